This is an optimization exercise on Yosys and OpenROAD, whose aim is small area, not a production implementation. At most, simulation tests tie the RTL to the original design; equivalence was not proved. The runs stand in the order in which they began. Some may have run side by side, so a run need not build on the results above it, and the first need not be the original design. The series may have gaps, and a smaller design here may also do less where the tests do not look. The RTL of run 4 was laid out without a check of its function. Power is estimated from default activity; no workload was simulated.

==> flow/design.v <==
module murx_core (
    input  wire         clk,
    input  wire         rst,           
    input  wire [16:0]  code_len,      
    output wire [15:0]  code_addr,
    input  wire [31:0]  code_rdata,
    output wire [15:0]  dmem_addr,
    output wire         dmem_we,
    output wire [15:0]  dmem_wdata,
    input  wire [15:0]  dmem_rdata,
    output wire [9:0]   fs_addr,
    output wire         fs_we,
    output wire [272:0] fs_wdata,
    input  wire [272:0] fs_rdata,
    input  wire [3:0]   dbg_raddr,
    output wire [15:0]  dbg_rdata,
    output wire [1:0]   status,        
    output wire [2:0]   err_code,
    output wire [15:0]  err_info,
    output wire [16:0]  pc,
    output wire         carry,
    output wire [1:0]   cmp,           
    output wire [9:0]   depth
);
    localparam [1:0] ST_RUN = 2'd0, ST_HALT = 2'd1, ST_FAULT = 2'd2;
    localparam [1:0] CMP_NONE = 2'd0, CMP_LT = 2'd1, CMP_EQ = 2'd2, CMP_GT = 2'd3;
    localparam [2:0] E_DIV0 = 3'd1, E_UNKNOWN = 3'd2, E_OVERFLOW = 3'd3,
                     E_UNDERFLOW = 3'd4, E_BOUNDS = 3'd5, E_SHIFT = 3'd6,
                     E_UNSPEC = 3'd7;
    localparam [2:0] S_FETCH = 3'd0, S_DECODE = 3'd1, S_MEM = 3'd2, S_EXEC = 3'd3,
                     S_DIV = 3'd4, S_RET = 3'd5, S_DONE = 3'd6;
    localparam [2:0] F_RR = 3'd0, F_RI = 3'd1, F_RM = 3'd2, F_MR = 3'd3,
                     F_R = 3'd4, F_M = 3'd5, F_A = 3'd6, F_N = 3'd7;
    reg [15:0] x [0:15];
    reg [16:0] pc_q;
    reg        carry_q;
    reg [1:0]  cmp_q;
    reg [9:0]  depth_q;
    reg [1:0]  status_q;
    reg [2:0]  err_code_q;
    reg [15:0] err_info_q;
    reg [2:0]  state;
    reg [7:0]  op_q;
    reg [3:0]  ra_q;
    reg [15:0] addr_q;        
    reg [15:0] a_q;           
    reg [15:0] b_q;           
    reg [16:0] next_q;        
    reg [4:0]  div_cnt;
    reg [15:0] div_rem;
    reg [15:0] div_quo;
    reg [15:0] div_den;
    reg        div_neg;
    wire [7:0] b0 = code_rdata[7:0];
    wire [7:0] b1 = code_rdata[15:8];
    wire [7:0] b2 = code_rdata[23:16];
    wire [7:0] b3 = code_rdata[31:24];
    reg  [2:0] form;
    always @(*) begin
        case (b0)
            8'h01, 8'h05, 8'h08, 8'h0B, 8'h0E, 8'h13, 8'h16, 8'h19,
            8'h1E, 8'h20, 8'h22:                               form = F_RR;
            8'h02, 8'h06, 8'h09, 8'h0C, 8'h0F, 8'h14, 8'h17, 8'h1A,
            8'h1F, 8'h21, 8'h23:                               form = F_RI;
            8'h04, 8'h07, 8'h0A, 8'h0D, 8'h10, 8'h15, 8'h18, 8'h1B,
            8'h24:                                             form = F_RM;
            8'h03:                                             form = F_MR;
            8'h11, 8'h1C:                                      form = F_R;
            8'h12, 8'h1D:                                      form = F_M;
            8'h30, 8'h31:                                      form = F_N;
            default:                                           form = F_A;
        endcase
    end
    reg [2:0] ilen;
    always @(*) begin
        case (form)
            F_RR, F_R:              ilen = 3'd2;
            F_RI, F_RM, F_MR:       ilen = 3'd4;
            F_M, F_A:               ilen = 3'd3;
            default:                ilen = 3'd1;
        endcase
    end
    wire op_unknown = (b0 == 8'h00) || (b0 > 8'h31);
    wire op_unspec  = (b0 == 8'h2D) || (b0 == 8'h2E);
    wire [17:0] end_pc = {1'b0, pc_q} + {15'd0, ilen};
    wire truncated  = end_pc > {1'b0, code_len};
    wire [3:0]  d_ra    = (form == F_RR) ? b1[7:4] :
                          (form == F_MR) ? b3[3:0] : b1[3:0];
    wire [3:0]  d_rb    = b1[3:0];
    wire [15:0] d_field = (form == F_RI || form == F_RM) ? {b3, b2} : {b2, b1};
    wire [16:0] sum  = {a_q[15], a_q} + {b_q[15], b_q};
    wire [16:0] diff = {a_q[15], a_q} - {b_q[15], b_q};
    wire [16:0] negv = 17'd0 - {a_q[15], a_q};
    wire signed [31:0] prod = $signed(a_q) * $signed(b_q);
    wire sum_ovf  = sum[16]  != sum[15];
    wire diff_ovf = diff[16] != diff[15];
    wire neg_ovf  = negv[16] != negv[15];
    wire mul_ovf  = !((prod[31:15] == 17'h00000) || (prod[31:15] == 17'h1FFFF));
    wire shamt_bad = b_q[15:4] != 12'd0;
    wire [15:0] shr_v = a_q >> b_q[3:0];
    wire [15:0] shl_v = a_q << b_q[3:0];
    wire lt = $signed(a_q) < $signed(b_q);
    wire [1:0] cmp_res = lt ? CMP_LT : (a_q == b_q) ? CMP_EQ : CMP_GT;
    reg br_taken;
    always @(*) begin
        case (op_q)
            8'h25: br_taken = (cmp_q == CMP_EQ);
            8'h26: br_taken = (cmp_q == CMP_LT) || (cmp_q == CMP_GT);
            8'h27: br_taken = (cmp_q == CMP_GT);
            8'h28: br_taken = (cmp_q == CMP_EQ) || (cmp_q == CMP_GT);
            8'h29: br_taken = (cmp_q == CMP_LT);
            8'h2A: br_taken = (cmp_q == CMP_EQ) || (cmp_q == CMP_LT);
            8'h2B: br_taken = carry_q;
            default: br_taken = 1'b1;    
        endcase
    end
    wire [16:0] div_try  = {div_rem[15:0], div_quo[15]} - {1'b0, div_den};
    wire [15:0] div_res  = div_neg ? (16'd0 - div_quo) : div_quo;
    wire        div_ovf  = !div_neg && div_quo[15];
    wire [15:0] a_mag    = a_q[15] ? (16'd0 - a_q) : a_q;
    wire [15:0] b_mag    = b_q[15] ? (16'd0 - b_q) : b_q;
    wire in_decode = (state == S_DECODE);
    wire in_exec   = (state == S_EXEC);
    wire is_mem_wr = in_exec && (op_q == 8'h03 || op_q == 8'h12 || op_q == 8'h1D);
    wire is_call   = in_exec && (op_q == 8'h2F) && (depth_q != 10'd1000);
    reg [15:0] mem_wdata;
    always @(*) begin
        case (op_q)
            8'h12:   mem_wdata = negv[15:0];
            8'h1D:   mem_wdata = ~a_q;
            default: mem_wdata = a_q;            
        endcase
    end
    assign code_addr  = pc_q[15:0];
    assign dmem_addr  = in_decode ? d_field : addr_q;
    assign dmem_we    = is_mem_wr;
    assign dmem_wdata = mem_wdata;
    assign fs_addr  = in_exec ? depth_q : (depth_q - 10'd1);
    assign fs_we    = is_call;
    assign fs_wdata = {next_q, x[15], x[14], x[13], x[12], x[11], x[10], x[9], x[8],
                       x[7], x[6], x[5], x[4], x[3], x[2], x[1], x[0]};
    assign dbg_rdata = x[dbg_raddr];
    assign status    = status_q;
    assign err_code  = err_code_q;
    assign err_info  = err_info_q;
    assign pc        = pc_q;
    assign carry     = carry_q;
    assign cmp       = cmp_q;
    assign depth     = depth_q;
    integer i;
    reg        flt;
    reg [2:0]  flt_code;
    reg [15:0] flt_info;
    always @(*) begin
        flt      = 1'b0;
        flt_code = 3'd0;
        flt_info = 16'd0;
        case (state)
            S_FETCH:
                if (pc_q >= code_len) begin flt = 1'b1; flt_code = E_BOUNDS; end
            S_DECODE:
                if (op_unknown)      begin flt = 1'b1; flt_code = E_UNKNOWN; flt_info = {8'd0, b0}; end
                else if (op_unspec)  begin flt = 1'b1; flt_code = E_UNSPEC;  flt_info = {8'd0, b0}; end
                else if (truncated)  begin flt = 1'b1; flt_code = E_BOUNDS; end
                else if (b0 == 8'h30 && depth_q == 10'd0)    begin flt = 1'b1; flt_code = E_UNDERFLOW; end
                else if (b0 == 8'h2F && depth_q == 10'd1000) begin flt = 1'b1; flt_code = E_OVERFLOW; end
            S_EXEC:
                if ((op_q == 8'h0E || op_q == 8'h0F || op_q == 8'h10) && b_q == 16'd0) begin
                    flt = 1'b1; flt_code = E_DIV0;
                end else if ((op_q >= 8'h1E && op_q <= 8'h21) && shamt_bad) begin
                    flt = 1'b1; flt_code = E_SHIFT; flt_info = b_q;
                end
            default: ;
        endcase
    end
    always @(posedge clk) begin
        if (rst) begin
            for (i = 0; i < 16; i = i + 1) x[i] <= 16'd0;
            pc_q       <= 17'd0;
            carry_q    <= 1'b0;
            cmp_q      <= CMP_NONE;
            depth_q    <= 10'd0;
            status_q   <= ST_RUN;
            err_code_q <= 3'd0;
            err_info_q <= 16'd0;
            state      <= S_FETCH;
            op_q       <= 8'd0;
            ra_q       <= 4'd0;
            addr_q     <= 16'd0;
            a_q        <= 16'd0;
            b_q        <= 16'd0;
            next_q     <= 17'd0;
            div_cnt    <= 5'd0;
            div_rem    <= 16'd0;
            div_quo    <= 16'd0;
            div_den    <= 16'd0;
            div_neg    <= 1'b0;
        end else if (flt) begin
            status_q   <= ST_FAULT;
            err_code_q <= flt_code;
            err_info_q <= flt_info;
            state      <= S_DONE;
        end else begin
            case (state)
                S_FETCH: state <= S_DECODE;
                S_DECODE: begin
                    op_q   <= b0;
                    ra_q   <= d_ra;
                    addr_q <= d_field;
                    next_q <= end_pc[16:0];
                    a_q    <= x[d_ra];
                    b_q    <= (form == F_RR) ? x[d_rb] : d_field;
                    if (b0 == 8'h30)
                        state <= S_RET;
                    else if (form == F_RM || form == F_M)
                        state <= S_MEM;
                    else
                        state <= S_EXEC;
                end
                S_MEM: begin
                    if (op_q == 8'h12 || op_q == 8'h1D)
                        a_q <= dmem_rdata;
                    else
                        b_q <= dmem_rdata;
                    state <= S_EXEC;
                end
                S_EXEC: begin
                    state <= S_FETCH;
                    pc_q  <= next_q;
                    case (op_q)
                        8'h01, 8'h02, 8'h04: x[ra_q] <= b_q;
                        8'h03: ;
                        8'h05, 8'h06, 8'h07: begin x[ra_q] <= sum[15:0];  carry_q <= sum_ovf;  end
                        8'h08, 8'h09, 8'h0A: begin x[ra_q] <= diff[15:0]; carry_q <= diff_ovf; end
                        8'h0B, 8'h0C, 8'h0D: begin x[ra_q] <= prod[15:0]; carry_q <= mul_ovf;  end
                        8'h0E, 8'h0F, 8'h10: begin
                            pc_q    <= pc_q;
                            div_cnt <= 5'd0;
                            div_rem <= 16'd0;
                            div_quo <= a_mag;
                            div_den <= b_mag;
                            div_neg <= a_q[15] ^ b_q[15];
                            state   <= S_DIV;
                        end
                        8'h11: begin x[ra_q] <= negv[15:0]; carry_q <= neg_ovf; end
                        8'h12: carry_q <= neg_ovf;
                        8'h13, 8'h14, 8'h15: x[ra_q] <= a_q ^ b_q;
                        8'h16, 8'h17, 8'h18: x[ra_q] <= a_q & b_q;
                        8'h19, 8'h1A, 8'h1B: x[ra_q] <= a_q | b_q;
                        8'h1C: x[ra_q] <= ~a_q;
                        8'h1D: ;
                        8'h1E, 8'h1F, 8'h20, 8'h21:
                            x[ra_q] <= (op_q == 8'h1E || op_q == 8'h1F) ? shr_v : shl_v;
                        8'h22, 8'h23, 8'h24: cmp_q <= cmp_res;
                        8'h25, 8'h26, 8'h27, 8'h28, 8'h29, 8'h2A, 8'h2B, 8'h2C: begin
                            if (br_taken) pc_q <= {1'b0, addr_q};
                        end
                        8'h2F: begin
                            depth_q <= depth_q + 10'd1;
                            pc_q    <= {1'b0, addr_q};
                        end
                        8'h31: begin
                            status_q <= ST_HALT;
                            state    <= S_DONE;
                        end
                        default: ;
                    endcase
                end
                S_DIV: begin
                    if (div_cnt == 5'd16) begin
                        x[ra_q] <= div_res;
                        carry_q <= div_ovf;
                        pc_q    <= next_q;
                        state   <= S_FETCH;
                    end else begin
                        div_cnt <= div_cnt + 5'd1;
                        if (!div_try[16]) begin
                            div_rem <= div_try[15:0];
                            div_quo <= {div_quo[14:0], 1'b1};
                        end else begin
                            div_rem <= {div_rem[14:0], div_quo[15]};
                            div_quo <= {div_quo[14:0], 1'b0};
                        end
                    end
                end
                S_RET: begin
                    for (i = 0; i < 16; i = i + 1) x[i] <= fs_rdata[16*i +: 16];
                    pc_q    <= fs_rdata[272:256];
                    depth_q <= depth_q - 10'd1;
                    state   <= S_FETCH;
                end
                default: ;    
            endcase
        end
    end
endmodule
==> flow/run.sh <==
#!/bin/bash
# synth_recipe.tcl (not shown) runs the flow's synth.tcl, then flattens the netlist and writes it again
# the make line also repeats each setting of config.mk as NAME=value (left out here)
make -C /OpenROAD-flow-scripts/flow DESIGN_CONFIG=/design/flow/config.mk WORK_HOME=/design/flow/orfs CLKGATE_MAP_FILE= SYNTH_SCRIPT=/design/flow/synth_recipe.tcl finish
==> flow/config.mk <==
export PLATFORM = sky130hd
export DESIGN_NAME = murx_core
export DESIGN_NICKNAME = murx_core
export VERILOG_FILES = /design/flow/design.v
export SDC_FILE = /design/flow/constraint.sdc
export NUM_CORES = 4
export LEC_CHECK = 0
export CAP_MARGIN = 20
export CORE_MARGIN = 2
export CORE_UTILIZATION = 40
export SLEW_MARGIN = 20
==> flow/constraint.sdc <==
create_clock -name core_clock -period 10.0 [get_ports {clk}]
set_input_delay 2.0000 -clock core_clock [delete_from_list [all_inputs] [get_ports {clk}]]
set_output_delay 2.0000 -clock core_clock [all_outputs]
set_load 0.01 [all_outputs]
==> impl_metrics.py, run 1 <==
metrics = {
    "run_status": {
        "status": "finished clean",
    },
    "logic_synthesis": {
        "synth_nets": 5810,
        "yosys.area.top_type": "edfxtp_1",
        "synth_edf_count": 256,
        "ys_ff_latch": 441,
        "yosysSeqAreaShare": 0.259,
        "syn_area_um2": 44100,
        "synth_cells": 5000,
        "synthTopCellsByCount": "736 x nand2_1, 412 x nor2_1, 400 x inv_1, 301 x o21ai_0, 266 x fa_1",
        "ys_async_sr_fraction": 0,
        "yosys-top-cells-area": "edfxtp_1 17%, fa_1 12%, mux4_2 8.8%",
        "yosys_warnings": 1,
        "ys_types": 118,
        "avgSynthCellArea_um2": 8.81,
        "synth.top_cell.area_share": 0.174,
        "synth_most_common_cell": "nand2_1",
        "synthFlopType": "edfxtp_1",
    },
    "floorplan": {
        "core_um2": 109000,
        "die_h_um": 336,
        "ios": 744,
        "rows": 121,
        "initial_core_util": 0.404,
        "die_w_um": 336,
        "die_area_um2": 113000,
    },
    "clock_tree": {
        "cts_tree": "built",
        "h-tree-depth": 2,
        "hold_buffers": 0,
        "cts_setup_buffers": 0,
        "cts_buffers": 55,
        "path_clk_slew_ns": 0.06,
        "ctsResizeCount": 0,
        "clockRootBuffer": "clkbuf_16",
        "cts.sinks": 441,
        "clk_path_buf_depth": 3,
        "clk_latency_ns": 0.72,
    },
    "pwr": {
        "seqPwrFrac": 0.217,
        "internal_power_mw": 6.33,
        "fin_total_pwr_mw": 13.2,
        "p_sw_frac": 0.522,
        "p_per_area_nw_per_um2": 242,
        "combPwrFrac": 0.624,
        "p_leak_nw": 20.7,
        "power_switching_mw": 6.91,
        "ir_worst_vdd_v": 0.000196,
        "p_clk_frac": 0.159,
    },
    "place": {
        "gp_congestion": 1.04,
        "port-buffer-count": 743,
        "dp_hpwl_um": 184000,
    },
    "finish": {
        "drive_above_1_share": 0.0893,
        "final_core_util": 0.502,
        "fin_nets": 6364,
        "nFillCells": 10500,
        "syn2layout_area_growth_pct": 24.1,
    },
    "routing": {
        "viasPerCell": 6.40,
        "wirelength_um": 237000,
        "drc": 0,
        "dr.pass1.iters": 6,
        "dr_total_vias": 45000,
        "final_antenna_net_count": 0,
        "drtIter0Drc": 5908,
        "wire_per_inst_um": 33.7,
    },
    "global_route": {
        "grtUsageTotal": 0.409,
        "grt_pass1_vias": 42500,
        "grt_max_degree": 103,
        "grt-ovfl-total": 0,
        "antenna_found_initial": 36,
        "grt_pass1_wl_um": 326000,
    },
    "timing": {
        "setup_tns_ns": 0,
        "hold_violations": 0,
        "setup_viol": 0,
        "drv_slew": 0,
        "fin_skew_ns": 0.0637,
        "slew_headroom": 0.168,
        "tightestPinTransition_ns": 1.24,
        "post-route-period-util": 0.867,
        "rsz0062_at_grt": "no",
        "min_period_ns": 8.67,
        "fmax_mhz": 115,
    },
    "critical_path": {
        "worstRegToRegCells": 22,
        "required_ns": 8.00,
        "cp-start-kind": "input port",
        "r2r-start": "a_q[15]$_SDFFE_PP0P_",
        "timing.rr.end": "carry_q$_SDFFE_PP0P_",
        "cp_max_fo": 16,
        "r2r_slack_ns": 1.72,
        "path_class": "input port to primary output",
        "cp.arrival_ns": 6.67,
        "endpoint_kind": "primary output",
    },
    "hold_path": {
        "whs_path_depth": 2,
        "holdCritStartpoint": "op_q[3]$_SDFFE_PP0P_",
        "whs_endpoint": "op_q[3]$_SDFFE_PP0P_",
        "hold_path.class": "flop to flop",
    },
    "job": {
        "drv_cap": 0,
    },
}
power by group through the flow:
stage	Combinational, mW	Clock (mW)	Sequential, mW
6_report	8.26	2.11	2.87
5_1_grt	8.67	2.17	2.87
4_1_cts	8.00	2.10	2.83
3_5_place_dp	7.95	0	2.87
3_3_place_gp	7.94	0	2.87
2_1_floorplan	4.60	0	2.62
metrics by stage:
step | hold slack [ns] | instance area [µm²] | setup WS (ns) | cells
2_1_floorplan | 0.449 | 44100 | 2.09 | 5000
3_3_place_gp | 0.456 | 52800 | 0.948 | 6911
3_5_place_dp | 0.453 | 52800 | 0.933 | 6911
4_1_cts | 0.461 | 54600 | 1.42 | 7013
5_1_grt | 0.491 | 54600 | 1.03 | 7018
6_report | 0.466 | 54700 | 1.33 | 7036
worst max-delay path, stage by stage:
cell	delay, ns
clkdlybuf4s50_1	0.68
inv_1	0.17
ha_1	0.38
and2_1	0.20
o211a_1	0.26
o41a_1	0.45
nor3_1	0.47
o21ai_2	0.08
buf_4	0.23
mux2i_1	0.25
o21ai_0	0.78
clkdlybuf4s50_1	0.72
layer usage:
layer,track usage,share of wire
met1,0.479,0.35
met3,0.128,0.12
met5,0,0.00083
met2,0.629,0.44
met4,0.306,0.092
final cells by class:
class / instances / area, µm² / area share
inverters: 417 / 1570 / 0.0286
diodes: 23 / 57.6 / 0.00105
repair buffers: 884 / 8500 / 0.155
clock inverters: 33 / 342 / 0.00625
multi-input cells: 3755 / 29600 / 0.541
well taps: 1414 / 1770 / 0.0324
clock buffers: 69 / 1490 / 0.0272
flip-flops and latches: 441 / 11400 / 0.208
layout by cell type, fill, tap and decap left out, types with 22 or more instances in the layout:
cell               n
nand3_1          210
o221ai_1          30
o211ai_1          37
a311oi_1          27
edfxtp_1         256
nand4_1           33
fa_1             266
nand2_1          735
xor2_1            41
diode_2           23
a211oi_1          50
a21oi_1          202
a32oi_1           35
buf_4            145
clkdlybuf4s50_1  738
nor3_1            75
xnor2_1          112
mux4_2           172
a22oi_1           37
a31oi_1           44
nor2_1           408
a21o_1            50
inv_1            398
nand2b_1          22
or3_1             25
nor2b_1           22
ha_1             200
a211o_1           27
and3_1            37
mux2i_1           87
o31ai_1           34
o21ai_0          300
o21ai_1           82
clkbuf_16         55
dfxtp_1          184
worst max path at each step:
stage | startpoint | to | slack, ns | depth (start not counted)
3_3_place_gp | code_rdata[0] | op_q[1]$_SDFFE_PP0P_ | 0.95 | 25
3_5_place_dp | code_rdata[0] | next_q[15]$_SDFFE_PP0P_ | 0.93 | 25
4_1_cts | code_rdata[0] | dmem_addr[11] | 1.42 | 12
2_1_floorplan | b_q[2]$_SDFFE_PP0P_ | carry_q$_SDFFE_PP0P_ | 2.09 | 25
6_report | code_rdata[0] | dmem_addr[11] | 1.33 | 12
5_1_grt | code_rdata[0] | next_q[10]$_SDFFE_PP0P_ | 1.03 | 29
kinds of logic (layout without fill, tap and decap cells):
group,count (synthesis),in the layout,synth area share
AND/OR/NAND/NOR,1693,1693,0.172
AO/OA/AOI/OAI,1181,1181,0.179
buffers and inverters,804,1403,0.0738
adder cells (fa/ha/maj),466,466,0.178
flip-flops,441,441,0.259
multiplexers,262,262,0.109
XOR/XNOR,153,153,0.0304
other,0,23,0
state kept, by name, indices dropped and copies added, names as in the netlist, 16 cells and up:
register / count
a_q: 16
addr_q: 16
b_q: 16
div_den: 16
div_quo: 16
div_rem: 16
err_info_q: 16
next_q: 17
pc_q: 17
x: 256
==> run 2, diff against run 1 <==
==> flow/design.v (replaced) <==
module murx_core (
    input  wire         clk,
    input  wire         rst,           
    input  wire [16:0]  code_len,      
    output wire [15:0]  code_addr,
    input  wire [31:0]  code_rdata,
    output wire [15:0]  dmem_addr,
    output wire         dmem_we,
    output wire [15:0]  dmem_wdata,
    input  wire [15:0]  dmem_rdata,
    output wire [9:0]   fs_addr,
    output wire         fs_we,
    output wire [272:0] fs_wdata,
    input  wire [272:0] fs_rdata,
    input  wire [3:0]   dbg_raddr,
    output wire [15:0]  dbg_rdata,
    output wire [1:0]   status,        
    output wire [2:0]   err_code,
    output wire [15:0]  err_info,
    output wire [16:0]  pc,
    output wire         carry,
    output wire [1:0]   cmp,           
    output wire [9:0]   depth
);
    localparam [1:0] ST_RUN = 2'd0, ST_HALT = 2'd1, ST_FAULT = 2'd2;
    localparam [1:0] CMP_NONE = 2'd0, CMP_LT = 2'd1, CMP_EQ = 2'd2, CMP_GT = 2'd3;
    localparam [2:0] E_DIV0 = 3'd1, E_UNKNOWN = 3'd2, E_OVERFLOW = 3'd3,
                     E_UNDERFLOW = 3'd4, E_BOUNDS = 3'd5, E_SHIFT = 3'd6,
                     E_UNSPEC = 3'd7;
    localparam [4:0] S_INIT = 5'd0, S_F0 = 5'd1, S_F1 = 5'd2, S_COL = 5'd3,
                     S_MEM = 5'd4, S_P1 = 5'd5, S_P2 = 5'd6, S_CMP = 5'd7,
                     S_WB = 5'd8, S_ADV = 5'd9, S_CW = 5'd10, S_C2 = 5'd11,
                     S_R1 = 5'd12, S_R2 = 5'd13, S_R3 = 5'd14, S_R4 = 5'd16,
                     S_DONE = 5'd15;
    reg [4:0]  state;
    reg [3:0]  rot;           
    reg        stale;         
    reg [16:0] pc_q;
    reg        carry_q;
    reg [1:0]  cmp_q;
    reg [9:0]  depth_q;
    reg [1:0]  status_q;
    reg [2:0]  err_code_q;
    reg [15:0] A, ACC;
    reg [4:0]  cnt;
    reg        dneg;
    wire fresh = ~stale;
    wire [7:0] b0 = code_rdata[7:0];
    wire [7:0] b1 = code_rdata[15:8];
    wire [7:0] b2 = code_rdata[23:16];
    wire [7:0] b3 = code_rdata[31:24];
    reg f_rr, f_ri, f_rm, f_mr, f_r, f_m, f_a, f_n;
    always @(*) begin
        {f_rr, f_ri, f_rm, f_mr, f_r, f_m, f_a, f_n} = 8'd0;
        case (b0)
            8'h01, 8'h05, 8'h08, 8'h0B, 8'h0E, 8'h13, 8'h16, 8'h19,
            8'h1E, 8'h20, 8'h22:                               f_rr = 1'b1;
            8'h02, 8'h06, 8'h09, 8'h0C, 8'h0F, 8'h14, 8'h17, 8'h1A,
            8'h1F, 8'h21, 8'h23:                               f_ri = 1'b1;
            8'h04, 8'h07, 8'h0A, 8'h0D, 8'h10, 8'h15, 8'h18, 8'h1B,
            8'h24:                                             f_rm = 1'b1;
            8'h03:                                             f_mr = 1'b1;
            8'h11, 8'h1C:                                      f_r  = 1'b1;
            8'h12, 8'h1D:                                      f_m  = 1'b1;
            8'h30, 8'h31:                                      f_n  = 1'b1;
            default:                                           f_a  = 1'b1;
        endcase
    end
    wire [2:0] ilen = (f_rr | f_r) ? 3'd2 : (f_ri | f_rm | f_mr) ? 3'd4 :
                      (f_m | f_a) ? 3'd3 : 3'd1;
    reg k_cp, k_add, k_sub, k_mul, k_div, k_neg, k_negm, k_xor, k_and, k_or,
        k_not, k_shr, k_shl, k_cmp, k_br, k_call, k_ret, k_halt, op_unknown, op_unspec;
    always @(*) begin
        {k_cp, k_add, k_sub, k_mul, k_div, k_neg, k_negm, k_xor, k_and, k_or,
         k_not, k_shr, k_shl, k_cmp, k_br, k_call, k_ret, k_halt, op_unknown, op_unspec} = 20'd0;
        case (b0)
            8'h01, 8'h02, 8'h04: k_cp  = 1'b1;
            8'h05, 8'h06, 8'h07: k_add = 1'b1;
            8'h08, 8'h09, 8'h0A: k_sub = 1'b1;
            8'h0B, 8'h0C, 8'h0D: k_mul = 1'b1;
            8'h0E, 8'h0F, 8'h10: k_div = 1'b1;
            8'h11:               k_neg = 1'b1;
            8'h12:               k_negm = 1'b1;
            8'h13, 8'h14, 8'h15: k_xor = 1'b1;
            8'h16, 8'h17, 8'h18: k_and = 1'b1;
            8'h19, 8'h1A, 8'h1B: k_or  = 1'b1;
            8'h1C:               k_not = 1'b1;
            8'h1E, 8'h1F:        k_shr = 1'b1;
            8'h20, 8'h21:        k_shl = 1'b1;
            8'h22, 8'h23, 8'h24: k_cmp = 1'b1;
            8'h25, 8'h26, 8'h27, 8'h28, 8'h29, 8'h2A, 8'h2B, 8'h2C: k_br = 1'b1;
            8'h2D, 8'h2E:        op_unspec = 1'b1;
            8'h2F:               k_call = 1'b1;
            8'h30:               k_ret  = 1'b1;
            8'h31:               k_halt = 1'b1;
            8'h03, 8'h1D:        ;
            default:             op_unknown = 1'b1;
        endcase
    end
    wire k_shift = k_shr | k_shl;
    wire k_iter  = k_mul | k_div | k_shift;
    wire [3:0]  ra    = f_rr ? b1[7:4] : f_mr ? b3[3:0] : b1[3:0];
    wire [15:0] imm   = {b3, b2};
    wire [15:0] field = {b2, b1};
    reg taken;
    always @(*) begin
        case (b0[3:0])
            4'h5: taken = (cmp_q == CMP_EQ);
            4'h6: taken = (cmp_q == CMP_LT) || (cmp_q == CMP_GT);
            4'h7: taken = (cmp_q == CMP_GT);
            4'h8: taken = (cmp_q == CMP_EQ) || (cmp_q == CMP_GT);
            4'h9: taken = (cmp_q == CMP_LT);
            4'hA: taken = (cmp_q == CMP_EQ) || (cmp_q == CMP_LT);
            4'hB: taken = carry_q;
            default: taken = 1'b1;    
        endcase
    end
    wire [15:0] s15 = fs_rdata[255:240];
    wire [3:0]  rd_reg = (state == S_DONE) ? dbg_raddr :
                         (state == S_P2 || state == S_MEM) ? ra : b1[3:0];
    wire [3:0]  rd_sel = rd_reg + rot;
    wire [15:0] rd = fs_rdata[16*rd_sel +: 16];
    wire        at_ra = (rot == ~ra);           
    wire [15:0] bsrc = (f_rr | f_r | f_mr) ? rd : f_ri ? imm : dmem_rdata;
    wire first = cnt[4];
    reg [16:0] X;
    reg [15:0] Y;
    reg        sub, cin1;
    always @(*) begin
        X = 17'd0; Y = 16'd0; sub = 1'b0; cin1 = 1'b0;
        case (state)
            S_F0:  begin X = pc_q; Y = 16'd1; end
            S_F1, S_ADV: begin X = pc_q; Y = {13'd0, ilen}; end
            S_COL: begin
                X   = (k_cp | k_neg | k_not) ? 17'd0 : {s15[15], s15};
                Y   = bsrc;
                sub = k_sub | k_cmp | k_neg | k_not;
            end
            S_MEM: begin Y = bsrc; sub = f_m; end
            S_P1:  begin Y = bsrc; end
            S_P2:  begin Y = rd; sub = k_div & rd[15]; end
            S_CMP: begin
                if (cnt == 5'd0) begin
                    X = {ACC[15], ACC}; cin1 = A[15];
                end else if (k_mul) begin
                    X   = first ? 17'd0 : {ACC[15], ACC};
                    Y   = A[0] ? bsrc : 16'd0;
                    sub = (cnt == 5'd1);
                end else if (k_div) begin
                    X   = {first ? 16'd0 : ACC, A[15]};
                    Y   = bsrc;
                    sub = ~(ACC[15] & ~first) ^ bsrc[15];
                end else if (k_shl) begin
                    X   = {ACC, A[15]};
                end
            end
            S_WB:  begin Y = A; sub = k_div & dneg; end
            S_CW:  begin X = {7'd0, depth_q}; Y = 16'd1; end
            S_R1:  begin X = {7'd0, depth_q}; Y = 16'd1; sub = 1'b1; end
            default: ;
        endcase
    end
    wire [16:0] Ye = {Y[15], Y} ^ {17{sub}};
    wire [16:0] S  = X + Ye + {16'd0, sub | cin1};
    wire [15:0] p  = X[15:0] ^ Ye[15:0];
    wire [15:0] g  = X[15:0] & Ye[15:0];
    wire        s_ovf  = S[16] ^ S[15];
    wire        s_zero = (S[15:0] == 16'd0);
    wire        oob    = S > code_len;
    reg [15:0] res;
    always @(*) begin
        if (k_and)                                   res = g;
        else if (k_or)                               res = p | g;
        else if (k_xor | k_cp | f_mr | k_not | b0 == 8'h1D) res = p;
        else                                         res = S[15:0];
    end
    reg wr, rotw;
    always @(*) begin
        wr = 1'b0; rotw = 1'b0;
        case (state)
            S_INIT: begin rotw = fresh; wr = 1'b1; end
            S_COL:  begin rotw = fresh; wr = at_ra & ~k_cmp; end
            S_WB:   begin rotw = fresh; wr = at_ra; end
            S_CW:   rotw = fresh;
            default: ;
        endcase
    end
    wire [15:0] rin = wr ? res : s15;
    assign fs_addr  = depth_q;
    assign fs_we    = rotw | (state == S_C2);
    assign fs_wdata = {pc_q, fs_rdata[239:0], rin};
    assign code_addr  = pc_q[15:0];
    assign dmem_addr  = (f_ri | f_rm) ? imm : field;
    assign dmem_we    = (state == S_MEM);
    assign dmem_wdata = res;
    assign dbg_rdata = rd;
    assign status   = status_q;
    assign err_code = err_code_q;
    assign err_info = (err_code_q == E_UNKNOWN || err_code_q == E_UNSPEC) ? {8'd0, b0} :
                      (err_code_q == E_SHIFT) ? A : 16'd0;
    assign pc       = pc_q;
    assign carry    = carry_q;
    assign cmp      = cmp_q;
    assign depth    = depth_q;
    reg        flt;
    reg [2:0]  flt_code;
    always @(*) begin
        flt = 1'b0; flt_code = 3'd0;
        case (state)
            S_F0: if (oob) begin flt = 1'b1; flt_code = E_BOUNDS; end
            S_F1:
                if (op_unknown)      begin flt = 1'b1; flt_code = E_UNKNOWN; end
                else if (op_unspec)  begin flt = 1'b1; flt_code = E_UNSPEC; end
                else if (oob)        begin flt = 1'b1; flt_code = E_BOUNDS; end
                else if (k_ret && depth_q == 10'd0)     begin flt = 1'b1; flt_code = E_UNDERFLOW; end
                else if (k_call && depth_q == 10'd1000) begin flt = 1'b1; flt_code = E_OVERFLOW; end
            S_P1:
                if (k_div && s_zero) begin flt = 1'b1; flt_code = E_DIV0; end
                else if (k_shift && S[15:4] != 12'd0) begin flt = 1'b1; flt_code = E_SHIFT; end
            default: ;
        endcase
    end
    always @(posedge clk) begin
        if (rst) begin
            state      <= S_INIT;
            rot        <= 4'd0;
            stale      <= 1'b1;
            pc_q       <= 17'd0;
            carry_q    <= 1'b0;
            cmp_q      <= CMP_NONE;
            depth_q    <= 10'd0;
            status_q   <= ST_RUN;
            err_code_q <= 3'd0;
        end else begin
            stale <= fs_we;
            if (rotw) rot <= rot + 4'd1;
            if (state == S_P1) A <= S[15:0];    
            if (flt) begin
                status_q   <= ST_FAULT;
                err_code_q <= flt_code;
                state      <= S_DONE;
            end else begin
                case (state)
                    S_INIT: if (rotw && rot == 4'd15) state <= S_F0;
                    S_F0: state <= S_F1;
                    S_F1: begin
                        if (k_br) begin
                            pc_q  <= taken ? {1'b0, field} : S;
                            state <= S_F0;
                        end else if (k_halt) begin
                            pc_q     <= S;
                            status_q <= ST_HALT;
                            state    <= S_DONE;
                        end else if (k_call) begin
                            state <= S_CW;
                        end else if (k_ret) begin
                            state <= S_R1;
                        end else if (f_mr | f_m) begin
                            state <= S_MEM;
                        end else if (k_iter) begin
                            state <= S_P1;
                        end else begin
                            state <= S_COL;
                        end
                    end
                    S_COL: begin
                        if (fresh && at_ra) begin
                            if (k_add | k_sub | k_neg) carry_q <= s_ovf;
                            if (k_cmp) cmp_q <= S[16] ? CMP_LT : s_zero ? CMP_EQ : CMP_GT;
                            state <= S_ADV;
                        end
                    end
                    S_MEM: begin
                        if (k_negm) carry_q <= s_ovf;
                        state <= S_ADV;
                    end
                    S_P1: begin
                        cnt   <= k_shift ? {1'b0, S[3:0]} : 5'd16;
                        dneg  <= S[15];
                        state <= S_P2;
                    end
                    S_P2: begin
                        A     <= S[15:0];
                        dneg  <= dneg ^ rd[15];
                        state <= S_CMP;
                    end
                    S_CMP: begin
                        if (cnt == 5'd0) begin
                            if (k_mul) carry_q <= ~s_zero;
                            state <= S_WB;
                        end else begin
                            cnt <= cnt - 5'd1;
                            if (k_mul | k_shr) begin
                                ACC <= S[16:1];
                                A   <= {S[0], A[15:1]};
                            end else begin
                                ACC <= S[15:0];
                                A   <= {A[14:0], k_div & ~S[16]};
                            end
                        end
                    end
                    S_WB: begin
                        if (fresh && at_ra) begin
                            if (k_div) carry_q <= ~dneg & A[15];
                            state <= S_ADV;
                        end
                    end
                    S_ADV: begin
                        pc_q  <= S;
                        state <= S_F0;
                    end
                    S_CW: begin
                        if (fresh && rot == 4'd15) begin
                            depth_q <= S[9:0];
                            state   <= S_C2;
                        end
                    end
                    S_C2: begin
                        pc_q  <= {1'b0, field};
                        state <= S_F0;
                    end
                    S_R1: begin
                        depth_q <= S[9:0];
                        rot     <= 4'd0;
                        state   <= S_R2;
                    end
                    S_R2: state <= S_R3;
                    S_R3: begin
                        pc_q  <= fs_rdata[272:256];
                        state <= S_R4;
                    end
                    S_R4: state <= S_ADV;
                    default: ;    
                endcase
            end
        end
    end
endmodule
==> run 2 against run 1 <==
The run now fails in 3_2_place_iop. Synthesized cell count shrank 64%. Area after synthesis fell by 67%.
==> impl_metrics.py, run 2 <==
metrics = {
    "run_status": {
        "status": "did not finish",
        "stop_stage": "3_2_place_iop",
        "error": "[ERROR PPL-0024] Number of IO pins (744) exceeds maximum number of available positions (700). Increase the die perimeter from 780.34um to 1011.84um.",
    },
    "logic_synthesis": {
        "yosys_warnings": 1,
        "synth_comb_area_leader": "compound AO/OA/AOI/OAI gates",
        "yosysSeqAreaShare": 0.140,
        "synth_most_common_cell": "buf_4",
        "syn_area_um2": 14600,
        "ys_async_sr_fraction": 0,
        "ys_ff_latch": 83,
        "synth_cells": 1825,
        "synth-simple-area-share": 0.166,
        "yosys-top-cells-area": "buf_4 15%, mux4_2 12%, edfxtp_1 7.8%",
        "synthFlopType": "dfxtp_1",
        "ys_types": 94,
        "synth_nets": 2233,
        "synth.top_cell.area_share": 0.147,
        "synthTopCellsByCount": "286 x buf_4, 180 x nand2_1, 123 x a21oi_1, 113 x nor2_1, 104 x o21ai_0",
        "synth.area.mux_share": 0.172,
        "synth-xor-area-share": 0.0371,
        "avgSynthCellArea_um2": 8.00,
        "synth_compound_area_frac": 0.230,
        "synthAdderAreaFrac": 0.0564,
        "yosys.area.top_type": "buf_4",
        "synth_edf_count": 38,
    },
    "floorplan": {
        "rows": 69,
        "die_h_um": 195,
        "initial_core_util": 0.409,
        "die_w_um": 195,
    },
}
run 2: changes by cell type after synthesis, moves of 218 or more:
cell,change
edfxtp_1,-218
nor2_1,-299
fa_1,-263
inv_1,-325
buf_4,+263
nand2_1,-556
run 2: cell families after synthesis:
family,after synthesis
buf+inv,476
fa+ha+maj,64
xor+xnor,61
simple gates,500
flops,83
mux,148
compound gates,493
==> run 3, diff against run 2 <==
--- a/flow/config.mk
+++ b/flow/config.mk
@@ -6,6 +6,6 @@
 export NUM_CORES = 4
 export LEC_CHECK = 0
 export CAP_MARGIN = 20
-export CORE_MARGIN = 2
-export CORE_UTILIZATION = 40
+export CORE_AREA = 10 10 270 270
+export DIE_AREA = 0 0 280 280
 export SLEW_MARGIN = 20
==> run 3 against run 2 <==
The layout now fails its checks (setup timing). Synthesized cell count unchanged. Area after synthesis unchanged.
==> impl_metrics.py, run 3 <==
metrics = {
    "timing": {
        "tightestPinTransition_ns": 0.987,
        "timing.hold.ws_ns": 0.471,
        "fmax_mhz": 89.8,
        "fin_skew_ns": 0.00902,
        "min_period_ns": 11.14,
        "post-route-period-util": 1.11,
        "worst_slack_ns": -1.14,
        "setup_tns_ns": -53.73,
        "hold_violations": 0,
        "slew_headroom": 0.340,
        "setup_viol": 81,
        "drv_slew": 0,
        "rsz0062_at_grt": "yes",
    },
    "critical_path": {
        "cp_max_fo": 7,
        "cp_slowest_cell": "fa_4",
        "endpoint_kind": "primary output",
        "path_class": "input port to primary output",
        "cp-start-kind": "input port",
        "crit_top_cell": "buf_4",
        "required_ns": 8.00,
        "cp.arrival_ns": 9.14,
        "slowest_delay_ns": 0.84,
    },
    "routing": {
        "viasPerCell": 5.40,
        "drc": 0,
        "dr_total_vias": 18700,
        "final_antenna_net_count": 0,
        "wire_per_inst_um": 37.1,
        "wirelength_um": 129000,
        "dr.pass1.iters": 6,
        "drtIter0Drc": 2079,
    },
    "place": {
        "placed_area_um2": 23300,
        "dp_slack_ns": -2.16,
        "dp_cells": 3358,
        "port-buffer-count": 743,
        "gp_congestion": 1.09,
        "dp_hpwl_um": 111000,
    },
    "global_route": {
        "grt_pass1_vias": 18600,
        "grtUsageTotal": 0.309,
        "grt_max_degree": 41,
        "grt-ovfl-total": 0,
        "grt_pass1_wl_um": 167000,
        "antenna_found_initial": 14,
    },
    "clock_tree": {
        "clk_path_buf_depth": 2,
        "cts.sinks": 83,
        "h-tree-depth": 3,
        "cts_tree": "built",
        "cts_buffers": 9,
        "path_clk_slew_ns": 0.07,
        "clk_latency_ns": 0.36,
        "clockRootBuffer": "clkbuf_16",
    },
    "pwr": {
        "fin_total_pwr_mw": 6.22,
        "ir_worst_vdd_v": 0.000112,
        "p_leak_nw": 10.1,
        "p_per_area_nw_per_um2": 247,
    },
    "logic_synthesis": {
        "synth_most_common_cell": "buf_4",
        "synthFlopType": "dfxtp_1",
        "synth_nets": 2233,
        "syn_area_um2": 14600,
        "yosys_warnings": 1,
        "synthTopCellsByCount": "286 x buf_4, 180 x nand2_1, 123 x a21oi_1, 113 x nor2_1, 104 x o21ai_0",
        "ys_async_sr_fraction": 0,
        "avgSynthCellArea_um2": 8.00,
        "ys_ff_latch": 83,
        "synth_cells": 1825,
        "yosys.area.top_type": "buf_4",
        "yosys-top-cells-area": "buf_4 15%, mux4_2 12%, edfxtp_1 7.8%",
        "ys_types": 94,
        "yosysSeqAreaShare": 0.140,
        "synth.top_cell.area_share": 0.147,
        "synth_edf_count": 38,
    },
    "finish": {
        "nFillCells": 6763,
        "syn2layout_area_growth_pct": 72.4,
        "fin_area_um2": 25200,
        "top_regs": "pc_q: 17 flops, ACC: 16 flops, A: 16 flops",
        "drive_above_1_share": 0.286,
        "finalNonFillerCells": 3466,
        "largest_register_ffs": 17,
        "final_cell_mix": "704 x clkdlybuf4s50_1, 365 x buf_4, 177 x nand2_1",
        "final_core_util": 0.376,
        "regMostFlops": "pc_q",
        "fin_nets": 2990,
        "layout_commonest_cell": "clkdlybuf4s50_1",
    },
    "floorplan": {
        "die_w_um": 280,
        "ios": 744,
        "die_area_um2": 78400,
        "initial_core_util": 0.218,
        "rows": 95,
        "die_h_um": 280,
        "core_um2": 67000,
    },
    "run_status": {
        "check.faults": "setup timing",
        "status": "complete, but fails checks",
    },
    "job": {
        "drv_cap": 0,
    },
    "hold_path": {
        "hold_path.class": "flop to flop",
    },
}
run 3: cell counts after synthesis:
Identical to the previous run, type by type.
run 3: power by group:
group / switching [mW] / internal, mW / total [mW]
Sequential: 0.143 / 0.438 / 0.581
Clock: 0.174 / 0.178 / 0.352
Combinational: 2.75 / 2.54 / 5.29
Total: 3.06 / 3.16 / 6.22
run 3: critical path, delay by kind of cell:
family          cells  cell delay [ns]
simple gates        2             0.15
buf+inv            11             1.40
mux                 3             1.40
compound gates     12             2.21
xor+xnor            2             0.38
fa+ha+maj           3             1.58
run 3: kinds of logic (layout without fill, tap and decap cells):
group | Yosys count | in the layout | share of synthesized area
buf+inv | 476 | 1238 | 0.199
simple gates | 500 | 500 | 0.166
xor+xnor | 61 | 61 | 0.0371
compound gates | 493 | 493 | 0.230
other cells | 0 | 6 | 0
fa+ha+maj | 64 | 64 | 0.0564
flops | 83 | 83 | 0.140
mux | 148 | 148 | 0.172
run 3: worst paths after layout:
kind | from | to | slack [ns] | depth (start not counted)
worst max-delay path | code_rdata[2] | fs_wdata[8] | -1.14 | 33
worst min-delay path | err_code_q[2]$_SDFFE_PP0P_ | err_code_q[2]$_SDFFE_PP0P_ | 0.47 | 2
worst max register to register | state[4]$_SDFFE_PP0P_ | ACC[3]$_DFFE_PP_ | 0.84 | 38
worst min register to register | err_code_q[2]$_SDFFE_PP0P_ | err_code_q[2]$_SDFFE_PP0P_ | 0.47 | 2
run 3: routing by layer:
layer,global-route usage,up-vias,share of wire
li1,-,7957,-
met1,0.364,9351,0.39
met2,0.463,1215,0.43
met3,0.135,195,0.12
met4,0.171,12,0.064
met5,0,-,0.00062
run 3: timing repair:
action | in CTS | in global routing
hold buffers | 0 | 0
resized for setup | 232 | 111
setup buffers | 48 | 41
cloned | 2 | 4
pin swaps | 51 | 64
setup endpoints to repair | 83 | 82
run 3: layout make-up:
cell class,count,area [µm²],area share
antenna,6,15.0,0.000596
clock buffer,9,225,0.00894
clock inverter,7,86.3,0.00343
inverter,77,313,0.0124
multi-input combinational,1266,10700,0.423
sequential,83,2040,0.0811
tap,873,1090,0.0434
timing repair buffer,1145,10800,0.427
==> run 4, diff against run 3 <==
--- a/flow/design.v
+++ b/flow/design.v
@@ -29,9 +29,9 @@
                      E_UNSPEC = 3'd7;
     localparam [4:0] S_INIT = 5'd0, S_F0 = 5'd1, S_F1 = 5'd2, S_COL = 5'd3,
                      S_MEM = 5'd4, S_P1 = 5'd5, S_P2 = 5'd6, S_CMP = 5'd7,
-                     S_WB = 5'd8, S_ADV = 5'd9, S_CW = 5'd10, S_C2 = 5'd11,
+                     S_WR = 5'd8, S_ADV = 5'd9, S_CW = 5'd10, S_C2 = 5'd11,
                      S_R1 = 5'd12, S_R2 = 5'd13, S_R3 = 5'd14, S_R4 = 5'd16,
-                     S_DONE = 5'd15;
+                     S_MEMW = 5'd17, S_DONE = 5'd15;
     reg [4:0]  state;
     reg [3:0]  rot;           
     reg        stale;         
@@ -44,6 +44,8 @@
     reg [15:0] A, ACC;
     reg [4:0]  cnt;
     reg        dneg;
+    reg        iterd;         
+    reg [1:0]  trc;           
     wire fresh = ~stale;
     wire [7:0] b0 = code_rdata[7:0];
     wire [7:0] b1 = code_rdata[15:8];
@@ -117,59 +119,83 @@
     end
     wire [15:0] s15 = fs_rdata[255:240];
     wire [3:0]  rd_reg = (state == S_DONE) ? dbg_raddr :
-                         (state == S_P2 || state == S_MEM) ? ra : b1[3:0];
+                         (state == S_P2 || (state == S_MEM && f_mr)) ? ra : b1[3:0];
     wire [3:0]  rd_sel = rd_reg + rot;
-    wire [15:0] rd = fs_rdata[16*rd_sel +: 16];
+    reg  [15:0] rd;
+    integer ri;
+    always @(*) begin
+        rd = 16'd0;
+        for (ri = 0; ri < 16; ri = ri + 1)
+            rd = rd | (fs_rdata[16*ri +: 16] & {16{rd_sel == ri}});
+    end
     wire        at_ra = (rot == ~ra);           
     wire [15:0] bsrc = (f_rr | f_r | f_mr) ? rd : f_ri ? imm : dmem_rdata;
     wire first = cnt[4];
     reg [16:0] X;
-    reg [15:0] Y;
+    reg [16:0] Y;
     reg        sub, cin1;
     always @(*) begin
-        X = 17'd0; Y = 16'd0; sub = 1'b0; cin1 = 1'b0;
+        X = 17'd0; Y = 17'd0; sub = 1'b0; cin1 = 1'b0;
         case (state)
-            S_F0:  begin X = pc_q; Y = 16'd1; end
-            S_F1, S_ADV: begin X = pc_q; Y = {13'd0, ilen}; end
+            S_F0:  begin X = pc_q; Y = code_len; sub = 1'b1; end
+            S_F1, S_ADV: begin X = pc_q; Y = {14'd0, ilen}; end
             S_COL: begin
-                X   = (k_cp | k_neg | k_not) ? 17'd0 : {s15[15], s15};
-                Y   = bsrc;
-                sub = k_sub | k_cmp | k_neg | k_not;
+                if (iterd) begin
+                    Y   = {A[15], A};
+                    sub = k_div & dneg;
+                end else begin
+                    X   = (k_cp | k_neg | k_not) ? 17'd0 : {s15[15], s15};
+                    Y   = {bsrc[15], bsrc};
+                    sub = k_sub | k_cmp | k_neg | k_not;
+                end
             end
-            S_MEM: begin Y = bsrc; sub = f_m; end
-            S_P1:  begin Y = bsrc; end
-            S_P2:  begin Y = rd; sub = k_div & rd[15]; end
+            S_MEM: begin Y = {bsrc[15], bsrc}; sub = f_m; end
+            S_P1:  begin Y = {bsrc[15], bsrc}; end
+            S_P2:  begin Y = {rd[15], rd}; sub = k_div & rd[15]; end
             S_CMP: begin
                 if (cnt == 5'd0) begin
                     X = {ACC[15], ACC}; cin1 = A[15];
                 end else if (k_mul) begin
                     X   = first ? 17'd0 : {ACC[15], ACC};
-                    Y   = A[0] ? bsrc : 16'd0;
+                    Y   = A[0] ? {bsrc[15], bsrc} : 17'd0;
                     sub = (cnt == 5'd1);
                 end else if (k_div) begin
                     X   = {first ? 16'd0 : ACC, A[15]};
-                    Y   = bsrc;
+                    Y   = {bsrc[15], bsrc};
                     sub = ~(ACC[15] & ~first) ^ bsrc[15];
                 end else if (k_shl) begin
                     X   = {ACC, A[15]};
                 end
             end
-            S_WB:  begin Y = A; sub = k_div & dneg; end
-            S_CW:  begin X = {7'd0, depth_q}; Y = 16'd1; end
-            S_R1:  begin X = {7'd0, depth_q}; Y = 16'd1; sub = 1'b1; end
+            S_CW:  begin X = {7'd0, depth_q}; Y = 17'd1; end
+            S_R1:  begin X = {7'd0, depth_q}; Y = 17'd1; sub = 1'b1; end
             default: ;
         endcase
     end
-    wire [16:0] Ye = {Y[15], Y} ^ {17{sub}};
-    wire [16:0] S  = X + Ye + {16'd0, sub | cin1};
+    wire [16:0] Ye = Y ^ {17{sub}};
+    wire        cin = sub | cin1;
+    wire [18:0] Sx = {1'b0, X, cin} + {1'b0, Ye, cin};
+    wire [16:0] S  = Sx[17:1];
+    wire        c17 = Sx[18];
     wire [15:0] p  = X[15:0] ^ Ye[15:0];
     wire [15:0] g  = X[15:0] & Ye[15:0];
     wire        s_ovf  = S[16] ^ S[15];
     wire        s_zero = (S[15:0] == 16'd0);
-    wire        oob    = S > code_len;
+    wire        pc_oob = c17;
+    wire [1:0]  trc_n  = (&S[16:2]) ? S[1:0] : 2'd0;
+    reg         trunc;    
+    always @(*) begin
+        case (trc)
+            2'd3:    trunc = (ilen != 3'd1);
+            2'd2:    trunc = (ilen == 3'd3) || (ilen == 3'd4);
+            2'd1:    trunc = (ilen == 3'd4);
+            default: trunc = 1'b0;
+        endcase
+    end
     reg [15:0] res;
     always @(*) begin
-        if (k_and)                                   res = g;
+        if (iterd)                                   res = S[15:0];
+        else if (k_and)                              res = g;
         else if (k_or)                               res = p | g;
         else if (k_xor | k_cp | f_mr | k_not | b0 == 8'h1D) res = p;
         else                                         res = S[15:0];
@@ -179,20 +205,20 @@
         wr = 1'b0; rotw = 1'b0;
         case (state)
             S_INIT: begin rotw = fresh; wr = 1'b1; end
-            S_COL:  begin rotw = fresh; wr = at_ra & ~k_cmp; end
-            S_WB:   begin rotw = fresh; wr = at_ra; end
+            S_COL:  rotw = fresh & ~at_ra;
+            S_WR:   begin rotw = 1'b1; wr = 1'b1; end
             S_CW:   rotw = fresh;
             default: ;
         endcase
     end
-    wire [15:0] rin = wr ? res : s15;
+    wire [15:0] rin = (state == S_INIT) ? 16'd0 : wr ? A : s15;
     assign fs_addr  = depth_q;
     assign fs_we    = rotw | (state == S_C2);
     assign fs_wdata = {pc_q, fs_rdata[239:0], rin};
     assign code_addr  = pc_q[15:0];
     assign dmem_addr  = (f_ri | f_rm) ? imm : field;
-    assign dmem_we    = (state == S_MEM);
-    assign dmem_wdata = res;
+    assign dmem_we    = (state == S_MEMW);
+    assign dmem_wdata = A;
     assign dbg_rdata = rd;
     assign status   = status_q;
     assign err_code = err_code_q;
@@ -202,24 +228,6 @@
     assign carry    = carry_q;
     assign cmp      = cmp_q;
     assign depth    = depth_q;
-    reg        flt;
-    reg [2:0]  flt_code;
-    always @(*) begin
-        flt = 1'b0; flt_code = 3'd0;
-        case (state)
-            S_F0: if (oob) begin flt = 1'b1; flt_code = E_BOUNDS; end
-            S_F1:
-                if (op_unknown)      begin flt = 1'b1; flt_code = E_UNKNOWN; end
-                else if (op_unspec)  begin flt = 1'b1; flt_code = E_UNSPEC; end
-                else if (oob)        begin flt = 1'b1; flt_code = E_BOUNDS; end
-                else if (k_ret && depth_q == 10'd0)     begin flt = 1'b1; flt_code = E_UNDERFLOW; end
-                else if (k_call && depth_q == 10'd1000) begin flt = 1'b1; flt_code = E_OVERFLOW; end
-            S_P1:
-                if (k_div && s_zero) begin flt = 1'b1; flt_code = E_DIV0; end
-                else if (k_shift && S[15:4] != 12'd0) begin flt = 1'b1; flt_code = E_SHIFT; end
-            default: ;
-        endcase
-    end
     always @(posedge clk) begin
         if (rst) begin
             state      <= S_INIT;
@@ -235,16 +243,28 @@
             stale <= fs_we;
             if (rotw) rot <= rot + 4'd1;
             if (state == S_P1) A <= S[15:0];    
-            if (flt) begin
-                status_q   <= ST_FAULT;
-                err_code_q <= flt_code;
-                state      <= S_DONE;
-            end else begin
+            begin
                 case (state)
                     S_INIT: if (rotw && rot == 4'd15) state <= S_F0;
-                    S_F0: state <= S_F1;
+                    S_F0: begin
+                        trc   <= trc_n;
+                        if (pc_oob) begin
+                            status_q <= ST_FAULT; err_code_q <= E_BOUNDS; state <= S_DONE;
+                        end else
+                            state <= S_F1;
+                    end
                     S_F1: begin
-                        if (k_br) begin
+                        if (op_unknown) begin
+                            status_q <= ST_FAULT; err_code_q <= E_UNKNOWN; state <= S_DONE;
+                        end else if (op_unspec) begin
+                            status_q <= ST_FAULT; err_code_q <= E_UNSPEC; state <= S_DONE;
+                        end else if (trunc) begin
+                            status_q <= ST_FAULT; err_code_q <= E_BOUNDS; state <= S_DONE;
+                        end else if (k_ret && depth_q == 10'd0) begin
+                            status_q <= ST_FAULT; err_code_q <= E_UNDERFLOW; state <= S_DONE;
+                        end else if (k_call && depth_q == 10'd1000) begin
+                            status_q <= ST_FAULT; err_code_q <= E_OVERFLOW; state <= S_DONE;
+                        end else if (k_br) begin
                             pc_q  <= taken ? {1'b0, field} : S;
                             state <= S_F0;
                         end else if (k_halt) begin
@@ -262,32 +282,48 @@
                         end else begin
                             state <= S_COL;
                         end
+                        iterd <= 1'b0;
                     end
                     S_COL: begin
                         if (fresh && at_ra) begin
-                            if (k_add | k_sub | k_neg) carry_q <= s_ovf;
-                            if (k_cmp) cmp_q <= S[16] ? CMP_LT : s_zero ? CMP_EQ : CMP_GT;
-                            state <= S_ADV;
+                            A <= res;
+                            if (iterd) begin
+                                if (k_div) carry_q <= ~dneg & A[15];
+                            end else begin
+                                if (k_add | k_sub | k_neg) carry_q <= s_ovf;
+                                if (k_cmp) cmp_q <= S[16] ? CMP_LT : s_zero ? CMP_EQ : CMP_GT;
+                            end
+                            state <= k_cmp ? S_ADV : S_WR;
                         end
                     end
+                    S_WR: state <= S_ADV;
                     S_MEM: begin
+                        A <= res;
                         if (k_negm) carry_q <= s_ovf;
-                        state <= S_ADV;
+                        state <= S_MEMW;
                     end
+                    S_MEMW: state <= S_ADV;
                     S_P1: begin
+                        err_code_q <= (k_div && s_zero) ? E_DIV0 :
+                                      (k_shift && S[15:4] != 12'd0) ? E_SHIFT : 3'd0;
                         cnt   <= k_shift ? {1'b0, S[3:0]} : 5'd16;
                         dneg  <= S[15];
                         state <= S_P2;
                     end
                     S_P2: begin
-                        A     <= S[15:0];
-                        dneg  <= dneg ^ rd[15];
-                        state <= S_CMP;
+                        if (err_code_q != 3'd0) begin
+                            status_q <= ST_FAULT; state <= S_DONE;
+                        end else begin
+                            A     <= S[15:0];
+                            dneg  <= dneg ^ rd[15];
+                            state <= S_CMP;
+                        end
                     end
                     S_CMP: begin
                         if (cnt == 5'd0) begin
                             if (k_mul) carry_q <= ~s_zero;
-                            state <= S_WB;
+                            iterd <= 1'b1;
+                            state <= S_COL;
                         end else begin
                             cnt <= cnt - 5'd1;
                             if (k_mul | k_shr) begin
@@ -299,12 +335,6 @@
                             end
                         end
                     end
-                    S_WB: begin
-                        if (fresh && at_ra) begin
-                            if (k_div) carry_q <= ~dneg & A[15];
-                            state <= S_ADV;
-                        end
-                    end
                     S_ADV: begin
                         pc_q  <= S;
                         state <= S_F0;
==> flow/flow/run.sh (new file) <==
#!/bin/bash
# Layout flow: the standard flow (standard.sh) with two changes to how the
# layout is made:
#  - synthesis maps with an area-oriented ABC script (abc_area_min.script)
#    instead of ORFS's delay-oriented one; everything else in synthesis,
#    including the registers, is the standard synthesis;
#  - port buffers are the smallest buffer cell, buf_1, instead of the cell
#    buffer_ports picks by default.
# Each tool's output goes to a log file in this folder.
set -euo pipefail
here=$(pwd)
rm -rf "$here/scripts_mod"
cp -r "$FLOW_HOME/scripts" "$here/scripts_mod"
cp "$here/flow/abc_area_min.script" "$here/scripts_mod/abc_speed.script"
bash standard.sh SCRIPTS_DIR="$here/scripts_mod" \
  BUFFER_PORTS_ARGS="-buffer_cell sky130_fd_sc_hd__buf_1" finish > "$here/flow_make.log" 2>&1
==> flow/flow/abc_area_min.script (new file) <==
&get -n
&st
&syn2
&dch -f
&nf -a -R 1000
&put
==> flow/standard.sh (new file) <==
#!/bin/bash
# synth_recipe.tcl (not shown) runs the flow's synth.tcl, then flattens the netlist and writes it again
# the make line also repeats each setting of config.mk as NAME=value (left out here)
make -C /OpenROAD-flow-scripts/flow DESIGN_CONFIG=/design/flow/config.mk WORK_HOME=/design/flow/orfs CLKGATE_MAP_FILE= SYNTH_SCRIPT=/design/flow/synth_recipe.tcl "${@:-finish}"
--- a/flow/config.mk
+++ b/flow/config.mk
@@ -7,5 +7,6 @@
 export LEC_CHECK = 0
 export CAP_MARGIN = 20
 export CORE_AREA = 10 10 270 270
+export CTS_BUF_LIST = sky130_fd_sc_hd__clkbuf_4 sky130_fd_sc_hd__clkbuf_8
 export DIE_AREA = 0 0 280 280
 export SLEW_MARGIN = 20
removed: flow/run.sh
==> run 4 against run 3 <==
Still fails the layout checks on setup timing. First-iteration DRC count is 60% higher. Synthesized cell count is 3.2% lower. Via count is 0.29% higher. Die area stayed put. Count of clock-buffer cells in the layout stayed put. Highest routed layer unchanged. Sequential share of layout area is 4.3 points higher.
==> impl_metrics.py, run 4 <==
metrics = {
    "run_status": {
        "check.faults": "setup timing",
        "status": "complete, but fails checks",
    },
    "global_route": {
        "grt-ovfl-total": 0,
        "grtUsageTotal": 0.319,
        "grt_pass1_vias": 17700,
        "grt_pass1_wl_um": 168000,
        "antenna_found_initial": 24,
        "grt_max_degree": 43,
    },
    "floorplan": {
        "die_h_um": 280,
        "rows": 95,
        "core_um2": 67000,
        "initial_core_util": 0.189,
        "die_w_um": 280,
        "die_area_um2": 78400,
        "ios": 744,
    },
    "critical_path": {
        "worstRegToRegCells": 43,
        "slowest_delay_ns": 0.51,
        "path_delay_family": "simple AND/OR/NAND/NOR gates",
        "path_class": "input port to flop",
        "critical_path_depth": 50,
        "worst-path-buf-inv": 8,
        "cp_slowest_cell": "or4_1",
        "cp_max_fo": 7,
        "cp.arrival_ns": 10.33,
        "endpoint_kind": "flop",
        "required_ns": 10.28,
        "cp-start-kind": "input port",
    },
    "finish": {
        "drive_above_1_share": 0.149,
        "nFillCells": 7755,
        "largest_register_ffs": 17,
        "final_core_util": 0.257,
        "syn2layout_area_growth_pct": 36.4,
        "final_cell_mix": "741 x buf_1, 254 x buf_4, 183 x nand2_1",
        "top_regs": "pc_q: 17 flops, ACC: 16 flops, A: 16 flops",
        "regMostFlops": "pc_q",
        "fin_nets": 2893,
        "layout_commonest_cell": "buf_1",
    },
    "clock_tree": {
        "path_clk_slew_ns": 0.10,
        "cts_tree": "built",
        "clockRootBuffer": "clkbuf_8",
        "h-tree-depth": 3,
        "cts_buffers": 9,
        "cts.sinks": 86,
        "clk_latency_ns": 0.41,
        "clk_path_buf_depth": 2,
    },
    "timing": {
        "drv_slew": 0,
        "worst_slack_ns": -0.0489,
        "tightestPinTransition_ns": 1.06,
        "min_period_ns": 10.05,
        "slew_headroom": 0.289,
        "hold_violations": 0,
        "rsz0062_at_grt": "yes",
        "setup_viol": 2,
        "post-route-period-util": 1.00,
        "fin_skew_ns": 0.0105,
        "setup_tns_ns": -0.0882,
        "fmax_mhz": 99.5,
    },
    "pwr": {
        "ir_worst_vdd_v": 0.000158,
        "p_leak_nw": 5.99,
        "p_per_area_nw_per_um2": 286,
    },
    "routing": {
        "wire_per_inst_um": 39.3,
        "wirelength_um": 133000,
        "dr.pass1.iters": 9,
        "drc": 0,
        "drtIter0Drc": 3331,
        "dr_total_vias": 18800,
        "final_antenna_net_count": 0,
        "viasPerCell": 5.54,
    },
    "logic_synthesis": {
        "synth.top_cell.area_share": 0.168,
        "synth_nets": 2158,
        "yosys_warnings": 1,
        "yosys-top-cells-area": "buf_4 17%, edfxtp_1 9.7%, a21oi_1 7.4%",
        "ys_ff_latch": 86,
        "yosys.area.top_type": "buf_4",
        "synth_edf_count": 41,
        "ys_types": 56,
        "synth_most_common_cell": "buf_4",
        "avgSynthCellArea_um2": 7.16,
        "synthFlopType": "dfxtp_1",
        "synth_cells": 1767,
        "yosysSeqAreaShare": 0.169,
        "syn_area_um2": 12600,
        "ys_async_sr_fraction": 0,
        "synthTopCellsByCount": "283 x buf_4, 192 x nand2_1, 192 x nor2_1, 188 x a21oi_1, 141 x o21ai_0",
    },
    "place": {
        "port-buffer-count": 743,
        "dp_hpwl_um": 116000,
        "gp_congestion": 1.04,
    },
    "hold_path": {
        "hold_path.class": "flop to flop",
        "whs_path_depth": 2,
    },
    "job": {
        "drv_cap": 0,
    },
}
[run 4: kinds of logic (layout without fill, tap and decap cells)]
family | after synthesis | in the layout | synth area share
other | 0 | 10 | 0
and+or+nand+nor | 566 | 566 | 0.199
muxes | 35 | 35 | 0.0293
buffers and inverters | 338 | 1078 | 0.184
DFF | 86 | 86 | 0.169
adders and majority gates | 47 | 47 | 0.0477
AOI/OAI and AO/OA | 642 | 642 | 0.335
xor gates and xnor gates | 53 | 53 | 0.0367
[run 4: worst register-to-register path: cells and delay by family (launching register included)]
family / cells / cell delay, ns
AO/OA/AOI/OAI: 13 / 2.36
adder cells (fa/ha/maj): 2 / 0.64
AND/OR/NAND/NOR: 19 / 3.42
buffers and inverters: 5 / 0.77
XOR/XNOR: 4 / 0.53
flip-flops: 1 / 0.68
[run 4: routing by layer]
metal  vias up  share of wire  GRT usage
met5         -        0.00083          0
met4        18          0.058      0.153
met3       240           0.18      0.212
met2      1507           0.40      0.460
met1      9117           0.36      0.355
li1       7902              -          -
[run 4: stage by stage]
stage | instance area (µm²) | total power, mW | hold slack (ns) | setup WS [ns] | instances
6_report | 17200 | 4.93 | 0.514 | -0.0489 | 3390
5_1_grt | 17200 | 5.14 | 0.576 | -0.489 | 3383
4_1_cts | 16900 | 4.66 | 0.517 | 0.0560 | 3361
3_5_place_dp | 16500 | 4.34 | 0.493 | -0.619 | 3337
3_3_place_gp | 16500 | 4.34 | 0.483 | -0.538 | 3337
2_1_floorplan | 12900 | 2.44 | 0.523 | -1.27 | 1767
[run 4: worst paths after layout]
| path | from | to | slack [ns] |
|---|---|---|---|
| setup / recovery | code_rdata[0] | trc[0]$_SDFFCE_PN0P_ | -0.05 |
| hold / removal | status_q[0]$_SDFFE_PP0P_ | status_q[0]$_SDFFE_PP0P_ | 0.51 |
| setup reg to reg | state[2]$_SDFFE_PP0P_ | trc[0]$_SDFFCE_PN0P_ | 1.48 |
| hold reg to reg | status_q[0]$_SDFFE_PP0P_ | status_q[0]$_SDFFE_PP0P_ | 0.51 |
[run 4: final cells by class]
class / count / area [µm²] / share of cell area
Inverter: 55 / 245 / 0.0142
Multi-Input combinational cell: 1343 / 8720 / 0.506
Antenna cell: 10 / 25.0 / 0.00145
Clock inverter: 7 / 72.6 / 0.00421
Tap cell: 873 / 1090 / 0.0633
Sequential cell: 86 / 2130 / 0.124
Timing Repair Buffer: 1007 / 4840 / 0.281
Clock buffer: 9 / 124 / 0.00718
[run 4: repair_timing]
action | in CTS | in global routing
setup buffers | 8 | 20
setup endpoints to repair | 3 | 20
pin swaps | 7 | 38
cloned | 0 | 0
hold buffers | 0 | 0
resized for setup | 10 | 57
[run 4: power breakdown]
group | total (mW) | internal [mW] | switching, mW
sequential | 0.706 | 0.489 | 0.217
clock | 0.276 | 0.117 | 0.160
combinational | 3.94 | 1.47 | 2.47
==> run 5, diff against run 4 <==
==> flow/design.v (replaced) <==
module murx_core (
    input  wire         clk,
    input  wire         rst,           
    input  wire [16:0]  code_len,      
    output wire [15:0]  code_addr,
    input  wire [31:0]  code_rdata,
    output wire [15:0]  dmem_addr,
    output wire         dmem_we,
    output wire [15:0]  dmem_wdata,
    input  wire [15:0]  dmem_rdata,
    output wire [9:0]   fs_addr,
    output wire         fs_we,
    output wire [272:0] fs_wdata,
    input  wire [272:0] fs_rdata,
    input  wire [3:0]   dbg_raddr,
    output wire [15:0]  dbg_rdata,
    output wire [1:0]   status,        
    output wire [2:0]   err_code,
    output wire [15:0]  err_info,
    output wire [16:0]  pc,
    output wire         carry,
    output wire [1:0]   cmp,           
    output wire [9:0]   depth
);
    localparam [1:0] CMP_NONE = 2'd0, CMP_LT = 2'd1, CMP_EQ = 2'd2, CMP_GT = 2'd3;
    localparam [2:0] E_DIV0 = 3'd1, E_UNKNOWN = 3'd2, E_OVERFLOW = 3'd3,
                     E_UNDERFLOW = 3'd4, E_BOUNDS = 3'd5, E_SHIFT = 3'd6,
                     E_UNSPEC = 3'd7;
    localparam [4:0] S_INIT = 5'd0, S_F0 = 5'd1, S_F1 = 5'd2, S_COL = 5'd3,
                     S_MEM = 5'd4, S_P1 = 5'd5, S_P2 = 5'd6, S_CMP = 5'd7,
                     S_WR = 5'd8, S_ADV = 5'd9, S_CW = 5'd10, S_C2 = 5'd11,
                     S_R1 = 5'd12, S_R2 = 5'd13, S_R3 = 5'd14, S_DONE = 5'd15,
                     S_R4 = 5'd16, S_MEMW = 5'd17, S_WB = 5'd18;
    reg [4:0]  state;
    reg [3:0]  rot;           
    reg        stale;         
    reg [16:0] pc_q;
    reg        carry_q;
    reg [1:0]  cmp_q;
    reg [9:0]  depth_q;
    reg [2:0]  err_code_q;
    reg [15:0] A, ACC;
    reg [4:0]  cnt;
    reg        dneg;
    reg [1:0]  trc;           
    wire fresh = ~stale;
    wire sINIT = (state == S_INIT);
    wire sF0   = (state == S_F0);
    wire sF1   = (state == S_F1);
    wire sCOL  = (state == S_COL);      
    wire sWB   = (state == S_WB);       
    wire sWR   = (state == S_WR);
    wire sMEM  = (state == S_MEM);
    wire sMEMW = (state == S_MEMW);
    wire sP1   = (state == S_P1);
    wire sP2   = (state == S_P2);
    wire sCMP  = (state == S_CMP);
    wire sADV  = (state == S_ADV);
    wire sCW   = (state == S_CW);
    wire sC2   = (state == S_C2);
    wire sR1   = (state == S_R1);
    wire sR3   = (state == S_R3);
    wire sDONE = (state == S_DONE);
    wire [7:0] b0 = code_rdata[7:0];
    wire [7:0] b1 = code_rdata[15:8];
    wire [7:0] b2 = code_rdata[23:16];
    wire [7:0] b3 = code_rdata[31:24];
    reg f_rr, f_ri, f_rm, f_mr, f_r, f_m, f_a;
    reg k_cp, k_add, k_sub, k_mul, k_div, k_neg, k_negm, k_xor, k_and, k_or,
        k_not, k_notm, k_shr, k_shl, k_cmp, k_br, k_call, k_ret, k_halt,
        op_unknown, op_unspec;
    always @(*) begin
        {f_rr, f_ri, f_rm, f_mr, f_r, f_m, f_a} = 7'd0;
        {k_cp, k_add, k_sub, k_mul, k_div, k_neg, k_negm, k_xor, k_and, k_or,
         k_not, k_notm, k_shr, k_shl, k_cmp, k_br, k_call, k_ret, k_halt,
         op_unknown, op_unspec} = 21'd0;
        case (b0)
            8'h01: begin k_cp  = 1'b1; f_rr = 1'b1; end
            8'h02: begin k_cp  = 1'b1; f_ri = 1'b1; end
            8'h03: f_mr = 1'b1;
            8'h04: begin k_cp  = 1'b1; f_rm = 1'b1; end
            8'h05: begin k_add = 1'b1; f_rr = 1'b1; end
            8'h06: begin k_add = 1'b1; f_ri = 1'b1; end
            8'h07: begin k_add = 1'b1; f_rm = 1'b1; end
            8'h08: begin k_sub = 1'b1; f_rr = 1'b1; end
            8'h09: begin k_sub = 1'b1; f_ri = 1'b1; end
            8'h0A: begin k_sub = 1'b1; f_rm = 1'b1; end
            8'h0B: begin k_mul = 1'b1; f_rr = 1'b1; end
            8'h0C: begin k_mul = 1'b1; f_ri = 1'b1; end
            8'h0D: begin k_mul = 1'b1; f_rm = 1'b1; end
            8'h0E: begin k_div = 1'b1; f_rr = 1'b1; end
            8'h0F: begin k_div = 1'b1; f_ri = 1'b1; end
            8'h10: begin k_div = 1'b1; f_rm = 1'b1; end
            8'h11: begin k_neg = 1'b1; f_r  = 1'b1; end
            8'h12: begin k_negm = 1'b1; f_m = 1'b1; end
            8'h13: begin k_xor = 1'b1; f_rr = 1'b1; end
            8'h14: begin k_xor = 1'b1; f_ri = 1'b1; end
            8'h15: begin k_xor = 1'b1; f_rm = 1'b1; end
            8'h16: begin k_and = 1'b1; f_rr = 1'b1; end
            8'h17: begin k_and = 1'b1; f_ri = 1'b1; end
            8'h18: begin k_and = 1'b1; f_rm = 1'b1; end
            8'h19: begin k_or  = 1'b1; f_rr = 1'b1; end
            8'h1A: begin k_or  = 1'b1; f_ri = 1'b1; end
            8'h1B: begin k_or  = 1'b1; f_rm = 1'b1; end
            8'h1C: begin k_not = 1'b1; f_r  = 1'b1; end
            8'h1D: begin k_notm = 1'b1; f_m = 1'b1; end
            8'h1E: begin k_shr = 1'b1; f_rr = 1'b1; end
            8'h1F: begin k_shr = 1'b1; f_ri = 1'b1; end
            8'h20: begin k_shl = 1'b1; f_rr = 1'b1; end
            8'h21: begin k_shl = 1'b1; f_ri = 1'b1; end
            8'h22: begin k_cmp = 1'b1; f_rr = 1'b1; end
            8'h23: begin k_cmp = 1'b1; f_ri = 1'b1; end
            8'h24: begin k_cmp = 1'b1; f_rm = 1'b1; end
            8'h25, 8'h26, 8'h27, 8'h28, 8'h29, 8'h2A, 8'h2B, 8'h2C:
                   begin k_br = 1'b1; f_a = 1'b1; end
            8'h2D, 8'h2E: op_unspec = 1'b1;
            8'h2F: begin k_call = 1'b1; f_a = 1'b1; end
            8'h30: k_ret  = 1'b1;
            8'h31: k_halt = 1'b1;
            default: op_unknown = 1'b1;
        endcase
    end
    wire k_shift = k_shr | k_shl;
    wire k_iter  = k_mul | k_div | k_shift;
    wire [2:0] ilen = {f_ri | f_rm | f_mr,
                       f_rr | f_r | f_m | f_a,
                       ~(f_rr | f_r | f_ri | f_rm | f_mr)};
    wire [3:0]  ra    = f_rr ? b1[7:4] : f_mr ? b3[3:0] : b1[3:0];
    wire [15:0] imm   = {b3, b2};
    wire [15:0] field = {b2, b1};
    reg taken;
    always @(*) begin
        case (b0[3:0])
            4'h5: taken = (cmp_q == CMP_EQ);
            4'h6: taken = cmp_q[0];
            4'h7: taken = (cmp_q == CMP_GT);
            4'h8: taken = cmp_q[1];
            4'h9: taken = (cmp_q == CMP_LT);
            4'hA: taken = cmp_q[1] ^ cmp_q[0];
            4'hB: taken = carry_q;
            default: taken = 1'b1;    
        endcase
    end
    wire [15:0] s15 = fs_rdata[255:240];
    wire [3:0]  rd_reg = sDONE ? dbg_raddr : (sP2 | (sMEM & f_mr)) ? ra : b1[3:0];
    wire [3:0]  rd_sel = rd_reg + rot;
    reg  [15:0] rd;
    integer ri;
    always @(*) begin
        rd = 16'd0;
        for (ri = 0; ri < 16; ri = ri + 1)
            rd = rd | (fs_rdata[16*ri +: 16] & {16{rd_sel == ri}});
    end
    wire        at_ra  = ((rot ^ ra) == 4'hF);      
    wire        target = (sCOL | sWB) & fresh & at_ra;
    wire [15:0] bsrc = ({16{f_rr | f_r | f_mr}} & rd) | ({16{f_ri}} & imm) |
                       ({16{f_rm | f_m}} & dmem_rdata);
    wire first = cnt[4];
    wire cnt0  = (cnt == 5'd0);
    wire step  = sCMP & ~cnt0;
    wire xs_pc   = sF0 | sF1 | sADV;
    wire xs_s15  = sCOL & ~(k_cp | k_neg | k_not);
    wire xs_dep  = sCW | sR1;
    wire xs_accm = sCMP & (cnt0 | (k_mul & ~first));
    wire xs_accd = step & k_div;
    wire [16:0] X = ({17{xs_pc}}   & pc_q) |
                    ({17{xs_s15}}  & {s15[15], s15}) |
                    ({17{xs_dep}}  & {7'd0, depth_q}) |
                    ({17{xs_accm}} & {ACC[15], ACC}) |
                    {{16{xs_accd & ~first}} & ACC, xs_accd & A[15]};
    wire ys_b    = sCOL | sMEM | sP1 | (step & (k_div | (k_mul & A[0])));
    wire ys_rd   = sP2;
    wire ys_a    = sWB;
    wire ys_code = sF0;
    wire ys_len  = sF1 | sADV;
    wire ys_one  = sCW | sR1;
    wire [15:0] yv = ({16{ys_b}} & bsrc) | ({16{ys_rd}} & rd) | ({16{ys_a}} & A) |
                     ({16{ys_code}} & code_len[15:0]) |
                     {13'd0, ({3{ys_len}} & ilen) | {2'b00, ys_one}};
    wire [16:0] Y = {ys_code ? code_len[16] : yv[15], yv};
    reg sub;
    always @(*) begin
        sub = 1'b0;
        if (sF0 | sR1)            sub = 1'b1;
        if (sCOL)                 sub = k_sub | k_cmp | k_neg | k_not;
        if (sWB)                  sub = k_div & dneg;
        if (sMEM)                 sub = f_m;
        if (sP2)                  sub = k_div & rd[15];
        if (step)                 sub = k_mul ? (cnt == 5'd1) : (~(ACC[15] & ~first) ^ bsrc[15]);
    end
    wire cin1 = sCMP & cnt0 & A[15];
    wire [16:0] Ye  = Y ^ {17{sub}};
    wire        cin = sub | cin1;
    wire [16:0] p   = X ^ Ye;
    wire [16:0] g   = X & Ye;
    reg  [17:0] G, P;
    reg  [17:0] Gn, Pn;
    integer li, bi;
    always @(*) begin
        G = {g, cin};
        P = {p, 1'b0};
        for (li = 0; li < 5; li = li + 1) begin
            Gn = G; Pn = P;
            for (bi = 0; bi < 18; bi = bi + 1)
                if ((bi >> li) & 1) begin
                    Gn[bi] = G[bi] | (P[bi] & G[((bi >> li) << li) - 1]);
                    Pn[bi] = P[bi] & P[((bi >> li) << li) - 1];
                end
            G = Gn; P = Pn;
        end
    end
    wire [16:0] S   = p ^ G[16:0];
    wire        c17 = G[17];
    wire        s_ovf  = S[16] ^ S[15];
    wire        s_zero = (S[15:0] == 16'd0);
    wire [1:0]  trc_n  = (&S[16:2]) ? S[1:0] : 2'd0;
    reg         trunc;    
    always @(*) begin
        case (trc)
            2'd3:    trunc = ~ilen[0] | ilen[1];
            2'd2:    trunc = ilen[2] | (ilen[1] & ilen[0]);
            2'd1:    trunc = ilen[2];
            default: trunc = 1'b0;
        endcase
    end
    wire sel_p = k_xor | k_cp | k_not | k_notm | f_mr;
    wire [15:0] res = ({16{k_and}} & g[15:0]) | ({16{k_or}} & (p[15:0] | g[15:0])) |
                      ({16{sel_p}} & p[15:0]) | ({16{~(k_and | k_or | sel_p)}} & S[15:0]);
    wire rotw = (fresh & (sINIT | ((sCOL | sWB) & ~at_ra) | sCW)) | sWR;
    wire [15:0] rin = (sWR | sINIT) ? A : s15;    
    assign fs_addr  = depth_q;
    assign fs_we    = rotw | sC2;
    assign fs_wdata = {pc_q, fs_rdata[239:0], rin};
    assign code_addr  = pc_q[15:0];
    assign dmem_addr  = (f_ri | f_rm) ? imm : field;
    assign dmem_we    = sMEMW;
    assign dmem_wdata = A;
    assign dbg_rdata = rd;
    assign status   = {sDONE & (err_code_q != 3'd0), sDONE & (err_code_q == 3'd0)};
    assign err_code = err_code_q;
    assign err_info = ({16{err_code_q == E_UNKNOWN || err_code_q == E_UNSPEC}} & {8'd0, b0}) |
                      ({16{err_code_q == E_SHIFT}} & A);
    assign pc       = pc_q;
    assign carry    = carry_q;
    assign cmp      = cmp_q;
    assign depth    = depth_q;
    wire f1_fault = op_unknown | op_unspec | trunc | (k_ret & (depth_q == 10'd0)) |
                    (k_call & (depth_q == 10'd1000));
    wire [2:0] f1_code = op_unknown ? E_UNKNOWN : op_unspec ? E_UNSPEC : trunc ? E_BOUNDS :
                         k_ret ? E_UNDERFLOW : E_OVERFLOW;
    always @(posedge clk) begin
        stale <= fs_we;
        if (sINIT | sP1 | (sP2 & (err_code_q == 3'd0)) | target | sMEM)
            A <= res;
        else if (step)
            A <= (k_mul | k_shr) ? {S[0], A[15:1]} : {A[14:0], k_div & ~S[16]};
        ACC <= (k_mul | k_shr) ? S[16:1] : S[15:0];
        if (sP1)
            cnt <= k_shift ? {1'b0, S[3:0]} : 5'd16;
        else if (step)
            cnt <= cnt - 5'd1;
        trc <= trc_n;
        if (sP1)
            dneg <= S[15];
        else if (sP2)
            dneg <= dneg ^ rd[15];
        if (rst) begin
            state      <= S_INIT;
            rot        <= 4'd0;
            pc_q       <= 17'd0;
            carry_q    <= 1'b0;
            cmp_q      <= CMP_NONE;
            depth_q    <= 10'd0;
            err_code_q <= 3'd0;
            stale      <= 1'b1;
        end else begin
            if (sR1)
                rot <= 4'd0;
            else if (rotw)
                rot <= rot + 4'd1;
            if (sP1)
                err_code_q <= (k_div && bsrc == 16'd0) ? E_DIV0 :
                              (k_shift && bsrc[15:4] != 12'd0) ? E_SHIFT : 3'd0;
            else if ((sF0 & c17) | (sF1 & f1_fault))
                err_code_q <= sF0 ? E_BOUNDS : f1_code;
            if ((sF1 & ~f1_fault & (k_halt | (k_br & ~taken))) | sADV)
                pc_q <= S;
            else if ((sF1 & ~f1_fault & k_br & taken) | sC2)
                pc_q <= {1'b0, field};
            else if (sR3)
                pc_q <= fs_rdata[272:256];
            if ((sCW & fresh & (rot == 4'd15)) | sR1)
                depth_q <= S[9:0];
            if ((target & sCOL & (k_add | k_sub | k_neg)) | (sMEM & k_negm))
                carry_q <= s_ovf;
            else if (target & sWB & k_div)
                carry_q <= ~dneg & A[15];
            else if (sCMP & cnt0 & k_mul)
                carry_q <= ~s_zero;
            if (target & sCOL & k_cmp)
                cmp_q <= S[16] ? CMP_LT : s_zero ? CMP_EQ : CMP_GT;
            case (state)
                S_INIT: if (fresh && rot == 4'd15) state <= S_F0;
                S_F0:   state <= c17 ? S_DONE : S_F1;
                S_F1: begin
                    if (f1_fault | k_halt)        state <= S_DONE;
                    else if (k_br)                state <= S_F0;
                    else if (k_call)              state <= S_CW;
                    else if (k_ret)               state <= S_R1;
                    else if (f_mr | f_m)          state <= S_MEM;
                    else if (k_iter)              state <= S_P1;
                    else                          state <= S_COL;
                end
                S_COL:  if (target) state <= k_cmp ? S_ADV : S_WR;
                S_WB:   if (target) state <= S_WR;
                S_WR:   state <= S_ADV;
                S_MEM:  state <= S_MEMW;
                S_MEMW: state <= S_ADV;
                S_P1:   state <= S_P2;
                S_P2:   state <= (err_code_q != 3'd0) ? S_DONE : S_CMP;
                S_CMP:  if (cnt0) state <= S_WB;
                S_ADV:  state <= S_F0;
                S_CW:   if (fresh && rot == 4'd15) state <= S_C2;
                S_C2:   state <= S_F0;
                S_R1:   state <= S_R2;
                S_R2:   state <= S_R3;
                S_R3:   state <= S_R4;
                S_R4:   state <= S_ADV;
                default: ;    
            endcase
        end
    end
endmodule
--- a/flow/config.mk
+++ b/flow/config.mk
@@ -9,4 +9,5 @@
 export CORE_AREA = 10 10 270 270
 export CTS_BUF_LIST = sky130_fd_sc_hd__clkbuf_4 sky130_fd_sc_hd__clkbuf_8
 export DIE_AREA = 0 0 280 280
+export SETUP_SLACK_MARGIN = 0.6
 export SLEW_MARGIN = 20
==> run 5 against run 4 <==
Still fails the layout checks on setup timing. Critical path depth is 5 higher. Sequential power shrank 24%. Core utilization down 1.8 points. Flip-flop and latch count fell by 3. Die area did not move. Global-route usage shrank 1.2 points. Combinational power shrank 38%. Total power decreased by 35%. Highest routed layer unchanged.
==> impl_metrics.py, run 5 <==
metrics = {
    "place": {
        "dp_hpwl_um": 114000,
        "dp_slack_ns": -1.07,
        "gp_congestion": 1.05,
        "port-buffer-count": 743,
    },
    "hold_path": {
        "hold_path.class": "flop to flop",
        "holdCritStartpoint": "pc_q[8]$_SDFFE_PP0P_",
        "whs_path_depth": 2,
        "whs_endpoint": "pc_q[8]$_SDFFE_PP0P_",
    },
    "global_route": {
        "grt_pass1_vias": 16100,
        "grt_pass1_wl_um": 160000,
        "grtUsageTotal": 0.307,
        "grt_max_degree": 41,
        "antenna_found_initial": 19,
        "grt-ovfl-total": 0,
    },
    "run_status": {
        "status": "complete, but fails checks",
        "check.faults": "setup timing",
    },
    "critical_path": {
        "required_ns": 10.26,
        "worst-path-buf-inv": 6,
        "cp_slowest_cell": "or4_4",
        "crit_top_cell": "a21o_1",
        "path_class": "input port to flop",
        "r2r-start": "state[1]$_SDFFE_PP0P_",
        "cp.arrival_ns": 10.46,
        "timing.rr.end": "carry_q$_SDFFE_PP0P_",
        "path_delay_family": "compound AO/OA/AOI/OAI gates",
        "r2r_slack_ns": 1.05,
        "endpoint_kind": "flop",
        "slowest_delay_ns": 0.44,
        "cp-start-kind": "input port",
        "cp_max_fo": 5,
        "worstRegToRegCells": 49,
    },
    "routing": {
        "drc": 0,
        "dr.pass1.iters": 9,
        "final_antenna_net_count": 0,
        "dr_total_vias": 16700,
        "wirelength_um": 128000,
        "viasPerCell": 5.29,
        "drtIter0Drc": 2574,
        "wire_per_inst_um": 40.6,
    },
    "logic_synthesis": {
        "synth_cells": 1521,
        "synth_most_common_cell": "buf_4",
        "ys_ff_latch": 83,
        "synth_edf_count": 22,
        "avgSynthCellArea_um2": 7.48,
        "yosys.area.top_type": "buf_4",
        "synth-simple-area-share": 0.206,
        "ys_async_sr_fraction": 0,
        "yosys_warnings": 1,
        "syn_area_um2": 11400,
        "synth.top_cell.area_share": 0.187,
        "yosysSeqAreaShare": 0.165,
        "synth.area.mux_share": 0.0648,
        "synth_compound_area_frac": 0.260,
        "ys_types": 53,
        "synthTopCellsByCount": "283 x buf_4, 199 x nand2_1, 134 x nor2_1, 72 x a21oi_1, 72 x o21ai_0",
        "yosys-top-cells-area": "buf_4 19%, dfxtp_1 11%, nand2_1 6.6%",
        "synthAdderAreaFrac": 0.0600,
        "synthFlopType": "dfxtp_1",
        "synth_nets": 1916,
        "synth-xor-area-share": 0.0377,
        "synth_comb_area_leader": "compound AO/OA/AOI/OAI gates",
    },
    "timing": {
        "rsz0062_at_grt": "yes",
        "setup_viol": 2,
        "slew_headroom": 0.242,
        "tightestPinTransition_ns": 1.13,
        "fin_skew_ns": 0.0139,
        "min_period_ns": 10.19,
        "worst_slack_ns": -0.191,
        "fmax_mhz": 98.1,
        "drv_slew": 0,
        "post-route-period-util": 1.02,
        "timing.hold.ws_ns": 0.600,
        "hold_violations": 0,
    },
    "clock_tree": {
        "cts_tree": "built",
        "cts_buffers": 9,
        "clockRootBuffer": "clkbuf_8",
        "h-tree-depth": 3,
        "hold_buffers": 0,
        "clk_path_buf_depth": 2,
        "cts.sinks": 83,
        "clk_latency_ns": 0.40,
        "path_clk_slew_ns": 0.09,
    },
    "finish": {
        "final_cell_mix": "741 x buf_1, 261 x buf_4, 190 x nand2_1",
        "nFillCells": 7730,
        "top_regs": "pc_q: 17 flops, ACC: 16 flops, A: 16 flops",
        "syn2layout_area_growth_pct": 40.8,
        "drive_above_1_share": 0.170,
        "fin_nets": 2657,
        "regMostFlops": "pc_q",
        "largest_register_ffs": 17,
        "layout_commonest_cell": "buf_1",
    },
    "floorplan": {
        "die_h_um": 280,
        "core_um2": 67000,
        "initial_core_util": 0.170,
        "ios": 744,
        "die_w_um": 280,
        "die_area_um2": 78400,
        "rows": 95,
    },
    "pwr": {
        "p_leak_nw": 5.71,
        "ir_worst_vdd_v": 0.0000888,
        "p_per_area_nw_per_um2": 200,
    },
    "job": {
        "drv_cap": 0,
    },
}
[run 5: cell count changes in the layout (fill, tap and decap cells not counted), sizes merged, moves of 11 or more]
cell,before,now
nand3,42,24
a222oi,49,62
a21oi,188,72
o2bb2ai,11,0
a22oi,68,52
nand4,26,37
o21ai,141,72
edfxtp,41,22
dfxtp,45,61
nor2,192,134
mux2,16,45
[run 5: repair_timing]
item	CTS	global route
pin swaps	33	37
setup buffers	13	14
setup endpoints to repair	20	30
resized for setup	20	40
[run 5: power by group]
group	total (mW)	leakage, nW	switching [mW]	internal, mW
clock network	0.234	0.0768	0.145	0.0890
registers	0.539	0.732	0.109	0.430
logic	2.43	4.90	1.48	0.948
[run 5: worst max path at each step]
stage                              from              endpoint  slack [ns]  cells past startpoint
after floorplan           code_rdata[0]  carry_q$_SDFFE_PP0P_       -0.37                     51
after global placement    code_rdata[1]  carry_q$_SDFFE_PP0P_        -1.0                     52
after detailed placement  code_rdata[1]  carry_q$_SDFFE_PP0P_       -1.07                     52
after CTS                 code_rdata[0]  carry_q$_SDFFE_PP0P_       -0.10                     54
after global routing      code_rdata[0]  carry_q$_SDFFE_PP0P_       -0.58                     55
final                     code_rdata[0]  carry_q$_SDFFE_PP0P_       -0.19                     55
[run 5: per-stage QoR]
stage                     setup TNS (ns)  instances  power (mW)  area [µm²]   util
after floorplan                   -0.657       1521        1.59       11700      -
after global placement             -4.12       3097        2.81       15400  0.229
after detailed placement           -5.26       3097        2.81       15400  0.229
after CTS                         -0.111       3126        3.10       15700  0.235
after global routing               -1.62       3140        3.34       16000  0.239
final                             -0.284       3150        3.20       16000  0.239
[run 5: cell type report]
class	instances	area [µm²]	area share
multi-input cells	1096	7700	0.481
inverters	59	260	0.0162
clock buffers	9	124	0.00773
diodes	10	25.0	0.00156
flip-flops and latches	83	1880	0.117
well taps	873	1090	0.0681
clock inverters	7	43.8	0.00273
repair buffers	1013	4900	0.306
[run 5: cell families after synthesis]
family          after synthesis
simple gates                516
mux                          68
flops                        83
fa+ha+maj                    51
xor+xnor                     49
compound gates              412
buf+inv                     342
[run 5: worst register-to-register path, delay by kind of cell, from the launching register on]
family / cells / cell delay, ns
AO/OA/AOI/OAI: 20 / 2.84
flip-flops: 1 / 0.49
buffers and inverters: 3 / 0.46
XOR/XNOR: 3 / 0.55
adder cells (fa/ha/maj): 3 / 1.03
AND/OR/NAND/NOR: 20 / 3.45
[run 5: layer usage]
layer / GRT usage / up-vias / routed length, µm
li1: - / 6931 / -
met1: 0.334 / 8203 / 45600
met2: 0.442 / 1311 / 51900
met3: 0.193 / 214 / 21000
met4: 0.190 / 12 / 9330
met5: 0 / - / 81
==> run 6, diff against run 5 <==
==> flow/run.sh (new file) <==
#!/bin/bash
# synth_recipe.tcl (not shown) runs the flow's synth.tcl, then flattens the netlist and writes it again
# the make line also repeats each setting of config.mk as NAME=value (left out here)
make -C /OpenROAD-flow-scripts/flow DESIGN_CONFIG=/design/flow/config.mk WORK_HOME=/design/flow/orfs CLKGATE_MAP_FILE= SYNTH_SCRIPT=/design/flow/synth_recipe.tcl finish
--- a/flow/config.mk
+++ b/flow/config.mk
@@ -9,5 +9,5 @@
 export CORE_AREA = 10 10 270 270
 export CTS_BUF_LIST = sky130_fd_sc_hd__clkbuf_4 sky130_fd_sc_hd__clkbuf_8
 export DIE_AREA = 0 0 280 280
-export SETUP_SLACK_MARGIN = 0.6
+export SETUP_SLACK_MARGIN = 0.3
 export SLEW_MARGIN = 20
removed: flow/flow/run.sh
removed: flow/flow/abc_area_min.script
removed: flow/standard.sh
==> run 6 against run 5 <==
Now clean on timing, DRC and antenna. Critical path depth fell by 14. Routed wire length grew 0.16%. Cell area is 43% higher. Register-to-register slack improved by 0.56 ns. Via count rose by 8.3%. Count of clock-buffer cells in the layout rose by 1. Highest routed layer unchanged.
==> impl_metrics.py, run 6 <==
metrics = {
    "routing": {
        "wirelength_um": 128000,
        "viasPerCell": 5.35,
        "drc": 0,
        "wire_per_inst_um": 37.9,
        "drtIter0Drc": 2229,
        "dr_total_vias": 18100,
        "dr.pass1.iters": 8,
        "final_antenna_net_count": 0,
    },
    "critical_path": {
        "slowest_delay_ns": 0.86,
        "path_class": "input port to flop",
        "required_ns": 10.26,
        "endpoint_kind": "flop",
        "cp-start-kind": "input port",
        "cp_slowest_cell": "fa_4",
        "worstRegToRegCells": 36,
        "cp.arrival_ns": 10.06,
        "cp_max_fo": 6,
    },
    "clock_tree": {
        "cts.sinks": 83,
        "path_clk_slew_ns": 0.10,
        "clk_path_buf_depth": 2,
        "h-tree-depth": 3,
        "clockRootBuffer": "clkbuf_8",
        "clk_latency_ns": 0.40,
        "cts_tree": "built",
        "cts_buffers": 9,
    },
    "global_route": {
        "grt_max_degree": 40,
        "grtUsageTotal": 0.310,
        "antenna_found_initial": 32,
        "grt_pass1_vias": 17700,
        "grt-ovfl-total": 0,
        "grt_pass1_wl_um": 166000,
    },
    "timing": {
        "drv_slew": 0,
        "setup_viol": 0,
        "rsz0062_at_grt": "yes",
        "hold_violations": 0,
        "setup_tns_ns": 0,
        "slew_headroom": 0.206,
        "post-route-period-util": 0.980,
        "fin_skew_ns": 0.0205,
        "fmax_mhz": 102,
        "tightestPinTransition_ns": 1.19,
        "min_period_ns": 9.80,
    },
    "place": {
        "dp_hpwl_um": 111000,
        "dp_cells": 3307,
        "gp_congestion": 1.02,
        "placed_area_um2": 22000,
        "port-buffer-count": 743,
    },
    "logic_synthesis": {
        "synth.top_cell.area_share": 0.159,
        "synth_cells": 1828,
        "synth_nets": 2223,
        "yosys_warnings": 1,
        "ys_ff_latch": 83,
        "syn_area_um2": 13800,
        "ys_async_sr_fraction": 0,
        "synth_edf_count": 22,
        "avgSynthCellArea_um2": 7.56,
        "synthTopCellsByCount": "292 x buf_4, 222 x nand2_1, 109 x nor2_1, 105 x a21oi_1, 89 x o21ai_0",
        "yosys.area.top_type": "buf_4",
        "yosysSeqAreaShare": 0.136,
        "ys_types": 97,
        "synthFlopType": "dfxtp_1",
        "synth_most_common_cell": "buf_4",
        "yosys-top-cells-area": "buf_4 16%, dfxtp_1 8.8%, nand2_1 6.0%",
    },
    "floorplan": {
        "die_area_um2": 78400,
        "ios": 744,
        "initial_core_util": 0.206,
        "die_w_um": 280,
        "die_h_um": 280,
        "rows": 95,
        "core_um2": 67000,
    },
    "pwr": {
        "p_per_area_nw_per_um2": 232,
        "ir_worst_vdd_v": 0.000130,
        "p_leak_nw": 8.87,
        "fin_total_pwr_mw": 5.31,
    },
    "job": {
        "drv_cap": 0,
    },
    "run_status": {
        "status": "finished clean",
    },
    "finish": {
        "regMostFlops": "pc_q",
        "layout_commonest_cell": "clkdlybuf4s50_1",
        "finalNonFillerCells": 3375,
        "final_cell_mix": "731 x clkdlybuf4s50_1, 288 x buf_4, 220 x nand2_1",
        "fin_area_um2": 22900,
        "fin_nets": 2884,
        "syn2layout_area_growth_pct": 65.5,
        "drive_above_1_share": 0.199,
        "largest_register_ffs": 17,
        "top_regs": "pc_q: 17 flops, ACC: 16 flops, A: 16 flops",
    },
    "hold_path": {
        "whs_path_depth": 2,
        "hold_path.class": "flop to flop",
    },
}
==> run 6: cell types whose count changed after synthesis, moves of 25 or more <==
cell / previous run / this run
a21oi_1: 72 / 105
a222oi_1: 62 / 30
a22oi_1: 52 / 25
a31oi_1: 13 / 40
buf_2: 0 / 33
clkbuf_1: 0 / 65
clkinv_1: 59 / 0
inv_1: 0 / 49
mux2_1: 45 / 0
mux2_2: 0 / 39
mux2i_1: 23 / 80
nand3_1: 24 / 66
nor2_1: 134 / 109
==> run 6: repair_timing <==
item	4_1_cts	5_1_grt
setup buffers	28	15
gates cloned	0	1
endpoints found under the setup margin	4	4
hold buffers	0	0
pin swaps	29	34
resized for setup	51	36
==> run 6: worst max-delay path, delay by kind of cell <==
kind	cells	cell delay [ns]
buf+inv	9	1.02
compound gates	13	2.09
simple gates	9	1.82
mux	5	1.09
xor+xnor	1	0.12
fa+ha+maj	4	1.89
==> run 6: worst paths after layout <==
kind                                               from                 endpoint  slack (ns)
worst max-delay path                      code_rdata[1]    cmp_q[0]$_SDFFE_PP0P_        0.20
worst min-delay path            depth_q[8]$_SDFFE_PP0P_  depth_q[8]$_SDFFE_PP0P_        0.63
worst max register to register    state[0]$_SDFFE_PP0P_    cmp_q[0]$_SDFFE_PP0P_        1.61
worst min register to register  depth_q[8]$_SDFFE_PP0P_  depth_q[8]$_SDFFE_PP0P_        0.63
==> run 6: kinds of logic (layout without fill, tap and decap cells) <==
group,Yosys count,count (layout),share of synthesized area
mux,142,142,0.125
xor+xnor,62,62,0.0442
fa+ha+maj,51,51,0.0494
compound gates,476,476,0.244
flops,83,83,0.136
simple gates,562,562,0.193
other cells,0,8,0
buf+inv,452,1118,0.208
==> run 6: area by class of cell <==
class                      count  area [µm²]
clock inverter                 6        71.3
antenna                        8        20.0
timing repair buffer        1051        9940
fill                        7168       44200
sequential                    83        1880
tap                          873        1090
clock buffer                  10         131
multi-input combinational   1293        9510
inverter                      51         215
==> run 6: through the flow <==
step	setup WS [ns]	hold slack, ns	util
detailed placement	-0.650	0.612	0.328
CTS	0.312	0.623	0.337
global placement	-0.485	0.597	0.328
floorplan	0.311	0.516	-
finish	0.200	0.627	0.341
global route	-0.0994	0.647	0.341
==> run 6: power by group <==
| part | internal (mW) | switching [mW] |
|---|---|---|
| clock | 0.122 | 0.154 |
| combinational | 1.99 | 2.32 |
| sequential | 0.481 | 0.243 |
==> run 6: metal layers <==
layer  GRT usage  vias to the layer above  routed length [µm]
met2       0.470                     1254               54700
met4       0.110                       36                5230
met5           0                        -                 264
li1            -                     7743                   -
met3       0.170                      212               18700
met1       0.362                     8809               49200
==> run 7, diff against run 6 <==
--- a/flow/design.v
+++ b/flow/design.v
@@ -30,7 +30,7 @@
                      S_MEM = 5'd4, S_P1 = 5'd5, S_P2 = 5'd6, S_CMP = 5'd7,
                      S_WR = 5'd8, S_ADV = 5'd9, S_CW = 5'd10, S_C2 = 5'd11,
                      S_R1 = 5'd12, S_R2 = 5'd13, S_R3 = 5'd14, S_DONE = 5'd15,
-                     S_R4 = 5'd16, S_MEMW = 5'd17, S_WB = 5'd18;
+                     S_R4 = 5'd16, S_MEMW = 5'd17, S_WB = 5'd18, S_F2 = 5'd19, S_R5 = 5'd20;
     reg [4:0]  state;
     reg [3:0]  rot;           
     reg        stale;         
@@ -43,10 +43,14 @@
     reg [4:0]  cnt;
     reg        dneg;
     reg [1:0]  trc;           
+    reg        bneg;          
+    reg [7:0]  b0q;           
+    reg [3:0]  raq, rbq;      
     wire fresh = ~stale;
     wire sINIT = (state == S_INIT);
     wire sF0   = (state == S_F0);
     wire sF1   = (state == S_F1);
+    wire sF2   = (state == S_F2);
     wire sCOL  = (state == S_COL);      
     wire sWB   = (state == S_WB);       
     wire sWR   = (state == S_WR);
@@ -61,71 +65,62 @@
     wire sR1   = (state == S_R1);
     wire sR3   = (state == S_R3);
     wire sDONE = (state == S_DONE);
-    wire [7:0] b0 = code_rdata[7:0];
+    wire [7:0] b0 = b0q;
     wire [7:0] b1 = code_rdata[15:8];
     wire [7:0] b2 = code_rdata[23:16];
     wire [7:0] b3 = code_rdata[31:24];
-    reg f_rr, f_ri, f_rm, f_mr, f_r, f_m, f_a;
-    reg k_cp, k_add, k_sub, k_mul, k_div, k_neg, k_negm, k_xor, k_and, k_or,
-        k_not, k_notm, k_shr, k_shl, k_cmp, k_br, k_call, k_ret, k_halt,
-        op_unknown, op_unspec;
-    always @(*) begin
-        {f_rr, f_ri, f_rm, f_mr, f_r, f_m, f_a} = 7'd0;
-        {k_cp, k_add, k_sub, k_mul, k_div, k_neg, k_negm, k_xor, k_and, k_or,
-         k_not, k_notm, k_shr, k_shl, k_cmp, k_br, k_call, k_ret, k_halt,
-         op_unknown, op_unspec} = 21'd0;
-        case (b0)
-            8'h01: begin k_cp  = 1'b1; f_rr = 1'b1; end
-            8'h02: begin k_cp  = 1'b1; f_ri = 1'b1; end
-            8'h03: f_mr = 1'b1;
-            8'h04: begin k_cp  = 1'b1; f_rm = 1'b1; end
-            8'h05: begin k_add = 1'b1; f_rr = 1'b1; end
-            8'h06: begin k_add = 1'b1; f_ri = 1'b1; end
-            8'h07: begin k_add = 1'b1; f_rm = 1'b1; end
-            8'h08: begin k_sub = 1'b1; f_rr = 1'b1; end
-            8'h09: begin k_sub = 1'b1; f_ri = 1'b1; end
-            8'h0A: begin k_sub = 1'b1; f_rm = 1'b1; end
-            8'h0B: begin k_mul = 1'b1; f_rr = 1'b1; end
-            8'h0C: begin k_mul = 1'b1; f_ri = 1'b1; end
-            8'h0D: begin k_mul = 1'b1; f_rm = 1'b1; end
-            8'h0E: begin k_div = 1'b1; f_rr = 1'b1; end
-            8'h0F: begin k_div = 1'b1; f_ri = 1'b1; end
-            8'h10: begin k_div = 1'b1; f_rm = 1'b1; end
-            8'h11: begin k_neg = 1'b1; f_r  = 1'b1; end
-            8'h12: begin k_negm = 1'b1; f_m = 1'b1; end
-            8'h13: begin k_xor = 1'b1; f_rr = 1'b1; end
-            8'h14: begin k_xor = 1'b1; f_ri = 1'b1; end
-            8'h15: begin k_xor = 1'b1; f_rm = 1'b1; end
-            8'h16: begin k_and = 1'b1; f_rr = 1'b1; end
-            8'h17: begin k_and = 1'b1; f_ri = 1'b1; end
-            8'h18: begin k_and = 1'b1; f_rm = 1'b1; end
-            8'h19: begin k_or  = 1'b1; f_rr = 1'b1; end
-            8'h1A: begin k_or  = 1'b1; f_ri = 1'b1; end
-            8'h1B: begin k_or  = 1'b1; f_rm = 1'b1; end
-            8'h1C: begin k_not = 1'b1; f_r  = 1'b1; end
-            8'h1D: begin k_notm = 1'b1; f_m = 1'b1; end
-            8'h1E: begin k_shr = 1'b1; f_rr = 1'b1; end
-            8'h1F: begin k_shr = 1'b1; f_ri = 1'b1; end
-            8'h20: begin k_shl = 1'b1; f_rr = 1'b1; end
-            8'h21: begin k_shl = 1'b1; f_ri = 1'b1; end
-            8'h22: begin k_cmp = 1'b1; f_rr = 1'b1; end
-            8'h23: begin k_cmp = 1'b1; f_ri = 1'b1; end
-            8'h24: begin k_cmp = 1'b1; f_rm = 1'b1; end
-            8'h25, 8'h26, 8'h27, 8'h28, 8'h29, 8'h2A, 8'h2B, 8'h2C:
-                   begin k_br = 1'b1; f_a = 1'b1; end
-            8'h2D, 8'h2E: op_unspec = 1'b1;
-            8'h2F: begin k_call = 1'b1; f_a = 1'b1; end
-            8'h30: k_ret  = 1'b1;
-            8'h31: k_halt = 1'b1;
-            default: op_unknown = 1'b1;
-        endcase
-    end
+    function is;    
+        input [7:0] v;
+        input [63:0] set;    
+        is = set[v[5:0]] & (v[7:6] == 2'b00);
+    endfunction
+    localparam [63:0] OP_RR = (64'd1 << 8'h01) | (64'd1 << 8'h05) | (64'd1 << 8'h08) | (64'd1 << 8'h0B) |
+                              (64'd1 << 8'h0E) | (64'd1 << 8'h13) | (64'd1 << 8'h16) | (64'd1 << 8'h19) |
+                              (64'd1 << 8'h1E) | (64'd1 << 8'h20) | (64'd1 << 8'h22);
+    localparam [63:0] OP_RI = OP_RR << 1;
+    localparam [63:0] OP_RM = (64'd1 << 8'h04) | (64'd1 << 8'h07) | (64'd1 << 8'h0A) | (64'd1 << 8'h0D) |
+                              (64'd1 << 8'h10) | (64'd1 << 8'h15) | (64'd1 << 8'h18) | (64'd1 << 8'h1B) |
+                              (64'd1 << 8'h24);
+    wire f_rr = is(b0, OP_RR);
+    wire f_ri = is(b0, OP_RI);
+    wire f_rm = is(b0, OP_RM);
+    wire f_mr = (b0 == 8'h03);
+    wire f_r  = (b0 == 8'h11) | (b0 == 8'h1C);
+    wire f_m  = (b0 == 8'h12) | (b0 == 8'h1D);
+    wire f_a  = is(b0, 64'h0000_9FE0_0000_0000);    
+    wire k_cp   = is(b0, 64'h16);                   
+    wire k_add  = is(b0, 64'hE0);                   
+    wire k_sub  = is(b0, 64'h700);                  
+    wire k_mul  = is(b0, 64'h3800);                 
+    wire k_div  = is(b0, 64'h1_C000);               
+    wire k_neg  = (b0 == 8'h11);
+    wire k_negm = (b0 == 8'h12);
+    wire k_xor  = is(b0, 64'h38_0000);              
+    wire k_and  = is(b0, 64'h1C0_0000);             
+    wire k_or   = is(b0, 64'hE00_0000);             
+    wire k_not  = (b0 == 8'h1C);
+    wire k_notm = (b0 == 8'h1D);
+    wire k_shr  = is(b0, 64'hC000_0000);            
+    wire k_shl  = is(b0, 64'h3_0000_0000);          
+    wire k_cmp  = is(b0, 64'h1C_0000_0000);         
+    wire k_br   = is(b0, 64'h1FE0_0000_0000);       
+    wire op_unspec = is(b0, 64'h6000_0000_0000);    
+    wire k_call = (b0 == 8'h2F);
+    wire k_ret  = (b0 == 8'h30);
+    wire k_halt = (b0 == 8'h31);
+    wire op_unknown = ~is(b0, 64'h3_FFFF_FFFF_FFFE);  
     wire k_shift = k_shr | k_shl;
     wire k_iter  = k_mul | k_div | k_shift;
     wire [2:0] ilen = {f_ri | f_rm | f_mr,
                        f_rr | f_r | f_m | f_a,
                        ~(f_rr | f_r | f_ri | f_rm | f_mr)};
-    wire [3:0]  ra    = f_rr ? b1[7:4] : f_mr ? b3[3:0] : b1[3:0];
+    wire        c_rr  = (code_rdata[7:0] == 8'h01) | (code_rdata[7:0] == 8'h05) | (code_rdata[7:0] == 8'h08) |
+                        (code_rdata[7:0] == 8'h0B) | (code_rdata[7:0] == 8'h0E) | (code_rdata[7:0] == 8'h13) |
+                        (code_rdata[7:0] == 8'h16) | (code_rdata[7:0] == 8'h19) | (code_rdata[7:0] == 8'h1E) |
+                        (code_rdata[7:0] == 8'h20) | (code_rdata[7:0] == 8'h22);
+    wire        c_mr  = (code_rdata[7:0] == 8'h03);
+    wire [3:0]  ra_n  = c_rr ? b1[7:4] : c_mr ? b3[3:0] : b1[3:0];
+    wire [3:0]  ra    = raq;
     wire [15:0] imm   = {b3, b2};
     wire [15:0] field = {b2, b1};
     reg taken;
@@ -142,7 +137,7 @@
         endcase
     end
     wire [15:0] s15 = fs_rdata[255:240];
-    wire [3:0]  rd_reg = sDONE ? dbg_raddr : (sP2 | (sMEM & f_mr)) ? ra : b1[3:0];
+    wire [3:0]  rd_reg = sDONE ? dbg_raddr : (sP2 | (sMEM & f_mr)) ? ra : rbq;
     wire [3:0]  rd_sel = rd_reg + rot;
     reg  [15:0] rd;
     integer ri;
@@ -158,7 +153,7 @@
     wire first = cnt[4];
     wire cnt0  = (cnt == 5'd0);
     wire step  = sCMP & ~cnt0;
-    wire xs_pc   = sF0 | sF1 | sADV;
+    wire xs_pc   = sF0 | sF1 | sF2 | sADV;
     wire xs_s15  = sCOL & ~(k_cp | k_neg | k_not);
     wire xs_dep  = sCW | sR1;
     wire xs_accm = sCMP & (cnt0 | (k_mul & ~first));
@@ -171,8 +166,8 @@
     wire ys_b    = sCOL | sMEM | sP1 | (step & (k_div | (k_mul & A[0])));
     wire ys_rd   = sP2;
     wire ys_a    = sWB;
-    wire ys_code = sF0;
-    wire ys_len  = sF1 | sADV;
+    wire ys_code = sF0 | sF1;
+    wire ys_len  = sF2 | sADV;
     wire ys_one  = sCW | sR1;
     wire [15:0] yv = ({16{ys_b}} & bsrc) | ({16{ys_rd}} & rd) | ({16{ys_a}} & A) |
                      ({16{ys_code}} & code_len[15:0]) |
@@ -181,12 +176,12 @@
     reg sub;
     always @(*) begin
         sub = 1'b0;
-        if (sF0 | sR1)            sub = 1'b1;
+        if (sF0 | sF1 | sR1)      sub = 1'b1;
         if (sCOL)                 sub = k_sub | k_cmp | k_neg | k_not;
         if (sWB)                  sub = k_div & dneg;
         if (sMEM)                 sub = f_m;
         if (sP2)                  sub = k_div & rd[15];
-        if (step)                 sub = k_mul ? (cnt == 5'd1) : (~(ACC[15] & ~first) ^ bsrc[15]);
+        if (step)                 sub = k_mul ? (cnt == 5'd1) : (~(ACC[15] & ~first) ^ bneg);
     end
     wire cin1 = sCMP & cnt0 & A[15];
     wire [16:0] Ye  = Y ^ {17{sub}};
@@ -260,6 +255,11 @@
         else if (step)
             cnt <= cnt - 5'd1;
         trc <= trc_n;
+        b0q <= code_rdata[7:0];
+        raq <= ra_n;
+        rbq <= b1[3:0];
+        if (sP1)
+            bneg <= S[15];
         if (sP1)
             dneg <= S[15];
         else if (sP2)
@@ -281,11 +281,11 @@
             if (sP1)
                 err_code_q <= (k_div && bsrc == 16'd0) ? E_DIV0 :
                               (k_shift && bsrc[15:4] != 12'd0) ? E_SHIFT : 3'd0;
-            else if ((sF0 & c17) | (sF1 & f1_fault))
+            else if ((sF0 & c17) | (sF2 & f1_fault))
                 err_code_q <= sF0 ? E_BOUNDS : f1_code;
-            if ((sF1 & ~f1_fault & (k_halt | (k_br & ~taken))) | sADV)
+            if ((sF2 & ~f1_fault & (k_halt | (k_br & ~taken))) | sADV)
                 pc_q <= S;
-            else if ((sF1 & ~f1_fault & k_br & taken) | sC2)
+            else if ((sF2 & ~f1_fault & k_br & taken) | sC2)
                 pc_q <= {1'b0, field};
             else if (sR3)
                 pc_q <= fs_rdata[272:256];
@@ -302,7 +302,8 @@
             case (state)
                 S_INIT: if (fresh && rot == 4'd15) state <= S_F0;
                 S_F0:   state <= c17 ? S_DONE : S_F1;
-                S_F1: begin
+                S_F1:   state <= S_F2;
+                S_F2: begin
                     if (f1_fault | k_halt)        state <= S_DONE;
                     else if (k_br)                state <= S_F0;
                     else if (k_call)              state <= S_CW;
@@ -325,7 +326,8 @@
                 S_R1:   state <= S_R2;
                 S_R2:   state <= S_R3;
                 S_R3:   state <= S_R4;
-                S_R4:   state <= S_ADV;
+                S_R4:   state <= S_R5;
+                S_R5:   state <= S_ADV;
                 default: ;    
             endcase
         end
==> flow/flow/run.sh (new file) <==
#!/bin/bash
# Layout flow: the standard flow (standard.sh) with three changes to how the
# layout is made:
#  - synthesis maps with an area-oriented ABC script (abc_area_min.script)
#    instead of ORFS's delay-oriented one; everything else in synthesis,
#    including the registers, is the standard synthesis;
#  - port buffers are the smallest buffer cell, buf_1, instead of the cell
#    buffer_ports picks by default;
#  - synthesis does not put its own buffer on wires that run straight from an
#    input port to an output port (SYNTH_INSBUF=0): buffer_ports still gives
#    each of those ports its own buffer.
# Each tool's output goes to a log file in this folder.
set -euo pipefail
here=$(pwd)
rm -rf "$here/scripts_mod"
cp -r "$FLOW_HOME/scripts" "$here/scripts_mod"
cp "$here/flow/abc_area_min.script" "$here/scripts_mod/abc_speed.script"
bash standard.sh SCRIPTS_DIR="$here/scripts_mod" SYNTH_INSBUF=0 \
  BUFFER_PORTS_ARGS="-buffer_cell sky130_fd_sc_hd__buf_1" finish > "$here/flow_make.log" 2>&1
==> flow/flow/abc_area_min.script (new file) <==
&get -n
&st
&syn2
&dch -f
&nf -a -R 1000
&put
==> flow/standard.sh (new file) <==
#!/bin/bash
# synth_recipe.tcl (not shown) runs the flow's synth.tcl, then flattens the netlist and writes it again
# the make line also repeats each setting of config.mk as NAME=value (left out here)
make -C /OpenROAD-flow-scripts/flow DESIGN_CONFIG=/design/flow/config.mk WORK_HOME=/design/flow/orfs CLKGATE_MAP_FILE= SYNTH_SCRIPT=/design/flow/synth_recipe.tcl "${@:-finish}"
--- a/flow/config.mk
+++ b/flow/config.mk
@@ -7,7 +7,10 @@
 export LEC_CHECK = 0
 export CAP_MARGIN = 20
 export CORE_AREA = 10 10 270 270
-export CTS_BUF_LIST = sky130_fd_sc_hd__clkbuf_4 sky130_fd_sc_hd__clkbuf_8
+export CTS_BUF_LIST = sky130_fd_sc_hd__clkbuf_8 sky130_fd_sc_hd__clkbuf_16
+export CTS_CLUSTER_DIAMETER = 60
+export CTS_CLUSTER_SIZE = 12
 export DIE_AREA = 0 0 280 280
+export PLACE_DENSITY = 0.75
 export SETUP_SLACK_MARGIN = 0.3
 export SLEW_MARGIN = 20
removed: flow/run.sh
==> run 7 against run 6 <==
Combinational power fell by 16%. Area after synthesis fell by 29%. Hold slack got worse by 0.063 ns.
==> impl_metrics.py, run 7 <==
metrics = {
    "run_status": {
        "status": "finished clean",
    },
    "finish": {
        "nFillCells": 7666,
        "final_cell_mix": "743 x buf_1, 157 x nand2_1, 100 x nor2_1",
        "fin_nets": 2491,
        "top_regs": "pc_q: 17 flops, ACC: 16 flops, A: 16 flops",
        "regMostFlops": "pc_q",
        "drive_above_1_share": 0.0628,
        "largest_register_ffs": 17,
        "layout_commonest_cell": "buf_1",
        "syn2layout_area_growth_pct": 50.9,
    },
    "logic_synthesis": {
        "synth_compound_area_frac": 0.348,
        "synth-simple-area-share": 0.216,
        "ys_async_sr_fraction": 0,
        "yosys.area.top_type": "dfxtp_1",
        "avgSynthCellArea_um2": 7.80,
        "synth_nets": 1653,
        "synth_most_common_cell": "nand2_1",
        "synth_cells": 1258,
        "syn_area_um2": 9820,
        "synth_comb_area_leader": "compound AO/OA/AOI/OAI gates",
        "synthFlopType": "dfxtp_1",
        "ys_ff_latch": 100,
        "synth.top_cell.area_share": 0.157,
        "synth-xor-area-share": 0.0446,
        "synthTopCellsByCount": "158 x nand2_1, 117 x nor2_1, 91 x a22oi_1, 89 x a21oi_1, 87 x o21ai_0",
        "synthAdderAreaFrac": 0.0696,
        "yosysSeqAreaShare": 0.227,
        "yosys-top-cells-area": "dfxtp_1 16%, edfxtp_1 7.0%, a22oi_1 7.0%",
        "synth.area.mux_share": 0.0725,
        "synth_edf_count": 23,
        "yosys_warnings": 1,
        "ys_types": 54,
    },
    "timing": {
        "post-route-period-util": 0.907,
        "tightestPinTransition_ns": 1.09,
        "hold_violations": 0,
        "slew_headroom": 0.272,
        "min_period_ns": 9.07,
        "fin_skew_ns": 0.0259,
        "fmax_mhz": 110,
        "setup_tns_ns": 0,
        "rsz0062_at_grt": "no",
        "setup_viol": 0,
        "drv_slew": 0,
    },
    "critical_path": {
        "endpoint_kind": "flop",
        "required_ns": 10.25,
        "cp.arrival_ns": 9.32,
        "r2r-start": "b0q[5]$_DFF_P_",
        "cp_max_fo": 10,
        "worst-path-buf-inv": 4,
        "cp_slowest_cell": "a22oi_1",
        "worstRegToRegCells": 42,
        "path_delay_family": "simple AND/OR/NAND/NOR gates",
        "cp-start-kind": "flop",
        "path_class": "flop to flop",
        "r2r_slack_ns": 0.93,
        "crit_start": "b0q[5]$_DFF_P_",
        "timing.rr.end": "carry_q$_SDFFE_PP0P_",
        "slowest_delay_ns": 0.46,
    },
    "floorplan": {
        "die_h_um": 280,
        "die_w_um": 280,
        "ios": 744,
        "core_um2": 67000,
        "die_area_um2": 78400,
        "initial_core_util": 0.146,
        "rows": 95,
    },
    "place": {
        "port-buffer-count": 743,
        "dp_hpwl_um": 91300,
        "gp_congestion": 1.03,
    },
    "hold_path": {
        "hold_path.class": "flop to flop",
        "holdCritStartpoint": "err_code_q[2]$_SDFFE_PP0P_",
        "whs_endpoint": "err_code_q[2]$_SDFFE_PP0P_",
        "whs_path_depth": 2,
    },
    "routing": {
        "drtIter0Drc": 2451,
        "dr_total_vias": 15900,
        "wire_per_inst_um": 34.8,
        "drc": 0,
        "viasPerCell": 5.33,
        "wirelength_um": 104000,
        "final_antenna_net_count": 0,
        "dr.pass1.iters": 8,
    },
    "global_route": {
        "grtUsageTotal": 0.248,
        "antenna_found_initial": 26,
        "grt-ovfl-total": 0,
        "grt_max_degree": 41,
        "grt_pass1_vias": 15100,
        "grt_pass1_wl_um": 135000,
    },
    "clock_tree": {
        "h-tree-depth": 3,
        "cts_buffers": 9,
        "clockRootBuffer": "clkbuf_16",
        "clk_latency_ns": 0.39,
        "clk_path_buf_depth": 2,
        "cts.sinks": 100,
        "path_clk_slew_ns": 0.08,
        "hold_buffers": 0,
        "cts_tree": "built",
    },
    "pwr": {
        "fin_total_pwr_mw": 4.75,
        "p_per_area_nw_per_um2": 321,
        "p_leak_nw": 5.01,
        "ir_worst_vdd_v": 0.000156,
    },
    "job": {
        "drv_cap": 0,
    },
}
## run 7: changes by cell type in the layout (fill, tap and decap cells not counted), sizes merged, moves of 18 or more
cell,change
mux2i,-47
a22oi,+66
clkdlybuf4s50,-731
xnor2,-18
a22o,+23
nand3,-38
nand2,-67
inv,-49
mux4,-20
clkinv,+57
a31oi,-36
a221oi,+19
buf,+514
## run 7: what timing repair did
item,CTS,global route
setup buffers,0,3
endpoints found under the hold margin,0,0
gates resized for setup,0,13
endpoints found under the setup margin,0,7
## run 7: logic make-up after synthesis
family / after synthesis
adders and majority gates: 51
xor gates and xnor gates: 50
buffers and inverters: 57
DFF: 100
AOI/OAI and AO/OA: 480
muxes: 67
and+or+nand+nor: 453
## run 7: worst max-delay path by stage
stage	endpoint	slack (ns)	cells after the start
floorplan	carry_q$_SDFFE_PP0P_	0.56	38
global placement	carry_q$_SDFFE_PP0P_	0.53	41
detailed placement	carry_q$_SDFFE_PP0P_	0.48	37
CTS	carry_q$_SDFFE_PP0P_	0.47	41
global route	carry_q$_SDFFE_PP0P_	0.32	42
finish	carry_q$_SDFFE_PP0P_	0.93	42
## run 7: per-stage QoR
stage | util | worst slack, ns | instances | area [µm²] | hold slack (ns)
6_report | 0.221 | 0.926 | 2986 | 14800 | 0.564
4_1_cts | 0.220 | 0.467 | 2971 | 14700 | 0.553
3_5_place_dp | 0.215 | 0.479 | 2955 | 14400 | 0.543
5_1_grt | 0.221 | 0.325 | 2975 | 14800 | 0.588
3_3_place_gp | 0.215 | 0.535 | 2955 | 14400 | 0.534
2_1_floorplan | - | 0.555 | 1258 | 9840 | 0.529
## run 7: where the power goes
part           switching (mW)  internal (mW)
clock                   0.192          0.176
sequential              0.181          0.585
combinational            2.39           1.23
## run 7: area by class of cell
type | instances | area, µm² | share of cell area
clock buffer | 9 | 225 | 0.0152
inverter | 57 | 214 | 0.0144
sequential | 100 | 2230 | 0.151
antenna | 12 | 30.0 | 0.00203
tap | 873 | 1090 | 0.0737
clock inverter | 7 | 68.8 | 0.00465
multi-input combinational | 1101 | 7530 | 0.508
timing repair buffer | 827 | 3420 | 0.231
## run 7: routing by layer
layer	up-vias	track usage	share of wire
met5	-	0	0.0015
met4	26	0.123	0.052
met3	177	0.0799	0.11
met2	1256	0.378	0.43
met1	7757	0.311	0.40
li1	6700	-	-
## run 7: worst min-delay path, stage by stage (launching register included)
cell and delay, ns:
dfxtp_1 0.35, nor2_1 0.11, a311oi_1 0.05
==> run 8, diff against run 7 <==
--- a/flow/config.mk
+++ b/flow/config.mk
@@ -5,7 +5,7 @@
 export SDC_FILE = /design/flow/constraint.sdc
 export NUM_CORES = 4
 export LEC_CHECK = 0
-export CAP_MARGIN = 20
+export CAP_MARGIN = 0
 export CORE_AREA = 10 10 270 270
 export CTS_BUF_LIST = sky130_fd_sc_hd__clkbuf_8 sky130_fd_sc_hd__clkbuf_16
 export CTS_CLUSTER_DIAMETER = 60
@@ -13,4 +13,4 @@
 export DIE_AREA = 0 0 280 280
 export PLACE_DENSITY = 0.75
 export SETUP_SLACK_MARGIN = 0.3
-export SLEW_MARGIN = 20
+export SLEW_MARGIN = 0
==> run 8 against run 7 <==
Routed wire length is the same. Critical endpoint unchanged. Total power unchanged. Count of clock-buffer cells in the layout did not move. Still clean. Sequential share of layout area unchanged. Largest cell class unchanged. Register-to-register slack barely moved. Area after synthesis stayed put.
==> impl_metrics.py, run 8 <==
metrics = {
    "clock_tree": {
        "cts.sinks": 100,
        "clk_path_buf_depth": 2,
        "hold_buffers": 0,
        "h-tree-depth": 3,
        "path_clk_slew_ns": 0.08,
        "cts_tree": "built",
        "clockRootBuffer": "clkbuf_16",
        "cts_buffers": 9,
        "clk_latency_ns": 0.39,
    },
    "timing": {
        "slew_headroom": 0.272,
        "worst_slack_ns": 0.926,
        "rsz0062_at_grt": "no",
        "setup_viol": 0,
        "min_period_ns": 9.07,
        "post-route-period-util": 0.907,
        "fmax_mhz": 110,
        "setup_tns_ns": 0,
        "drv_slew": 0,
        "fin_skew_ns": 0.0259,
        "hold_violations": 0,
        "tightestPinTransition_ns": 1.09,
    },
    "finish": {
        "drive_above_1_share": 0.0628,
        "top_regs": "pc_q: 17 flops, ACC: 16 flops, A: 16 flops",
        "layout_commonest_cell": "buf_1",
        "fin_nets": 2491,
        "syn2layout_area_growth_pct": 50.9,
        "regMostFlops": "pc_q",
        "final_cell_mix": "743 x buf_1, 157 x nand2_1, 100 x nor2_1",
        "largest_register_ffs": 17,
    },
    "hold_path": {
        "hold_path.class": "flop to flop",
    },
    "logic_synthesis": {
        "synth_most_common_cell": "nand2_1",
        "syn_area_um2": 9820,
        "avgSynthCellArea_um2": 7.80,
        "ys_async_sr_fraction": 0,
        "synth_edf_count": 23,
        "synth_cells": 1258,
        "ys_types": 54,
        "yosysSeqAreaShare": 0.227,
        "yosys.area.top_type": "dfxtp_1",
        "yosys_warnings": 1,
        "synth.top_cell.area_share": 0.157,
        "yosys-top-cells-area": "dfxtp_1 16%, edfxtp_1 7.0%, a22oi_1 7.0%",
        "ys_ff_latch": 100,
        "synthFlopType": "dfxtp_1",
        "synth_nets": 1653,
        "synthTopCellsByCount": "158 x nand2_1, 117 x nor2_1, 91 x a22oi_1, 89 x a21oi_1, 87 x o21ai_0",
    },
    "critical_path": {
        "endpoint_kind": "flop",
        "cp_max_fo": 10,
        "path_delay_family": "simple AND/OR/NAND/NOR gates",
        "cp-start-kind": "flop",
        "path_class": "flop to flop",
        "worst-path-buf-inv": 4,
        "cp_slowest_cell": "a22oi_1",
        "required_ns": 10.25,
        "cp.arrival_ns": 9.32,
        "slowest_delay_ns": 0.46,
    },
    "routing": {
        "wirelength_um": 104000,
        "wire_per_inst_um": 34.8,
        "final_antenna_net_count": 0,
        "dr_total_vias": 15900,
        "dr.pass1.iters": 8,
        "drc": 0,
        "drtIter0Drc": 2451,
        "viasPerCell": 5.33,
    },
    "job": {
        "drv_cap": 0,
    },
    "place": {
        "dp_hpwl_um": 91300,
        "dp_slack_ns": 0.479,
        "gp_congestion": 1.03,
        "port-buffer-count": 743,
    },
    "global_route": {
        "grt_max_degree": 41,
        "grt_pass1_vias": 15100,
        "antenna_found_initial": 26,
        "grtUsageTotal": 0.248,
        "grt_pass1_wl_um": 135000,
        "grt-ovfl-total": 0,
    },
    "floorplan": {
        "die_area_um2": 78400,
        "initial_core_util": 0.146,
        "die_h_um": 280,
        "die_w_um": 280,
        "ios": 744,
        "rows": 95,
        "core_um2": 67000,
    },
    "run_status": {
        "status": "finished clean",
    },
    "pwr": {
        "p_leak_nw": 5.01,
        "ir_worst_vdd_v": 0.000156,
        "p_per_area_nw_per_um2": 321,
        "fin_total_pwr_mw": 4.75,
    },
}
==> run 8: cell counts after synthesis <==
No cell type changed its count.
==> run 8: tightest hold or removal path, cell delays in order (launching register included) <==
cell	delay, ns
dfxtp_1	0.35
nor2_1	0.11
a311oi_1	0.05
==> run 8: final cells by class <==
class,count,area (µm²)
repair buffers,827,3420
well taps,873,1090
fillers,7666,52200
flip-flops and latches,100,2230
clock inverters,7,68.8
clock buffers,9,225
diodes,12,30.0
multi-input cells,1101,7530
inverters,57,214
==> run 8: layer usage <==
layer	global-route usage	routed length (µm)	vias up
met3	0.0799	11700	177
li1	-	-	6700
met5	0	161	-
met4	0.123	5400	26
met1	0.311	41600	7757
met2	0.378	45000	1256
==> run 8: cell families (layout without fill, tap and decap cells) <==
logic type,count (synthesis),in the layout,synth area share
AO/OA/AOI/OAI,480,480,0.348
XOR/XNOR,50,50,0.0446
adder cells (fa/ha/maj),51,51,0.0696
buffers and inverters,57,900,0.0218
flip-flops,100,100,0.227
multiplexers,67,67,0.0725
other,0,12,0
AND/OR/NAND/NOR,453,453,0.216
==> run 8: final timing paths <==
| path | startpoint | cells past startpoint | end | slack, ns |
|---|---|---|---|---|
| min reg2reg | err_code_q[2]$_SDFFE_PP0P_ | 2 | err_code_q[2]$_SDFFE_PP0P_ | 0.56 |
| max | b0q[5]$_DFF_P_ | 42 | carry_q$_SDFFE_PP0P_ | 0.93 |
| max reg2reg | b0q[5]$_DFF_P_ | 42 | carry_q$_SDFFE_PP0P_ | 0.93 |
| min | err_code_q[2]$_SDFFE_PP0P_ | 2 | err_code_q[2]$_SDFFE_PP0P_ | 0.56 |
==> run 8: metrics by stage <==
stage	util	cell area (µm²)	hold WS, ns	cells
after floorplan	-	9840	0.529	1258
after global placement	0.215	14400	0.534	2955
after detailed placement	0.215	14400	0.543	2955
after CTS	0.220	14700	0.553	2971
after global routing	0.221	14800	0.588	2975
final	0.221	14800	0.564	2986
==> run 8: where the power goes <==
group | internal, mW | switching, mW | total, mW | leakage (nW)
clock network | 0.176 | 0.192 | 0.369 | 0.143
registers | 0.585 | 0.181 | 0.766 | 0.861
logic | 1.23 | 2.39 | 3.62 | 4.01
total | 1.99 | 2.76 | 4.75 | 5.01
==> run 8: what timing repair did <==
item | 4_1_cts | 5_1_grt
setup buffers | 0 | 3
resized for setup | 0 | 13
endpoints found under the setup margin | 0 | 7
==> run 9, diff against run 8 <==
--- a/flow/design.v
+++ b/flow/design.v
@@ -29,8 +29,9 @@
     localparam [4:0] S_INIT = 5'd0, S_F0 = 5'd1, S_F1 = 5'd2, S_COL = 5'd3,
                      S_MEM = 5'd4, S_P1 = 5'd5, S_P2 = 5'd6, S_CMP = 5'd7,
                      S_WR = 5'd8, S_ADV = 5'd9, S_CW = 5'd10, S_C2 = 5'd11,
-                     S_R1 = 5'd12, S_R2 = 5'd13, S_R3 = 5'd14, S_DONE = 5'd15,
+                     S_R1 = 5'd12, S_R2 = 5'd13, S_R3 = 5'd14,
                      S_R4 = 5'd16, S_MEMW = 5'd17, S_WB = 5'd18, S_F2 = 5'd19, S_R5 = 5'd20;
+    localparam [1:0] S_DONE_HI = 2'b11;
     reg [4:0]  state;
     reg [3:0]  rot;           
     reg        stale;         
@@ -38,7 +39,6 @@
     reg        carry_q;
     reg [1:0]  cmp_q;
     reg [9:0]  depth_q;
-    reg [2:0]  err_code_q;
     reg [15:0] A, ACC;
     reg [4:0]  cnt;
     reg        dneg;
@@ -64,7 +64,7 @@
     wire sC2   = (state == S_C2);
     wire sR1   = (state == S_R1);
     wire sR3   = (state == S_R3);
-    wire sDONE = (state == S_DONE);
+    wire sDONE = (state[4:3] == S_DONE_HI);
     wire [7:0] b0 = b0q;
     wire [7:0] b1 = code_rdata[15:8];
     wire [7:0] b2 = code_rdata[23:16];
@@ -219,8 +219,9 @@
         endcase
     end
     wire sel_p = k_xor | k_cp | k_not | k_notm | f_mr;
-    wire [15:0] res = ({16{k_and}} & g[15:0]) | ({16{k_or}} & (p[15:0] | g[15:0])) |
-                      ({16{sel_p}} & p[15:0]) | ({16{~(k_and | k_or | sel_p)}} & S[15:0]);
+    wire        m_p = sel_p | k_or;
+    wire        m_g = k_and | k_or;
+    wire [15:0] res = (m_p | m_g) ? (({16{m_p}} & p[15:0]) | ({16{m_g}} & g[15:0])) : S[15:0];
     wire rotw = (fresh & (sINIT | ((sCOL | sWB) & ~at_ra) | sCW)) | sWR;
     wire [15:0] rin = (sWR | sINIT) ? A : s15;    
     assign fs_addr  = depth_q;
@@ -231,10 +232,10 @@
     assign dmem_we    = sMEMW;
     assign dmem_wdata = A;
     assign dbg_rdata = rd;
-    assign status   = {sDONE & (err_code_q != 3'd0), sDONE & (err_code_q == 3'd0)};
-    assign err_code = err_code_q;
-    assign err_info = ({16{err_code_q == E_UNKNOWN || err_code_q == E_UNSPEC}} & {8'd0, b0}) |
-                      ({16{err_code_q == E_SHIFT}} & A);
+    assign status   = {sDONE & (state[2:0] != 3'd0), sDONE & (state[2:0] == 3'd0)};
+    assign err_code = state[2:0];    
+    assign err_info = ({16{state == {S_DONE_HI, E_UNKNOWN} || state == {S_DONE_HI, E_UNSPEC}}} & {8'd0, b0}) |
+                      ({16{state == {S_DONE_HI, E_SHIFT}}} & A);
     assign pc       = pc_q;
     assign carry    = carry_q;
     assign cmp      = cmp_q;
@@ -245,7 +246,7 @@
                          k_ret ? E_UNDERFLOW : E_OVERFLOW;
     always @(posedge clk) begin
         stale <= fs_we;
-        if (sINIT | sP1 | (sP2 & (err_code_q == 3'd0)) | target | sMEM)
+        if (sINIT | sP1 | sP2 | target | sMEM)
             A <= res;
         else if (step)
             A <= (k_mul | k_shr) ? {S[0], A[15:1]} : {A[14:0], k_div & ~S[16]};
@@ -267,30 +268,22 @@
         if (rst) begin
             state      <= S_INIT;
             rot        <= 4'd0;
-            pc_q       <= 17'd0;
             carry_q    <= 1'b0;
             cmp_q      <= CMP_NONE;
-            depth_q    <= 10'd0;
-            err_code_q <= 3'd0;
             stale      <= 1'b1;
         end else begin
             if (sR1)
                 rot <= 4'd0;
             else if (rotw)
                 rot <= rot + 4'd1;
-            if (sP1)
-                err_code_q <= (k_div && bsrc == 16'd0) ? E_DIV0 :
-                              (k_shift && bsrc[15:4] != 12'd0) ? E_SHIFT : 3'd0;
-            else if ((sF0 & c17) | (sF2 & f1_fault))
-                err_code_q <= sF0 ? E_BOUNDS : f1_code;
-            if ((sF2 & ~f1_fault & (k_halt | (k_br & ~taken))) | sADV)
-                pc_q <= S;
+            if ((sF2 & ~f1_fault & (k_halt | (k_br & ~taken))) | sADV | sINIT)
+                pc_q <= S;                         
             else if ((sF2 & ~f1_fault & k_br & taken) | sC2)
                 pc_q <= {1'b0, field};
             else if (sR3)
                 pc_q <= fs_rdata[272:256];
-            if ((sCW & fresh & (rot == 4'd15)) | sR1)
-                depth_q <= S[9:0];
+            if ((sCW & fresh & (rot == 4'd15)) | sR1 | sINIT)
+                depth_q <= S[9:0];                 
             if ((target & sCOL & (k_add | k_sub | k_neg)) | (sMEM & k_negm))
                 carry_q <= s_ovf;
             else if (target & sWB & k_div)
@@ -301,10 +294,11 @@
                 cmp_q <= S[16] ? CMP_LT : s_zero ? CMP_EQ : CMP_GT;
             case (state)
                 S_INIT: if (fresh && rot == 4'd15) state <= S_F0;
-                S_F0:   state <= c17 ? S_DONE : S_F1;
+                S_F0:   state <= c17 ? {S_DONE_HI, E_BOUNDS} : S_F1;
                 S_F1:   state <= S_F2;
                 S_F2: begin
-                    if (f1_fault | k_halt)        state <= S_DONE;
+                    if (f1_fault)                 state <= {S_DONE_HI, f1_code};
+                    else if (k_halt)              state <= {S_DONE_HI, 3'd0};
                     else if (k_br)                state <= S_F0;
                     else if (k_call)              state <= S_CW;
                     else if (k_ret)               state <= S_R1;
@@ -317,8 +311,9 @@
                 S_WR:   state <= S_ADV;
                 S_MEM:  state <= S_MEMW;
                 S_MEMW: state <= S_ADV;
-                S_P1:   state <= S_P2;
-                S_P2:   state <= (err_code_q != 3'd0) ? S_DONE : S_CMP;
+                S_P1:   state <= (k_div && bsrc == 16'd0) ? {S_DONE_HI, E_DIV0} :
+                                 (k_shift && bsrc[15:4] != 12'd0) ? {S_DONE_HI, E_SHIFT} : S_P2;
+                S_P2:   state <= S_CMP;
                 S_CMP:  if (cnt0) state <= S_WB;
                 S_ADV:  state <= S_F0;
                 S_CW:   if (fresh && rot == 4'd15) state <= S_C2;
==> run 9 against run 8 <==
Still clean on timing, DRC and antenna. Largest cell class unchanged. Sequential power up 45%. Synthesized cell count down 8.8%. Critical endpoint unchanged. Final cell count down 3.5%.
==> impl_metrics.py, run 9 <==
metrics = {
    "global_route": {
        "grt_pass1_vias": 15000,
        "antenna_found_initial": 35,
        "grt_max_degree": 36,
        "met2_usage": 0.365,
        "grtUsageMet1": 0.351,
        "grt_pass1_wl_um": 136000,
        "grtUsageTotal": 0.253,
        "use_met3": 0.0928,
        "grt-ovfl-total": 0,
        "busiest_layer": "met2",
    },
    "place": {
        "gp_congestion": 1.08,
        "dp_hpwl_um": 92100,
        "dp_cells": 2849,
        "port-buffer-count": 743,
    },
    "floorplan": {
        "die_w_um": 280,
        "initial_core_util": 0.138,
        "ios": 744,
        "die_area_um2": 78400,
        "die_h_um": 280,
        "rows": 95,
        "core_um2": 67000,
    },
    "clock_tree": {
        "h-tree-depth": 3,
        "cts_tree": "built",
        "clk_path_buf_depth": 2,
        "cts_buffers": 9,
        "cts.sinks": 97,
        "clk_latency_ns": 0.39,
        "hold_buffers": 0,
        "clockRootBuffer": "clkbuf_16",
        "path_clk_slew_ns": 0.08,
    },
    "finish": {
        "regMostFlops": "pc_q",
        "top_regs": "pc_q: 17 flops, ACC: 16 flops, A: 16 flops",
        "syn2layout_area_growth_pct": 54.5,
        "finalNonFillerCells": 2882,
        "final_cell_mix": "743 x buf_1, 163 x nand2_1, 103 x nor2_1",
        "drive_above_1_share": 0.0707,
        "fin_nets": 2369,
        "layout_commonest_cell": "buf_1",
        "nFillCells": 7692,
        "largest_register_ffs": 17,
        "final_core_util": 0.213,
    },
    "job": {
        "drv_cap": 0,
    },
    "routing": {
        "wire_per_inst_um": 36.6,
        "viasPerCell": 5.39,
        "final_antenna_net_count": 0,
        "drc": 0,
        "dr_total_vias": 15500,
        "wirelength_um": 106000,
        "dr.pass1.iters": 13,
        "drtIter0Drc": 2626,
    },
    "logic_synthesis": {
        "ys_async_sr_fraction": 0,
        "yosysSeqAreaShare": 0.264,
        "yosys-top-cells-area": "edfxtp_1 16%, dfxtp_1 10%, a222oi_1 8.7%",
        "synthTopCellsByCount": "166 x nand2_1, 111 x nor2_1, 96 x a21oi_1, 80 x a222oi_1, 53 x o21ai_0",
        "ys_ff_latch": 97,
        "yosys_warnings": 1,
        "ys_types": 53,
        "synth_cells": 1147,
        "avgSynthCellArea_um2": 8.06,
        "yosys.area.top_type": "edfxtp_1",
        "synth.top_cell.area_share": 0.162,
        "synthFlopType": "edfxtp_1",
        "synth_most_common_cell": "nand2_1",
        "syn_area_um2": 9250,
        "synth_nets": 1526,
        "synth_edf_count": 50,
    },
    "timing": {
        "setup_viol": 0,
        "slew_headroom": 0.194,
        "post-route-period-util": 0.924,
        "hold_violations": 0,
        "drv_slew": 0,
        "fmax_mhz": 108,
        "setup_tns_ns": 0,
        "fin_skew_ns": 0.0170,
        "tightestPinTransition_ns": 1.20,
        "rsz0062_at_grt": "no",
        "min_period_ns": 9.24,
    },
    "hold_path": {
        "hold_path.class": "flop to flop",
    },
    "pwr": {
        "p_leak_nw": 4.82,
        "ir_worst_vdd_v": 0.000287,
        "p_per_area_nw_per_um2": 417,
    },
    "critical_path": {
        "path_class": "input port to flop",
        "required_ns": 10.24,
        "cp_max_fo": 12,
        "cp_slowest_cell": "fa_1",
        "endpoint_kind": "flop",
        "slowest_delay_ns": 0.50,
        "cp-start-kind": "input port",
        "cp.arrival_ns": 9.48,
    },
    "run_status": {
        "status": "finished clean",
    },
}
## run 9: stage by stage
step	instance area, µm²	total power [mW]	hold slack, ns	setup slack (ns)
after detailed placement	13900	5.46	0.572	0.0808
after CTS	14200	5.86	0.582	0.439
after global placement	13900	5.45	0.565	0.180
after global routing	14300	6.27	0.626	0.283
final	14300	5.95	0.589	0.761
after floorplan	9270	3.32	0.539	0.460
## run 9: power by group
part           internal [mW]  total (mW)  leakage, nW  switching [mW]
sequential             0.796        1.11        0.883           0.310
combinational           1.50        4.47         3.80            2.97
clock                  0.177       0.374        0.145           0.197
total                   2.48        5.95         4.82            3.48
## run 9: worst paths after layout
kind                     endpoint                 start  cells after the start  slack [ns]
max          carry_q$_SDFFE_PP0P_          dbg_raddr[1]                     42        0.76
min          carry_q$_SDFFE_PP0P_  carry_q$_SDFFE_PP0P_                      2        0.59
max reg2reg  carry_q$_SDFFE_PP0P_        b0q[7]$_DFF_P_                     46        0.84
min reg2reg  carry_q$_SDFFE_PP0P_  carry_q$_SDFFE_PP0P_                      2        0.59
## run 9: repair_timing
action | 4_1_cts | 5_1_grt
setup buffers | 0 | 3
endpoints found under the setup margin | 0 | 4
resized for setup | 0 | 18
endpoints found under the hold margin | 0 | 0
## run 9: cell families (layout without fill, tap and decap cells)
kind of cell / Yosys count / count (layout) / share of synthesized area
simple gates: 457 / 457 / 0.230
compound gates: 410 / 410 / 0.321
flops: 97 / 97 / 0.264
mux: 59 / 59 / 0.0688
xor+xnor: 52 / 52 / 0.0492
buf+inv: 37 / 885 / 0.0150
fa+ha+maj: 35 / 35 / 0.0522
other cells: 0 / 14 / 0
## run 9: area by class of cell
cell class                 count  area, µm²  area share
timing repair buffer         832       3460       0.242
inverter                      37        139     0.00972
antenna                       14       35.0     0.00245
sequential                    97       2440       0.171
multi-input combinational   1013       6820       0.477
clock buffer                   9        225      0.0158
clock inverter                 7       76.3     0.00534
tap                          873       1090      0.0765
## run 9: critical path, delay by kind of cell
| family | cells | cell delay [ns] |
|---|---|---|
| AOI/OAI and AO/OA | 14 | 2.39 |
| xor gates and xnor gates | 3 | 0.48 |
| adders and majority gates | 3 | 1.16 |
| buffers and inverters | 5 | 0.79 |
| muxes | 1 | 0.14 |
| and+or+nand+nor | 16 | 2.52 |
## run 9: layer usage
layer | routed length [µm] | vias to the layer above | part of all wire
met5 | 257 | - | 0.0024
met4 | 2260 | 20 | 0.021
met3 | 14900 | 141 | 0.14
met2 | 42800 | 1458 | 0.40
met1 | 45400 | 7550 | 0.43
li1 | - | 6364 | -
==> run 10, diff against run 9 <==
--- a/flow/config.mk
+++ b/flow/config.mk
@@ -11,6 +11,6 @@
 export CTS_CLUSTER_DIAMETER = 60
 export CTS_CLUSTER_SIZE = 12
 export DIE_AREA = 0 0 280 280
-export PLACE_DENSITY = 0.75
-export SETUP_SLACK_MARGIN = 0.3
+export PLACE_DENSITY = 0.9
+export SETUP_SLACK_MARGIN = 0.2
 export SLEW_MARGIN = 0
==> run 10 against run 9 <==
Still clean on timing, DRC and antenna. Critical path depth is 3 higher. Cell area decreased by 0.41%. Synthesized cell count unchanged. Hold slack better by 0.0037 ns. Sequential share of layout area is 0.071 points higher. Via count increased by 0.71%. Core utilization fell by 0.088 points. Critical endpoint unchanged.
==> impl_metrics.py, run 10 <==
metrics = {
    "place": {
        "port-buffer-count": 743,
        "dp_slack_ns": 0.0699,
        "gp_congestion": 1.07,
        "dp_cells": 2843,
        "dp_hpwl_um": 92600,
    },
    "critical_path": {
        "crit_top_cell": "nand2_1",
        "required_ns": 10.25,
        "cp_slowest_cell": "or4_1",
        "cp-start-kind": "input port",
        "cp.arrival_ns": 9.45,
        "endpoint_kind": "flop",
        "slowest_delay_ns": 0.51,
        "crit_start": "dbg_raddr[1]",
        "path_class": "input port to flop",
        "r2r-start": "b0q[7]$_DFF_P_",
        "cp_max_fo": 15,
    },
    "hold_path": {
        "holdCritStartpoint": "carry_q$_SDFFE_PP0P_",
        "hold_path.class": "flop to flop",
    },
    "global_route": {
        "grtUsageTotal": 0.254,
        "grt_pass1_vias": 14800,
        "grt_max_degree": 36,
        "grt-ovfl-total": 0,
        "antenna_found_initial": 44,
        "grt_pass1_wl_um": 136000,
    },
    "timing": {
        "slew_headroom": 0.137,
        "post-route-period-util": 0.920,
        "setup_tns_ns": 0,
        "fin_skew_ns": 0.0178,
        "timing.hold.ws_ns": 0.592,
        "worst_slack_ns": 0.799,
        "hold_violations": 0,
        "rsz0062_at_grt": "no",
        "drv_slew": 0,
        "tightestPinTransition_ns": 1.28,
        "min_period_ns": 9.20,
        "fmax_mhz": 109,
        "setup_viol": 0,
    },
    "logic_synthesis": {
        "syn_area_um2": 9250,
        "synth_most_common_cell": "nand2_1",
        "yosysSeqAreaShare": 0.264,
        "yosys-top-cells-area": "edfxtp_1 16%, dfxtp_1 10%, a222oi_1 8.7%",
        "yosys_warnings": 1,
        "synth-simple-area-share": 0.230,
        "ys_async_sr_fraction": 0,
        "synth-xor-area-share": 0.0492,
        "synthTopCellsByCount": "166 x nand2_1, 111 x nor2_1, 96 x a21oi_1, 80 x a222oi_1, 53 x o21ai_0",
        "synth_comb_area_leader": "compound AO/OA/AOI/OAI gates",
        "yosys.area.top_type": "edfxtp_1",
        "synthFlopType": "edfxtp_1",
        "synth_nets": 1526,
        "avgSynthCellArea_um2": 8.06,
        "synth_edf_count": 50,
        "synth.area.mux_share": 0.0688,
        "synthAdderAreaFrac": 0.0522,
        "synth_compound_area_frac": 0.321,
        "synth.top_cell.area_share": 0.162,
        "ys_ff_latch": 97,
        "synth_cells": 1147,
        "ys_types": 53,
    },
    "clock_tree": {
        "cts.sinks": 97,
        "clk_path_buf_depth": 2,
        "hold_buffers": 0,
        "clk_latency_ns": 0.39,
        "cts_buffers": 9,
        "path_clk_slew_ns": 0.09,
        "clockRootBuffer": "clkbuf_16",
        "cts_tree": "built",
        "h-tree-depth": 3,
    },
    "floorplan": {
        "die_area_um2": 78400,
        "ios": 744,
        "die_w_um": 280,
        "die_h_um": 280,
        "initial_core_util": 0.138,
        "rows": 95,
        "core_um2": 67000,
    },
    "finish": {
        "syn2layout_area_growth_pct": 53.8,
        "fin_nets": 2364,
        "largest_register_ffs": 17,
        "nFillCells": 7636,
        "finalNonFillerCells": 2876,
        "final_core_util": 0.212,
        "drive_above_1_share": 0.0638,
        "regMostFlops": "pc_q",
        "layout_commonest_cell": "buf_1",
        "final_cell_mix": "743 x buf_1, 166 x nand2_1, 104 x nor2_1",
        "top_regs": "pc_q: 17 flops, ACC: 16 flops, A: 16 flops",
    },
    "routing": {
        "wire_per_inst_um": 36.9,
        "wl_met2_um": 42900,
        "drtIter0Drc": 2659,
        "top_layer": "met5",
        "dr.pass1.iters": 9,
        "final_antenna_net_count": 0,
        "routed-wl-met3_um": 13800,
        "viasPerCell": 5.44,
        "dr_total_vias": 15600,
        "drt-met1-wl_um": 45600,
        "drc": 0,
        "wirelength_um": 106000,
    },
    "pwr": {
        "seqPwrFrac": 0.187,
        "p_per_area_nw_per_um2": 418,
        "ir_worst_vdd_v": 0.000233,
        "p_sw_frac": 0.588,
        "p_clk_frac": 0.064,
        "internal_power_mw": 2.45,
        "p_leak_nw": 4.80,
        "power_switching_mw": 3.50,
        "combPwrFrac": 0.750,
    },
    "job": {
        "drv_cap": 0,
    },
    "run_status": {
        "status": "finished clean",
    },
}
[run 10: cell types whose count changed in the layout (fill, tap and decap cells not counted), moves of 2 or more]
| cell | previous run | this run |
|---|---|---|
| buf_4 | 89 | 84 |
| nand2_1 | 163 | 166 |
| nand2_2 | 3 | 0 |
| a21oi_1 | 93 | 91 |
| a21oi_2 | 3 | 5 |
| a31oi_2 | 3 | 1 |
| nor3_1 | 28 | 30 |
[run 10: worst paths after layout]
| check | depth (start not counted) | endpoint | slack (ns) |
|---|---|---|---|
| setup / recovery | 45 | carry_q$_SDFFE_PP0P_ | 0.80 |
| hold / removal | 2 | carry_q$_SDFFE_PP0P_ | 0.59 |
| setup reg to reg | 50 | carry_q$_SDFFE_PP0P_ | 0.81 |
| hold reg to reg | 2 | carry_q$_SDFFE_PP0P_ | 0.59 |
[run 10: repair_timing]
action,CTS,global route
setup buffers,0,4
resized for setup,0,12
endpoints found under the setup margin,0,2
[run 10: logic make-up (layout without fill, tap and decap cells)]
family | Yosys count | after routing
other cells | 0 | 13
simple gates | 457 | 457
flops | 97 | 97
fa+ha+maj | 35 | 35
compound gates | 410 | 410
buf+inv | 37 | 880
xor+xnor | 52 | 52
mux | 59 | 59
[run 10: cell type report]
type | instances | area [µm²] | share of cell area
tap | 873 | 1090 | 0.0768
multi-input combinational | 1013 | 6800 | 0.478
clock buffer | 9 | 225 | 0.0158
clock inverter | 7 | 82.6 | 0.00580
timing repair buffer | 827 | 3420 | 0.240
sequential | 97 | 2440 | 0.172
antenna | 13 | 32.5 | 0.00229
inverter | 37 | 139 | 0.00976
[run 10: through the flow]
stage               cell area, µm²  total power, mW
CTS                          14100             5.81
global placement             13800             5.38
floorplan                     9250             3.32
finish                       14200             5.95
detailed placement           13800             5.42
global route                 14200             6.22
[run 10: worst max-delay path: cells and delay by family]
kind	cells	cell delay, ns
AO/OA/AOI/OAI	16	2.55
AND/OR/NAND/NOR	16	2.27
adder cells (fa/ha/maj)	3	1.14
buffers and inverters	6	0.80
XOR/XNOR	3	0.54
multiplexers	1	0.15
[run 10: power by group through the flow]
stage / clock [mW] / combinational, mW / sequential, mW
floorplan: 0 / 2.28 / 1.04
global placement: 0 / 4.28 / 1.10
detailed placement: 0 / 4.31 / 1.10
CTS: 0.376 / 4.34 / 1.10
global route: 0.390 / 4.72 / 1.11
finish: 0.378 / 4.46 / 1.11
[run 10: routing by layer]
metal | global-route usage | vias to the layer above
met5 | 0 | -
met4 | 0.0793 | 34
met3 | 0.0915 | 178
met2 | 0.364 | 1520
met1 | 0.345 | 7570
li1 | - | 6342
==> run 11, diff against run 10 <==
--- a/flow/design.v
+++ b/flow/design.v
@@ -30,7 +30,7 @@
                      S_MEM = 5'd4, S_P1 = 5'd5, S_P2 = 5'd6, S_CMP = 5'd7,
                      S_WR = 5'd8, S_ADV = 5'd9, S_CW = 5'd10, S_C2 = 5'd11,
                      S_R1 = 5'd12, S_R2 = 5'd13, S_R3 = 5'd14,
-                     S_R4 = 5'd16, S_MEMW = 5'd17, S_WB = 5'd18, S_F2 = 5'd19, S_R5 = 5'd20;
+                     S_R4 = 5'd16, S_MEMW = 5'd17, S_WB = 5'd18, S_F2 = 5'd19, S_R5 = 5'd20, S_P3 = 5'd21;
     localparam [1:0] S_DONE_HI = 2'b11;
     reg [4:0]  state;
     reg [3:0]  rot;           
@@ -44,7 +44,7 @@
     reg        dneg;
     reg [1:0]  trc;           
     reg        bneg;          
-    reg [7:0]  b0q;           
+    reg [5:0]  b0q;           
     reg [3:0]  raq, rbq;      
     wire fresh = ~stale;
     wire sINIT = (state == S_INIT);
@@ -58,6 +58,7 @@
     wire sMEMW = (state == S_MEMW);
     wire sP1   = (state == S_P1);
     wire sP2   = (state == S_P2);
+    wire sP3   = (state == S_P3);       
     wire sCMP  = (state == S_CMP);
     wire sADV  = (state == S_ADV);
     wire sCW   = (state == S_CW);
@@ -65,14 +66,14 @@
     wire sR1   = (state == S_R1);
     wire sR3   = (state == S_R3);
     wire sDONE = (state[4:3] == S_DONE_HI);
-    wire [7:0] b0 = b0q;
+    wire [7:0] b0 = {code_rdata[7:6], b0q};
     wire [7:0] b1 = code_rdata[15:8];
     wire [7:0] b2 = code_rdata[23:16];
     wire [7:0] b3 = code_rdata[31:24];
     function is;    
         input [7:0] v;
         input [63:0] set;    
-        is = set[v[5:0]] & (v[7:6] == 2'b00);
+        is = set[v[5:0]];    
     endfunction
     localparam [63:0] OP_RR = (64'd1 << 8'h01) | (64'd1 << 8'h05) | (64'd1 << 8'h08) | (64'd1 << 8'h0B) |
                               (64'd1 << 8'h0E) | (64'd1 << 8'h13) | (64'd1 << 8'h16) | (64'd1 << 8'h19) |
@@ -84,31 +85,31 @@
     wire f_rr = is(b0, OP_RR);
     wire f_ri = is(b0, OP_RI);
     wire f_rm = is(b0, OP_RM);
-    wire f_mr = (b0 == 8'h03);
-    wire f_r  = (b0 == 8'h11) | (b0 == 8'h1C);
-    wire f_m  = (b0 == 8'h12) | (b0 == 8'h1D);
+    wire f_mr = (b0[5:0] == 6'h03);
+    wire f_r  = (b0[5:0] == 6'h11) | (b0[5:0] == 6'h1C);
+    wire f_m  = (b0[5:0] == 6'h12) | (b0[5:0] == 6'h1D);
     wire f_a  = is(b0, 64'h0000_9FE0_0000_0000);    
     wire k_cp   = is(b0, 64'h16);                   
     wire k_add  = is(b0, 64'hE0);                   
     wire k_sub  = is(b0, 64'h700);                  
     wire k_mul  = is(b0, 64'h3800);                 
     wire k_div  = is(b0, 64'h1_C000);               
-    wire k_neg  = (b0 == 8'h11);
-    wire k_negm = (b0 == 8'h12);
+    wire k_neg  = (b0[5:0] == 6'h11);
+    wire k_negm = (b0[5:0] == 6'h12);
     wire k_xor  = is(b0, 64'h38_0000);              
     wire k_and  = is(b0, 64'h1C0_0000);             
     wire k_or   = is(b0, 64'hE00_0000);             
-    wire k_not  = (b0 == 8'h1C);
-    wire k_notm = (b0 == 8'h1D);
+    wire k_not  = (b0[5:0] == 6'h1C);
+    wire k_notm = (b0[5:0] == 6'h1D);
     wire k_shr  = is(b0, 64'hC000_0000);            
     wire k_shl  = is(b0, 64'h3_0000_0000);          
     wire k_cmp  = is(b0, 64'h1C_0000_0000);         
     wire k_br   = is(b0, 64'h1FE0_0000_0000);       
     wire op_unspec = is(b0, 64'h6000_0000_0000);    
-    wire k_call = (b0 == 8'h2F);
-    wire k_ret  = (b0 == 8'h30);
-    wire k_halt = (b0 == 8'h31);
-    wire op_unknown = ~is(b0, 64'h3_FFFF_FFFF_FFFE);  
+    wire k_call = (b0[5:0] == 6'h2F);
+    wire k_ret  = (b0[5:0] == 6'h30);
+    wire k_halt = (b0[5:0] == 6'h31);
+    wire op_unknown = ~is(b0, 64'h3_FFFF_FFFF_FFFE) | (b0[7:6] != 2'b00);  
     wire k_shift = k_shr | k_shl;
     wire k_iter  = k_mul | k_div | k_shift;
     wire [2:0] ilen = {f_ri | f_rm | f_mr,
@@ -165,7 +166,7 @@
                     {{16{xs_accd & ~first}} & ACC, xs_accd & A[15]};
     wire ys_b    = sCOL | sMEM | sP1 | (step & (k_div | (k_mul & A[0])));
     wire ys_rd   = sP2;
-    wire ys_a    = sWB;
+    wire ys_a    = sWB | sP3;
     wire ys_code = sF0 | sF1;
     wire ys_len  = sF2 | sADV;
     wire ys_one  = sCW | sR1;
@@ -180,7 +181,7 @@
         if (sCOL)                 sub = k_sub | k_cmp | k_neg | k_not;
         if (sWB)                  sub = k_div & dneg;
         if (sMEM)                 sub = f_m;
-        if (sP2)                  sub = k_div & rd[15];
+        if (sP3)                  sub = k_div & A[15];
         if (step)                 sub = k_mul ? (cnt == 5'd1) : (~(ACC[15] & ~first) ^ bneg);
     end
     wire cin1 = sCMP & cnt0 & A[15];
@@ -246,7 +247,7 @@
                          k_ret ? E_UNDERFLOW : E_OVERFLOW;
     always @(posedge clk) begin
         stale <= fs_we;
-        if (sINIT | sP1 | sP2 | target | sMEM)
+        if (sINIT | sP1 | sP2 | sP3 | target | sMEM)
             A <= res;
         else if (step)
             A <= (k_mul | k_shr) ? {S[0], A[15:1]} : {A[14:0], k_div & ~S[16]};
@@ -256,7 +257,7 @@
         else if (step)
             cnt <= cnt - 5'd1;
         trc <= trc_n;
-        b0q <= code_rdata[7:0];
+        b0q <= code_rdata[5:0];
         raq <= ra_n;
         rbq <= b1[3:0];
         if (sP1)
@@ -313,7 +314,8 @@
                 S_MEMW: state <= S_ADV;
                 S_P1:   state <= (k_div && bsrc == 16'd0) ? {S_DONE_HI, E_DIV0} :
                                  (k_shift && bsrc[15:4] != 12'd0) ? {S_DONE_HI, E_SHIFT} : S_P2;
-                S_P2:   state <= S_CMP;
+                S_P2:   state <= S_P3;
+                S_P3:   state <= S_CMP;
                 S_CMP:  if (cnt0) state <= S_WB;
                 S_ADV:  state <= S_F0;
                 S_CW:   if (fresh && rot == 4'd15) state <= S_C2;
==> run 11 against run 10 <==
Critical path depth shrank 7. Clock power is 6.1% lower. Clock skew increased by 0.0015 ns. Synthesized cell count decreased by 2.5%. Sequential share of layout area up 0.19 points. Area after synthesis down 1.8%. Non-clock buffer count down 20. Routed wire length shrank 5.5%. Final cell count shrank 1.6%. Cell area fell by 2.7%.
==> impl_metrics.py, run 11 <==
metrics = {
    "timing": {
        "min_period_ns": 9.22,
        "drv_slew": 0,
        "hold_violations": 0,
        "slew_headroom": 0.136,
        "post-route-period-util": 0.922,
        "setup_viol": 0,
        "worst_slack_ns": 0.776,
        "fmax_mhz": 108,
        "rsz0062_at_grt": "no",
        "fin_skew_ns": 0.0192,
        "setup_tns_ns": 0,
        "tightestPinTransition_ns": 1.28,
    },
    "pwr": {
        "p_clk_frac": 0.057,
        "fin_total_pwr_mw": 6.18,
        "p_sw_frac": 0.592,
        "combPwrFrac": 0.754,
        "p_leak_nw": 4.59,
        "seqPwrFrac": 0.189,
        "power_switching_mw": 3.66,
        "internal_power_mw": 2.52,
        "ir_worst_vdd_v": 0.000285,
        "p_per_area_nw_per_um2": 447,
    },
    "finish": {
        "finalNonFillerCells": 2830,
        "syn2layout_area_growth_pct": 52.4,
        "fin_nets": 2314,
        "layout_commonest_cell": "buf_1",
        "top_regs": "pc_q: 17 flops, ACC: 16 flops, A: 16 flops",
        "largest_register_ffs": 17,
        "nFillCells": 7599,
        "final_cell_mix": "743 x buf_1, 157 x nand2_1, 89 x nor2_1",
        "drive_above_1_share": 0.0505,
        "regMostFlops": "pc_q",
    },
    "floorplan": {
        "die_h_um": 280,
        "initial_core_util": 0.135,
        "core_um2": 67000,
        "ios": 744,
        "die_w_um": 280,
        "rows": 95,
        "die_area_um2": 78400,
    },
    "critical_path": {
        "cp.arrival_ns": 9.45,
        "slowest_delay_ns": 0.80,
        "cp_slowest_cell": "nor2_2",
        "r2r-start": "state[2]$_SDFFE_PP0P_",
        "worstRegToRegCells": 41,
        "worst-path-buf-inv": 1,
        "cp-start-kind": "input port",
        "endpoint_kind": "flop",
        "path_delay_family": "simple AND/OR/NAND/NOR gates",
        "required_ns": 10.23,
        "path_class": "input port to flop",
        "cp_max_fo": 16,
        "r2r_slack_ns": 0.82,
        "timing.rr.end": "carry_q$_SDFFE_PP0P_",
    },
    "logic_synthesis": {
        "synth_comb_area_leader": "compound AO/OA/AOI/OAI gates",
        "synth.top_cell.area_share": 0.165,
        "synthTopCellsByCount": "157 x nand2_1, 102 x nor2_1, 81 x a22oi_1, 77 x a21oi_1, 66 x a222oi_1",
        "synthFlopType": "edfxtp_1",
        "yosysSeqAreaShare": 0.264,
        "synth_compound_area_frac": 0.323,
        "synth_nets": 1496,
        "ys_async_sr_fraction": 0,
        "synth_cells": 1118,
        "ys_types": 49,
        "syn_area_um2": 9080,
        "synth-xor-area-share": 0.0434,
        "synthAdderAreaFrac": 0.0518,
        "yosys.area.top_type": "edfxtp_1",
        "yosys-top-cells-area": "edfxtp_1 17%, dfxtp_1 9.9%, a222oi_1 7.3%",
        "synth_most_common_cell": "nand2_1",
        "synth-simple-area-share": 0.231,
        "avgSynthCellArea_um2": 8.12,
        "synth.area.mux_share": 0.0726,
        "yosys_warnings": 1,
        "ys_ff_latch": 95,
        "synth_edf_count": 50,
    },
    "clock_tree": {
        "clk_path_buf_depth": 2,
        "clk_latency_ns": 0.39,
        "cts.sinks": 95,
        "path_clk_slew_ns": 0.07,
        "hold_buffers": 0,
        "clockRootBuffer": "clkbuf_16",
        "cts_tree": "built",
        "h-tree-depth": 3,
        "cts_buffers": 9,
    },
    "place": {
        "dp_cells": 2798,
        "dp_slack_ns": 0.450,
        "dp_hpwl_um": 88100,
        "gp_congestion": 1.02,
        "port-buffer-count": 743,
    },
    "global_route": {
        "grt_pass1_vias": 14300,
        "antenna_found_initial": 28,
        "grt-ovfl-total": 0,
        "grtUsageTotal": 0.239,
        "grt_pass1_wl_um": 129000,
        "grt_max_degree": 36,
    },
    "routing": {
        "drc": 0,
        "dr.pass1.iters": 8,
        "final_antenna_net_count": 0,
        "drtIter0Drc": 2659,
        "viasPerCell": 5.32,
        "wire_per_inst_um": 35.5,
        "wirelength_um": 100000,
        "dr_total_vias": 15000,
    },
    "hold_path": {
        "hold_path.class": "flop to flop",
        "holdCritStartpoint": "carry_q$_SDFFE_PP0P_",
        "whs_endpoint": "carry_q$_SDFFE_PP0P_",
        "whs_path_depth": 2,
    },
    "run_status": {
        "status": "finished clean",
    },
    "job": {
        "drv_cap": 0,
    },
}
run 11: cell count changes after synthesis, sizes merged, moves of 6 or more:
cell | previous run | this run
a211oi | 5 | 11
a222oi | 80 | 66
nand2b | 18 | 7
a21oi | 96 | 77
nor2 | 111 | 102
nand2 | 166 | 157
a22oi | 40 | 81
nand4 | 20 | 28
run 11: cell families after synthesis:
group                    count (synthesis)
AND/OR/NAND/NOR                        444
AO/OA/AOI/OAI                          405
flip-flops                              95
multiplexers                            61
XOR/XNOR                                45
buffers and inverters                   34
adder cells (fa/ha/maj)                 34
run 11: power groups by stage:
stage	registers (mW)	clock network (mW)	logic [mW]
2_1_floorplan	1.07	0	2.58
3_3_place_gp	1.17	0	4.44
3_5_place_dp	1.17	0	4.53
4_1_cts	1.17	0.349	4.57
5_1_grt	1.18	0.363	4.97
6_report	1.17	0.355	4.66
run 11: area by class of cell:
cell class	count	area, µm²	share of cell area
antenna	16	40.0	0.00289
clock buffer	9	225	0.0163
sequential	95	2400	0.174
tap	873	1090	0.0789
timing repair buffer	807	3270	0.236
multi-input combinational	989	6640	0.479
inverter	34	128	0.00922
clock inverter	7	48.8	0.00353
run 11: worst max-delay path by stage:
stage	startpoint	end	slack, ns	cells after the start
detailed placement	dbg_raddr[0]	carry_q$_SDFFE_PP0P_	0.45	38
CTS	dbg_raddr[0]	carry_q$_SDFFE_PP0P_	0.77	38
finish	dbg_raddr[1]	carry_q$_SDFFE_PP0P_	0.78	38
global route	state[2]$_SDFFE_PP0P_	carry_q$_SDFFE_PP0P_	0.21	42
floorplan	state[1]$_SDFFE_PP0P_	carry_q$_SDFFE_PP0P_	0.96	43
global placement	dbg_raddr[1]	carry_q$_SDFFE_PP0P_	0.57	40
run 11: timing repair:
item | CTS | global route
resized for setup | 0 | 4
setup buffers | 0 | 0
setup endpoints to repair | 0 | 1
run 11: worst register-to-register path, delay by kind of cell, from the launching register on:
family                     cells  cell delay, ns
xor gates and xnor gates       3            0.57
buffers and inverters          1            0.21
and+or+nand+nor               17            3.67
muxes                          2            0.28
adders and majority gates      3            1.05
AOI/OAI and AO/OA             15            2.91
DFF                            1            0.33
run 11: metal layers:
| layer | vias to the layer above | track usage | part of all wire |
|---|---|---|---|
| met5 | - | 0 | 0.0017 |
| met4 | 24 | 0.109 | 0.049 |
| met3 | 184 | 0.0814 | 0.13 |
| met2 | 1319 | 0.362 | 0.43 |
| met1 | 7291 | 0.300 | 0.39 |
| li1 | 6227 | - | - |
run 11: through the flow:
stage	util	hold WS (ns)	cell area (µm²)
2_1_floorplan	-	0.526	9080
3_3_place_gp	0.201	0.574	13500
3_5_place_dp	0.201	0.592	13500
4_1_cts	0.206	0.608	13800
5_1_grt	0.206	0.622	13800
6_report	0.206	0.622	13800
==> run 12, diff against run 11 <==
--- a/flow/config.mk
+++ b/flow/config.mk
@@ -7,9 +7,9 @@
 export LEC_CHECK = 0
 export CAP_MARGIN = 0
 export CORE_AREA = 10 10 270 270
-export CTS_BUF_LIST = sky130_fd_sc_hd__clkbuf_8 sky130_fd_sc_hd__clkbuf_16
-export CTS_CLUSTER_DIAMETER = 60
-export CTS_CLUSTER_SIZE = 12
+export CTS_BUF_LIST = sky130_fd_sc_hd__clkbuf_8
+export CTS_CLUSTER_DIAMETER = 50
+export CTS_CLUSTER_SIZE = 10
 export DIE_AREA = 0 0 280 280
 export PLACE_DENSITY = 0.9
 export SETUP_SLACK_MARGIN = 0.2
==> run 12 against run 11 <==
Still clean on timing, DRC and antenna. Global-route usage barely moved. Via count rose by 0.63%. Register-to-register slack got worse by 0.06 ns. Hold slack improved by 0.00060 ns. First-iteration DRC count rose by 1.6%. Sequential share of layout area rose by 0.14 points. Non-clock buffer count did not move. Count of clock-buffer cells in the layout did not move. Routed wire length fell by 0.14%. Critical path type is now flop to flop. Largest cell class unchanged.
==> impl_metrics.py, run 12 <==
metrics = {
    "timing": {
        "setup_tns_ns": 0,
        "rsz0062_at_grt": "no",
        "tightestPinTransition_ns": 1.19,
        "fmax_mhz": 108,
        "setup_viol": 0,
        "drv_slew": 0,
        "slew_headroom": 0.196,
        "fin_skew_ns": 0.0247,
        "post-route-period-util": 0.924,
        "min_period_ns": 9.24,
        "hold_violations": 0,
    },
    "clock_tree": {
        "clk_path_buf_depth": 2,
        "cts_buffers": 9,
        "cts_tree": "built",
        "cts_setup_buffers": 0,
        "clk_latency_ns": 0.43,
        "hold_buffers": 0,
        "h-tree-depth": 3,
        "clockRootBuffer": "clkbuf_8",
        "cts.sinks": 95,
        "path_clk_slew_ns": 0.12,
    },
    "critical_path": {
        "r2r-start": "state[2]$_SDFFE_PP0P_",
        "cp.arrival_ns": 9.52,
        "timing.rr.end": "carry_q$_SDFFE_PP0P_",
        "worstRegToRegCells": 41,
        "slowest_delay_ns": 0.83,
        "cp_slowest_cell": "nor2_2",
        "r2r_slack_ns": 0.76,
        "cp_max_fo": 16,
        "required_ns": 10.28,
        "path_class": "flop to flop",
        "cp-start-kind": "flop",
        "crit_start": "state[2]$_SDFFE_PP0P_",
        "endpoint_kind": "flop",
    },
    "logic_synthesis": {
        "yosys_warnings": 1,
        "synth_edf_count": 50,
        "synth_cells": 1118,
        "synthFlopType": "edfxtp_1",
        "yosys.area.top_type": "edfxtp_1",
        "synth_most_common_cell": "nand2_1",
        "ys_types": 49,
        "synth_nets": 1496,
        "ys_async_sr_fraction": 0,
        "yosysSeqAreaShare": 0.264,
        "yosys-top-cells-area": "edfxtp_1 17%, dfxtp_1 9.9%, a222oi_1 7.3%",
        "ys_ff_latch": 95,
        "synthTopCellsByCount": "157 x nand2_1, 102 x nor2_1, 81 x a22oi_1, 77 x a21oi_1, 66 x a222oi_1",
        "synth.top_cell.area_share": 0.165,
        "syn_area_um2": 9080,
        "avgSynthCellArea_um2": 8.12,
    },
    "place": {
        "port-buffer-count": 743,
        "placed_area_um2": 13500,
        "gp_congestion": 1.02,
        "dp_hpwl_um": 88100,
    },
    "global_route": {
        "grt_pass1_vias": 14200,
        "grt-ovfl-total": 0,
        "grt_pass1_wl_um": 129000,
        "grt_max_degree": 36,
        "antenna_found_initial": 23,
        "grtUsageTotal": 0.238,
    },
    "job": {
        "drv_cap": 0,
    },
    "routing": {
        "wire_per_inst_um": 35.5,
        "dr.pass1.iters": 9,
        "drc": 0,
        "drtIter0Drc": 2701,
        "wirelength_um": 100000,
        "dr_total_vias": 15100,
        "viasPerCell": 5.36,
        "final_antenna_net_count": 0,
    },
    "finish": {
        "final_cell_mix": "743 x buf_1, 157 x nand2_1, 89 x nor2_1",
        "drive_above_1_share": 0.0505,
        "syn2layout_area_growth_pct": 51.2,
        "fin_area_um2": 13700,
        "final_core_util": 0.205,
        "regMostFlops": "pc_q",
        "fin_nets": 2314,
        "layout_commonest_cell": "buf_1",
        "top_regs": "pc_q: 17 flops, ACC: 16 flops, A: 16 flops",
        "largest_register_ffs": 17,
    },
    "pwr": {
        "fin_total_pwr_mw": 6.08,
        "p_leak_nw": 4.54,
        "ir_worst_vdd_v": 0.000288,
        "p_per_area_nw_per_um2": 443,
    },
    "floorplan": {
        "initial_core_util": 0.135,
        "ios": 744,
        "rows": 95,
        "die_h_um": 280,
        "core_um2": 67000,
        "die_area_um2": 78400,
        "die_w_um": 280,
    },
    "hold_path": {
        "holdCritStartpoint": "carry_q$_SDFFE_PP0P_",
        "whs_path_depth": 2,
        "whs_endpoint": "carry_q$_SDFFE_PP0P_",
        "hold_path.class": "flop to flop",
    },
    "run_status": {
        "status": "finished clean",
    },
}
[run 12: cell counts after synthesis]
Identical to the previous run, type by type.
[run 12: logic make-up (layout without fill, tap and decap cells)]
family / Yosys count / count (layout) / share of synthesized area
fa+ha+maj: 34 / 34 / 0.0518
simple gates: 444 / 444 / 0.231
other cells: 0 / 12 / 0
xor+xnor: 45 / 45 / 0.0434
flops: 95 / 95 / 0.264
buf+inv: 34 / 857 / 0.0141
mux: 61 / 61 / 0.0726
compound gates: 405 / 405 / 0.323
[run 12: cell type report]
| class | instances | area [µm²] |
|---|---|---|
| inverter | 34 | 128 |
| antenna | 12 | 30.0 |
| fill | 7620 | 53300 |
| tap | 873 | 1090 |
| timing repair buffer | 807 | 3270 |
| clock buffer | 9 | 124 |
| sequential | 95 | 2400 |
| multi-input combinational | 989 | 6640 |
| clock inverter | 7 | 48.8 |
[run 12: how the worst max path moves through the flow]
stage,to,depth (start not counted)
finish,carry_q$_SDFFE_PP0P_,41
detailed placement,carry_q$_SDFFE_PP0P_,38
floorplan,carry_q$_SDFFE_PP0P_,43
global placement,carry_q$_SDFFE_PP0P_,40
global route,carry_q$_SDFFE_PP0P_,41
CTS,carry_q$_SDFFE_PP0P_,38
[run 12: worst max-delay path: cells and delay by family (launching register included)]
kind | cells | cell delay (ns)
fa+ha+maj | 3 | 1.06
xor+xnor | 3 | 0.57
buf+inv | 1 | 0.21
compound gates | 15 | 2.89
mux | 2 | 0.28
flops | 1 | 0.34
simple gates | 17 | 3.72
[run 12: timing repair]
action	CTS	global route
endpoints found under the setup margin	0	1
hold endpoints to repair	0	0
gates resized for setup	0	4
[run 12: metrics by stage]
stage	instances	hold WS (ns)	worst slack [ns]
2_1_floorplan	1118	0.526	0.956
3_3_place_gp	2798	0.574	0.569
3_5_place_dp	2798	0.592	0.450
4_1_cts	2814	0.611	0.830
5_1_grt	2817	0.633	0.218
6_report	2826	0.622	0.760
[run 12: metal layers]
metal | wire [µm] | global-route usage | up-vias
met5 | 140 | 0 | -
met4 | 4440 | 0.0980 | 22
met3 | 12500 | 0.0846 | 179
met2 | 43500 | 0.364 | 1343
met1 | 39600 | 0.299 | 7379
li1 | - | - | 6217
[run 12: report_power, final]
group	switching, mW	internal [mW]
registers	0.343	0.824
clock network	0.174	0.0922
logic	3.12	1.53
total	3.64	2.44
==> run 13, diff against run 12 <==
--- a/flow/config.mk
+++ b/flow/config.mk
@@ -8,8 +8,8 @@
 export CAP_MARGIN = 0
 export CORE_AREA = 10 10 270 270
 export CTS_BUF_LIST = sky130_fd_sc_hd__clkbuf_8
-export CTS_CLUSTER_DIAMETER = 50
-export CTS_CLUSTER_SIZE = 10
+export CTS_CLUSTER_DIAMETER = 40
+export CTS_CLUSTER_SIZE = 8
 export DIE_AREA = 0 0 280 280
 export PLACE_DENSITY = 0.9
 export SETUP_SLACK_MARGIN = 0.2
==> run 13 against run 12 <==
Via count unchanged. Core utilization unchanged. Die area unchanged. Worst setup slack unchanged. Non-clock buffer count unchanged. Clock power about the same. Routed wire length unchanged. Critical path depth unchanged. Maximum frequency unchanged. Area after synthesis unchanged. Sequential share of layout area unchanged. Sequential power about the same. Critical path type unchanged.
==> impl_metrics.py, run 13 <==
metrics = {
    "global_route": {
        "grt_pass1_wl_um": 129000,
        "grt_max_degree": 36,
        "antenna_found_initial": 23,
        "grt-ovfl-total": 0,
        "grtUsageTotal": 0.238,
        "grt_pass1_vias": 14200,
    },
    "routing": {
        "routed-wl-met3_um": 12500,
        "wl_met2_um": 43500,
        "drt-met1-wl_um": 39600,
        "drtIter0Drc": 2701,
        "drc": 0,
        "dr_total_vias": 15100,
        "viasPerCell": 5.36,
        "final_antenna_net_count": 0,
        "wire_per_inst_um": 35.5,
        "wirelength_um": 100000,
        "dr.pass1.iters": 9,
        "top_layer": "met5",
    },
    "finish": {
        "finalNonFillerCells": 2826,
        "nFillCells": 7620,
        "fin_area_um2": 13700,
        "regMostFlops": "pc_q",
        "largest_register_ffs": 17,
        "final_cell_mix": "743 x buf_1, 157 x nand2_1, 89 x nor2_1",
        "drive_above_1_share": 0.0505,
        "top_regs": "pc_q: 17 flops, ACC: 16 flops, A: 16 flops",
        "syn2layout_area_growth_pct": 51.2,
        "fin_nets": 2314,
        "layout_commonest_cell": "buf_1",
    },
    "logic_synthesis": {
        "syn_area_um2": 9080,
        "avgSynthCellArea_um2": 8.12,
        "synth_edf_count": 50,
        "synth.top_cell.area_share": 0.165,
        "ys_async_sr_fraction": 0,
        "synth_cells": 1118,
        "synth_most_common_cell": "nand2_1",
        "synthFlopType": "edfxtp_1",
        "ys_ff_latch": 95,
        "synthTopCellsByCount": "157 x nand2_1, 102 x nor2_1, 81 x a22oi_1, 77 x a21oi_1, 66 x a222oi_1",
        "synth_nets": 1496,
        "yosys-top-cells-area": "edfxtp_1 17%, dfxtp_1 9.9%, a222oi_1 7.3%",
        "yosys.area.top_type": "edfxtp_1",
        "ys_types": 49,
        "yosysSeqAreaShare": 0.264,
        "yosys_warnings": 1,
    },
    "place": {
        "port-buffer-count": 743,
        "dp_cells": 2798,
        "placed_area_um2": 13500,
        "gp_congestion": 1.02,
        "dp_hpwl_um": 88100,
    },
    "timing": {
        "fmax_mhz": 108,
        "post-route-period-util": 0.924,
        "slew_headroom": 0.196,
        "tightestPinTransition_ns": 1.19,
        "drv_slew": 0,
        "timing.hold.ws_ns": 0.622,
        "fin_skew_ns": 0.0247,
        "setup_viol": 0,
        "hold_violations": 0,
        "setup_tns_ns": 0,
        "min_period_ns": 9.24,
        "rsz0062_at_grt": "no",
    },
    "hold_path": {
        "whs_endpoint": "carry_q$_SDFFE_PP0P_",
        "holdCritStartpoint": "carry_q$_SDFFE_PP0P_",
        "hold_path.class": "flop to flop",
        "whs_path_depth": 2,
    },
    "floorplan": {
        "die_h_um": 280,
        "ios": 744,
        "die_w_um": 280,
        "initial_core_util": 0.135,
        "rows": 95,
        "die_area_um2": 78400,
        "core_um2": 67000,
    },
    "pwr": {
        "power_switching_mw": 3.64,
        "p_leak_nw": 4.54,
        "internal_power_mw": 2.44,
        "ir_worst_vdd_v": 0.000288,
        "p_per_area_nw_per_um2": 443,
        "p_clk_frac": 0.044,
        "seqPwrFrac": 0.192,
        "combPwrFrac": 0.764,
        "p_sw_frac": 0.598,
    },
    "clock_tree": {
        "cts_tree": "built",
        "path_clk_slew_ns": 0.12,
        "h-tree-depth": 3,
        "clk_latency_ns": 0.43,
        "clockRootBuffer": "clkbuf_8",
        "cts.sinks": 95,
        "clk_path_buf_depth": 2,
        "cts_buffers": 9,
    },
    "critical_path": {
        "worstRegToRegCells": 41,
        "r2r-start": "state[2]$_SDFFE_PP0P_",
        "cp_max_fo": 16,
        "timing.rr.end": "carry_q$_SDFFE_PP0P_",
        "required_ns": 10.28,
        "path_class": "flop to flop",
        "cp_slowest_cell": "nor2_2",
        "r2r_slack_ns": 0.76,
        "cp.arrival_ns": 9.52,
        "slowest_delay_ns": 0.83,
        "endpoint_kind": "flop",
        "cp-start-kind": "flop",
    },
    "run_status": {
        "status": "finished clean",
    },
    "job": {
        "drv_cap": 0,
    },
}
## run 13: cell counts after synthesis
Identical to the previous run, type by type.
## run 13: routing by layer
layer,GRT usage,vias up
li1,-,6217
met1,0.299,7379
met2,0.364,1343
met3,0.0846,179
met4,0.0980,22
met5,0,-
## run 13: how the worst max path moves through the flow
| stage | startpoint | end | slack (ns) | cells after the start |
|---|---|---|---|---|
| after floorplan | state[1]$_SDFFE_PP0P_ | carry_q$_SDFFE_PP0P_ | 0.96 | 43 |
| after global placement | dbg_raddr[1] | carry_q$_SDFFE_PP0P_ | 0.57 | 40 |
| after detailed placement | dbg_raddr[0] | carry_q$_SDFFE_PP0P_ | 0.45 | 38 |
| after CTS | dbg_raddr[0] | carry_q$_SDFFE_PP0P_ | 0.83 | 38 |
| after global routing | state[2]$_SDFFE_PP0P_ | carry_q$_SDFFE_PP0P_ | 0.22 | 41 |
| final | state[2]$_SDFFE_PP0P_ | carry_q$_SDFFE_PP0P_ | 0.76 | 41 |
## run 13: layout make-up
type / instances / area (µm²) / area share
Tap cell: 873 / 1090 / 0.0796
Antenna cell: 12 / 30.0 / 0.00219
Sequential cell: 95 / 2400 / 0.175
Clock inverter: 7 / 48.8 / 0.00355
Timing Repair Buffer: 807 / 3270 / 0.238
Clock buffer: 9 / 124 / 0.00902
Multi-Input combinational cell: 989 / 6640 / 0.483
Inverter: 34 / 128 / 0.00929
## run 13: through the flow
step           worst slack [ns]  utilization  power [mW]
2_1_floorplan             0.956            -        3.65
3_3_place_gp              0.569        0.201        5.60
3_5_place_dp              0.450        0.201        5.71
4_1_cts                   0.830        0.204        5.98
5_1_grt                   0.218        0.204        6.42
6_report                  0.760        0.205        6.08
## run 13: power by group through the flow
stage / registers, mW / clock network (mW) / logic [mW]
after floorplan: 1.07 / 0 / 2.58
after global placement: 1.17 / 0 / 4.44
after detailed placement: 1.17 / 0 / 4.53
after CTS: 1.16 / 0.262 / 4.56
after global routing: 1.18 / 0.275 / 4.96
final: 1.17 / 0.266 / 4.65
## run 13: kinds of logic (layout without fill, tap and decap cells)
group	after synthesis	in the layout	synth area share
simple gates	444	444	0.231
flops	95	95	0.264
other cells	0	12	0
fa+ha+maj	34	34	0.0518
buf+inv	34	857	0.0141
mux	61	61	0.0726
compound gates	405	405	0.323
xor+xnor	45	45	0.0434
## run 13: timing repair
action / CTS / global route
gates resized for setup: 0 / 4
setup buffers: 0 / 0
hold buffers: 0 / 0
setup endpoints to repair: 0 / 1
## run 13: worst max-delay path, delay by kind of cell, from the launching register on
family	cells	cell delay, ns
mux	2	0.28
flops	1	0.34
xor+xnor	3	0.57
compound gates	15	2.89
buf+inv	1	0.21
simple gates	17	3.72
fa+ha+maj	3	1.06

re-timing with driven ports:
No port has a modelled driver above. Below, the same layouts with a new extraction and two added sets of constraints. Step 1: set_driving_cell puts a clkbuf_16 on clk and a buf_2 on each other input, an assumption about the parent block. Step 2 moves the port delays by t, midway between the first and last clock arrival at a register: inputs arrive t later, outputs are due t later. That takes back most of the time a late clock gives input paths. a / b / c = ideal ports / drivers / drivers and shift; a / b = the first two.
run | shift t [ns] | setup WS [ns] | worst register clock-pin slew, ns | cell pins on the clock port's net
run 1 | 0.778 | 1.327 / 1.239 / 0.784 | 0.07 / 0.07 | 1
run 3 | 0.411 | -1.139 / -1.191 / -1.191 | 0.08 / 0.08 | 1
run 4 | 0.458 | -0.049 / -0.027 / -0.485 | 0.11 / 0.11 | 1
run 5 | 0.450 | -0.191 / -0.176 / -0.626 | 0.10 / 0.10 | 1
run 6 | 0.444 | 0.200 / 0.206 / -0.238 | 0.11 / 0.11 | 1
run 7 | 0.438 | 0.926 / 0.926 / 0.611 | 0.10 / 0.10 | 1
run 8 | 0.438 | 0.926 / 0.926 / 0.611 | 0.10 / 0.10 | 1
run 9 | 0.432 | 0.761 / 0.784 / 0.351 | 0.09 / 0.09 | 1
run 10 | 0.431 | 0.799 / 0.802 / 0.371 | 0.09 / 0.09 | 1
run 11 | 0.428 | 0.776 / 0.793 / 0.365 | 0.09 / 0.09 | 1
run 12 | 0.474 | 0.760 / 0.759 / 0.342 | 0.12 / 0.12 | 1
run 13 | 0.474 | 0.760 / 0.759 / 0.342 | 0.12 / 0.12 | 1
Met with ideal ports but missed after step 2: setup timing in run 6. For run 1, which loses most, drivers alone change the setup slack by -0.088 ns; drivers and shift together by -0.543 ns.
